This design comes from an exercise in tuning for small area, a short achievable clock period and few clock cycles on the open sky130 flow, not from production work. Function was checked by simulation only, so behaviour that the tests miss may differ from the original. The runs stand in the order in which they began. Some may have run side by side, so a run need not build on the results above it, and the first need not be the original design. Not every run is shown, and edits may drop behaviour that the tests do not exercise.

## flow/design.v

```verilog
module bicubic_scaler (
    input  wire        clk,
    input  wire        rst,
    input  wire        start,
    input  wire        ch4,
    input  wire [15:0] src_addr,
    input  wire [15:0] dst_addr,
    input  wire [7:0]  old_w,
    input  wire [7:0]  old_h,
    input  wire [7:0]  new_w,
    input  wire [7:0]  new_h,
    output reg         busy,
    output reg         done,
    output reg         error,
    output reg         mem_valid,
    output reg         mem_we,
    output reg  [15:0] mem_addr,
    output reg  [7:0]  mem_wdata,
    input  wire        mem_ready,
    input  wire [7:0]  mem_rdata
);
    localparam S_IDLE   = 4'd0;
    localparam S_DIVX   = 4'd1;
    localparam S_DIVY   = 4'd2;
    localparam S_DEN    = 4'd3;
    localparam S_WX     = 4'd4;
    localparam S_WY     = 4'd5;
    localparam S_READ   = 4'd6;
    localparam S_ROW    = 4'd7;
    localparam S_ROUND  = 4'd8;
    localparam S_DIV    = 4'd9;
    localparam S_WRITE  = 4'd10;
    localparam S_NEXT   = 4'd11;
    reg [3:0]  state;
    reg        c4;
    reg [15:0] src_r, dst_r;
    reg [7:0]  ow, oh, nw, nh;
    reg [7:0]  qx, rxs;    
    reg [7:0]  qy, rys;    
    reg [7:0]  dv_rem;
    reg [7:0]  dv_quo;
    reg [2:0]  dv_cnt;
    reg [7:0]  dx, dy;
    reg [7:0]  fx, rx;
    reg [7:0]  fy, ry;
    reg [15:0] dst_ptr;
    reg signed [26:0] wx0, wx1, wx2, wx3;
    reg signed [26:0] wy0, wy1, wy2, wy3;
    reg [49:0] den;
    reg [1:0]  k;
    reg [1:0]  ti;      
    reg [1:0]  tj;      
    reg signed [35:0] row_acc;
    reg signed [63:0] num;
    reg signed [64:0] t;
    reg [7:0]  quo;
    reg [2:0]  bit_i;
    wire [2:0] cn = c4 ? 3'd4 : 3'd3;
    wire [7:0]  w_r = (state == S_WX) ? rx : ry;
    wire [7:0]  w_n = (state == S_WX) ? nw : nh;
    wire [15:0] r2  = w_r * w_r;
    wire [23:0] r3  = r2 * w_r;
    wire [15:0] n2  = w_n * w_n;
    wire [23:0] n3  = n2 * w_n;
    wire [23:0] rn2 = w_r * n2;
    wire [23:0] r2n = r2 * w_n;
    wire signed [26:0] s_r3  = {3'd0, r3};
    wire signed [26:0] s_n3  = {3'd0, n3};
    wire signed [26:0] s_rn2 = {3'd0, rn2};
    wire signed [26:0] s_r2n = {3'd0, r2n};
    wire signed [26:0] w0 = -s_rn2 + 2 * s_r2n - s_r3;
    wire signed [26:0] w1 = 2 * s_n3 - 5 * s_r2n + 3 * s_r3;
    wire signed [26:0] w2 = s_rn2 + 4 * s_r2n - 3 * s_r3;
    wire signed [26:0] w3 = -s_r2n + s_r3;
    wire [7:0] ow_m1 = ow - 8'd1;
    wire [7:0] oh_m1 = oh - 8'd1;
    reg  [7:0] tx, ty;
    always @(*) begin
        case (ti)
            2'd0: tx = (fx == 8'd0) ? 8'd0 : fx - 8'd1;
            2'd1: tx = fx;
            2'd2: tx = (fx >= ow_m1) ? ow_m1 : fx + 8'd1;
            default: tx = ({1'b0, fx} + 9'd2 > {1'b0, ow_m1}) ? ow_m1 : fx + 8'd2;
        endcase
        case (tj)
            2'd0: ty = (fy == 8'd0) ? 8'd0 : fy - 8'd1;
            2'd1: ty = fy;
            2'd2: ty = (fy >= oh_m1) ? oh_m1 : fy + 8'd1;
            default: ty = ({1'b0, fy} + 9'd2 > {1'b0, oh_m1}) ? oh_m1 : fy + 8'd2;
        endcase
    end
    wire [15:0] tpix = ty * ow + tx;
    wire [15:0] tbyte = c4 ? {tpix[13:0], 2'b00} : tpix + {tpix[14:0], 1'b0};
    wire [15:0] taddr = src_r + tbyte + {14'd0, k};
    reg signed [26:0] wxi, wyj;
    always @(*) begin
        case (ti)
            2'd0: wxi = wx0;
            2'd1: wxi = wx1;
            2'd2: wxi = wx2;
            default: wxi = wx3;
        endcase
        case (tj)
            2'd0: wyj = wy0;
            2'd1: wyj = wy1;
            2'd2: wyj = wy2;
            default: wyj = wy3;
        endcase
    end
    wire signed [8:0]  s_pix = {1'b0, mem_rdata};
    wire signed [35:0] row_acc_n = row_acc + wxi * s_pix;
    wire signed [63:0] row_term = wyj * row_acc;
    wire [64:0] den2 = {14'd0, den, 1'b0};
    wire [64:0] den2_sh = den2 << bit_i;
    wire [8:0] rx_sum = rx + rxs;
    wire       rx_wrap = (rx_sum >= {1'b0, nw});
    wire [8:0] ry_sum = ry + rys;
    wire       ry_wrap = (ry_sum >= {1'b0, nh});
    wire [7:0] dv_div = (state == S_DIVX) ? nw : nh;
    wire [7:0] dv_num = (state == S_DIVX) ? ow : oh;
    wire [8:0] dv_trial = {dv_rem, dv_num[dv_cnt]};
    wire       dv_ge = (dv_trial >= {1'b0, dv_div});
    wire [7:0] dv_rem_n = dv_ge ? dv_trial - {1'b0, dv_div} : dv_trial[7:0];
    wire [7:0] dv_quo_n = {dv_quo[6:0], dv_ge};
    wire [23:0] nw3 = nw * nw * nw;
    wire [23:0] nh3 = nh * nh * nh;
    wire [47:0] den6 = nw3 * nh3;
    always @(posedge clk) begin
        if (rst) begin
            state     <= S_IDLE;
            busy      <= 1'b0;
            done      <= 1'b0;
            error     <= 1'b0;
            mem_valid <= 1'b0;
            mem_we    <= 1'b0;
            mem_addr  <= 16'd0;
            mem_wdata <= 8'd0;
        end else begin
            done <= 1'b0;
            case (state)
                S_IDLE: begin
                    if (start) begin
                        c4    <= ch4;
                        src_r <= src_addr;
                        dst_r <= dst_addr;
                        ow    <= old_w;
                        oh    <= old_h;
                        nw    <= new_w;
                        nh    <= new_h;
                        error <= 1'b0;
                        if (old_w == 8'd0 || old_h == 8'd0 ||
                            new_w == 8'd0 || new_h == 8'd0) begin
                            error <= 1'b1;
                            done  <= 1'b1;
                        end else begin
                            busy   <= 1'b1;
                            state  <= S_DIVX;
                            dv_rem <= 8'd0;
                            dv_quo <= 8'd0;
                            dv_cnt <= 3'd7;
                        end
                    end
                end
                S_DIVX, S_DIVY: begin
                    dv_rem <= dv_rem_n;
                    dv_quo <= dv_quo_n;
                    dv_cnt <= dv_cnt - 3'd1;
                    if (dv_cnt == 3'd0) begin
                        dv_rem <= 8'd0;
                        dv_quo <= 8'd0;
                        dv_cnt <= 3'd7;
                        if (state == S_DIVX) begin
                            qx    <= dv_quo_n;
                            rxs   <= dv_rem_n;
                            state <= S_DIVY;
                        end else begin
                            qy    <= dv_quo_n;
                            rys   <= dv_rem_n;
                            state <= S_DEN;
                        end
                    end
                end
                S_DEN: begin
                    den     <= {den6, 2'b00};
                    dx      <= 8'd0;
                    dy      <= 8'd0;
                    fx      <= 8'd0;
                    rx      <= 8'd0;
                    fy      <= 8'd0;
                    ry      <= 8'd0;
                    dst_ptr <= dst_r;
                    state   <= S_WX;
                end
                S_WX: begin
                    wx0 <= w0; wx1 <= w1; wx2 <= w2; wx3 <= w3;
                    state <= S_WY;
                end
                S_WY: begin
                    wy0 <= w0; wy1 <= w1; wy2 <= w2; wy3 <= w3;
                    k       <= 2'd0;
                    ti      <= 2'd0;
                    tj      <= 2'd0;
                    row_acc <= 36'sd0;
                    num     <= 64'sd0;
                    state   <= S_READ;
                end
                S_READ: begin
                    if (!mem_valid) begin
                        mem_valid <= 1'b1;
                        mem_we    <= 1'b0;
                        mem_addr  <= taddr;
                    end else if (mem_ready) begin
                        mem_valid <= 1'b0;
                        row_acc   <= row_acc_n;
                        ti        <= ti + 2'd1;
                        if (ti == 2'd3)
                            state <= S_ROW;
                    end
                end
                S_ROW: begin
                    num     <= num + row_term;
                    row_acc <= 36'sd0;
                    tj      <= tj + 2'd1;
                    if (tj == 2'd3)
                        state <= S_ROUND;
                    else
                        state <= S_READ;
                end
                S_ROUND: begin
                    t     <= {num, 1'b0} + {15'd0, den};
                    quo   <= 8'd0;
                    bit_i <= 3'd7;
                    state <= S_DIV;
                end
                S_DIV: begin
                    if (t < 65'sd0) begin
                        quo   <= 8'd0;
                        state <= S_WRITE;
                    end else if ({1'b0, t[63:0]} >= (den2 << 8)) begin
                        quo   <= 8'd255;
                        state <= S_WRITE;
                    end else begin
                        if (t >= $signed(den2_sh)) begin
                            t <= t - $signed(den2_sh);
                            quo[bit_i] <= 1'b1;
                        end
                        bit_i <= bit_i - 3'd1;
                        if (bit_i == 3'd0)
                            state <= S_WRITE;
                    end
                end
                S_WRITE: begin
                    if (!mem_valid) begin
                        mem_valid <= 1'b1;
                        mem_we    <= 1'b1;
                        mem_addr  <= dst_ptr;
                        mem_wdata <= quo;
                    end else if (mem_ready) begin
                        mem_valid <= 1'b0;
                        mem_we    <= 1'b0;
                        dst_ptr   <= dst_ptr + 16'd1;
                        if ({1'b0, k} == cn - 3'd1) begin
                            state <= S_NEXT;
                        end else begin
                            k       <= k + 2'd1;
                            ti      <= 2'd0;
                            tj      <= 2'd0;
                            row_acc <= 36'sd0;
                            num     <= 64'sd0;
                            state   <= S_READ;
                        end
                    end
                end
                S_NEXT: begin
                    state <= S_WX;
                    if (dx == nw - 8'd1) begin
                        dx <= 8'd0;
                        fx <= 8'd0;
                        rx <= 8'd0;
                        if (dy == nh - 8'd1) begin
                            busy  <= 1'b0;
                            done  <= 1'b1;
                            state <= S_IDLE;
                        end else begin
                            dy <= dy + 8'd1;
                            fy <= fy + qy + {7'd0, ry_wrap};
                            ry <= ry_wrap ? ry_sum - {1'b0, nh} : ry_sum[7:0];
                        end
                    end else begin
                        dx <= dx + 8'd1;
                        fx <= fx + qx + {7'd0, rx_wrap};
                        rx <= rx_wrap ? rx_sum - {1'b0, nw} : rx_sum[7:0];
                    end
                end
                default: state <= S_IDLE;
            endcase
        end
    end
endmodule
```

## flow/run.sh

```bash
#!/bin/bash
# synth_recipe.tcl (not shown) runs the flow's synth.tcl, then flattens the netlist and writes it again
# the make line also repeats each setting of config.mk as NAME=value (left out here)
make -C /OpenROAD-flow-scripts/flow DESIGN_CONFIG=/design/flow/config.mk WORK_HOME=/design/flow/orfs CLKGATE_MAP_FILE= SYNTH_SCRIPT=/design/flow/synth_recipe.tcl finish
```

## flow/constraint.sdc

```tcl
create_clock -name core_clock -period 20.0 [get_ports {clk}]
set_input_delay 4.0000 -clock core_clock [delete_from_list [all_inputs] [get_ports {clk}]]
set_output_delay 4.0000 -clock core_clock [all_outputs]
set_load 0.01 [all_outputs]
```

## flow/config.mk

```make
export PLATFORM = sky130hd
export DESIGN_NAME = bicubic_scaler
export DESIGN_NICKNAME = bicubic_scaler
export VERILOG_FILES = /design/flow/design.v
export SDC_FILE = /design/flow/constraint.sdc
export NUM_CORES = 4
export LEC_CHECK = 0
export CAP_MARGIN = 20
export CORE_MARGIN = 2
export CORE_UTILIZATION = 40
export SLEW_MARGIN = 20
```

==> summary.md, run 1 <==
| Metric | Value |
|---|---|
| Total number of vias | 103000 |
| PortBufs | 105 |
| Worst setup SP type | flop |
| Avg WL per Cell | 19.5 um |
| WP data required | 20.47 ns |
| Pin count of the biggest net entering global routing | 73 |
| Setup bufs post-CTS | 0 |
| Cts bufs inserted | 81 |
| Crit path max-delay family | adder cells |
| FF+latch count, synth | 651 |
| Core Region | 0.346 sq mm |
| Hold WC Path Type | reg2reg |
| Full die area | 0.352 sq mm |
| Most used cell, CP | fa_1 |
| Synth cell types | 92 |
| Post-synthesis sequential area ratio | 0.139 |
| Routed vias/inst | 5.28 |
| Sum Neg Setup Slack | 0 ns |
| Layout cell share with drive strength beyond 1 | 0.0398 |
| Global-route usage over all layers | 0.219 |
| Slew Limit Fails | 0 |
| H-tree levels | 3 |
| Max Root-Sink Buffers | 3 |
| Vias in the first global route | 106000 |
| Worst Path Max Fanout | 13 |
| Main synth FF type | edfxtp_1 |
| Final HPWL DP | 309000 um |
| Min cycle time layout | 16.63 ns |
| FF+latch area | 0.0192 sq mm |
| Buf/Inv on CP | 10 |
| Rel. slew slack | 0.213 |
| Gate Count Post-Synth | 15000 |
| Count leader, synth | inv_1 |
| Final Hold Violating Endpoints | 0 |
| Synth async-reset ratio | 0 |
| Ys Warns | 1 |
| PostCTS Resize Cnt | 0 |
| Post-Route WL | 381000 um |
| FMAX | 60.1 MHz |
| Clock transition at path regs | 0.06 ns |
| Number of DRC markers in iteration 0 | 7217 |
| Post-synth EDFFs | 618 |
| Main area contributors after synthesis | fa_1, edfxtp_1, ha_1 |
| CTS root buffer | clkbuf_16 |
| Filler cells | 34000 |
| Crit. End Element | flop |
| Layout Skew | 0.0996 ns |
| Post-route DRC | 0 |
| Final period utilization | 0.832 |
| Chip Height | 593 um |
| Mapped Avg Cell Area | 9.22 sq um |
| Fin nets | 18700 |
| Final setup fails | 0 |
| Final ANT Viol Nets | 0 |
| Worst skew pair latency | 0.73 ns |
| CP Class | reg2reg |
| Yosys top cell by area | fa_1 |
| Routability Congestion | 0.914 |
| Actual slew at the worst max-slew pin | 1.16 ns |
| Clk sinks | 651 |
| Slowest-stage cell, CP | xor2_1 |
| GR Overflow Total | 0 |
| Initial antenna violation count | 21 |
| Drt pass-1 iters | 8 |
| Hold_buf cts | 0 |
| DIE WIDTH | 593 um |
| Top post-synthesis cells by count | inv_1, fa_1, nand2_1, ha_1, nor2_1 |
| CP arrival | 17.11 ns |
| Cell area after synthesis | 0.139 sq mm |
| Area delta synth->final | 7.19% |
| Row cnt | 216 |
| Top cell type's share of synthesized area | 0.353 |
| Multi-input gate area | 0.107 sq mm |
| Unrepaired setup endpoints after global routing | no |
| Boundary pin count | 106 |
| First-pass GRT wire length | 603000 um |
| Max Cap Viol | 0 |
| Initial Util | 0.401 |
| CTS tree | built |
| Status | complete, no violations |
| Slowest stage delay, CP | 0.73 ns |
[layout make-up]
type / count / area share
Clock inverter: 54 / 0.00429
Timing Repair Buffer: 339 / 0.0189
Sequential cell: 651 / 0.129
Antenna cell: 2 / 0.0000337
Tap cell: 4578 / 0.0385
Clock buffer: 95 / 0.0145
Multi-Input combinational cell: 10900 / 0.721
Inverter: 2929 / 0.0739
[registers in the layout, indices dropped and copies added, names as in the netlist, 27 cells and up]
name and cells:
t 64, wy1 27, den 48, num 64, wx3 27, row_acc 36
[cell families after synthesis]
family | after synthesis | share of synthesized area
fa+ha+maj | 3785 | 0.474
mux | 173 | 0.0165
other cells | 2 | 0.0000541
buf+inv | 3520 | 0.0953
compound gates | 1972 | 0.0918
simple gates | 4261 | 0.141
xor+xnor | 682 | 0.0432
flops | 651 | 0.139
[worst paths after layout]
kind,cells past startpoint,end,slack [ns],from
setup / recovery,56,den[47],3.37,nw[0]
hold / removal,0,qx[7],0.45,dv_quo[6]
setup reg to reg,56,den[47],3.37,nw[0]
hold reg to reg,0,qx[7],0.45,dv_quo[6]
[cell usage in the layout (no fill, tap or decap), drive strengths merged, types with 236 or more instances in the layout]
master | Yosys | routed
a21o | 275 | 275
buf | 74 | 236
nor2 | 852 | 852
and2 | 689 | 689
fa | 2446 | 2446
edfxtp | 618 | 618
a21oi | 625 | 625
nand2 | 1869 | 1869
xor2 | 259 | 259
ha | 1339 | 1339
xnor2 | 422 | 422
inv | 2922 | 2931
o21ai | 378 | 378
[through the flow]
stage               utilization  cell area [sq um]  hold WS (ns)  cells  setup WS (ns)
floorplan                     -             139000         0.421  15000           5.03
global route              0.430             149000         0.464  19500           2.55
global placement          0.422             146000         0.431  19400           3.56
finish                    0.430             149000         0.452  19500           3.37
CTS                       0.430             149000         0.450  19500           3.47
detailed placement        0.422             146000         0.436  19400           3.53
[per-layer routing]
| metal | GRT usage | part of all wire | vias up | routed length (um) |
|---|---|---|---|---|
| met5 | 0 | 0.000071 | - | 27 |
| met1 | 0.304 | 0.45 | 52600 | 170000 |
| met4 | 0.0503 | 0.025 | 4 | 9350 |
| met2 | 0.367 | 0.47 | 2760 | 180000 |
| met3 | 0.0246 | 0.056 | 477 | 21300 |
| li1 | - | - | 47300 | - |
Testbench counts, summed over its fixed seeds: cycles 630,567.
Power of run 1 is left out: the tool's default activity adds up to more than one toggle a clock period on the data nets, which glitch-free logic cannot reach.
==> run 2: changes to the inputs <==
==> flow/design.v (replaced) <==
module bicubic_scaler (
    input  wire        clk,
    input  wire        rst,
    input  wire        start,
    input  wire        ch4,
    input  wire [15:0] src_addr,
    input  wire [15:0] dst_addr,
    input  wire [7:0]  old_w,
    input  wire [7:0]  old_h,
    input  wire [7:0]  new_w,
    input  wire [7:0]  new_h,
    output reg         busy,
    output reg         done,
    output reg         error,
    output wire        mem_valid,
    output wire        mem_we,
    output wire [15:0] mem_addr,
    output wire [7:0]  mem_wdata,
    input  wire        mem_ready,
    input  wire [7:0]  mem_rdata
);
    localparam ST_IDLE  = 3'd0;
    localparam ST_SETUP = 3'd1;
    localparam ST_READ  = 3'd2;
    localparam ST_WAITW = 3'd3;
    localparam ST_FIN   = 3'd4;
    reg [2:0]  st;
    reg [3:0]  sc;         
    reg        c4;
    reg [7:0]  ow, oh, nw, nh;
    reg [15:0] dst_ptr;
    reg [15:0] rowbase;    
    wire [2:0] cn = c4 ? 3'd4 : 3'd3;
    reg [7:0]  qx, rxs, qy, rys;
    reg [9:0]  stride;     
    reg [9:0]  cqx;        
    reg [15:0] qstride;    
    reg [24:0] n3x, n3y;   
    reg [49:0] den;        
    reg [15:0] t16;
    reg [7:0]  dvx_rem, dvx_quo, dvy_rem, dvy_quo;
    wire [2:0] dbit = 3'd7 - sc[2:0];
    wire [8:0] dvx_tr = {dvx_rem, ow[dbit]};
    wire [8:0] dvy_tr = {dvy_rem, oh[dbit]};
    wire       dvx_ge = dvx_tr >= {1'b0, nw};
    wire       dvy_ge = dvy_tr >= {1'b0, nh};
    wire [8:0] dvx_sub = dvx_tr - {1'b0, nw};
    wire [8:0] dvy_sub = dvy_tr - {1'b0, nh};
    wire [7:0] dvx_rem_n = dvx_ge ? dvx_sub[7:0] : dvx_tr[7:0];
    wire [7:0] dvy_rem_n = dvy_ge ? dvy_sub[7:0] : dvy_tr[7:0];
    reg [7:0]  dx, fx, rx, dy, fy, ry;
    reg [15:0] pixaddr;    
    reg [15:0] bytestart, rowstart, cur;
    reg [1:0]  k, ti, tj;
    reg [1:0]  ix0, ix1, jy0, jy1;
    reg        need_y;     
    reg signed [26:0] A0, A1, A2, A3, B0, B1, B2, B3;
    reg [7:0]  np_rx, np_fx;
    reg [15:0] np_pix;
    reg        np_wrap;
    reg [1:0]  np_ix0, np_ix1;
    reg [15:0] np_bs;
    reg [7:0]  nr_ry, nr_fy;
    reg [15:0] nr_rowbase;
    reg [1:0]  nr_jy0, nr_jy1;
    reg [15:0] nr_bs;
    localparam W_IDLE = 2'd0;
    localparam W_ADV  = 2'd1;
    localparam W_MUL  = 2'd2;
    localparam W_FULL = 2'd3;
    reg [1:0]  wst;
    reg [2:0]  wc;
    reg        wkind;      
    reg [7:0]  wdx, wfx, wrx, wdy, wfy, wry;
    reg [7:0]  ws;
    reg        fl_f0, fl_fo1, fl_fo2, fl_nz3;
    reg [15:0] T1, T2, T3;
    reg [17:0] E1, E2;
    reg signed [26:0] WN0, WN1, WN2, WN3;
    reg  [7:0]  mul_a;
    reg  [17:0] mul_b;
    wire [25:0] mul_p = mul_a * mul_b;
    wire [7:0] w_r  = wkind ? wry : wrx;
    wire [7:0] w_f  = wkind ? wfy : wfx;
    wire [7:0] w_o  = wkind ? oh : ow;
    wire [7:0] w_n  = wkind ? nh : nw;
    wire [24:0] w_n3 = wkind ? n3y : n3x;
    always @(*) begin
        mul_a = 8'd0;
        mul_b = 18'd0;
        if (st == ST_SETUP) begin
            case (sc)
                4'd0: begin mul_a = nw; mul_b = {10'd0, nw}; end
                4'd1: begin mul_a = nw; mul_b = {2'd0, t16}; end
                4'd2: begin mul_a = nh; mul_b = {10'd0, nh}; end
                4'd3: begin mul_a = nh; mul_b = {2'd0, t16}; end
                default: begin mul_a = qy; mul_b = {8'd0, stride}; end
            endcase
        end else begin
            case (wc)
                3'd0: begin mul_a = w_r; mul_b = {10'd0, w_r}; end
                3'd1: begin mul_a = ws;  mul_b = {10'd0, ws}; end
                3'd2: begin mul_a = w_r; mul_b = {10'd0, ws}; end
                3'd3: begin mul_a = w_r; mul_b = {2'd0, T2}; end
                3'd4: begin mul_a = ws;  mul_b = E1; end
                3'd5: begin mul_a = w_r; mul_b = E2; end
                default: begin mul_a = ws; mul_b = {2'd0, T1}; end
            endcase
        end
    end
    wire [8:0] wrx_sum = wrx + rxs;
    wire       wrx_wr  = wrx_sum >= {1'b0, nw};
    wire [8:0] wrx_sub = wrx_sum - {1'b0, nw};
    wire [7:0] wrx_n   = wrx_wr ? wrx_sub[7:0] : wrx_sum[7:0];
    wire [8:0] wry_sum = wry + rys;
    wire       wry_wr  = wry_sum >= {1'b0, nh};
    wire [8:0] wry_sub = wry_sum - {1'b0, nh};
    wire [7:0] wry_n   = wry_wr ? wry_sub[7:0] : wry_sum[7:0];
    reg        s1_v, s1_rf, s1_rl, s1_bf, s1_bl;
    reg [7:0]  rd;
    reg signed [26:0] s1_a, s1_b;
    reg signed [35:0] ra;
    reg        s2_v, s2_bf, s2_bl;
    reg signed [26:0] s2_b;
    reg signed [62:0] P;
    reg        s3_v, s3_bf, s3_bl;
    reg signed [62:0] num;
    wire signed [35:0] mac1 = s1_a * $signed({1'b0, rd});
    wire signed [62:0] numn = (s3_bf ? $signed({14'd0, den[49:1]}) : num) + P;
    reg        dv_busy, dv_hold, dv_neg;
    reg [2:0]  dv_cnt;
    reg [58:0] R;
    reg [7:0]  dq;
    wire [57:0] D8 = {den, 8'd0};
    wire [59:0] dt1 = {1'b0, R} - {2'b0, D8};
    wire        db1 = ~dt1[59];
    wire [58:0] dR1 = db1 ? dt1[58:0] : R;
    wire [59:0] dR1s = {dR1, 1'b0};
    wire [59:0] dt2 = dR1s - {2'b0, D8};
    wire        db2 = ~dt2[59];
    wire [59:0] dR2 = db2 ? dt2 : dR1s;
    wire [8:0]  dq_fin = {dq, db1};
    wire [7:0]  dres = dv_neg ? 8'd0 : (dq_fin[8] ? 8'd255 : dq_fin[7:0]);
    reg        wreg_v;
    reg [7:0]  wreg_d;
    reg [1:0]  pend;
    reg [2:0]  timer;
    wire is_bl = (ti == ix1) && (tj == jy1);
    wire rd_ok = (st == ST_READ) && (!is_bl || (pend <= 2'd1 && timer >= 3'd4));
    assign mem_valid = wreg_v || rd_ok;
    assign mem_we    = wreg_v;
    assign mem_addr  = wreg_v ? dst_ptr : cur;
    assign mem_wdata = wreg_d;
    wire rd_acc = rd_ok && !wreg_v && mem_ready;
    wire wr_acc = wreg_v && mem_ready;
    wire bl_acc = rd_acc && is_bl;
    wire dv_fin = dv_busy && (dv_cnt == 3'd4);
    wire to_wreg = !wreg_v && ((dv_fin && !dv_hold) || dv_hold);
    reg signed [26:0] A_sel, B_sel;
    always @(*) begin
        case (ti)
            2'd0: A_sel = A0;
            2'd1: A_sel = A1;
            2'd2: A_sel = A2;
            default: A_sel = A3;
        endcase
        case (tj)
            2'd0: B_sel = B0;
            2'd1: B_sel = B1;
            2'd2: B_sel = B2;
            default: B_sel = B3;
        endcase
    end
    wire [8:0]  g_rx_sum = rx + rxs;
    wire        g_rx_wr  = g_rx_sum >= {1'b0, nw};
    wire [8:0]  g_rx_sub = g_rx_sum - {1'b0, nw};
    wire [8:0]  g_ry_sum = ry + rys;
    wire        g_ry_wr  = g_ry_sum >= {1'b0, nh};
    wire [8:0]  g_ry_sub = g_ry_sum - {1'b0, nh};
    wire [7:0]  ow_m1 = ow - 8'd1;
    wire [7:0]  ow_m2 = ow - 8'd2;
    wire [7:0]  oh_m1 = oh - 8'd1;
    wire [7:0]  oh_m2 = oh - 8'd2;
    wire        npb_ix0 = (np_fx == 8'd0) || (np_rx == 8'd0);
    wire [1:0]  npb_ix1 = (np_rx == 8'd0 || np_fx == ow_m1) ? 2'd1 :
                          (np_fx == ow_m2) ? 2'd2 : 2'd3;
    wire        nrb_jy0 = (nr_fy == 8'd0) || (nr_ry == 8'd0);
    wire [1:0]  nrb_jy1 = (nr_ry == 8'd0 || nr_fy == oh_m1) ? 2'd1 :
                          (nr_fy == oh_m2) ? 2'd2 : 2'd3;
    wire [15:0] rowoff  = (jy0 == 2'd0) ? {6'd0, stride} : 16'd0;
    wire last_in_row = (dx == nw - 8'd1);
    wire last_row    = (dy == nh - 8'd1);
    always @(posedge clk) begin
        rd    <= mem_rdata;
        s1_a  <= A_sel;
        s1_b  <= B_sel;
        s1_rf <= (ti == ix0);
        s1_rl <= (ti == ix1);
        s1_bf <= (tj == jy0);
        s1_bl <= (tj == jy1);
        if (s1_v)
            ra <= (s1_rf ? 36'sd0 : ra) + mac1;
        if (s1_v) begin
            s2_b  <= s1_b;
            s2_bf <= s1_bf;
            s2_bl <= s1_bl;
        end
        P     <= s2_b * ra;
        s3_bf <= s2_bf;
        s3_bl <= s2_bl;
        if (s3_v)
            num <= numn;
        np_rx   <= g_rx_wr ? g_rx_sub[7:0] : g_rx_sum[7:0];
        np_fx   <= fx + qx + {7'd0, g_rx_wr};
        np_pix  <= pixaddr + {6'd0, cqx} + (g_rx_wr ? {13'd0, cn} : 16'd0);
        np_ix0  <= npb_ix0 ? 2'd1 : 2'd0;
        np_ix1  <= npb_ix1;
        np_bs   <= np_pix - rowoff - (npb_ix0 ? 16'd0 : {13'd0, cn});
        nr_ry   <= g_ry_wr ? g_ry_sub[7:0] : g_ry_sum[7:0];
        nr_fy   <= fy + qy + {7'd0, g_ry_wr};
        nr_rowbase <= rowbase + qstride + (g_ry_wr ? {6'd0, stride} : 16'd0);
        nr_jy0  <= nrb_jy0 ? 2'd1 : 2'd0;
        nr_jy1  <= nrb_jy1;
        nr_bs   <= nr_rowbase - (nrb_jy0 ? 16'd0 : {6'd0, stride});
        if (rst) begin
            st      <= ST_IDLE;
            busy    <= 1'b0;
            done    <= 1'b0;
            error   <= 1'b0;
            wst     <= W_IDLE;
            s1_v    <= 1'b0;
            s2_v    <= 1'b0;
            s3_v    <= 1'b0;
            dv_busy <= 1'b0;
            dv_hold <= 1'b0;
            wreg_v  <= 1'b0;
            pend    <= 2'd0;
            timer   <= 3'd7;
        end else begin
            done <= 1'b0;
            s1_v <= rd_acc;
            s2_v <= s1_v && s1_rl;
            s3_v <= s2_v;
            if (dv_busy) begin
                if (!dv_hold) begin
                    R      <= {dR2[57:0], 1'b0};
                    dq     <= {dq[5:0], db1, db2};
                    dv_cnt <= dv_cnt + 3'd1;
                end
                if (dv_fin && !dv_hold) begin
                    if (!wreg_v) begin
                        dv_busy <= 1'b0;
                        wreg_d  <= dres;
                    end else begin
                        dv_hold <= 1'b1;
                        dq      <= dres;
                    end
                end
                if (dv_hold && !wreg_v) begin
                    dv_hold <= 1'b0;
                    dv_busy <= 1'b0;
                    wreg_d  <= dq;
                end
            end
            if (s3_v && s3_bl) begin
                dv_busy <= 1'b1;
                dv_hold <= 1'b0;
                dv_cnt  <= 3'd0;
                dv_neg  <= numn[62];
                R       <= numn[58:0];
                dq      <= 8'd0;
            end
            if (wr_acc) begin
                wreg_v  <= 1'b0;
                dst_ptr <= dst_ptr + 16'd1;
            end else if (to_wreg)
                wreg_v <= 1'b1;
            pend <= pend + {1'b0, bl_acc} - {1'b0, wr_acc};
            if (bl_acc)
                timer <= 3'd0;
            else if (timer != 3'd7)
                timer <= timer + 3'd1;
            case (wst)
                W_ADV: begin
                    if (wdx != nw - 8'd1) begin
                        wdx   <= wdx + 8'd1;
                        wrx   <= wrx_n;
                        wfx   <= wfx + qx + {7'd0, wrx_wr};
                        wkind <= 1'b0;
                        if (wrx_n != 8'd0) begin
                            wst <= W_MUL;
                            wc  <= 3'd0;
                        end
                    end else if (wdy != nh - 8'd1) begin
                        wdy   <= wdy + 8'd1;
                        wry   <= wry_n;
                        wfy   <= wfy + qy + {7'd0, wry_wr};
                        wdx   <= 8'd0;
                        wfx   <= 8'd0;
                        wrx   <= 8'd0;
                        wkind <= 1'b1;
                        if (wry_n != 8'd0) begin
                            wst <= W_MUL;
                            wc  <= 3'd0;
                        end
                    end else begin
                        wst <= W_IDLE;
                    end
                end
                W_MUL: begin
                    wc <= wc + 3'd1;
                    case (wc)
                        3'd0: begin
                            T1     <= mul_p[15:0];
                            ws     <= w_n - w_r;
                            fl_f0  <= (w_f == 8'd0);
                            fl_fo1 <= (w_f == w_o - 8'd1);
                            fl_fo2 <= (w_f == w_o - 8'd2);
                            fl_nz3 <= ({1'b0, w_f} + 9'd2 < {1'b0, w_o});
                        end
                        3'd1: T2 <= mul_p[15:0];
                        3'd2: T3 <= mul_p[15:0];
                        3'd3: begin
                            WN0 <= fl_f0 ? 27'sd0 : -$signed({1'b0, mul_p});
                            E1  <= {2'd0, T1} + {T3, 2'b00} + (fl_f0 ? {2'd0, T3} : {1'b0, T3, 1'b0}) + {1'b0, T2, 1'b0};
                            E2  <= {2'd0, T2} + {T3, 2'b00} + (fl_fo2 ? {2'd0, T3} : {1'b0, T3, 1'b0}) + {1'b0, T1, 1'b0};
                        end
                        3'd4: WN1 <= fl_fo1 ? $signed({2'd0, w_n3}) - WN0 : $signed({1'b0, mul_p});
                        3'd5: WN2 <= fl_fo1 ? 27'sd0 : $signed({1'b0, mul_p});
                        default: begin
                            WN3 <= fl_nz3 ? -$signed({1'b0, mul_p}) : 27'sd0;
                            wst <= W_FULL;
                        end
                    endcase
                end
                default: ;
            endcase
            case (st)
                ST_IDLE: begin
                    if (start) begin
                        c4      <= ch4;
                        rowbase <= src_addr;
                        dst_ptr <= dst_addr;
                        ow      <= old_w;
                        oh      <= old_h;
                        nw      <= new_w;
                        nh      <= new_h;
                        error   <= 1'b0;
                        wst     <= W_IDLE;
                        if (old_w == 8'd0 || old_h == 8'd0 ||
                            new_w == 8'd0 || new_h == 8'd0) begin
                            error <= 1'b1;
                            done  <= 1'b1;
                        end else begin
                            busy    <= 1'b1;
                            st      <= ST_SETUP;
                            sc      <= 4'd0;
                            dvx_rem <= 8'd0;
                            dvy_rem <= 8'd0;
                        end
                    end
                end
                ST_SETUP: begin
                    sc <= sc + 4'd1;
                    if (sc[3] == 1'b0) begin
                        dvx_rem <= dvx_rem_n;
                        dvy_rem <= dvy_rem_n;
                        dvx_quo <= {dvx_quo[6:0], dvx_ge};
                        dvy_quo <= {dvy_quo[6:0], dvy_ge};
                    end
                    case (sc)
                        4'd0: begin
                            t16    <= mul_p[15:0];
                            stride <= c4 ? {ow, 2'b00} : {1'b0, ow, 1'b0} + {2'b00, ow};
                        end
                        4'd1: n3x <= {mul_p[23:0], 1'b0};
                        4'd2: t16 <= mul_p[15:0];
                        4'd3: n3y <= {mul_p[23:0], 1'b0};
                        4'd4: begin
                            s2_b <= $signed({2'd0, n3x});
                            ra   <= $signed({11'd0, n3y});
                        end
                        4'd5: ;
                        4'd6: den <= P[49:0];
                        4'd7: begin
                            qx  <= {dvx_quo[6:0], dvx_ge};
                            rxs <= dvx_rem_n;
                            qy  <= {dvy_quo[6:0], dvy_ge};
                            rys <= dvy_rem_n;
                        end
                        4'd8: begin
                            qstride <= mul_p[15:0];
                            cqx     <= c4 ? {qx, 2'b00} : {1'b0, qx, 1'b0} + {2'b00, qx};
                        end
                        default: begin
                            dx <= 8'd0; fx <= 8'd0; rx <= 8'd0;
                            dy <= 8'd0; fy <= 8'd0; ry <= 8'd0;
                            pixaddr   <= rowbase;
                            bytestart <= rowbase;
                            rowstart  <= rowbase;
                            cur       <= rowbase;
                            k   <= 2'd0;
                            ti  <= 2'd1; tj  <= 2'd1;
                            ix0 <= 2'd1; ix1 <= 2'd1;
                            jy0 <= 2'd1; jy1 <= 2'd1;
                            A1  <= $signed({2'd0, n3x});
                            B1  <= $signed({2'd0, n3y});
                            timer <= 3'd7;
                            st  <= ST_READ;
                            wst <= W_ADV;
                            wdx <= 8'd0; wfx <= 8'd0; wrx <= 8'd0;
                            wdy <= 8'd0; wfy <= 8'd0; wry <= 8'd0;
                        end
                    endcase
                end
                ST_READ: begin
                    if (rd_acc) begin
                        if (ti != ix1) begin
                            ti  <= ti + 2'd1;
                            cur <= cur + {13'd0, cn};
                        end else if (tj != jy1) begin
                            tj       <= tj + 2'd1;
                            ti       <= ix0;
                            rowstart <= rowstart + {6'd0, stride};
                            cur      <= rowstart + {6'd0, stride};
                        end else if ({1'b0, k} != cn - 3'd1) begin
                            k         <= k + 2'd1;
                            tj        <= jy0;
                            ti        <= ix0;
                            bytestart <= bytestart + 16'd1;
                            rowstart  <= bytestart + 16'd1;
                            cur       <= bytestart + 16'd1;
                        end else begin
                            k <= 2'd0;
                            if (!last_in_row) begin
                                dx        <= dx + 8'd1;
                                fx        <= np_fx;
                                rx        <= np_rx;
                                pixaddr   <= np_pix;
                                ix0       <= np_ix0;
                                ix1       <= np_ix1;
                                ti        <= np_ix0;
                                tj        <= jy0;
                                bytestart <= np_bs;
                                rowstart  <= np_bs;
                                cur       <= np_bs;
                                need_y    <= 1'b0;
                                if (np_rx == 8'd0) begin
                                    A1 <= $signed({2'd0, n3x});
                                end else if (wst == W_FULL) begin
                                    A0 <= WN0; A1 <= WN1; A2 <= WN2; A3 <= WN3;
                                    wst <= W_ADV;
                                end else
                                    st <= ST_WAITW;
                            end else if (!last_row) begin
                                dx        <= 8'd0;
                                fx        <= 8'd0;
                                rx        <= 8'd0;
                                dy        <= dy + 8'd1;
                                fy        <= nr_fy;
                                ry        <= nr_ry;
                                rowbase   <= nr_rowbase;
                                pixaddr   <= nr_rowbase;
                                ix0       <= 2'd1;
                                ix1       <= 2'd1;
                                jy0       <= nr_jy0;
                                jy1       <= nr_jy1;
                                ti        <= 2'd1;
                                tj        <= nr_jy0;
                                bytestart <= nr_bs;
                                rowstart  <= nr_bs;
                                cur       <= nr_bs;
                                need_y    <= 1'b1;
                                A1        <= $signed({2'd0, n3x});
                                if (nr_ry == 8'd0) begin
                                    B1 <= $signed({2'd0, n3y});
                                end else if (wst == W_FULL) begin
                                    B0 <= WN0; B1 <= WN1; B2 <= WN2; B3 <= WN3;
                                    wst <= W_ADV;
                                end else
                                    st <= ST_WAITW;
                            end else begin
                                st <= ST_FIN;
                            end
                        end
                    end
                end
                ST_WAITW: begin
                    if (wst == W_FULL) begin
                        if (need_y) begin
                            B0 <= WN0; B1 <= WN1; B2 <= WN2; B3 <= WN3;
                        end else begin
                            A0 <= WN0; A1 <= WN1; A2 <= WN2; A3 <= WN3;
                        end
                        wst <= W_ADV;
                        st  <= ST_READ;
                    end
                end
                ST_FIN: begin
                    if (pend == 2'd0 || (pend == 2'd1 && wr_acc)) begin
                        busy <= 1'b0;
                        done <= 1'b1;
                        st   <= ST_IDLE;
                    end
                end
                default: st <= ST_IDLE;
            endcase
        end
    end
endmodule
==> summary.md, run 2 <==
| Metric | Value |
|---|---|
| Area delta synth->final | 8.94% |
| Commonest non-fill, non-tap cell in the layout | inv_1 |
| PostCTS Resize Cnt | 0 (unchanged) |
| Final HPWL DP | 261000 um (-15%) |
| Most frequent cells in the layout | inv_1, nand2_1, fa_1, edfxtp_1, ha_1 |
| Initial antenna violation count | 10 (-52%) |
| Worst r2r path cells | 27 (-52%) |
| Routed vias/inst | 5.36 (+1.5%) |
| Setup bufs post-CTS | 0 (unchanged) |
| Post-synth EDFFs | 1019 (+65%) |
| CTS root buffer | clkbuf_16 |
| Buf/Inv on CP | 5 (-5) |
| Slowest-stage cell, CP | nand2b_1 |
| Post-route DRC | 0 (unchanged) |
| Total number of vias | 87000 (-16%) |
| Rel. slew slack | 0.278 (+0.0649) |
| H-tree levels | 4 (+1) |
| Boundary pin count | 106 (unchanged) |
| Hold EP | s3_bl |
| Max Root-Sink Buffers | 4 (+1) |
| Most used cell, CP | inv_1 |
| Clk sinks | 1334 (+100%) |
| Worst setup SP type | flop |
| CP arrival | 9.35 ns (-7.76 ns) |
| Post-synthesis sequential area ratio | 0.304 (+0.165) |
| Worst skew pair latency | 0.85 ns (+0.12 ns) |
| Slowest stage delay, CP | 0.65 ns (-0.08 ns) |
| Actual slew at the worst max-slew pin | 1.07 ns (-0.0843 ns) |
| Row cnt | 202 (-6.5%) |
| First-pass GRT wire length | 530000 um (-12%) |
| Yosys top cell by area | edfxtp_1 |
| Post-Route WL | 344000 um (-9.6%) |
| Top cell type's share of synthesized area | 0.252 (-0.101) |
| R2r setup slk | 11.22 ns (+7.85 ns) |
| CP Class | reg2reg |
| FMAX | 114 MHz (+89%) |
| Drt pass-1 iters | 6 (-2) |
| Global-route usage over all layers | 0.222 (+0.00301) |
| Fin nets | 14400 (-23%) |
| Regs by FF count | P: 63 flops, num: 63 flops, R: 59 flops |
| CTS tree | built |
| Pin count of the biggest net entering global routing | 89 (+22%) |
| Vias in the first global route | 87400 (-18%) |
| Number of DRC markers in iteration 0 | 6851 (-5.1%) |
| Status | complete, no violations |
| Final period utilization | 0.439 (-0.393) |
| Hold WC Path Type | reg2reg |
| Core Region | 0.303 sq mm (-12%) |
| Synth cell types | 103 (+12%) |
| Main synth FF type | edfxtp_1 |
| Final Hold Violating Endpoints | 0 (unchanged) |
| Sum Neg Setup Slack | 0 ns (unchanged) |
| PortBufs | 105 (unchanged) |
| Routability Congestion | 0.916 (+0.19%) |
| Initial Util | 0.401 (about the same) |
| Final ANT Viol Nets | 0 (unchanged) |
| GR Overflow Total | 0 (unchanged) |
| DIE WIDTH | 555 um (-6.4%) |
| Avg WL per Cell | 21.2 um (+8.7%) |
| Chip Height | 555 um (-6.4%) |
| R2R Path End | WN3[26] |
| Crit path max-delay family | simple AND/OR/NAND/NOR gates |
| Gate Count Post-Synth | 12200 (-19%) |
| Hold Crit Start | s2_bl |
| Layout cell share with drive strength beyond 1 | 0.0610 (+0.0212) |
| Min cycle time layout | 8.78 ns (-7.85 ns) |
| Main area contributors after synthesis | edfxtp_1, fa_1, ha_1 |
| Clock transition at path regs | 0.06 ns (about the same) |
| Reg-to-Reg Start | sc[0] |
| Hold_buf cts | 0 (unchanged) |
| Count leader, synth | inv_1 |
| Final setup fails | 0 (unchanged) |
| Unrepaired setup endpoints after global routing | no |
| Cell area after synthesis | 0.121 sq mm (-12%) |
| Layout Skew | 0.0901 ns (-0.00949 ns) |
| Max Cap Viol | 0 (unchanged) |
| Slew Limit Fails | 0 (unchanged) |
| Hold Path Depth | 0 (unchanged) |
| Ys Warns | 1 (unchanged) |
| Synth async-reset ratio | 0 (unchanged) |
| Cts bufs inserted | 161 (+99%) |
| Top post-synthesis cells by count | inv_1, nand2_1, fa_1, edfxtp_1, ha_1 |
| Full die area | 0.308 sq mm (-12%) |
| Crit. End Element | flop |
| Mapped Avg Cell Area | 9.94 sq um (+7.8%) |
| Worst Path Max Fanout | 18 (+5) |
| WP data required | 20.57 ns (+0.10 ns) |
| FF+latch count, synth | 1334 (+100%) |
run 2: changes by cell type after synthesis, sizes merged, moves of 57 or more:
cell,before,now
mux2i,119,197
inv,2922,1741
nor2,852,710
nor3,152,95
and2,689,376
nand2,1869,1506
edfxtp,618,1019
mux2,11,211
dfxtp,33,315
nor2b,85,154
fa,2446,1389
o21ai,378,473
ha,1339,789
run 2: cell type report:
| type | count | area, sq um |
|---|---|---|
| Clock inverter | 86 | 945 |
| Fill cell | 28800 | 170000 |
| Timing Repair Buffer | 267 | 2260 |
| Clock buffer | 210 | 4460 |
| Antenna cell | 3 | 7.51 |
| Multi-Input combinational cell | 8612 | 76200 |
| Tap cell | 3978 | 4980 |
| Sequential cell | 1334 | 36900 |
| Inverter | 1744 | 6550 |
run 2: cells by family (layout without fill, tap and decap cells):
group	after synthesis	count (layout)	synth area share
AO/OA/AOI/OAI	1944	1944	0.103
XOR/XNOR	620	620	0.0448
adder cells (fa/ha/maj)	2178	2178	0.310
buffers and inverters	2267	2307	0.0704
flip-flops	1334	1334	0.304
multiplexers	412	412	0.0366
other	0	3	0
AND/OR/NAND/NOR	3458	3458	0.131
run 2: through the flow:
stage | setup slack, ns | cell area, sq um | utilization | std cells | hold slack (ns)
2_1_floorplan | 10.43 | 121000 | - | 12200 | 0.323
3_3_place_gp | 11.32 | 127000 | 0.419 | 15900 | 0.327
3_5_place_dp | 11.30 | 127000 | 0.419 | 15900 | 0.330
4_1_cts | 11.34 | 132000 | 0.437 | 16200 | 0.344
5_1_grt | 10.64 | 132000 | 0.437 | 16200 | 0.346
6_report | 11.22 | 132000 | 0.437 | 16200 | 0.342
run 2: per-layer routing:
layer,up-vias,GRT usage,part of all wire
met2,2664,0.370,0.47
met1,43600,0.303,0.44
met4,2,0.0686,0.033
met5,-,0,0.000029
met3,508,0.0245,0.058
li1,40200,-,-
run 2: how the worst max path moves through the flow:
stage	to	slack [ns]	cells past startpoint	start
floorplan	R[0]	10.43	3	rst
global placement	P[62]	11.32	26	ra[7]
detailed placement	WN3[26]	11.30	29	sc[0]
CTS	WN3[26]	11.34	29	sc[0]
global route	WN3[22]	10.64	27	sc[0]
finish	WN3[26]	11.22	27	sc[0]
Testbench counts for the RTL of run 2, summed over its fixed seeds: cycles 83,090.
Power of run 2 is left out for the same reason.
==> run 3: changes to the inputs <==
--- a/flow/design.v
+++ b/flow/design.v
@@ -13,8 +13,8 @@
     output reg         done,
     output reg         error,
-    output wire        mem_valid,
-    output wire        mem_we,
-    output wire [15:0] mem_addr,
-    output wire [7:0]  mem_wdata,
+    output reg         mem_valid,
+    output reg         mem_we,
+    output reg  [15:0] mem_addr,
+    output reg  [7:0]  mem_wdata,
     input  wire        mem_ready,
     input  wire [7:0]  mem_rdata
@@ -38,5 +38,5 @@
     reg [24:0] n3x, n3y;   
     reg [49:0] den;        
-    reg [15:0] t16;
+    reg [51:0] den3;       
     reg [7:0]  dvx_rem, dvx_quo, dvy_rem, dvy_quo;
     wire [2:0] dbit = 3'd7 - sc[2:0];
@@ -52,11 +52,21 @@
     reg [15:0] pixaddr;    
     reg [15:0] bytestart, rowstart, cur;
-    reg [1:0]  k, ti, tj;
+    reg [1:0]  k, tn, to;          
     reg [1:0]  ix0, ix1, jy0, jy1;
-    reg        need_y;     
+    reg        need_y;             
     reg signed [26:0] A0, A1, A2, A3, B0, B1, B2, B3;
+    wire [1:0] nxs = ix1 - ix0;
+    wire [1:0] nys = jy1 - jy0;
+    wire       axis = nys > nxs;
+    wire [1:0] n0 = axis ? jy0 : ix0;
+    wire [1:0] n1 = axis ? jy1 : ix1;
+    wire [1:0] o0 = axis ? ix0 : jy0;
+    wire [1:0] o1 = axis ? ix1 : jy1;
+    wire [15:0] instep  = axis ? {6'd0, stride} : {13'd0, cn};
+    wire [15:0] outstep = axis ? {13'd0, cn} : {6'd0, stride};
+    wire [1:0] ai = axis ? to : tn;
+    wire [1:0] bj = axis ? tn : to;
     reg [7:0]  np_rx, np_fx;
     reg [15:0] np_pix;
-    reg        np_wrap;
     reg [1:0]  np_ix0, np_ix1;
     reg [15:0] np_bs;
@@ -77,8 +87,8 @@
     reg [15:0] T1, T2, T3;
     reg [17:0] E1, E2;
-    reg signed [26:0] WN0, WN1, WN2, WN3;
-    reg  [7:0]  mul_a;
-    reg  [17:0] mul_b;
-    wire [25:0] mul_p = mul_a * mul_b;
+    reg [26:0] WN0, WN1, WN2, WN3;
+    reg  [7:0]  ma;
+    reg  [17:0] mb;
+    wire [25:0] mp = ma * mb;
     wire [7:0] w_r  = wkind ? wry : wrx;
     wire [7:0] w_f  = wkind ? wfy : wfx;
@@ -86,27 +96,5 @@
     wire [7:0] w_n  = wkind ? nh : nw;
     wire [24:0] w_n3 = wkind ? n3y : n3x;
-    always @(*) begin
-        mul_a = 8'd0;
-        mul_b = 18'd0;
-        if (st == ST_SETUP) begin
-            case (sc)
-                4'd0: begin mul_a = nw; mul_b = {10'd0, nw}; end
-                4'd1: begin mul_a = nw; mul_b = {2'd0, t16}; end
-                4'd2: begin mul_a = nh; mul_b = {10'd0, nh}; end
-                4'd3: begin mul_a = nh; mul_b = {2'd0, t16}; end
-                default: begin mul_a = qy; mul_b = {8'd0, stride}; end
-            endcase
-        end else begin
-            case (wc)
-                3'd0: begin mul_a = w_r; mul_b = {10'd0, w_r}; end
-                3'd1: begin mul_a = ws;  mul_b = {10'd0, ws}; end
-                3'd2: begin mul_a = w_r; mul_b = {10'd0, ws}; end
-                3'd3: begin mul_a = w_r; mul_b = {2'd0, T2}; end
-                3'd4: begin mul_a = ws;  mul_b = E1; end
-                3'd5: begin mul_a = w_r; mul_b = E2; end
-                default: begin mul_a = ws; mul_b = {2'd0, T1}; end
-            endcase
-        end
-    end
+    wire [7:0] w_s  = w_n - w_r;
     wire [8:0] wrx_sum = wrx + rxs;
     wire       wrx_wr  = wrx_sum >= {1'b0, nw};
@@ -117,4 +105,6 @@
     wire [8:0] wry_sub = wry_sum - {1'b0, nh};
     wire [7:0] wry_n   = wry_wr ? wry_sub[7:0] : wry_sum[7:0];
+    reg signed [26:0] q_a, q_b;    
+    reg        q_rf, q_rl, q_bf, q_bl;
     reg        s1_v, s1_rf, s1_rl, s1_bf, s1_bl;
     reg [7:0]  rd;
@@ -123,41 +113,53 @@
     reg        s2_v, s2_bf, s2_bl;
     reg signed [26:0] s2_b;
-    reg signed [62:0] P;
-    reg        s3_v, s3_bf, s3_bl;
+    reg signed [17:0] rhi;
+    reg        lo_v, lo_bf, lo_bl, hi_v, hi_bl;
+    reg signed [45:0] M;
     reg signed [62:0] num;
     wire signed [35:0] mac1 = s1_a * $signed({1'b0, rd});
-    wire signed [62:0] numn = (s3_bf ? $signed({14'd0, den[49:1]}) : num) + P;
+    wire signed [18:0] m_op = lo_v ? {rhi[17], rhi} : {1'b0, ra[17:0]};
+    wire signed [45:0] m_p  = s2_b * m_op;
+    wire signed [62:0] acc_x = (lo_v && lo_bf) ? $signed({14'd0, den[49:1]}) : num;
+    wire signed [62:0] acc_y = lo_v ? {{17{M[45]}}, M} : {M[44:0], 18'd0};
+    wire signed [62:0] numn = acc_x + acc_y;
     reg        dv_busy, dv_hold, dv_neg;
     reg [2:0]  dv_cnt;
     reg [58:0] R;
     reg [7:0]  dq;
-    wire [57:0] D8 = {den, 8'd0};
-    wire [59:0] dt1 = {1'b0, R} - {2'b0, D8};
-    wire        db1 = ~dt1[59];
-    wire [58:0] dR1 = db1 ? dt1[58:0] : R;
-    wire [59:0] dR1s = {dR1, 1'b0};
-    wire [59:0] dt2 = dR1s - {2'b0, D8};
-    wire        db2 = ~dt2[59];
-    wire [59:0] dR2 = db2 ? dt2 : dR1s;
-    wire [8:0]  dq_fin = {dq, db1};
+    wire [59:0] D1 = {3'd0, den, 7'd0};
+    wire [59:0] D2 = {2'd0, den, 8'd0};
+    wire [59:0] D3 = {1'b0, den3, 7'd0};
+    wire [60:0] dt1 = {2'b0, R} - {1'b0, D1};
+    wire [60:0] dt2 = {2'b0, R} - {1'b0, D2};
+    wire [60:0] dt3 = {2'b0, R} - {1'b0, D3};
+    wire        g1 = ~dt1[60];
+    wire        g2 = ~dt2[60];
+    wire        g3 = ~dt3[60];
+    wire [1:0]  dd = g3 ? 2'd3 : g2 ? 2'd2 : g1 ? 2'd1 : 2'd0;
+    wire [58:0] dRn = g3 ? dt3[58:0] : g2 ? dt2[58:0] : g1 ? dt1[58:0] : R;
+    wire [8:0]  dq_fin = {dq, dd[1]};
     wire [7:0]  dres = dv_neg ? 8'd0 : (dq_fin[8] ? 8'd255 : dq_fin[7:0]);
-    reg        wreg_v;
-    reg [7:0]  wreg_d;
+    wire        dv_fin = dv_busy && !dv_hold && (dv_cnt == 3'd4);
+    reg        wq0_v, wq1_v;
+    reg [7:0]  wq0_d, wq1_d;
+    wire       res_push = !wq1_v && (dv_fin || (dv_busy && dv_hold));
+    wire [7:0] res_d    = dv_hold ? dq : dres;
+    wire       wreg_v   = wq0_v;
     reg [1:0]  pend;
     reg [2:0]  timer;
-    wire is_bl = (ti == ix1) && (tj == jy1);
-    wire rd_ok = (st == ST_READ) && (!is_bl || (pend <= 2'd1 && timer >= 3'd4));
-    assign mem_valid = wreg_v || rd_ok;
-    assign mem_we    = wreg_v;
-    assign mem_addr  = wreg_v ? dst_ptr : cur;
-    assign mem_wdata = wreg_d;
-    wire rd_acc = rd_ok && !wreg_v && mem_ready;
-    wire wr_acc = wreg_v && mem_ready;
-    wire bl_acc = rd_acc && is_bl;
-    wire dv_fin = dv_busy && (dv_cnt == 3'd4);
-    wire to_wreg = !wreg_v && ((dv_fin && !dv_hold) || dv_hold);
+    wire is_bl   = (tn == n1) && (to == o1);
+    wire out_bl  = mem_valid && !mem_we && q_rl && q_bl;
+    wire cand_ok = (st == ST_READ) &&
+                   (!is_bl || (pend <= 2'd2 && timer >= 3'd3 && !out_bl));
+    wire take    = !mem_valid || mem_ready;
+    wire acc     = mem_valid && mem_ready;
+    wire rd_acc  = acc && !mem_we;
+    wire wr_acc  = acc && mem_we;
+    wire bl_acc  = rd_acc && q_rl && q_bl;
+    wire issue_w = take && wreg_v;
+    wire issue_r = take && !wreg_v && cand_ok;
     reg signed [26:0] A_sel, B_sel;
     always @(*) begin
-        case (ti)
+        case (ai)
             2'd0: A_sel = A0;
             2'd1: A_sel = A1;
@@ -165,5 +167,5 @@
             default: A_sel = A3;
         endcase
-        case (tj)
+        case (bj)
             2'd0: B_sel = B0;
             2'd1: B_sel = B1;
@@ -193,21 +195,26 @@
     always @(posedge clk) begin
         rd    <= mem_rdata;
-        s1_a  <= A_sel;
-        s1_b  <= B_sel;
-        s1_rf <= (ti == ix0);
-        s1_rl <= (ti == ix1);
-        s1_bf <= (tj == jy0);
-        s1_bl <= (tj == jy1);
+        if (rd_acc) begin
+            s1_a  <= q_a;
+            s1_b  <= q_b;
+            s1_rf <= q_rf;
+            s1_rl <= q_rl;
+            s1_bf <= q_bf;
+            s1_bl <= q_bl;
+        end
         if (s1_v)
             ra <= (s1_rf ? 36'sd0 : ra) + mac1;
-        if (s1_v) begin
+        if (s1_v && s1_rl) begin
             s2_b  <= s1_b;
             s2_bf <= s1_bf;
             s2_bl <= s1_bl;
         end
-        P     <= s2_b * ra;
-        s3_bf <= s2_bf;
-        s3_bl <= s2_bl;
-        if (s3_v)
+        M <= m_p;
+        if (s2_v)
+            rhi <= ra[35:18];
+        lo_bf <= s2_bf;
+        lo_bl <= s2_bl;
+        hi_bl <= lo_bl;
+        if (lo_v || hi_v)
             num <= numn;
         np_rx   <= g_rx_wr ? g_rx_sub[7:0] : g_rx_sum[7:0];
@@ -224,44 +231,45 @@
         nr_bs   <= nr_rowbase - (nrb_jy0 ? 16'd0 : {6'd0, stride});
         if (rst) begin
-            st      <= ST_IDLE;
-            busy    <= 1'b0;
-            done    <= 1'b0;
-            error   <= 1'b0;
-            wst     <= W_IDLE;
-            s1_v    <= 1'b0;
-            s2_v    <= 1'b0;
-            s3_v    <= 1'b0;
-            dv_busy <= 1'b0;
-            dv_hold <= 1'b0;
-            wreg_v  <= 1'b0;
-            pend    <= 2'd0;
-            timer   <= 3'd7;
+            st        <= ST_IDLE;
+            busy      <= 1'b0;
+            done      <= 1'b0;
+            error     <= 1'b0;
+            mem_valid <= 1'b0;
+            mem_we    <= 1'b0;
+            wst       <= W_IDLE;
+            s1_v      <= 1'b0;
+            s2_v      <= 1'b0;
+            lo_v      <= 1'b0;
+            hi_v      <= 1'b0;
+            dv_busy   <= 1'b0;
+            dv_hold   <= 1'b0;
+            wq0_v     <= 1'b0;
+            wq1_v     <= 1'b0;
+            pend      <= 2'd0;
+            timer     <= 3'd7;
         end else begin
             done <= 1'b0;
             s1_v <= rd_acc;
             s2_v <= s1_v && s1_rl;
-            s3_v <= s2_v;
-            if (dv_busy) begin
-                if (!dv_hold) begin
-                    R      <= {dR2[57:0], 1'b0};
-                    dq     <= {dq[5:0], db1, db2};
-                    dv_cnt <= dv_cnt + 3'd1;
-                end
-                if (dv_fin && !dv_hold) begin
-                    if (!wreg_v) begin
-                        dv_busy <= 1'b0;
-                        wreg_d  <= dres;
-                    end else begin
-                        dv_hold <= 1'b1;
-                        dq      <= dres;
-                    end
-                end
-                if (dv_hold && !wreg_v) begin
-                    dv_hold <= 1'b0;
+            lo_v <= s2_v;
+            hi_v <= lo_v;
+            if (dv_busy && !dv_hold) begin
+                R      <= {dRn[56:0], 2'b00};
+                dq     <= {dq[5:0], dd};
+                dv_cnt <= dv_cnt + 3'd1;
+            end
+            if (dv_fin) begin
+                if (!wq1_v) begin
                     dv_busy <= 1'b0;
-                    wreg_d  <= dq;
+                end else begin
+                    dv_hold <= 1'b1;
+                    dq      <= dres;
                 end
             end
-            if (s3_v && s3_bl) begin
+            if (dv_busy && dv_hold && !wq1_v) begin
+                dv_hold <= 1'b0;
+                dv_busy <= 1'b0;
+            end
+            if (hi_v && hi_bl) begin
                 dv_busy <= 1'b1;
                 dv_hold <= 1'b0;
@@ -271,10 +279,44 @@
                 dq      <= 8'd0;
             end
-            if (wr_acc) begin
-                wreg_v  <= 1'b0;
-                dst_ptr <= dst_ptr + 16'd1;
-            end else if (to_wreg)
-                wreg_v <= 1'b1;
-            pend <= pend + {1'b0, bl_acc} - {1'b0, wr_acc};
+            if (issue_w) begin
+                if (res_push) begin
+                    wq0_d  <= res_d;
+                end else begin
+                    wq0_v  <= wq1_v;
+                    wq0_d  <= wq1_d;
+                end
+                wq1_v <= 1'b0;
+            end else if (res_push) begin
+                if (!wq0_v) begin
+                    wq0_v <= 1'b1;
+                    wq0_d <= res_d;
+                end else begin
+                    wq1_v <= 1'b1;
+                    wq1_d <= res_d;
+                end
+            end
+            if (take) begin
+                if (wreg_v) begin
+                    mem_valid <= 1'b1;
+                    mem_we    <= 1'b1;
+                    mem_addr  <= dst_ptr;
+                    mem_wdata <= wq0_d;
+                    dst_ptr   <= dst_ptr + 16'd1;
+                end else if (cand_ok) begin
+                    mem_valid <= 1'b1;
+                    mem_we    <= 1'b0;
+                    mem_addr  <= cur;
+                    q_a       <= axis ? B_sel : A_sel;
+                    q_b       <= axis ? A_sel : B_sel;
+                    q_rf      <= (tn == n0);
+                    q_rl      <= (tn == n1);
+                    q_bf      <= (to == o0);
+                    q_bl      <= (to == o1);
+                end else begin
+                    mem_valid <= 1'b0;
+                    mem_we    <= 1'b0;
+                end
+            end
+            pend <= pend + {1'b0, issue_r && is_bl} - {1'b0, wr_acc};
             if (bl_acc)
                 timer <= 3'd0;
@@ -288,4 +330,6 @@
                         wfx   <= wfx + qx + {7'd0, wrx_wr};
                         wkind <= 1'b0;
+                        ma    <= wrx_n;
+                        mb    <= {10'd0, wrx_n};
                         if (wrx_n != 8'd0) begin
                             wst <= W_MUL;
@@ -300,4 +344,6 @@
                         wrx   <= 8'd0;
                         wkind <= 1'b1;
+                        ma    <= wry_n;
+                        mb    <= {10'd0, wry_n};
                         if (wry_n != 8'd0) begin
                             wst <= W_MUL;
@@ -312,22 +358,42 @@
                     case (wc)
                         3'd0: begin
-                            T1     <= mul_p[15:0];
-                            ws     <= w_n - w_r;
+                            T1     <= mp[15:0];
+                            ws     <= w_s;
                             fl_f0  <= (w_f == 8'd0);
                             fl_fo1 <= (w_f == w_o - 8'd1);
                             fl_fo2 <= (w_f == w_o - 8'd2);
                             fl_nz3 <= ({1'b0, w_f} + 9'd2 < {1'b0, w_o});
+                            ma     <= w_s;
+                            mb     <= {10'd0, w_s};
+                        end
+                        3'd1: begin
+                            T2 <= mp[15:0];
+                            ma <= w_r;
+                            mb <= {10'd0, ws};
+                        end
+                        3'd2: begin
+                            T3 <= mp[15:0];
+                            ma <= w_r;
+                            mb <= {2'd0, T2};
                         end
-                        3'd1: T2 <= mul_p[15:0];
-                        3'd2: T3 <= mul_p[15:0];
                         3'd3: begin
-                            WN0 <= fl_f0 ? 27'sd0 : -$signed({1'b0, mul_p});
+                            WN0 <= fl_f0 ? 27'd0 : {1'b0, mp};
                             E1  <= {2'd0, T1} + {T3, 2'b00} + (fl_f0 ? {2'd0, T3} : {1'b0, T3, 1'b0}) + {1'b0, T2, 1'b0};
                             E2  <= {2'd0, T2} + {T3, 2'b00} + (fl_fo2 ? {2'd0, T3} : {1'b0, T3, 1'b0}) + {1'b0, T1, 1'b0};
+                            ma  <= ws;
+                            mb  <= {2'd0, T1};
+                        end
+                        3'd4: begin
+                            WN3 <= fl_nz3 ? {1'b0, mp} : 27'd0;
+                            ma  <= ws;
+                            mb  <= E1;
+                        end
+                        3'd5: begin
+                            WN1 <= fl_fo1 ? {2'd0, w_n3} + WN0 : {1'b0, mp};
+                            ma  <= w_r;
+                            mb  <= E2;
                         end
-                        3'd4: WN1 <= fl_fo1 ? $signed({2'd0, w_n3}) - WN0 : $signed({1'b0, mul_p});
-                        3'd5: WN2 <= fl_fo1 ? 27'sd0 : $signed({1'b0, mul_p});
                         default: begin
-                            WN3 <= fl_nz3 ? -$signed({1'b0, mul_p}) : 27'sd0;
+                            WN2 <= fl_fo1 ? 27'd0 : {1'b0, mp};
                             wst <= W_FULL;
                         end
@@ -371,16 +437,31 @@
                     case (sc)
                         4'd0: begin
-                            t16    <= mul_p[15:0];
+                            ma     <= nw;
+                            mb     <= {10'd0, nw};
+                            den    <= 50'd0;
                             stride <= c4 ? {ow, 2'b00} : {1'b0, ow, 1'b0} + {2'b00, ow};
                         end
-                        4'd1: n3x <= {mul_p[23:0], 1'b0};
-                        4'd2: t16 <= mul_p[15:0];
-                        4'd3: n3y <= {mul_p[23:0], 1'b0};
-                        4'd4: begin
-                            s2_b <= $signed({2'd0, n3x});
-                            ra   <= $signed({11'd0, n3y});
+                        4'd1: begin
+                            ma <= nw;
+                            mb <= {2'd0, mp[15:0]};
+                        end
+                        4'd2: begin
+                            n3x <= {mp[23:0], 1'b0};
+                            ma  <= nh;
+                            mb  <= {10'd0, nh};
+                        end
+                        4'd3: begin
+                            ma <= nh;
+                            mb <= {2'd0, mp[15:0]};
+                        end
+                        4'd4: n3y <= {mp[23:0], 1'b0};
+                        4'd5: begin
+                            s2_b  <= $signed({2'd0, n3x});
+                            ra    <= $signed({11'd0, n3y});
+                            s2_v  <= 1'b1;
+                            s2_bf <= 1'b1;
+                            s2_bl <= 1'b0;
                         end
-                        4'd5: ;
-                        4'd6: den <= P[49:0];
+                        4'd6: ;
                         4'd7: begin
                             qx  <= {dvx_quo[6:0], dvx_ge};
@@ -390,6 +471,14 @@
                         end
                         4'd8: begin
-                            qstride <= mul_p[15:0];
-                            cqx     <= c4 ? {qx, 2'b00} : {1'b0, qx, 1'b0} + {2'b00, qx};
+                            ma  <= qy;
+                            mb  <= {8'd0, stride};
+                            cqx <= c4 ? {qx, 2'b00} : {1'b0, qx, 1'b0} + {2'b00, qx};
+                        end
+                        4'd9: begin
+                            qstride <= mp[15:0];
+                            den     <= num[49:0];
+                        end
+                        4'd10: begin
+                            den3 <= {2'b00, den} + {1'b0, den, 1'b0};
                         end
                         default: begin
@@ -401,5 +490,5 @@
                             cur       <= rowbase;
                             k   <= 2'd0;
-                            ti  <= 2'd1; tj  <= 2'd1;
+                            tn  <= 2'd1; to  <= 2'd1;
                             ix0 <= 2'd1; ix1 <= 2'd1;
                             jy0 <= 2'd1; jy1 <= 2'd1;
@@ -415,17 +504,17 @@
                 end
                 ST_READ: begin
-                    if (rd_acc) begin
-                        if (ti != ix1) begin
-                            ti  <= ti + 2'd1;
-                            cur <= cur + {13'd0, cn};
-                        end else if (tj != jy1) begin
-                            tj       <= tj + 2'd1;
-                            ti       <= ix0;
-                            rowstart <= rowstart + {6'd0, stride};
-                            cur      <= rowstart + {6'd0, stride};
+                    if (issue_r) begin
+                        if (tn != n1) begin
+                            tn  <= tn + 2'd1;
+                            cur <= cur + instep;
+                        end else if (to != o1) begin
+                            to       <= to + 2'd1;
+                            tn       <= n0;
+                            rowstart <= rowstart + outstep;
+                            cur      <= rowstart + outstep;
                         end else if ({1'b0, k} != cn - 3'd1) begin
                             k         <= k + 2'd1;
-                            tj        <= jy0;
-                            ti        <= ix0;
+                            tn        <= n0;
+                            to        <= o0;
                             bytestart <= bytestart + 16'd1;
                             rowstart  <= bytestart + 16'd1;
@@ -440,14 +529,18 @@
                                 ix0       <= np_ix0;
                                 ix1       <= np_ix1;
-                                ti        <= np_ix0;
-                                tj        <= jy0;
                                 bytestart <= np_bs;
                                 rowstart  <= np_bs;
                                 cur       <= np_bs;
+                                if (((jy1 - jy0) > (np_ix1 - np_ix0))) begin
+                                    tn <= jy0; to <= np_ix0;
+                                end else begin
+                                    tn <= np_ix0; to <= jy0;
+                                end
                                 need_y    <= 1'b0;
                                 if (np_rx == 8'd0) begin
                                     A1 <= $signed({2'd0, n3x});
                                 end else if (wst == W_FULL) begin
-                                    A0 <= WN0; A1 <= WN1; A2 <= WN2; A3 <= WN3;
+                                    A0 <= -$signed(WN0); A1 <= $signed(WN1);
+                                    A2 <= $signed(WN2);  A3 <= -$signed(WN3);
                                     wst <= W_ADV;
                                 end else
@@ -466,6 +559,9 @@
                                 jy0       <= nr_jy0;
                                 jy1       <= nr_jy1;
-                                ti        <= 2'd1;
-                                tj        <= nr_jy0;
+                                if (nr_jy1 != nr_jy0) begin
+                                    tn <= nr_jy0; to <= 2'd1;
+                                end else begin
+                                    tn <= 2'd1; to <= nr_jy0;
+                                end
                                 bytestart <= nr_bs;
                                 rowstart  <= nr_bs;
@@ -476,5 +572,6 @@
                                     B1 <= $signed({2'd0, n3y});
                                 end else if (wst == W_FULL) begin
-                                    B0 <= WN0; B1 <= WN1; B2 <= WN2; B3 <= WN3;
+                                    B0 <= -$signed(WN0); B1 <= $signed(WN1);
+                                    B2 <= $signed(WN2);  B3 <= -$signed(WN3);
                                     wst <= W_ADV;
                                 end else
@@ -489,7 +586,9 @@
                     if (wst == W_FULL) begin
                         if (need_y) begin
-                            B0 <= WN0; B1 <= WN1; B2 <= WN2; B3 <= WN3;
+                            B0 <= -$signed(WN0); B1 <= $signed(WN1);
+                            B2 <= $signed(WN2);  B3 <= -$signed(WN3);
                         end else begin
-                            A0 <= WN0; A1 <= WN1; A2 <= WN2; A3 <= WN3;
+                            A0 <= -$signed(WN0); A1 <= $signed(WN1);
+                            A2 <= $signed(WN2);  A3 <= -$signed(WN3);
                         end
                         wst <= W_ADV;
==> summary.md, run 3 <==
| Metric | Value |
|---|---|
| Initial Util | 0.401 (about the same) |
| CTS root buffer | clkbuf_16 |
| Main area contributors after synthesis | edfxtp_1, fa_1, ha_1 |
| Crit. End Element | flop |
| Hold WC Path Type | reg2reg |
| Final period utilization | 0.463 (+0.0240) |
| Ys Warns | 1 (unchanged) |
| Boundary pin count | 106 (unchanged) |
| Routability Congestion | 0.925 (+0.94%) |
| Final ANT Viol Nets | 0 (unchanged) |
| Synth async-reset ratio | 0 (unchanged) |
| Chip Height | 552 um (-0.57%) |
| Slew Limit Fails | 0 (unchanged) |
| Slowest-stage cell, CP | a2111oi_0 |
| FF+latch count, synth | 1490 (+12%) |
| Top cell type's share of synthesized area | 0.311 (+0.0590) |
| Post-synthesis sequential area ratio | 0.352 (+0.0482) |
| DIE WIDTH | 552 um (-0.57%) |
| Most used cell, CP | fa_1 |
| Regs by FF count | num: 63 flops, R: 59 flops, den3: 52 flops |
| Post-Route WL | 350000 um (+1.8%) |
| CP arrival | 9.98 ns (+0.63 ns) |
| Final HPWL DP | 264000 um (+1.2%) |
| Layout cell share with drive strength beyond 1 | 0.0632 (+0.00218) |
| FMAX | 108 MHz (-5.2%) |
| Main synth FF type | edfxtp_1 |
| Gate Count Post-Synth | 12000 (-1.7%) |
| Rel. slew slack | 0.193 (-0.0855) |
| Actual slew at the worst max-slew pin | 1.21 ns (+0.138 ns) |
| Initial antenna violation count | 22 (+12) |
| Top post-synthesis cells by count | nand2_1, inv_1, edfxtp_1, fa_1, ha_1 |
| Vias in the first global route | 87300 (-0.094%) |
| Total number of vias | 87800 (+0.87%) |
| PortBufs | 105 (unchanged) |
| Post-synth EDFFs | 1243 (+22%) |
| Cts bufs inserted | 176 (+9.3%) |
| Avg WL per Cell | 21.9 um (+3.0%) |
| Full die area | 0.304 sq mm (-1.1%) |
| Worst setup SP type | flop |
| Row cnt | 201 (-0.50%) |
| Hold_buf cts | 0 (unchanged) |
| CP Class | reg2reg |
| Fin worst setup slack | 10.74 ns (-0.480 ns) |
| WHS | 0.373 ns (+0.0311 ns) |
| Sum Neg Setup Slack | 0 ns (unchanged) |
| Most frequent cells in the layout | nand2_1, inv_1, edfxtp_1, fa_1, ha_1 |
| Pre-CTS setup slack | 10.84 ns (-0.459 ns) |
| CTS tree | built |
| PostCTS Resize Cnt | 0 (unchanged) |
| Max Cap Viol | 0 (unchanged) |
| First-pass GRT wire length | 537000 um (+1.2%) |
| Cell area after synthesis | 0.120 sq mm (-1.2%) |
| Cell area after layout | 0.131 sq mm (-0.76%) |
| Synth cell types | 81 (-21%) |
| Setup bufs post-CTS | 0 (unchanged) |
| Min cycle time layout | 9.26 ns (+0.480 ns) |
| Post-Place Cell Area | 0.126 sq mm (-1.1%) |
| GR Overflow Total | 0 (unchanged) |
| Clk sinks | 1490 (+12%) |
| Mapped Avg Cell Area | 10.0 sq um (+0.54%) |
| Number of DRC markers in iteration 0 | 7919 (+16%) |
| Worst skew pair latency | 0.88 ns (+0.03 ns) |
| Final setup fails | 0 (unchanged) |
| Clock transition at path regs | 0.06 ns (about the same) |
| Layout Skew | 0.108 ns (+0.0175 ns) |
| Status | complete, no violations |
| Global-route usage over all layers | 0.230 (+0.00740) |
| Count leader, synth | nand2_1 |
| Drt pass-1 iters | 8 (+2) |
| H-tree levels | 4 (unchanged) |
| Commonest non-fill, non-tap cell in the layout | nand2_1 |
| Fin nets | 13800 (-4.2%) |
| Worst Path Max Fanout | 71 (+53) |
| Core Region | 0.299 sq mm (-1.1%) |
| Unrepaired setup endpoints after global routing | no |
| Max Root-Sink Buffers | 4 (unchanged) |
| Routed vias/inst | 5.48 (+2.2%) |
| Largest Register | num |
| Final Hold Violating Endpoints | 0 (unchanged) |
| WP data required | 20.72 ns (+0.15 ns) |
| Post-route DRC | 0 (unchanged) |
| Yosys top cell by area | edfxtp_1 |
| Area delta synth->final | 9.37% |
| Largest register FFs | 63 |
| Slowest stage delay, CP | 0.70 ns (+0.05 ns) |
| Pin count of the biggest net entering global routing | 77 (-13%) |
run 3: stage by stage:
stage                util  cells
global placement    0.419  15700
CTS                 0.439  16000
detailed placement  0.419  15700
global route        0.439  16000
floorplan               -  12000
finish              0.439  16000
run 3: cell families (layout without fill, tap and decap cells):
| family | Yosys count | in the layout | share of synthesized area |
|---|---|---|---|
| AND/OR/NAND/NOR | 3637 | 3637 | 0.142 |
| flip-flops | 1490 | 1490 | 0.352 |
| multiplexers | 346 | 346 | 0.0367 |
| buffers and inverters | 1734 | 1793 | 0.0544 |
| AO/OA/AOI/OAI | 2297 | 2297 | 0.120 |
| other | 0 | 5 | 0 |
| adder cells (fa/ha/maj) | 1763 | 1763 | 0.241 |
| XOR/XNOR | 741 | 741 | 0.0541 |
run 3: worst max-delay path: cells and delay by family, from the launching register on:
kind	cells	cell delay [ns]
AOI/OAI and AO/OA	10	2.83
xor gates and xnor gates	1	0.14
adders and majority gates	8	3.77
buffers and inverters	8	1.46
DFF	1	0.54
and+or+nand+nor	3	0.32
run 3: worst paths after layout:
kind / start / end / cells after the start / slack [ns]
max: lo_v / M[45] / 30 / 10.74
min: lo_bl / hi_bl / 0 / 0.37
max reg2reg: lo_v / M[45] / 30 / 10.74
min reg2reg: lo_bl / hi_bl / 0 / 0.37
run 3: layout make-up:
cell class                 count  area (sq um)
antenna                        5          12.5
tap                         3958          4950
sequential                  1490         42300
clock buffer                 244          4930
timing repair buffer         235          2020
fill                       28700        168000
inverter                    1247          4680
clock inverter                67           800
multi-input combinational   8784         71600
run 3: per-layer routing:
layer | global-route usage | share of wire
met1 | 0.316 | 0.44
met2 | 0.382 | 0.47
met3 | 0.0264 | 0.062
met4 | 0.0633 | 0.029
met5 | 0 | 0.00020
Testbench counts for the RTL of run 3, summed over its fixed seeds: cycles 83,642.
Power of run 3 is left out for the same reason.
## Run 4: large edit since run 3, in outline
flow/design.v: 609 -> 5183 lines; modules unchanged: 0
  bicubic_scaler: edited, 609 -> 637 lines
  csamac_27x9: new, 1583 lines, not shown
  csamul_27x19: new, 2963 lines, shown in part
==> module bicubic_scaler, changes in run 4 <==
@@ -67,4 +67,6 @@
     wire [1:0] ai = axis ? to : tn;
     wire [1:0] bj = axis ? tn : to;
+    reg        np_wr, nr_wr;
+    reg [7:0]  np_rsum, nr_rsum;
     reg [7:0]  np_rx, np_fx;
     reg [15:0] np_pix;
@@ -110,17 +112,25 @@
     reg [7:0]  rd;
     reg signed [26:0] s1_a, s1_b;
-    reg signed [35:0] ra;
+    reg [35:0] ra_s, ra_c;
     reg        s2_v, s2_bf, s2_bl;
     reg signed [26:0] s2_b;
+    reg signed [26:0] mbw;         
+    reg [18:0] mop;                
     reg signed [17:0] rhi;
-    reg        lo_v, lo_bf, lo_bl, hi_v, hi_bl;
-    reg signed [45:0] M;
+    reg        m1_v, m1_bf, m1_bl, lo_v, lo_bf, lo_bl, hi_v, hi_bl, dl_v;
+    reg [62:0] Ms, Mc;
     reg signed [62:0] num;
-    wire signed [35:0] mac1 = s1_a * $signed({1'b0, rd});
-    wire signed [18:0] m_op = lo_v ? {rhi[17], rhi} : {1'b0, ra[17:0]};
-    wire signed [45:0] m_p  = s2_b * m_op;
+    wire [35:0] mac1_s, mac1_c;
+    csamac_27x9 u_mac1 (
+        .a(s1_a), .b({1'b0, rd}),
+        .x0(s1_rf ? 36'd0 : ra_s), .x1(s1_rf ? 36'd0 : ra_c),
+        .s(mac1_s), .c(mac1_c));
+    wire [35:0] ra_full = ra_s + ra_c;
+    wire [62:0] m_s, m_c;
+    csamul_27x19 u_mac2 (.a(mbw), .b(mop), .s(m_s), .c(m_c));
     wire signed [62:0] acc_x = (lo_v && lo_bf) ? $signed({14'd0, den[49:1]}) : num;
-    wire signed [62:0] acc_y = lo_v ? {{17{M[45]}}, M} : {M[44:0], 18'd0};
-    wire signed [62:0] numn = acc_x + acc_y;
+    wire [62:0] acc_ys = lo_v ? Ms : {Ms[44:0], 18'd0};
+    wire [62:0] acc_yc = lo_v ? Mc : {Mc[44:0], 18'd0};
+    wire signed [62:0] numn = acc_x + acc_ys + acc_yc;
     reg        dv_busy, dv_hold, dv_neg;
     reg [2:0]  dv_cnt;
@@ -203,6 +213,8 @@
             s1_bl <= q_bl;
         end
-        if (s1_v)
-            ra <= (s1_rf ? 36'sd0 : ra) + mac1;
+        if (s1_v) begin
+            ra_s <= mac1_s;
+            ra_c <= mac1_c;
+        end
         if (s1_v && s1_rl) begin
             s2_b  <= s1_b;
@@ -210,21 +222,32 @@
             s2_bl <= s1_bl;
         end
-        M <= m_p;
-        if (s2_v)
-            rhi <= ra[35:18];
-        lo_bf <= s2_bf;
-        lo_bl <= s2_bl;
+        if (s2_v) begin
+            mbw <= s2_b;
+            mop <= {1'b0, ra_full[17:0]};
+            rhi <= ra_full[35:18];
+        end else if (m1_v)
+            mop <= {rhi[17], rhi};
+        Ms <= m_s;
+        Mc <= m_c;
+        m1_bf <= s2_bf;
+        m1_bl <= s2_bl;
+        lo_bf <= m1_bf;
+        lo_bl <= m1_bl;
         hi_bl <= lo_bl;
         if (lo_v || hi_v)
             num <= numn;
-        np_rx   <= g_rx_wr ? g_rx_sub[7:0] : g_rx_sum[7:0];
-        np_fx   <= fx + qx + {7'd0, g_rx_wr};
-        np_pix  <= pixaddr + {6'd0, cqx} + (g_rx_wr ? {13'd0, cn} : 16'd0);
+        np_wr   <= g_rx_wr;
+        np_rsum <= g_rx_wr ? g_rx_sub[7:0] : g_rx_sum[7:0];
+        np_rx   <= np_rsum;
+        np_fx   <= fx + qx + {7'd0, np_wr};
+        np_pix  <= pixaddr + {6'd0, cqx} + (np_wr ? {13'd0, cn} : 16'd0);
         np_ix0  <= npb_ix0 ? 2'd1 : 2'd0;
         np_ix1  <= npb_ix1;
         np_bs   <= np_pix - rowoff - (npb_ix0 ? 16'd0 : {13'd0, cn});
-        nr_ry   <= g_ry_wr ? g_ry_sub[7:0] : g_ry_sum[7:0];
-        nr_fy   <= fy + qy + {7'd0, g_ry_wr};
-        nr_rowbase <= rowbase + qstride + (g_ry_wr ? {6'd0, stride} : 16'd0);
+        nr_wr   <= g_ry_wr;
+        nr_rsum <= g_ry_wr ? g_ry_sub[7:0] : g_ry_sum[7:0];
+        nr_ry   <= nr_rsum;
+        nr_fy   <= fy + qy + {7'd0, nr_wr};
+        nr_rowbase <= rowbase + qstride + (nr_wr ? {6'd0, stride} : 16'd0);
         nr_jy0  <= nrb_jy0 ? 2'd1 : 2'd0;
         nr_jy1  <= nrb_jy1;
@@ -240,6 +263,8 @@
             s1_v      <= 1'b0;
             s2_v      <= 1'b0;
+            m1_v      <= 1'b0;
             lo_v      <= 1'b0;
             hi_v      <= 1'b0;
+            dl_v      <= 1'b0;
             dv_busy   <= 1'b0;
             dv_hold   <= 1'b0;
@@ -252,6 +277,8 @@
             s1_v <= rd_acc;
             s2_v <= s1_v && s1_rl;
-            lo_v <= s2_v;
+            m1_v <= s2_v;
+            lo_v <= m1_v;
             hi_v <= lo_v;
+            dl_v <= hi_v && hi_bl;
             if (dv_busy && !dv_hold) begin
                 R      <= {dRn[56:0], 2'b00};
@@ -271,10 +298,10 @@
                 dv_busy <= 1'b0;
             end
-            if (hi_v && hi_bl) begin
+            if (dl_v) begin
                 dv_busy <= 1'b1;
                 dv_hold <= 1'b0;
                 dv_cnt  <= 3'd0;
-                dv_neg  <= numn[62];
-                R       <= numn[58:0];
+                dv_neg  <= num[62];
+                R       <= num[58:0];
                 dq      <= 8'd0;
             end
@@ -457,9 +484,10 @@
                         4'd4: n3y <= {mp[23:0], 1'b0};
                         4'd5: begin
-                            s2_b  <= $signed({2'd0, n3x});
-                            ra    <= $signed({11'd0, n3y});
-                            s2_v  <= 1'b1;
-                            s2_bf <= 1'b1;
-                            s2_bl <= 1'b0;
+                            mbw   <= $signed({2'd0, n3x});
+                            mop   <= {1'b0, n3y[17:0]};
+                            rhi   <= {11'd0, n3y[24:18]};
+                            m1_v  <= 1'b1;
+                            m1_bf <= 1'b1;
+                            m1_bl <= 1'b0;
                         end
                         4'd6: ;
==> module csamul_27x19 as of run 4, first 124 of 2963 lines <==
module csamul_27x19 (
    input  wire [26:0] a,
    input  wire [18:0] b,
    output wire [62:0] s,
    output wire [62:0] c
);
    wire t1;
    wire t2;
    wire t3;
    wire t4;
    wire t5;
    wire t6;
    wire t7;
    wire t8;
    wire t9;
    wire t10;
    wire t11;
    wire t12;
    wire t13;
    wire t14;
    wire t15;
    wire t16;
    wire t17;
    wire t18;
    wire t19;
    wire t20;
    wire t21;
    wire t22;
    wire t23;
    wire t24;
    wire t25;
    wire t26;
    wire t27;
    wire t28;
    wire t29;
    wire t30;
    wire t31;
    wire t32;
    wire t33;
    wire t34;
    wire t35;
    wire t36;
    wire t37;
    wire t38;
    wire t39;
    wire t40;
    wire t41;
    wire t42;
    wire t43;
    wire t44;
    wire t45;
    wire t46;
    wire t47;
    wire t48;
    wire t49;
    wire t50;
    wire t51;
    wire t52;
    wire t53;
    wire t54;
    wire t55;
    wire t56;
    wire t57;
    wire t58;
    wire t59;
    wire t60;
    wire t61;
    wire t62;
    wire t63;
    wire t64;
    wire t65;
    wire t66;
    wire t67;
    wire t68;
    wire t69;
    wire t70;
    wire t71;
    wire t72;
    wire t73;
    wire t74;
    wire t75;
    wire t76;
    wire t77;
    wire t78;
    wire t79;
    wire t80;
    wire t81;
    wire t82;
    wire t83;
    wire t84;
    wire t85;
    wire t86;
    wire t87;
    wire t88;
    wire t89;
    wire t90;
    wire t91;
    wire t92;
    wire t93;
    wire t94;
    wire t95;
    wire t96;
    wire t97;
    wire t98;
    wire t99;
    wire t100;
    wire t101;
    wire t102;
    wire t103;
    wire t104;
    wire t105;
    wire t106;
    wire t107;
    wire t108;
    wire t109;
    wire t110;
    wire t111;
    wire t112;
    wire t113;
    wire t114;
    wire t115;
    wire t116;
    wire t117;
    wire t118;
==> summary.md, run 4 <==
| Metric | Value |
|---|---|
| Status | complete, no violations |
| Routability Congestion | 0.913 (-1.2%) |
| Post-Place Cell Area | 0.129 sq mm (+2.6%) |
| Simple-gate share of the synthesized area | 0.141 (-0.00103) |
| Layout cell share with drive strength beyond 1 | 0.0604 (-0.00286) |
| Yosys top cell by area | edfxtp_1 |
| Sum Neg Setup Slack | 0 ns (unchanged) |
| CTS root buffer | clkbuf_16 |
| Clk sinks | 1636 (+9.8%) |
| PostCTS Resize Cnt | 0 (unchanged) |
| Post-synthesis mux area share | 0.0441 (+0.00738) |
| Final ANT Viol Nets | 0 (unchanged) |
| Pin count of the biggest net entering global routing | 95 (+23%) |
| Top post-synthesis cells by count | inv_1, edfxtp_1, nand2_1, fa_1, ha_1 |
| Cell area after layout | 0.135 sq mm (+3.0%) |
| Main synth FF type | edfxtp_1 |
| Area delta synth->final | 9.78% |
| Largest register FFs | 63 (unchanged) |
| DP Cell Count | 16000 (+1.5%) |
| Max Cap Viol | 0 (unchanged) |
| CP Class | in2reg |
| Reg-to-Reg Start | jy0[0] |
| Post-synthesis sequential area ratio | 0.373 (+0.0213) |
| CTS tree | built |
| FMAX | 132 MHz (+22%) |
| First-pass GRT wire length | 536000 um (-0.22%) |
| Number of DRC markers in iteration 0 | 7442 (-6.0%) |
| Routed vias/inst | 5.38 (-1.8%) |
| Slew Limit Fails | 0 (unchanged) |
| Worst r2r path cells | 15 (-50%) |
| GR Overflow Total | 0 (unchanged) |
| Initial antenna violation count | 10 (-55%) |
| Full die area | 0.312 sq mm (+2.6%) |
| Mapped Avg Cell Area | 10.2 sq um (+1.8%) |
| Xor/xnor share of the synthesized area | 0.0476 (-0.00652) |
| Non-filler instance count after layout | 16300 (+1.8%) |
| Largest Register | num |
| Total number of vias | 87800 (-0.033%) |
| Count leader, synth | inv_1 |
| Fin worst setup slack | 12.41 ns (+1.67 ns) |
| Boundary pin count | 106 (unchanged) |
| Fin nets | 13800 (+0.022%) |
| Adder-Cell Fraction of Synth Area | 0.223 (-0.0179) |
| Unrepaired setup endpoints after global routing | no |
| Pre-CTS setup slack | 11.60 ns (+0.761 ns) |
| DIE WIDTH | 559 um (+1.3%) |
| Final Hold Violating Endpoints | 0 (unchanged) |
| Avg WL per Cell | 21.5 um (-1.6%) |
| Initial Util | 0.403 (+0.00152) |
| Most frequent cells in the layout | inv_1, edfxtp_1, nand2_1, fa_1, ha_1 |
| Worst setup path endpoint | A3[23] |
| Chip Height | 559 um (+1.3%) |
| Ys Warns | 1 (unchanged) |
| Synth cell types | 93 (+15%) |
| Regs by FF count | num: 63 flops, R: 59 flops, den3: 52 flops |
| R2R Path End | A3[23] |
| Hold WC Path Type | reg2reg |
| Post-route DRC | 0 (unchanged) |
| Top cell type's share of synthesized area | 0.323 (+0.0119) |
| Post-Route WL | 351000 um (+0.12%) |
| Row cnt | 203 (+1.0%) |
| Worst setup SP type | primary input |
| Synth async-reset ratio | 0 (unchanged) |
| Multi-input gate area | 0.0700 sq mm (-2.3%) |
| Max Root-Sink Buffers | 4 (unchanged) |
| Actual slew at the worst max-slew pin | 1.11 ns (-0.0996 ns) |
| Setup bufs post-CTS | 0 (unchanged) |
| FF+latch area | 0.0460 sq mm (+8.9%) |
| Filler cells | 29100 (+1.3%) |
| Cell area after synthesis | 0.123 sq mm (+2.7%) |
| CP arrival | 8.06 ns (-1.92 ns) |
| Gate Count Post-Synth | 12100 (+0.86%) |
| Final setup fails | 0 (unchanged) |
| H-tree levels | 4 (unchanged) |
| Hold_buf cts | 0 (unchanged) |
| Main area contributors after synthesis | edfxtp_1, fa_1, ha_1 |
| Final period utilization | 0.380 (-0.0834) |
| Cts bufs inserted | 190 (+8.0%) |
| Global-route usage over all layers | 0.221 (-0.00856) |
| Min cycle time layout | 7.59 ns (-1.67 ns) |
| Final HPWL DP | 262000 um (-0.74%) |
| FF+latch count, synth | 1636 (+9.8%) |
| Worst skew pair latency | 0.90 ns (+0.02 ns) |
| Commonest non-fill, non-tap cell in the layout | inv_1 |
| Main combinational cell family by area after synthesis | adder cells |
| Crit. End Element | flop |
| R2r setup slk | 13.23 ns (+2.49 ns) |
| Worst Path Max Fanout | 62 (-13%) |
| Worst Setup SP | mem_ready |
| Post-synth EDFFs | 1325 (+6.6%) |
| Vias in the first global route | 87500 (+0.24%) |
| WP data required | 20.47 ns (-0.25 ns) |
| Layout Skew | 0.0800 ns (-0.0276 ns) |
| Rel. slew slack | 0.259 (+0.0664) |
| PortBufs | 105 (unchanged) |
| Core Region | 0.306 sq mm (+2.3%) |
| Drt pass-1 iters | 6 (-2) |
| Compound-cell area share of the yosys netlist | 0.110 (-0.00986) |
| Clock transition at path regs | 0.06 ns (about the same) |
[run 4: cell count changes after synthesis, moves of 131 or more]
cell,delta
inv_1,+252
nor2b_1,-131
o21ai_0,-144
and2_1,+322
mux2i_1,+156
nand2_1,-235
[run 4: through the flow]
stage,util,hold WS [ns]
final,0.442,0.278
after global routing,0.442,0.285
after CTS,0.442,0.278
after detailed placement,0.421,0.312
after global placement,0.421,0.310
after floorplan,-,0.310
[run 4: final cells by class]
| cell class | count | share of cell area |
|---|---|---|
| sequential | 1636 | 0.340 |
| clock buffer | 245 | 0.0382 |
| inverter | 1502 | 0.0417 |
| tap | 4100 | 0.0379 |
| clock inverter | 106 | 0.00917 |
| timing repair buffer | 238 | 0.0153 |
| multi-input combinational | 8482 | 0.517 |
| antenna | 5 | 0.0000925 |
[run 4: how the worst min path moves through the flow]
stage                          start        to  slack (ns)  depth (start not counted)
after floorplan                lo_bl     hi_bl        0.31                          0
after global placement    np_rsum[0]  np_rx[0]        0.31                          0
after CTS                 nr_rsum[3]  nr_ry[3]        0.28                          0
after global routing      nr_rsum[3]  nr_ry[3]        0.29                          0
after detailed placement  np_rsum[1]  np_rx[1]        0.31                          0
final                     nr_rsum[3]  nr_ry[3]        0.28                          0
[run 4: kinds of logic after synthesis]
family,count (synthesis)
xor gates and xnor gates,669
AOI/OAI and AO/OA,2134
muxes,454
buffers and inverters,1993
DFF,1636
adders and majority gates,1650
and+or+nand+nor,3575
[run 4: layer usage]
layer	global-route usage	wire length [um]
met1	0.297	151000
met2	0.368	166000
met3	0.0283	21000
met4	0.0745	12500
met5	0	18
[run 4: critical path, stage by stage]
cell and delay (ns):
clkdlybuf4s50_1 0.78, nor2b_1 0.21, nor2_1 0.46, nand4_1 0.43, nor2_1 0.38, o21ai_0 0.35
nor2_4 0.59, buf_4 0.76
Testbench counts for the RTL of run 4, summed over its fixed seeds: cycles 83,799.
Power of run 4 is left out for the same reason.
==> run 5: changes to the inputs <==
--- a/flow/config.mk
+++ b/flow/config.mk
@@ -6,6 +6,6 @@
 export NUM_CORES = 4
 export LEC_CHECK = 0
-export CAP_MARGIN = 20
+export CAP_MARGIN = 70
 export CORE_MARGIN = 2
 export CORE_UTILIZATION = 40
-export SLEW_MARGIN = 20
+export SLEW_MARGIN = 70
==> summary.md, run 5 <==
| Metric | Value |
|---|---|
| Largest register FFs | 63 (unchanged) |
| H-tree levels | 4 (unchanged) |
| Avg WL per Cell | 21.4 um (-0.57%) |
| Vias in the first global route | 88400 (+1.1%) |
| Chip Height | 559 um (unchanged) |
| Fin nets | 13900 (+1.2%) |
| Cell area after synthesis | 0.123 sq mm (unchanged) |
| Pin count of the biggest net entering global routing | 71 (-25%) |
| Final period utilization | 0.315 (-0.0647) |
| PostCTS Resize Cnt | 0 (unchanged) |
| FMAX | 159 MHz (+21%) |
| Max Cap Viol | 0 (unchanged) |
| Worst setup SP type | primary input |
| Unrepaired setup endpoints after global routing | no |
| Final cell utilization of the core | 0.453 (+0.0109) |
| Final setup fails | 0 (unchanged) |
| Layout Skew | 0.0808 ns (+0.000782 ns) |
| Final Hold Violating Endpoints | 0 (unchanged) |
| Global-route usage over all layers | 0.222 (+0.00115) |
| Post-synth EDFFs | 1325 (unchanged) |
| Drt pass-1 iters | 6 (unchanged) |
| WP data required | 20.53 ns (+0.06 ns) |
| Setup bufs post-CTS | 0 (unchanged) |
| Routability Congestion | 0.913 (unchanged) |
| Layout cell share with drive strength beyond 1 | 0.0891 (+0.0288) |
| Filler cells | 28700 (-1.5%) |
| Status | complete, no violations |
| FF+latch count, synth | 1636 (unchanged) |
| Post-synthesis sequential area ratio | 0.373 (unchanged) |
| Routed vias/inst | 5.37 (-0.17%) |
| Hold Crit Start | nr_rsum[5] |
| Non-filler instance count after layout | 16500 (+1.0%) |
| Area delta synth->final | 12.5% |
| GR Overflow Total | 0 (unchanged) |
| R2R Path End | WN1[21] |
| Total number of vias | 88500 (+0.86%) |
| Rel. slew slack | 0.663 (+0.404) |
| Top cell type's share of synthesized area | 0.323 (unchanged) |
| Full die area | 0.312 sq mm (unchanged) |
| Initial Util | 0.403 (unchanged) |
| Cts bufs inserted | 189 (-0.53%) |
| Hold WC Path Type | reg2reg |
| Post-Route WL | 352000 um (+0.46%) |
| Boundary pin count | 106 (unchanged) |
| Crit. End Element | flop |
| Initial antenna violation count | 13 (+3) |
| Commonest non-fill, non-tap cell in the layout | inv_1 |
| Regs by FF count | num: 63 flops, R: 59 flops, den3: 52 flops |
| Main synth FF type | edfxtp_1 |
| Final ANT Viol Nets | 0 (unchanged) |
| R2r setup slk | 13.99 ns (+0.76 ns) |
| Reg-to-Reg Start | ma[2] |
| Final HPWL DP | 270000 um (+2.9%) |
| Hold EP | nr_ry[5] |
| Row cnt | 203 (unchanged) |
| Ys Warns | 1 (unchanged) |
| Worst skew pair latency | 0.91 ns (about the same) |
| Core Region | 0.306 sq mm (unchanged) |
| PortBufs | 105 (unchanged) |
| Hold Path Depth | 0 (unchanged) |
| Worst r2r path cells | 20 (+5) |
| Clock transition at path regs | 0.07 ns (about the same) |
| Actual slew at the worst max-slew pin | 0.505 ns (-0.606 ns) |
| CTS tree | built |
| Slew Limit Fails | 0 (unchanged) |
| CTS root buffer | clkbuf_16 |
| Most frequent cells in the layout | inv_1, edfxtp_1, nand2_1, fa_1, ha_1 |
| DP Cell Count | 16100 (+0.94%) |
| First-pass GRT wire length | 540000 um (+0.77%) |
| Post-route DRC | 0 (unchanged) |
| Main area contributors after synthesis | edfxtp_1, fa_1, ha_1 |
| CP arrival | 6.83 ns (-1.23 ns) |
| Min cycle time layout | 6.30 ns (-1.29 ns) |
| Worst Path Max Fanout | 38 (-39%) |
| Synth async-reset ratio | 0 (unchanged) |
| Largest Register | num |
| Gate Count Post-Synth | 12100 (unchanged) |
| Number of DRC markers in iteration 0 | 7282 (-2.1%) |
| Fin worst setup slack | 13.70 ns (+1.29 ns) |
| Pre-CTS setup slack | 12.90 ns (+1.30 ns) |
| Mapped Avg Cell Area | 10.2 sq um (unchanged) |
| Yosys top cell by area | edfxtp_1 |
| Synth cell types | 93 (unchanged) |
| Top post-synthesis cells by count | inv_1, edfxtp_1, nand2_1, fa_1, ha_1 |
| Clk sinks | 1636 (unchanged) |
| DIE WIDTH | 559 um (unchanged) |
| Max Root-Sink Buffers | 4 (unchanged) |
| Count leader, synth | inv_1 |
| CP Class | in2reg |
| Hold_buf cts | 0 (unchanged) |
| Sum Neg Setup Slack | 0 ns (unchanged) |
## run 5: cell types whose count changed in the layout (fill, tap and decap cells not counted), moves of 18 or more
cell     delta
nor2_1     -24
dfxtp_4    +18
buf_2      +61
buf_4      -20
buf_6      +23
buf_12     +22
buf_16     +21
o21ai_0    -20
buf_8      +28
## run 5: cell type report
type	instances	area, sq um	share of cell area
flip-flops and latches	1636	46100	0.333
inverters	1502	5650	0.0408
diodes	7	17.5	0.000126
clock inverters	108	1100	0.00794
multi-input cells	8482	71200	0.514
well taps	4100	5130	0.0370
clock buffers	244	5190	0.0375
repair buffers	404	4150	0.0299
## run 5: metal layers
| metal | vias up | GRT usage | routed length [um] | part of all wire |
|---|---|---|---|---|
| met5 | - | 0 | 32 | 0.000091 |
| met3 | 603 | 0.0266 | 20100 | 0.057 |
| met1 | 43900 | 0.297 | 151000 | 0.43 |
| met4 | 4 | 0.0835 | 14600 | 0.042 |
| li1 | 41500 | - | - | - |
| met2 | 2555 | 0.368 | 166000 | 0.47 |
## run 5: metrics by stage
stage	hold WS, ns	area, sq um
after CTS	0.308	138000
after global placement	0.310	129000
after global routing	0.320	139000
after floorplan	0.310	123000
final	0.313	139000
after detailed placement	0.312	132000
## run 5: logic make-up after synthesis
group           after synthesis  synth area share
mux                         454            0.0441
simple gates               3575             0.141
buf+inv                    1993            0.0611
compound gates             2134             0.110
xor+xnor                    669            0.0476
flops                      1636             0.373
fa+ha+maj                  1650             0.223
## run 5: worst max-delay path, stage by stage
cell	delay [ns]
buf_2	0.23
nor2b_1	0.17
nor2_2	0.29
nand4_1	0.40
nor2_1	0.39
o21ai_2	0.18
nor2_4	0.33
buf_4	0.26
buf_8	0.25
buf_12	0.26
## run 5: how the worst max path moves through the flow
stage,end,from,cells after the start
6_report,B0[23],mem_ready,10
5_1_grt,B2[24],mem_ready,10
4_1_cts,B0[23],mem_ready,10
3_5_place_dp,A0[23],mem_ready,11
3_3_place_gp,A0[23],mem_ready,8
2_1_floorplan,A0[0],mem_ready,6
Power of run 5 is left out for the same reason.
==> run 6: changes to the inputs <==
--- a/flow/design.v
+++ b/flow/design.v
@@ -40,7 +40,7 @@
     reg [51:0] den3;       
     reg [7:0]  dvx_rem, dvx_quo, dvy_rem, dvy_quo;
-    wire [2:0] dbit = 3'd7 - sc[2:0];
-    wire [8:0] dvx_tr = {dvx_rem, ow[dbit]};
-    wire [8:0] dvy_tr = {dvy_rem, oh[dbit]};
+    reg  [7:0] owsh, ohsh;     
+    wire [8:0] dvx_tr = {dvx_rem, owsh[7]};
+    wire [8:0] dvy_tr = {dvy_rem, ohsh[7]};
     wire       dvx_ge = dvx_tr >= {1'b0, nw};
     wire       dvy_ge = dvy_tr >= {1'b0, nh};
@@ -56,11 +56,8 @@
     reg        need_y;             
     reg signed [26:0] A0, A1, A2, A3, B0, B1, B2, B3;
-    wire [1:0] nxs = ix1 - ix0;
-    wire [1:0] nys = jy1 - jy0;
-    wire       axis = nys > nxs;
-    wire [1:0] n0 = axis ? jy0 : ix0;
-    wire [1:0] n1 = axis ? jy1 : ix1;
-    wire [1:0] o0 = axis ? ix0 : jy0;
-    wire [1:0] o1 = axis ? ix1 : jy1;
+    reg        axis;
+    reg [1:0]  n0, n1, o0, o1;
+    reg        ldA, ldA_wn, ldB, ldB_wn;
+    reg        np_axis, nr_axis;
     wire [15:0] instep  = axis ? {6'd0, stride} : {13'd0, cn};
     wire [15:0] outstep = axis ? {13'd0, cn} : {6'd0, stride};
@@ -172,14 +169,14 @@
     always @(*) begin
         case (ai)
-            2'd0: A_sel = A0;
-            2'd1: A_sel = A1;
-            2'd2: A_sel = A2;
-            default: A_sel = A3;
+            2'd0: A_sel = ldA ? -$signed(WN0) : A0;
+            2'd1: A_sel = ldA ? (ldA_wn ? $signed(WN1) : $signed({2'd0, n3x})) : A1;
+            2'd2: A_sel = ldA ? $signed(WN2) : A2;
+            default: A_sel = ldA ? -$signed(WN3) : A3;
         endcase
         case (bj)
-            2'd0: B_sel = B0;
-            2'd1: B_sel = B1;
-            2'd2: B_sel = B2;
-            default: B_sel = B3;
+            2'd0: B_sel = ldB ? -$signed(WN0) : B0;
+            2'd1: B_sel = ldB ? (ldB_wn ? $signed(WN1) : $signed({2'd0, n3y})) : B1;
+            2'd2: B_sel = ldB ? $signed(WN2) : B2;
+            default: B_sel = ldB ? -$signed(WN3) : B3;
         endcase
     end
@@ -244,4 +241,5 @@
         np_ix0  <= npb_ix0 ? 2'd1 : 2'd0;
         np_ix1  <= npb_ix1;
+        np_axis <= (jy1 - jy0) > (npb_ix1 - (npb_ix0 ? 2'd1 : 2'd0));
         np_bs   <= np_pix - rowoff - (npb_ix0 ? 16'd0 : {13'd0, cn});
         nr_wr   <= g_ry_wr;
@@ -252,4 +250,5 @@
         nr_jy0  <= nrb_jy0 ? 2'd1 : 2'd0;
         nr_jy1  <= nrb_jy1;
+        nr_axis <= nrb_jy1 != (nrb_jy0 ? 2'd1 : 2'd0);
         nr_bs   <= nr_rowbase - (nrb_jy0 ? 16'd0 : {6'd0, stride});
         if (rst) begin
@@ -271,4 +270,6 @@
             wq0_v     <= 1'b0;
             wq1_v     <= 1'b0;
+            ldA       <= 1'b0;
+            ldB       <= 1'b0;
             pend      <= 2'd0;
             timer     <= 3'd7;
@@ -429,4 +430,22 @@
                 default: ;
             endcase
+            if (ldA) begin
+                ldA <= 1'b0;
+                if (ldA_wn) begin
+                    A0 <= -$signed(WN0); A1 <= $signed(WN1);
+                    A2 <= $signed(WN2);  A3 <= -$signed(WN3);
+                end else
+                    A1 <= $signed({2'd0, n3x});
+            end
+            if (ldB) begin
+                ldB <= 1'b0;
+                if (ldB_wn) begin
+                    B0 <= -$signed(WN0); B1 <= $signed(WN1);
+                    B2 <= $signed(WN2);  B3 <= -$signed(WN3);
+                end else
+                    B1 <= $signed({2'd0, n3y});
+            end
+            if ((ldA && ldA_wn) || (ldB && ldB_wn))
+                wst <= W_ADV;
             case (st)
                 ST_IDLE: begin
@@ -451,4 +470,6 @@
                             dvx_rem <= 8'd0;
                             dvy_rem <= 8'd0;
+                            owsh    <= old_w;
+                            ohsh    <= old_h;
                         end
                     end
@@ -459,4 +480,6 @@
                         dvx_rem <= dvx_rem_n;
                         dvy_rem <= dvy_rem_n;
+                        owsh    <= {owsh[6:0], 1'b0};
+                        ohsh    <= {ohsh[6:0], 1'b0};
                         dvx_quo <= {dvx_quo[6:0], dvx_ge};
                         dvy_quo <= {dvy_quo[6:0], dvy_ge};
@@ -519,4 +542,7 @@
                             k   <= 2'd0;
                             tn  <= 2'd1; to  <= 2'd1;
+                            axis <= 1'b0;
+                            n0 <= 2'd1; n1 <= 2'd1; o0 <= 2'd1; o1 <= 2'd1;
+                            ldA <= 1'b0; ldB <= 1'b0;
                             ix0 <= 2'd1; ix1 <= 2'd1;
                             jy0 <= 2'd1; jy1 <= 2'd1;
@@ -560,16 +586,19 @@
                                 rowstart  <= np_bs;
                                 cur       <= np_bs;
-                                if (((jy1 - jy0) > (np_ix1 - np_ix0))) begin
+                                axis <= np_axis;
+                                if (np_axis) begin
                                     tn <= jy0; to <= np_ix0;
+                                    n0 <= jy0; n1 <= jy1; o0 <= np_ix0; o1 <= np_ix1;
                                 end else begin
                                     tn <= np_ix0; to <= jy0;
+                                    n0 <= np_ix0; n1 <= np_ix1; o0 <= jy0; o1 <= jy1;
                                 end
                                 need_y    <= 1'b0;
                                 if (np_rx == 8'd0) begin
-                                    A1 <= $signed({2'd0, n3x});
+                                    ldA    <= 1'b1;
+                                    ldA_wn <= 1'b0;
                                 end else if (wst == W_FULL) begin
-                                    A0 <= -$signed(WN0); A1 <= $signed(WN1);
-                                    A2 <= $signed(WN2);  A3 <= -$signed(WN3);
-                                    wst <= W_ADV;
+                                    ldA    <= 1'b1;
+                                    ldA_wn <= 1'b1;
                                 end else
                                     st <= ST_WAITW;
@@ -587,8 +616,11 @@
                                 jy0       <= nr_jy0;
                                 jy1       <= nr_jy1;
-                                if (nr_jy1 != nr_jy0) begin
+                                axis <= nr_axis;
+                                if (nr_axis) begin
                                     tn <= nr_jy0; to <= 2'd1;
+                                    n0 <= nr_jy0; n1 <= nr_jy1; o0 <= 2'd1; o1 <= 2'd1;
                                 end else begin
                                     tn <= 2'd1; to <= nr_jy0;
+                                    n0 <= 2'd1; n1 <= 2'd1; o0 <= nr_jy0; o1 <= nr_jy1;
                                 end
                                 bytestart <= nr_bs;
@@ -596,11 +628,12 @@
                                 cur       <= nr_bs;
                                 need_y    <= 1'b1;
-                                A1        <= $signed({2'd0, n3x});
+                                ldA       <= 1'b1;
+                                ldA_wn    <= 1'b0;
                                 if (nr_ry == 8'd0) begin
-                                    B1 <= $signed({2'd0, n3y});
+                                    ldB    <= 1'b1;
+                                    ldB_wn <= 1'b0;
                                 end else if (wst == W_FULL) begin
-                                    B0 <= -$signed(WN0); B1 <= $signed(WN1);
-                                    B2 <= $signed(WN2);  B3 <= -$signed(WN3);
-                                    wst <= W_ADV;
+                                    ldB    <= 1'b1;
+                                    ldB_wn <= 1'b1;
                                 end else
                                     st <= ST_WAITW;
==> summary.md, run 6 <==
| Metric | Value |
|---|---|
| Slew Limit Fails | 0 (unchanged) |
| Commonest non-fill, non-tap cell in the layout | inv_1 |
| Hold Path Depth | 0 (unchanged) |
| Final ANT Viol Nets | 0 (unchanged) |
| DP Cell Count | 16900 (+5.0%) |
| Largest register FFs | 63 (unchanged) |
| Main synth FF type | edfxtp_1 |
| Post-Route WL | 386000 um (+9.5%) |
| Post-synth EDFFs | 1349 (+1.8%) |
| Rel. slew slack | 0.676 (+0.0123) |
| Initial Util | 0.402 (-0.000779) |
| DIE WIDTH | 569 um (+1.8%) |
| R2R Path End | WN1[23] |
| Initial antenna violation count | 19 (+6) |
| Status | complete, no violations |
| Pin count of the biggest net entering global routing | 65 (-8.5%) |
| WL met1 | 160000 um (+5.5%) |
| Number of DRC markers in iteration 0 | 8175 (+12%) |
| Hold_buf cts | 0 (unchanged) |
| Unrepaired setup endpoints after global routing | no |
| GR Overflow Total | 0 (unchanged) |
| Post-route DRC | 0 (unchanged) |
| Cts bufs inserted | 194 (+2.6%) |
| Top cell type's share of synthesized area | 0.317 (-0.00593) |
| Hold WC Path Type | reg2reg |
| Post-synthesis sequential area ratio | 0.366 (-0.00711) |
| Main area contributors after synthesis | edfxtp_1, fa_1, ha_1 |
| Final HPWL DP | 292000 um (+8.2%) |
| CTS root buffer | clkbuf_16 |
| FMAX | 162 MHz (+2.3%) |
| Global-route usage over all layers | 0.235 (+0.0126) |
| Layout cell share with drive strength beyond 1 | 0.0910 (+0.00185) |
| Full die area | 0.324 sq mm (+3.7%) |
| Cell area after synthesis | 0.128 sq mm (+3.7%) |
| Fin nets | 14700 (+5.3%) |
| PostCTS Resize Cnt | 0 (unchanged) |
| Top layer used by detailed routing | met5 |
| Clk sinks | 1664 (+1.7%) |
| Gate Count Post-Synth | 12900 (+6.4%) |
| Regs by FF count | num: 63 flops, R: 59 flops, den3: 52 flops |
| Pre-CTS setup slack | 13.44 ns (+0.538 ns) |
| Mapped Avg Cell Area | 9.92 sq um (-2.5%) |
| Min cycle time layout | 6.16 ns (-0.139 ns) |
| Synth cell types | 111 (+19%) |
| Reg-to-Reg Start | ma[2] |
| CTS tree | built |
| Max Root-Sink Buffers | 4 (unchanged) |
| Actual slew at the worst max-slew pin | 0.473 ns (-0.0321 ns) |
| Worst skew pair latency | 0.93 ns (+0.02 ns) |
| Area delta synth->final | 13.0% |
| Worst setup SP type | flop |
| Hold EP | nr_ry[0] |
| Worst Path Max Fanout | 10 (-74%) |
| FF+latch count, synth | 1664 (+1.7%) |
| H-tree levels | 4 (unchanged) |
| Total number of vias | 94500 (+6.8%) |
| Yosys top cell by area | edfxtp_1 |
| Setup bufs post-CTS | 0 (unchanged) |
| Avg WL per Cell | 22.3 um (+4.2%) |
| Clock transition at path regs | 0.06 ns (about the same) |
| Synth async-reset ratio | 0 (unchanged) |
| Chip Height | 569 um (+1.8%) |
| R2r setup slk | 13.84 ns (-0.15 ns) |
| Cell area after layout | 0.144 sq mm (+4.2%) |
| Max Cap Viol | 0 (unchanged) |
| Largest Register | num |
| Met3 WL | 24100 um (+20%) |
| Layout Skew | 0.137 ns (+0.0564 ns) |
| Boundary pin count | 106 (unchanged) |
| Fin worst setup slack | 13.84 ns (+0.139 ns) |
| Final setup fails | 0 (unchanged) |
| Worst r2r path cells | 21 (+5.0%) |
| Row cnt | 207 (+2.0%) |
| Top post-synthesis cells by count | inv_1, nand2_1, edfxtp_1, fa_1, nor2_1 |
| Final period utilization | 0.308 (-0.00695) |
| Most frequent cells in the layout | inv_1, nand2_1, edfxtp_1, fa_1, nor2_1 |
| CP arrival | 6.79 ns (-0.04 ns) |
| Routability Congestion | 0.912 (-0.11%) |
| WL met2 | 186000 um (+12%) |
| WP data required | 20.63 ns (+0.10 ns) |
| Post-Place Cell Area | 0.137 sq mm (+4.1%) |
| Hold Crit Start | nr_rsum[0] |
| PortBufs | 105 (unchanged) |
| Final Hold Violating Endpoints | 0 (unchanged) |
| Routed vias/inst | 5.46 (+1.7%) |
| Vias in the first global route | 94200 (+6.5%) |
| Ys Warns | 1 (unchanged) |
| Drt pass-1 iters | 6 (unchanged) |
| Sum Neg Setup Slack | 0 ns (unchanged) |
| Core Region | 0.318 sq mm (+3.9%) |
| Count leader, synth | inv_1 |
| Non-filler instance count after layout | 17300 (+5.0%) |
| Crit. End Element | flop |
| CP Class | reg2reg |
| First-pass GRT wire length | 585000 um (+8.4%) |
## run 6: worst max path at each step
stage           from  endpoint  cells after the start
2_1_floorplan    rst     E1[0]                      3
3_3_place_gp     rst   WN2[21]                      6
3_5_place_dp     rst    rxs[3]                      9
4_1_cts        error     error                      1
5_1_grt        ma[2]   WN1[23]                     21
6_report       ma[2]   WN1[23]                     21
## run 6: area by class of cell
class / instances / area, sq um
antenna: 10 / 25.0
clock buffer: 236 / 5330
clock inverter: 126 / 1450
fill: 29900 / 174000
inverter: 1473 / 5550
multi-input combinational: 9199 / 75200
sequential: 1664 / 47000
tap: 4180 / 5230
timing repair buffer: 426 / 4630
## run 6: layer usage
metal  vias up  global-route usage
li1      44100                   -
met1     46700               0.306
met2      3117               0.397
met3       648              0.0296
met4         2              0.0907
met5         -                   0
## run 6: critical path: stages, from the launching register on
cell and delay (ns):
edfxtp_1 0.44, buf_2 0.22, buf_2 0.20, and2_1 0.17
fa_1 0.53, inv_1 0.06, fa_1 0.54, fa_1 0.42
fa_1 0.48, inv_1 0.04, ha_1 0.35, a21o_1 0.21
a21o_1 0.18, a21oi_1 0.25, o21ai_0 0.14, nor3_1 0.34
o41a_1 0.31, o21bai_1 0.10, a21oi_1 0.24, xor2_2 0.38
nor2_1 0.10, a21o_1 0.16
## run 6: kinds of logic after synthesis
family | Yosys count | synth area share
buffers and inverters | 2018 | 0.0597
DFF | 1664 | 0.366
muxes | 533 | 0.0452
adders and majority gates | 1649 | 0.215
xor gates and xnor gates | 724 | 0.0496
and+or+nand+nor | 3873 | 0.145
AOI/OAI and AO/OA | 2420 | 0.119
## run 6: stage by stage
step | util | hold slack [ns]
finish | 0.454 | 0.324
global route | 0.454 | 0.332
CTS | 0.452 | 0.325
detailed placement | 0.431 | 0.312
global placement | 0.419 | 0.310
floorplan | - | 0.310
Testbench counts for the RTL of run 6, summed over its fixed seeds: cycles 83,799.
Power of run 6 is left out for the same reason.
==> run 7: changes to the inputs <==
--- a/flow/design.v
+++ b/flow/design.v
@@ -85,9 +85,10 @@
     reg        fl_f0, fl_fo1, fl_fo2, fl_nz3;
     reg [15:0] T1, T2, T3;
-    reg [17:0] E1, E2;
+    reg [17:0] E2;
     reg [26:0] WN0, WN1, WN2, WN3;
     reg  [7:0]  ma;
     reg  [17:0] mb;
     wire [25:0] mp = ma * mb;
+    reg  [25:0] mpr;           
     wire [7:0] w_r  = wkind ? wry : wrx;
     wire [7:0] w_f  = wkind ? wfy : wfx;
@@ -108,5 +109,5 @@
     reg        s1_v, s1_rf, s1_rl, s1_bf, s1_bl;
     reg [7:0]  rd;
-    reg signed [26:0] s1_a, s1_b;
+    reg signed [26:0] s1_a;
     reg [35:0] ra_s, ra_c;
     reg        s2_v, s2_bf, s2_bl;
@@ -202,7 +203,7 @@
     always @(posedge clk) begin
         rd    <= mem_rdata;
+        mpr   <= mp;
         if (rd_acc) begin
             s1_a  <= q_a;
-            s1_b  <= q_b;
             s1_rf <= q_rf;
             s1_rl <= q_rl;
@@ -214,6 +215,7 @@
             ra_c <= mac1_c;
         end
+        if (rd_acc && q_rl)
+            s2_b  <= q_b;
         if (s1_v && s1_rl) begin
-            s2_b  <= s1_b;
             s2_bf <= s1_bf;
             s2_bl <= s1_bl;
@@ -386,5 +388,4 @@
                     case (wc)
                         3'd0: begin
-                            T1     <= mp[15:0];
                             ws     <= w_s;
                             fl_f0  <= (w_f == 8'd0);
@@ -396,32 +397,34 @@
                         end
                         3'd1: begin
-                            T2 <= mp[15:0];
+                            T1 <= mpr[15:0];
                             ma <= w_r;
                             mb <= {10'd0, ws};
                         end
                         3'd2: begin
-                            T3 <= mp[15:0];
+                            T2 <= mpr[15:0];
                             ma <= w_r;
-                            mb <= {2'd0, T2};
+                            mb <= {2'd0, mpr[15:0]};
                         end
                         3'd3: begin
-                            WN0 <= fl_f0 ? 27'd0 : {1'b0, mp};
-                            E1  <= {2'd0, T1} + {T3, 2'b00} + (fl_f0 ? {2'd0, T3} : {1'b0, T3, 1'b0}) + {1'b0, T2, 1'b0};
-                            E2  <= {2'd0, T2} + {T3, 2'b00} + (fl_fo2 ? {2'd0, T3} : {1'b0, T3, 1'b0}) + {1'b0, T1, 1'b0};
-                            ma  <= ws;
-                            mb  <= {2'd0, T1};
+                            T3 <= mpr[15:0];
+                            ma <= ws;
+                            mb <= {2'd0, T1};
                         end
                         3'd4: begin
-                            WN3 <= fl_nz3 ? {1'b0, mp} : 27'd0;
+                            WN0 <= fl_f0 ? 27'd0 : {1'b0, mpr};
+                            E2  <= {2'd0, T2} + {T3, 2'b00} + (fl_fo2 ? {2'd0, T3} : {1'b0, T3, 1'b0}) + {1'b0, T1, 1'b0};
                             ma  <= ws;
-                            mb  <= E1;
+                            mb  <= {2'd0, T1} + {T3, 2'b00} + (fl_f0 ? {2'd0, T3} : {1'b0, T3, 1'b0}) + {1'b0, T2, 1'b0};
                         end
                         3'd5: begin
-                            WN1 <= fl_fo1 ? {2'd0, w_n3} + WN0 : {1'b0, mp};
+                            WN3 <= fl_nz3 ? {1'b0, mpr} : 27'd0;
                             ma  <= w_r;
                             mb  <= E2;
                         end
+                        3'd6: begin
+                            WN1 <= fl_fo1 ? {2'd0, w_n3} + WN0 : {1'b0, mpr};
+                        end
                         default: begin
-                            WN2 <= fl_fo1 ? 27'd0 : {1'b0, mp};
+                            WN2 <= fl_fo1 ? 27'd0 : {1'b0, mpr};
                             wst <= W_FULL;
                         end
@@ -492,27 +495,17 @@
                             stride <= c4 ? {ow, 2'b00} : {1'b0, ow, 1'b0} + {2'b00, ow};
                         end
-                        4'd1: begin
+                        4'd2: begin
                             ma <= nw;
-                            mb <= {2'd0, mp[15:0]};
+                            mb <= {2'd0, mpr[15:0]};
                         end
-                        4'd2: begin
-                            n3x <= {mp[23:0], 1'b0};
+                        4'd4: begin
+                            n3x <= {mpr[23:0], 1'b0};
                             ma  <= nh;
                             mb  <= {10'd0, nh};
                         end
-                        4'd3: begin
+                        4'd6: begin
                             ma <= nh;
-                            mb <= {2'd0, mp[15:0]};
-                        end
-                        4'd4: n3y <= {mp[23:0], 1'b0};
-                        4'd5: begin
-                            mbw   <= $signed({2'd0, n3x});
-                            mop   <= {1'b0, n3y[17:0]};
-                            rhi   <= {11'd0, n3y[24:18]};
-                            m1_v  <= 1'b1;
-                            m1_bf <= 1'b1;
-                            m1_bl <= 1'b0;
+                            mb <= {2'd0, mpr[15:0]};
                         end
-                        4'd6: ;
                         4'd7: begin
                             qx  <= {dvx_quo[6:0], dvx_ge};
@@ -522,4 +515,5 @@
                         end
                         4'd8: begin
+                            n3y <= {mpr[23:0], 1'b0};
                             ma  <= qy;
                             mb  <= {8'd0, stride};
@@ -527,10 +521,15 @@
                         end
                         4'd9: begin
-                            qstride <= mp[15:0];
-                            den     <= num[49:0];
-                        end
-                        4'd10: begin
-                            den3 <= {2'b00, den} + {1'b0, den, 1'b0};
+                            mbw   <= $signed({2'd0, n3x});
+                            mop   <= {1'b0, n3y[17:0]};
+                            rhi   <= {11'd0, n3y[24:18]};
+                            m1_v  <= 1'b1;
+                            m1_bf <= 1'b1;
+                            m1_bl <= 1'b0;
                         end
+                        4'd10: qstride <= mpr[15:0];
+                        4'd13: den <= num[49:0];
+                        4'd14: den3 <= {2'b00, den} + {1'b0, den, 1'b0};
+                        4'd1, 4'd3, 4'd5, 4'd11, 4'd12: ;
                         default: begin
                             dx <= 8'd0; fx <= 8'd0; rx <= 8'd0;
==> summary.md, run 7 <==
| Metric | Value |
|---|---|
| Boundary pin count | 106 (unchanged) |
| Yosys top cell by area | edfxtp_1 |
| Chip Height | 568 um (-0.16%) |
| Synth cell types | 88 (-21%) |
| Max Cap Viol | 0 (unchanged) |
| WP data required | 16.00 ns (-4.63 ns) |
| Regs by FF count | num: 63 flops, R: 59 flops, den3: 52 flops |
| Row cnt | 207 (unchanged) |
| First-pass GRT wire length | 584000 um (-0.20%) |
| Layout Skew | 0.0911 ns (-0.0461 ns) |
| Layout cell share with drive strength beyond 1 | 0.0886 (-0.00237) |
| Initial antenna violation count | 17 (-2) |
| Total number of vias | 94900 (+0.35%) |
| H-tree levels | 4 (unchanged) |
| Min cycle time layout | 6.14 ns (-0.0210 ns) |
| Synth async-reset ratio | 0 (unchanged) |
| Global-route usage over all layers | 0.235 (+0.000428) |
| Slew Limit Fails | 0 (unchanged) |
| Clock transition at path regs | 0.06 ns (about the same) |
| Actual slew at the worst max-slew pin | 0.490 ns (+0.0168 ns) |
| Largest register FFs | 63 (unchanged) |
| Hold_buf cts | 0 (unchanged) |
| CTS tree | built |
| Cell area after synthesis | 0.127 sq mm (-0.32%) |
| Slowest-stage cell, CP | clkdlybuf4s50_1 |
| Number of DRC markers in iteration 0 | 8080 (-1.2%) |
| Routed vias/inst | 5.47 (about the same) |
| Filler cells | 30100 (+0.77%) |
| Post-route DRC | 0 (unchanged) |
| Crit. End Element | output pin |
| Status | complete, no violations |
| Commonest non-fill, non-tap cell in the layout | nand2_1 |
| PostCTS Resize Cnt | 0 (unchanged) |
| Largest Register | num |
| Main synth FF type | edfxtp_1 |
| FMAX | 163 MHz (+0.34%) |
| Buf/Inv on CP | 1 (-3) |
| Fin nets | 14700 (+0.33%) |
| Rel. slew slack | 0.672 (-0.00339) |
| Cts bufs inserted | 196 (+1.0%) |
| Count leader, synth | nand2_1 |
| CP Class | reg2out |
| Final period utilization | 0.307 (-0.00105) |
| CP arrival | 2.14 ns (-4.65 ns) |
| Sum Neg Setup Slack | 0 ns (unchanged) |
| Gate Count Post-Synth | 12900 (+0.40%) |
| Most frequent cells in the layout | nand2_1, inv_1, edfxtp_1, fa_1, ha_1 |
| FF+latch count, synth | 1645 (-1.1%) |
| Mapped Avg Cell Area | 9.85 sq um (-0.72%) |
| Drt pass-1 iters | 7 (+1) |
| Top post-synthesis cells by count | nand2_1, inv_1, edfxtp_1, fa_1, nor2_1 |
| Worst setup SP type | flop |
| Final setup fails | 0 (unchanged) |
| Area delta synth->final | 12.9% (about the same) |
| Slowest stage delay, CP | 0.78 ns (+0.24 ns) |
| Worst Path Max Fanout | 6 (-4) |
| Core Region | 0.318 sq mm (-0.16%) |
| Routability Congestion | 0.919 (+0.79%) |
| Final HPWL DP | 292000 um (+0.17%) |
| GR Overflow Total | 0 (unchanged) |
| Main area contributors after synthesis | edfxtp_1, fa_1, ha_1 |
| Crit-path cells | clkdlybuf4s50_1 |
| Initial Util | 0.401 (-0.000649) |
| Final Hold Violating Endpoints | 0 (unchanged) |
| Top cell type's share of synthesized area | 0.307 (-0.00958) |
| Full die area | 0.323 sq mm (-0.32%) |
| Crit path max-delay family | buffers and inverters |
| DIE WIDTH | 568 um (-0.16%) |
| Avg WL per Cell | 22.2 um (-0.47%) |
| Setup bufs post-CTS | 0 (unchanged) |
| CTS root buffer | clkbuf_16 |
| PortBufs | 105 (unchanged) |
| Ys Warns | 1 (unchanged) |
| Unrepaired setup endpoints after global routing | no |
| Worst skew pair latency | 0.92 ns (about the same) |
| Pin count of the biggest net entering global routing | 81 (+25%) |
| Post-synthesis sequential area ratio | 0.361 (-0.00533) |
| Hold WC Path Type | reg2reg |
| Final ANT Viol Nets | 0 (unchanged) |
| Clk sinks | 1645 (-1.1%) |
| Post-synth EDFFs | 1304 (-3.3%) |
| Max Root-Sink Buffers | 4 (unchanged) |
| Vias in the first global route | 94600 (+0.40%) |
| Post-Route WL | 385000 um (-0.21%) |
## run 7: changes by cell type in the layout (fill, tap and decap cells not counted), moves of 25 or more
cell / previous run / this run
nand2_1: 1371 / 1456
edfxtp_1: 1349 / 1304
mux2i_1: 343 / 380
nor2_1: 762 / 709
o21ai_0: 640 / 594
o211ai_1: 27 / 73
dfxtp_1: 270 / 295
and2_1: 685 / 730
and3_1: 134 / 105
## run 7: cell families after synthesis
group	after synthesis	share of synthesized area
adder cells (fa/ha/maj)	1649	0.215
AND/OR/NAND/NOR	3906	0.147
multiplexers	565	0.0478
flip-flops	1645	0.361
XOR/XNOR	706	0.0485
buffers and inverters	2020	0.0597
AO/OA/AOI/OAI	2441	0.121
## run 7: routing by layer
layer	GRT usage	wire length, um	vias to the layer above
met5	0	93	-
met4	0.101	18800	18
met3	0.0282	22900	700
met2	0.401	186000	2994
met1	0.300	158000	47000
li1	-	-	44200
## run 7: worst reg2reg max path: cells and delay by family, from the launching register on
kind	cells	cell delay [ns]
AOI/OAI and AO/OA	9	2.10
buffers and inverters	3	0.35
DFF	1	0.50
and+or+nand+nor	2	0.31
adders and majority gates	5	2.20
xor gates and xnor gates	1	0.14
## run 7: through the flow
step	area [sq um]	util	setup WS, ns	hold slack (ns)	std cells
4_1_cts	143000	0.451	13.76	0.323	17300
3_3_place_gp	133000	0.418	12.69	0.310	16800
3_5_place_dp	136000	0.430	13.23	0.312	17000
6_report	144000	0.453	13.86	0.323	17400
2_1_floorplan	127000	-	4.86	0.310	12900
5_1_grt	144000	0.453	13.82	0.329	17400
## run 7: final timing paths
path / slack [ns] / to / cells past startpoint / startpoint
setup / recovery: 13.86 / mem_we / 1 / mem_we
setup reg to reg: 14.21 / mpr[25] / 20 / ma[2]
hold reg to reg: 0.32 / np_rx[6] / 0 / np_rsum[6]
hold / removal: 0.32 / np_rx[6] / 0 / np_rsum[6]
## run 7: final cells by class
| type | instances | area [sq um] | share of cell area |
|---|---|---|---|
| repair buffers | 434 | 4570 | 0.0318 |
| multi-input cells | 9267 | 75600 | 0.526 |
| flip-flops and latches | 1645 | 46100 | 0.321 |
| clock buffers | 253 | 5440 | 0.0378 |
| clock inverters | 110 | 1310 | 0.00912 |
| inverters | 1462 | 5510 | 0.0383 |
| well taps | 4180 | 5230 | 0.0364 |
| diodes | 7 | 17.5 | 0.000122 |
Testbench counts for the RTL of run 7, summed over its fixed seeds: cycles 84,119.
Power of run 7 is left out for the same reason.
==> run 8: changes to the inputs <==
--- a/flow/design.v
+++ b/flow/design.v
@@ -170,14 +170,14 @@
     always @(*) begin
         case (ai)
-            2'd0: A_sel = ldA ? -$signed(WN0) : A0;
+            2'd0: A_sel = ldA ? $signed(WN0) : A0;
             2'd1: A_sel = ldA ? (ldA_wn ? $signed(WN1) : $signed({2'd0, n3x})) : A1;
             2'd2: A_sel = ldA ? $signed(WN2) : A2;
-            default: A_sel = ldA ? -$signed(WN3) : A3;
+            default: A_sel = ldA ? $signed(WN3) : A3;
         endcase
         case (bj)
-            2'd0: B_sel = ldB ? -$signed(WN0) : B0;
+            2'd0: B_sel = ldB ? $signed(WN0) : B0;
             2'd1: B_sel = ldB ? (ldB_wn ? $signed(WN1) : $signed({2'd0, n3y})) : B1;
             2'd2: B_sel = ldB ? $signed(WN2) : B2;
-            default: B_sel = ldB ? -$signed(WN3) : B3;
+            default: B_sel = ldB ? $signed(WN3) : B3;
         endcase
     end
@@ -412,5 +412,5 @@
                         end
                         3'd4: begin
-                            WN0 <= fl_f0 ? 27'd0 : {1'b0, mpr};
+                            WN0 <= fl_f0 ? 27'd0 : -{1'b0, mpr};
                             E2  <= {2'd0, T2} + {T3, 2'b00} + (fl_fo2 ? {2'd0, T3} : {1'b0, T3, 1'b0}) + {1'b0, T1, 1'b0};
                             ma  <= ws;
@@ -418,10 +418,10 @@
                         end
                         3'd5: begin
-                            WN3 <= fl_nz3 ? {1'b0, mpr} : 27'd0;
+                            WN3 <= fl_nz3 ? -{1'b0, mpr} : 27'd0;
                             ma  <= w_r;
                             mb  <= E2;
                         end
                         3'd6: begin
-                            WN1 <= fl_fo1 ? {2'd0, w_n3} + WN0 : {1'b0, mpr};
+                            WN1 <= fl_fo1 ? {2'd0, w_n3} - WN0 : {1'b0, mpr};
                         end
                         default: begin
@@ -436,6 +436,6 @@
                 ldA <= 1'b0;
                 if (ldA_wn) begin
-                    A0 <= -$signed(WN0); A1 <= $signed(WN1);
-                    A2 <= $signed(WN2);  A3 <= -$signed(WN3);
+                    A0 <= $signed(WN0); A1 <= $signed(WN1);
+                    A2 <= $signed(WN2);  A3 <= $signed(WN3);
                 end else
                     A1 <= $signed({2'd0, n3x});
@@ -444,6 +444,6 @@
                 ldB <= 1'b0;
                 if (ldB_wn) begin
-                    B0 <= -$signed(WN0); B1 <= $signed(WN1);
-                    B2 <= $signed(WN2);  B3 <= -$signed(WN3);
+                    B0 <= $signed(WN0); B1 <= $signed(WN1);
+                    B2 <= $signed(WN2);  B3 <= $signed(WN3);
                 end else
                     B1 <= $signed({2'd0, n3y});
@@ -646,9 +646,9 @@
                     if (wst == W_FULL) begin
                         if (need_y) begin
-                            B0 <= -$signed(WN0); B1 <= $signed(WN1);
-                            B2 <= $signed(WN2);  B3 <= -$signed(WN3);
+                            B0 <= $signed(WN0); B1 <= $signed(WN1);
+                            B2 <= $signed(WN2);  B3 <= $signed(WN3);
                         end else begin
-                            A0 <= -$signed(WN0); A1 <= $signed(WN1);
-                            A2 <= $signed(WN2);  A3 <= -$signed(WN3);
+                            A0 <= $signed(WN0); A1 <= $signed(WN1);
+                            A2 <= $signed(WN2);  A3 <= $signed(WN3);
                         end
                         wst <= W_ADV;
--- a/flow/config.mk
+++ b/flow/config.mk
@@ -8,4 +8,4 @@
 export CAP_MARGIN = 70
 export CORE_MARGIN = 2
-export CORE_UTILIZATION = 40
+export CORE_UTILIZATION = 55
 export SLEW_MARGIN = 70
==> summary.md, run 8 <==
| Metric | Value |
|---|---|
| Clk sinks | 1647 (+0.12%) |
| CTS root buffer | clkbuf_16 |
| Gate Count Post-Synth | 12500 (-3.4%) |
| Full die area | 0.234 sq mm (-27%) |
| PortBufs | 105 (unchanged) |
| Actual slew at the worst max-slew pin | 0.508 ns (+0.0176 ns) |
| Drt pass-1 iters | 8 (+1) |
| Final period utilization | 0.311 (+0.00358) |
| Cts bufs inserted | 187 (-4.6%) |
| PostCTS Resize Cnt | 0 (unchanged) |
| Post-route DRC | 0 (unchanged) |
| Count leader, synth | inv_1 |
| Clock transition at path regs | 0.06 ns (about the same) |
| Crit-path cells | clkdlybuf4s50_1 > nor2b_1 > or3_1 > inv_1 > o21ai_2 > nand2b_1 > nor2_4 > buf_4 > buf_6 |
| Core Region | 0.230 sq mm (-28%) |
| Slowest stage delay, CP | 0.56 ns (-0.22 ns) |
| Routability Congestion | 0.938 (+2.1%) |
| Number of DRC markers in iteration 0 | 8833 (+9.3%) |
| GR Overflow Total | 0 (unchanged) |
| Chip Height | 484 um (-15%) |
| Commonest non-fill, non-tap cell in the layout | inv_1 |
| CTS tree | built |
| Top post-synthesis cells by count | inv_1, edfxtp_1, nand2_1, fa_1, ha_1 |
| Layout cell share with drive strength beyond 1 | 0.102 (+0.0135) |
| Initial Util | 0.552 (+0.151) |
| Slowest-stage cell, CP | clkdlybuf4s50_1 |
| Final setup fails | 0 (unchanged) |
| H-tree levels | 4 (unchanged) |
| FMAX | 161 MHz (-1.2%) |
| Regs by FF count | num: 63 flops, R: 59 flops, den3: 52 flops |
| Total number of vias | 95300 (+0.44%) |
| Crit. End Element | flop |
| Vias in the first global route | 95400 (+0.87%) |
| Synth async-reset ratio | 0 (unchanged) |
| Slew Limit Fails | 0 (unchanged) |
| Ys Warns | 1 (unchanged) |
| Post-synth EDFFs | 1306 (+0.15%) |
| Worst skew pair latency | 0.86 ns (-0.06 ns) |
| Status | complete, no violations |
| Worst Path Max Fanout | 37 (+31) |
| Mapped Avg Cell Area | 10.1 sq um (+3.0%) |
| Boundary pin count | 106 (unchanged) |
| Largest Register | num |
| Post-Route WL | 400000 um (+3.9%) |
| Pin count of the biggest net entering global routing | 71 (-12%) |
| Max Cap Viol | 0 (unchanged) |
| Unrepaired setup endpoints after global routing | no |
| Top cell type's share of synthesized area | 0.309 (+0.00188) |
| FF+latch count, synth | 1647 (+0.12%) |
| Min cycle time layout | 6.21 ns (+0.0717 ns) |
| Rel. slew slack | 0.662 (-0.0105) |
| Filler cells | 18900 (-37%) |
| Multi-input gate area | 0.0746 sq mm (-1.3%) |
| Main synth FF type | edfxtp_1 |
| Fin nets | 14300 (-2.8%) |
| Row cnt | 176 (-15%) |
| FF+latch area | 0.0462 sq mm (about the same) |
| Layout Skew | 0.0623 ns (-0.0288 ns) |
| Routed vias/inst | 6.03 (+10%) |
| WP data required | 20.52 ns (+4.52 ns) |
| Max Root-Sink Buffers | 3 (-1) |
| Initial antenna violation count | 21 (+4) |
| Hold_buf cts | 0 (unchanged) |
| Synth cell types | 108 (+23%) |
| Hold WC Path Type | reg2reg |
| Cell area after synthesis | 0.127 sq mm (-0.45%) |
| Avg WL per Cell | 25.3 um (+14%) |
| Yosys top cell by area | edfxtp_1 |
| Largest register FFs | 63 (unchanged) |
| Setup bufs post-CTS | 0 (unchanged) |
| Area delta synth->final | 11.6% |
| Most frequent cells in the layout | inv_1, edfxtp_1, nand2_1, fa_1, ha_1 |
| CP Class | in2reg |
| First-pass GRT wire length | 599000 um (+2.5%) |
| Final HPWL DP | 304000 um (+3.9%) |
| CP arrival | 6.73 ns (+4.59 ns) |
| Global-route usage over all layers | 0.337 (+0.102) |
| Worst setup SP type | primary input |
| Sum Neg Setup Slack | 0 ns (unchanged) |
| DIE WIDTH | 484 um (-15%) |
| Final ANT Viol Nets | 0 (unchanged) |
| Main area contributors after synthesis | edfxtp_1, fa_1, ha_1 |
| Final Hold Violating Endpoints | 0 (unchanged) |
| Post-synthesis sequential area ratio | 0.363 (+0.00212) |
| R2r setup slk | 14.42 ns (+0.21 ns) |
-- run 8: changes by cell type after synthesis, sizes merged, moves of 35 or more --
| cell | delta |
|---|---|
| nand2 | -340 |
| mux2 | +121 |
| o21ai | -74 |
| mux2i | -65 |
| a211oi | +63 |
| nor2 | -63 |
| a31oi | +37 |
| clkbuf | -35 |
-- run 8: final timing paths --
path | start | end | cells past startpoint
hold / removal | np_rsum[7] | np_rx[7] | 0
hold reg to reg | np_rsum[7] | np_rx[7] | 0
setup reg to reg | rxs[1] | wfx[7] | 27
setup / recovery | mem_ready | rx[6] | 9
-- run 8: logic make-up after synthesis --
group | Yosys count | share of synthesized area
AO/OA/AOI/OAI | 2402 | 0.122
XOR/XNOR | 669 | 0.0462
AND/OR/NAND/NOR | 3458 | 0.134
flip-flops | 1647 | 0.363
multiplexers | 649 | 0.0586
buffers and inverters | 2023 | 0.0604
adder cells (fa/ha/maj) | 1648 | 0.216
-- run 8: routing by layer --
metal	part of all wire	wire length, um	up-vias	track usage
li1	-	-	43000	-
met1	0.41	163000	47600	0.452
met2	0.46	185000	3819	0.539
met3	0.082	32600	778	0.0628
met4	0.046	18600	8	0.140
met5	0.00050	201	-	0
-- run 8: cell type report --
| cell class | instances | area share |
|---|---|---|
| inverter | 1470 | 0.0391 |
| tap | 3026 | 0.0268 |
| timing repair buffer | 461 | 0.0342 |
| sequential | 1647 | 0.326 |
| clock buffer | 244 | 0.0363 |
| clock inverter | 110 | 0.00998 |
| multi-input combinational | 8826 | 0.527 |
| antenna | 17 | 0.000301 |
-- run 8: stage by stage --
step                 util  hold slack [ns]  area [sq um]  instances  setup WS, ns
floorplan               -            0.310        127000      12500          4.86
global placement    0.570            0.311        131000      15200         12.62
detailed placement  0.585            0.314        134000      15400         12.84
CTS                 0.613            0.325        141000      15800         13.73
global route        0.616            0.333        141000      15800         13.75
finish              0.616            0.326        141000      15800         13.79
-- run 8: worst max-delay path, delay by kind of cell --
| kind | cells | cell delay [ns] |
|---|---|---|
| buffers and inverters | 4 | 1.39 |
| and+or+nand+nor | 4 | 1.12 |
| AOI/OAI and AO/OA | 1 | 0.15 |
Testbench counts for the RTL of run 8, summed over its fixed seeds: cycles 84,119.
Power of run 8 is left out for the same reason.
==> run 9: changes to the inputs <==
--- a/flow/design.v
+++ b/flow/design.v
@@ -38,5 +38,4 @@
     reg [24:0] n3x, n3y;   
     reg [49:0] den;        
-    reg [51:0] den3;       
     reg [7:0]  dvx_rem, dvx_quo, dvy_rem, dvy_quo;
     reg  [7:0] owsh, ohsh;     
@@ -137,8 +136,12 @@
     wire [59:0] D1 = {3'd0, den, 7'd0};
     wire [59:0] D2 = {2'd0, den, 8'd0};
-    wire [59:0] D3 = {1'b0, den3, 7'd0};
     wire [60:0] dt1 = {2'b0, R} - {1'b0, D1};
     wire [60:0] dt2 = {2'b0, R} - {1'b0, D2};
-    wire [60:0] dt3 = {2'b0, R} - {1'b0, D3};
+    wire [60:0] d3_x = ~{1'b0, D1};
+    wire [60:0] d3_y = ~{1'b0, D2};
+    wire [60:0] d3_r = {2'b0, R};
+    wire [60:0] d3_s = d3_r ^ d3_x ^ d3_y;
+    wire [60:0] d3_c = (d3_r & d3_x) | (d3_r & d3_y) | (d3_x & d3_y);
+    wire [60:0] dt3 = d3_s + {d3_c[59:0], 1'b0} + 61'd2;
     wire        g1 = ~dt1[60];
     wire        g2 = ~dt2[60];
@@ -530,6 +533,5 @@
                         4'd10: qstride <= mpr[15:0];
                         4'd13: den <= num[49:0];
-                        4'd14: den3 <= {2'b00, den} + {1'b0, den, 1'b0};
-                        4'd1, 4'd3, 4'd5, 4'd11, 4'd12: ;
+                        4'd1, 4'd3, 4'd5, 4'd11, 4'd12, 4'd14: ;
                         default: begin
                             dx <= 8'd0; fx <= 8'd0; rx <= 8'd0;
==> summary.md, run 9 <==
| Metric | Value |
|---|---|
| Status | complete, no violations |
| Post-synth EDFFs | 1254 (-4.0%) |
| Final setup fails | 0 (unchanged) |
| Avg WL per Cell | 25.1 um (-0.96%) |
| CTS tree | built |
| Final ANT Viol Nets | 0 (unchanged) |
| Main synth FF type | edfxtp_1 |
| Crit. End Element | output pin |
| Routability Congestion | 0.931 (-0.74%) |
| Rel. slew slack | 0.657 (-0.00416) |
| Layout cell share with drive strength beyond 1 | 0.102 (+0.000107) |
| CP Class | reg2out |
| H-tree levels | 4 (unchanged) |
| Hold WC Path Type | reg2reg |
| Slowest stage delay, CP | 0.82 ns (+0.26 ns) |
| FF+latch count, synth | 1595 (-3.2%) |
| FMAX | 161 MHz (+0.15%) |
| Cts bufs inserted | 183 (-2.1%) |
| Total number of vias | 92700 (-2.7%) |
| Yosys top cell by area | edfxtp_1 |
| Row cnt | 174 (-1.1%) |
| Max Root-Sink Buffers | 3 (unchanged) |
| Cell area after layout | 0.139 sq mm (-1.9%) |
| Main area contributors after synthesis | edfxtp_1, fa_1, ha_1 |
| Full die area | 0.230 sq mm (-2.0%) |
| Min cycle time layout | 6.20 ns (-0.00940 ns) |
| Final Hold Violating Endpoints | 0 (unchanged) |
| Slowest-stage cell, CP | clkdlybuf4s50_1 |
| Actual slew at the worst max-slew pin | 0.512 ns (+0.00463 ns) |
| Crit-path cells | clkdlybuf4s50_1 |
| Setup bufs post-CTS | 0 (unchanged) |
| Chip Height | 479 um (-1.0%) |
| PortBufs | 105 (unchanged) |
| Routed vias/inst | 6.00 (-0.59%) |
| Layout Skew | 0.0567 ns (-0.00558 ns) |
| Global-route usage over all layers | 0.336 (-0.00111) |
| Initial Util | 0.553 (+0.000892) |
| Boundary pin count | 106 (unchanged) |
| Gate Count Post-Synth | 12200 (-2.5%) |
| PostCTS Resize Cnt | 0 (unchanged) |
| Final HPWL DP | 295000 um (-2.7%) |
| Ys Warns | 1 (unchanged) |
| Post-Place Cell Area | 0.132 sq mm (-1.9%) |
| GR Overflow Total | 0 (unchanged) |
| Max Cap Viol | 0 (unchanged) |
| DIE WIDTH | 479 um (-1.0%) |
| Vias in the first global route | 93500 (-2.0%) |
| Post-synthesis sequential area ratio | 0.358 (-0.00508) |
| Pin count of the biggest net entering global routing | 71 (unchanged) |
| CP arrival | 2.20 ns (-4.53 ns) |
| Count leader, synth | inv_1 |
| Largest register FFs | 63 (unchanged) |
| Unrepaired setup endpoints after global routing | no |
| First-pass GRT wire length | 585000 um (-2.3%) |
| Crit path max-delay family | buffers and inverters |
| Worst Path Max Fanout | 7 (-81%) |
| Final period utilization | 0.310 (-0.000470) |
| Post-route DRC | 0 (unchanged) |
| Clock transition at path regs | 0.06 ns (about the same) |
| Post-Route WL | 387000 um (-3.1%) |
| Hold_buf cts | 0 (unchanged) |
| Worst skew pair latency | 0.85 ns (about the same) |
| WP data required | 16.00 ns (-4.52 ns) |
| Largest Register | num |
| Top post-synthesis cells by count | inv_1, edfxtp_1, nand2_1, fa_1, ha_1 |
| Area delta synth->final | 11.7% |
| Sum Neg Setup Slack | 0 ns (unchanged) |
| Buf/Inv on CP | 1 (-3) |
| Worst setup SP type | flop |
| Slew Limit Fails | 0 (unchanged) |
| Synth cell types | 89 (-18%) |
| Drt pass-1 iters | 8 (unchanged) |
| Commonest non-fill, non-tap cell in the layout | inv_1 |
| Top cell type's share of synthesized area | 0.303 (-0.00619) |
| Clk sinks | 1595 (-3.2%) |
| Synth async-reset ratio | 0 (unchanged) |
| Initial antenna violation count | 21 (unchanged) |
| Fin nets | 14100 (-1.7%) |
| Cell area after synthesis | 0.124 sq mm (-2.0%) |
| CTS root buffer | clkbuf_16 |
| WHS | 0.327 ns (+0.000946 ns) |
| Number of DRC markers in iteration 0 | 8882 (+0.55%) |
| Regs by FF count | num: 63 flops, R: 59 flops, den: 50 flops |
| Filler cells | 18700 (-1.1%) |
| Most frequent cells in the layout | inv_1, edfxtp_1, nand2_1, fa_1, ha_1 |
| Core Region | 0.225 sq mm (-2.2%) |
| Mapped Avg Cell Area | 10.2 sq um (+0.46%) |
-- run 9: changes by cell type in the layout (fill, tap and decap cells not counted), sizes merged, moves of 42 or more --
| cell | previous run | this run |
|---|---|---|
| nor2 | 686 | 568 |
| o21ai | 562 | 635 |
| edfxtp | 1306 | 1254 |
| xnor2 | 411 | 353 |
| nand2 | 1139 | 1081 |
| a21o | 272 | 228 |
| nor3 | 104 | 146 |
| fa | 906 | 955 |
-- run 9: metal layers --
metal	up-vias	wire (um)	global-route usage
met4	8	20200	0.148
met3	740	29900	0.0572
met5	-	54	0
li1	41900	-	-
met2	3540	176000	0.532
met1	46500	161000	0.456
-- run 9: final cells by class --
| class | count | area (sq um) | area share |
|---|---|---|---|
| inverters | 1438 | 5420 | 0.0390 |
| clock inverters | 115 | 1460 | 0.0105 |
| multi-input cells | 8606 | 73500 | 0.530 |
| flip-flops and latches | 1595 | 44600 | 0.321 |
| clock buffers | 232 | 5010 | 0.0361 |
| diodes | 4 | 10.0 | 0.0000721 |
| repair buffers | 475 | 5040 | 0.0363 |
| well taps | 2992 | 3740 | 0.0270 |
-- run 9: cells by family (layout without fill, tap and decap cells) --
family | Yosys count | after routing | synth area share
other | 0 | 4 | 0
AO/OA/AOI/OAI | 2306 | 2306 | 0.116
flip-flops | 1595 | 1595 | 0.358
multiplexers | 656 | 656 | 0.0605
buffers and inverters | 1987 | 2260 | 0.0603
XOR/XNOR | 601 | 601 | 0.0424
AND/OR/NAND/NOR | 3348 | 3348 | 0.134
adder cells (fa/ha/maj) | 1695 | 1695 | 0.228
-- run 9: path summary, 6_finish.rpt --
check	start	endpoint	slack, ns	cells after the start
worst min-delay path	np_rsum[2]	np_rx[2]	0.33	0
worst min register to register	np_rsum[2]	np_rx[2]	0.33	0
worst max register to register	lo_v	num[61]	14.27	21
worst max-delay path	mem_we	mem_we	13.80	1
-- run 9: through the flow --
| step | cells | setup slack [ns] | util |
|---|---|---|---|
| finish | 15500 | 13.80 | 0.618 |
| global route | 15500 | 13.75 | 0.618 |
| floorplan | 12200 | 5.00 | - |
| detailed placement | 15100 | 13.24 | 0.586 |
| CTS | 15400 | 13.74 | 0.615 |
| global placement | 14900 | 12.45 | 0.571 |
Testbench counts for the RTL of run 9, summed over its fixed seeds: cycles 84,119.
Power of run 9 is left out for the same reason.
==> run 10: changes to the inputs <==
--- a/flow/design.v
+++ b/flow/design.v
@@ -130,10 +130,10 @@
     wire [62:0] acc_yc = lo_v ? Mc : {Mc[44:0], 18'd0};
     wire signed [62:0] numn = acc_x + acc_ys + acc_yc;
-    reg        dv_busy, dv_hold, dv_neg;
+    reg        dv_busy, dv_hold, dv_neg, dv_big;
     reg [2:0]  dv_cnt;
     reg [58:0] R;
     reg [7:0]  dq;
-    wire [59:0] D1 = {3'd0, den, 7'd0};
-    wire [59:0] D2 = {2'd0, den, 8'd0};
+    wire [59:0] D1 = {4'd0, den, 6'd0};
+    wire [59:0] D2 = {3'd0, den, 7'd0};
     wire [60:0] dt1 = {2'b0, R} - {1'b0, D1};
     wire [60:0] dt2 = {2'b0, R} - {1'b0, D2};
@@ -149,18 +149,17 @@
     wire [1:0]  dd = g3 ? 2'd3 : g2 ? 2'd2 : g1 ? 2'd1 : 2'd0;
     wire [58:0] dRn = g3 ? dt3[58:0] : g2 ? dt2[58:0] : g1 ? dt1[58:0] : R;
-    wire [8:0]  dq_fin = {dq, dd[1]};
-    wire [7:0]  dres = dv_neg ? 8'd0 : (dq_fin[8] ? 8'd255 : dq_fin[7:0]);
-    wire        dv_fin = dv_busy && !dv_hold && (dv_cnt == 3'd4);
-    reg        wq0_v, wq1_v;
-    reg [7:0]  wq0_d, wq1_d;
-    wire       res_push = !wq1_v && (dv_fin || (dv_busy && dv_hold));
+    wire [7:0]  dres = dv_neg ? 8'd0 : (dv_big ? 8'd255 : {dq[5:0], dd});
+    wire        dv_fin = dv_busy && !dv_hold && (dv_cnt == 3'd3);
+    reg        wq0_v, wq1_v, wq2_v;
+    reg [7:0]  wq0_d, wq1_d, wq2_d;
+    wire       res_push = !wq2_v && (dv_fin || (dv_busy && dv_hold));
     wire [7:0] res_d    = dv_hold ? dq : dres;
     wire       wreg_v   = wq0_v;
-    reg [1:0]  pend;
+    reg [2:0]  pend;
     reg [2:0]  timer;
     wire is_bl   = (tn == n1) && (to == o1);
     wire out_bl  = mem_valid && !mem_we && q_rl && q_bl;
     wire cand_ok = (st == ST_READ) &&
-                   (!is_bl || (pend <= 2'd2 && timer >= 3'd3 && !out_bl));
+                   (!is_bl || (pend <= 3'd3 && timer >= 3'd2 && !out_bl));
     wire take    = !mem_valid || mem_ready;
     wire acc     = mem_valid && mem_ready;
@@ -275,7 +274,8 @@
             wq0_v     <= 1'b0;
             wq1_v     <= 1'b0;
+            wq2_v     <= 1'b0;
             ldA       <= 1'b0;
             ldB       <= 1'b0;
-            pend      <= 2'd0;
+            pend      <= 3'd0;
             timer     <= 3'd7;
         end else begin
@@ -293,5 +293,5 @@
             end
             if (dv_fin) begin
-                if (!wq1_v) begin
+                if (!wq2_v) begin
                     dv_busy <= 1'b0;
                 end else begin
@@ -300,5 +300,5 @@
                 end
             end
-            if (dv_busy && dv_hold && !wq1_v) begin
+            if (dv_busy && dv_hold && !wq2_v) begin
                 dv_hold <= 1'b0;
                 dv_busy <= 1'b0;
@@ -309,22 +309,33 @@
                 dv_cnt  <= 3'd0;
                 dv_neg  <= num[62];
+                dv_big  <= num[61:0] >= {4'd0, den, 8'd0};
                 R       <= num[58:0];
                 dq      <= 8'd0;
             end
             if (issue_w) begin
+                wq0_v <= wq1_v;
+                wq0_d <= wq1_d;
+                wq1_v <= wq2_v;
+                wq1_d <= wq2_d;
+                wq2_v <= 1'b0;
                 if (res_push) begin
-                    wq0_d  <= res_d;
-                end else begin
-                    wq0_v  <= wq1_v;
-                    wq0_d  <= wq1_d;
+                    if (!wq1_v) begin
+                        wq0_v <= 1'b1;
+                        wq0_d <= res_d;
+                    end else begin
+                        wq1_v <= 1'b1;
+                        wq1_d <= res_d;
+                    end
                 end
-                wq1_v <= 1'b0;
             end else if (res_push) begin
                 if (!wq0_v) begin
                     wq0_v <= 1'b1;
                     wq0_d <= res_d;
-                end else begin
+                end else if (!wq1_v) begin
                     wq1_v <= 1'b1;
                     wq1_d <= res_d;
+                end else begin
+                    wq2_v <= 1'b1;
+                    wq2_d <= res_d;
                 end
             end
@@ -351,5 +362,5 @@
                 end
             end
-            pend <= pend + {1'b0, issue_r && is_bl} - {1'b0, wr_acc};
+            pend <= pend + {2'b0, issue_r && is_bl} - {2'b0, wr_acc};
             if (bl_acc)
                 timer <= 3'd0;
@@ -659,5 +670,5 @@
                 end
                 ST_FIN: begin
-                    if (pend == 2'd0 || (pend == 2'd1 && wr_acc)) begin
+                    if (pend == 3'd0 || (pend == 3'd1 && wr_acc)) begin
                         busy <= 1'b0;
                         done <= 1'b1;
==> summary.md, run 10 <==
| Metric | Value |
|---|---|
| Status | complete, no violations |
| Fin nets | 14300 (+1.9%) |
| Count leader, synth | inv_1 |
| Max Cap Viol | 0 (unchanged) |
| Post-synth EDFFs | 1263 (+0.72%) |
| Sum Neg Setup Slack | 0 ns (unchanged) |
| Filler cells | 19100 (+1.9%) |
| Largest register FFs | 63 (unchanged) |
| Hold_buf cts | 0 (unchanged) |
| Post-Route WL | 386000 um (-0.46%) |
| Most frequent cells in the layout | inv_1, edfxtp_1, nand2_1, fa_1, ha_1 |
| Area delta synth->final | 11.2% |
| WP data required | 20.48 ns (+4.48 ns) |
| Slowest stage delay, CP | 0.51 ns (-0.31 ns) |
| Worst setup SP type | primary input |
| Hold WC Path Type | reg2reg |
| Total number of vias | 94100 (+1.6%) |
| CTS tree | built |
| Post-route DRC | 0 (unchanged) |
| Chip Height | 483 um (+0.82%) |
| Slowest-stage cell, CP | clkdlybuf4s50_1 |
| Full die area | 0.233 sq mm (+1.6%) |
| Routed vias/inst | 6.00 (about the same) |
| CP Class | in2reg |
| Cts bufs inserted | 184 (+0.55%) |
| FMAX | 164 MHz (+1.5%) |
| Synth async-reset ratio | 0 (unchanged) |
| PostCTS Resize Cnt | 0 (unchanged) |
| Pin count of the biggest net entering global routing | 71 (unchanged) |
| Avg WL per Cell | 24.6 um (-1.9%) |
| FF+latch area | 0.0449 sq mm (+0.75%) |
| Yosys top cell by area | edfxtp_1 |
| Commonest non-fill, non-tap cell in the layout | inv_1 |
| Initial antenna violation count | 15 (-29%) |
| Rel. slew slack | 0.666 (+0.00819) |
| Final HPWL DP | 292000 um (-1.0%) |
| Min cycle time layout | 6.11 ns (-0.0932 ns) |
| Worst Path Max Fanout | 42 (+35) |
| Final period utilization | 0.305 (-0.00466) |
| Multi-input gate area | 0.0754 sq mm (+2.5%) |
| Layout cell share with drive strength beyond 1 | 0.0976 (-0.00461) |
| Fin worst setup slack | 13.89 ns (+0.0932 ns) |
| Initial Util | 0.554 (+0.00110) |
| Setup bufs post-CTS | 0 (unchanged) |
| Actual slew at the worst max-slew pin | 0.500 ns (-0.0122 ns) |
| Global-route layer with the greatest usage | met2 |
| Pre-CTS setup slack | 13.05 ns (-0.194 ns) |
| Row cnt | 175 (+0.57%) |
| Final ANT Viol Nets | 0 (unchanged) |
| FF+latch count, synth | 1606 (+0.69%) |
| Met1 Use GR | 0.432 (-0.0236) |
| Max Root-Sink Buffers | 3 (unchanged) |
| CTS root buffer | clkbuf_16 |
| Clk sinks | 1606 (+0.69%) |
| DIE WIDTH | 483 um (+0.82%) |
| Drt pass-1 iters | 6 (-2) |
| Global-route usage over all layers | 0.327 (-0.00943) |
| Vias in the first global route | 95600 (+2.2%) |
| CP arrival | 6.58 ns (+4.38 ns) |
| Final setup fails | 0 (unchanged) |
| Routability Congestion | 0.937 (+0.55%) |
| GRT met3 Usage | 0.0423 (-0.0149) |
| Top post-synthesis cells by count | inv_1, edfxtp_1, nand2_1, fa_1, ha_1 |
| Unrepaired setup endpoints after global routing | no |
| PortBufs | 105 (unchanged) |
| Worst skew pair latency | 0.88 ns (+0.03 ns) |
| Ys Warns | 1 (unchanged) |
| Number of DRC markers in iteration 0 | 8165 (-8.1%) |
| Cell area after synthesis | 0.126 sq mm (+1.7%) |
| Crit-path cells | clkdlybuf4s50_1 > nand2b_2 > nand3_1 > nor2_1 > o21ai_1 > o21bai_2 > a21oi_4 > buf_8 |
| First-pass GRT wire length | 585000 um (about the same) |
| Main synth FF type | edfxtp_1 |
| Post-synthesis sequential area ratio | 0.355 (-0.00337) |
| Boundary pin count | 106 (unchanged) |
| GR Overflow Total | 0 (unchanged) |
| Crit. End Element | flop |
| Core Region | 0.228 sq mm (+1.5%) |
| Top cell type's share of synthesized area | 0.300 (-0.00279) |
| Synth cell types | 103 (+16%) |
| H-tree levels | 4 (unchanged) |
| Gate Count Post-Synth | 12500 (+2.2%) |
| Met2 GRT Util | 0.544 (+0.0121) |
| Slew Limit Fails | 0 (unchanged) |
| Largest Register | num |
| Layout Skew | 0.0773 ns (+0.0205 ns) |
| Regs by FF count | num: 63 flops, R: 59 flops, den: 50 flops |
| Final Hold Violating Endpoints | 0 (unchanged) |
| Clock transition at path regs | 0.06 ns (about the same) |
| Main area contributors after synthesis | edfxtp_1, fa_1, ha_1 |
| Mapped Avg Cell Area | 10.1 sq um (-0.53%) |
## run 10: cell families after synthesis
family,synth area share
buffers and inverters,0.0598
AOI/OAI and AO/OA,0.119
and+or+nand+nor,0.135
adders and majority gates,0.230
DFF,0.355
xor gates and xnor gates,0.0431
muxes,0.0588
## run 10: path summary, 6_finish.rpt
path | start | endpoint | slack (ns) | cells past startpoint
setup reg to reg | rxs[1] | wfx[7] | 14.01 | 27
hold / removal | m1_bl | lo_bl | 0.31 | 0
hold reg to reg | m1_bl | lo_bl | 0.31 | 0
setup / recovery | mem_ready | dx[0] | 13.89 | 8
## run 10: cell type report
| cell class | count | share of cell area |
|---|---|---|
| diodes | 8 | 0.000143 |
| clock buffers | 254 | 0.0366 |
| clock inverters | 95 | 0.00948 |
| inverters | 1430 | 0.0383 |
| multi-input cells | 8860 | 0.537 |
| flip-flops and latches | 1606 | 0.320 |
| well taps | 3009 | 0.0268 |
| repair buffers | 425 | 0.0321 |
## run 10: stage by stage
stage	hold WS (ns)	utilization	instances	area [sq um]
3_3_place_gp	0.310	0.572	15200	130000
2_1_floorplan	0.310	-	12500	126000
3_5_place_dp	0.313	0.585	15300	133000
6_report	0.313	0.616	15700	140000
4_1_cts	0.317	0.613	15700	140000
5_1_grt	0.328	0.616	15700	140000
## run 10: critical path: cells and delay by family
family                 cells  cell delay (ns)
AO/OA/AOI/OAI              3             0.77
AND/OR/NAND/NOR            3             0.87
buffers and inverters      2             0.86
## run 10: metal layers
layer / vias to the layer above / wire length, um / share of wire
met5: - / 36 / 0.000093
met4: 4 / 17500 / 0.045
met3: 757 / 26000 / 0.067
met2: 3518 / 185000 / 0.48
met1: 47100 / 158000 / 0.41
li1: 42700 / - / -
Testbench counts for the RTL of run 10, summed over its fixed seeds: cycles 79,571.
Power of run 10 is left out for the same reason.
==> run 11: changes to the inputs <==
--- a/flow/config.mk
+++ b/flow/config.mk
@@ -8,4 +8,4 @@
 export CAP_MARGIN = 70
 export CORE_MARGIN = 2
-export CORE_UTILIZATION = 55
+export CORE_UTILIZATION = 40
 export SLEW_MARGIN = 70
==> summary.md, run 11 <==
| Metric | Value |
|---|---|
| Drt pass-1 iters | 7 (+1) |
| WP data required | 16.00 ns (-4.48 ns) |
| Worst Path Max Fanout | 1 (-98%) |
| Boundary pin count | 106 (unchanged) |
| Final period utilization | 0.304 (-0.00194) |
| Crit-path cells | clkdlybuf4s50_1 |
| Vias in the first global route | 92100 (-3.7%) |
| Post-Route WL | 364000 um (-5.5%) |
| Status | complete, no violations |
| Fin nets | 14300 (+0.10%) |
| Post-route DRC | 0 (unchanged) |
| Worst setup SP type | flop |
| Clk sinks | 1606 (unchanged) |
| Top layer used by detailed routing | met5 |
| Top post-synthesis cells by count | inv_1, edfxtp_1, nand2_1, fa_1, ha_1 |
| Synth async-reset ratio | 0 (unchanged) |
| Multi-input gate area | 0.0754 sq mm (about the same) |
| Final ANT Viol Nets | 0 (unchanged) |
| Clock transition at path regs | 0.06 ns (about the same) |
| Area delta synth->final | 12.7% |
| Unrepaired setup endpoints after global routing | no |
| PostCTS Resize Cnt | 0 (unchanged) |
| GR Overflow Total | 0 (unchanged) |
| Post-synthesis sequential area ratio | 0.355 (unchanged) |
| Pin count of the biggest net entering global routing | 86 (+21%) |
| Worst r2r path cells | 19 (-30%) |
| CP arrival | 2.07 ns (-4.51 ns) |
| Rel. slew slack | 0.683 (+0.0176) |
| Worst skew pair latency | 0.92 ns (+0.04 ns) |
| Post-synth EDFFs | 1263 (unchanged) |
| Crit path max-delay family | buffers and inverters |
| R2r setup slk | 14.00 ns (about the same) |
| Hold WC Path Type | reg2reg |
| Most frequent cells in the layout | inv_1, edfxtp_1, nand2_1, fa_1, ha_1 |
| Slowest stage delay, CP | 0.63 ns (+0.12 ns) |
| Regs by FF count | num: 63 flops, R: 59 flops, den: 50 flops |
| Routed vias/inst | 5.44 (-9.4%) |
| Commonest non-fill, non-tap cell in the layout | inv_1 |
| Worst Setup SP | done |
| Initial antenna violation count | 12 (-3) |
| CTS tree | built |
| Final Hold Violating Endpoints | 0 (unchanged) |
| Max Cap Viol | 0 (unchanged) |
| Total number of vias | 91600 (-2.6%) |
| Hold EP | np_rx[5] |
| Min cycle time layout | 6.07 ns (-0.0388 ns) |
| Number of DRC markers in iteration 0 | 7358 (-9.9%) |
| Count leader, synth | inv_1 |
| Hold_buf cts | 0 (unchanged) |
| Cell area after synthesis | 0.126 sq mm (unchanged) |
| Post-Place Cell Area | 0.135 sq mm (+1.3%) |
| Filler cells | 29500 (+55%) |
| Row cnt | 206 (+18%) |
| Largest register FFs | 63 (unchanged) |
| Actual slew at the worst max-slew pin | 0.475 ns (-0.0253 ns) |
| Chip Height | 566 um (+17%) |
| Final HPWL DP | 276000 um (-5.5%) |
| DIE WIDTH | 566 um (+17%) |
| Ys Warns | 1 (unchanged) |
| Main area contributors after synthesis | edfxtp_1, fa_1, ha_1 |
| Gate Count Post-Synth | 12500 (unchanged) |
| Top cell type's share of synthesized area | 0.300 (unchanged) |
| Layout cell share with drive strength beyond 1 | 0.0988 (+0.00116) |
| Sum Neg Setup Slack | 0 ns (unchanged) |
| Mapped Avg Cell Area | 10.1 sq um (unchanged) |
| Full die area | 0.320 sq mm (+37%) |
| Yosys top cell by area | edfxtp_1 |
| Crit. End Element | output pin |
| PortBufs | 105 (unchanged) |
| Hold Crit Start | np_rsum[5] |
| Setup bufs post-CTS | 0 (unchanged) |
| Largest Register | num |
| R2R Path End | wq0_d[1] |
| Cts bufs inserted | 190 (+3.3%) |
| FMAX | 165 MHz (+0.64%) |
| FF+latch area | 0.0449 sq mm (about the same) |
| CP Class | reg2out |
| Core Region | 0.314 sq mm (+38%) |
| WL met1 | 154000 um (-2.3%) |
| Main synth FF type | edfxtp_1 |
| Routability Congestion | 0.925 (-1.2%) |
| H-tree levels | 4 (unchanged) |
| Hold Path Depth | 0 (unchanged) |
| Synth cell types | 103 (unchanged) |
| CTS root buffer | clkbuf_16 |
| Buf/Inv on CP | 1 (-1) |
| Reg-to-Reg Start | den[1] |
| Initial Util | 0.402 (-0.152) |
| WL met2 | 178000 um (-3.8%) |
| FF+latch count, synth | 1606 (unchanged) |
| First-pass GRT wire length | 560000 um (-4.2%) |
| Max Root-Sink Buffers | 4 (+1) |
| Met3 WL | 20900 um (-19%) |
| Global-route usage over all layers | 0.224 (-0.102) |
| Cell area after layout | 0.142 sq mm (+1.3%) |
| Slew Limit Fails | 0 (unchanged) |
| Avg WL per Cell | 21.6 um (-12%) |
| Slowest-stage cell, CP | clkdlybuf4s50_1 |
| Layout Skew | 0.132 ns (+0.0544 ns) |
| Final setup fails | 0 (unchanged) |
==> run 11: final cells by class <==
cell class | instances | area share
inverter | 1430 | 0.0379
sequential | 1606 | 0.316
tap | 4160 | 0.0366
multi-input combinational | 8860 | 0.530
clock buffer | 241 | 0.0369
timing repair buffer | 434 | 0.0330
antenna | 8 | 0.000141
clock inverter | 112 | 0.0101
==> run 11: logic make-up after synthesis <==
family | synth area share
flops | 0.355
simple gates | 0.135
xor+xnor | 0.0431
mux | 0.0588
fa+ha+maj | 0.230
buf+inv | 0.0598
compound gates | 0.119
==> run 11: how the worst max path moves through the flow <==
stage | end | slack [ns] | depth (start not counted)
2_1_floorplan | cqx[0] | 4.83 | 4
6_report | done | 13.93 | 1
3_5_place_dp | ry[7] | 13.01 | 8
4_1_cts | busy | 13.87 | 1
5_1_grt | wq0_d[1] | 13.73 | 19
3_3_place_gp | pixaddr[15] | 12.23 | 8
==> run 11: metrics by stage <==
step / std cells / hold WS (ns) / worst slack, ns / utilization
after floorplan: 12500 / 0.310 / 4.83 / -
after global routing: 16800 / 0.329 / 13.73 / 0.452
after detailed placement: 16500 / 0.313 / 13.01 / 0.430
after CTS: 16800 / 0.327 / 13.87 / 0.451
after global placement: 16300 / 0.311 / 12.23 / 0.419
final: 16900 / 0.325 / 13.93 / 0.453
==> run 11: metal layers <==
layer  vias to the layer above  track usage
met5                         -            0
met4                         6       0.0680
met3                       585       0.0262
met2                      2624        0.387
li1                      42800            -
met1                     45600        0.295
Power of run 11 is left out for the same reason.

-- static timing again, ports no longer ideal --
In the flow no input, the clock included, has a driving cell. The finished layouts below were timed again as built, in two steps.
Step 1: set_driving_cell puts a clkbuf_16 on clk and a buf_2 on each other input, an assumption about the parent block.
Step 2 times the ports against the registers' clock, not the clock port: input delays grow and output delays shrink by t, the midpoint of the rising clock arrivals with the driver on.
Three values: ideal, step 1, step 2; two values: the first two.
run	t (ns)	setup WS [ns]	worst register clock-pin slew, ns	pins driven straight from the clock port
run 1	0.774	3.366 / 3.366 / 3.366	0.08 / 0.08	1
run 2	0.901	11.218 / 11.218 / 11.218	0.08 / 0.08	1
run 3	0.929	10.738 / 10.738 / 10.738	0.07 / 0.07	1
run 4	0.960	12.406 / 12.477 / 11.517	0.07 / 0.07	1
run 5	0.962	13.700 / 13.772 / 12.810	0.07 / 0.07	1
run 6	0.960	13.839 / 13.839 / 13.358	0.07 / 0.07	1
run 7	0.974	13.860 / 13.763 / 13.104	0.07 / 0.07	1
run 8	0.924	13.788 / 13.707 / 12.794	0.07 / 0.07	1
run 9	0.919	13.798 / 13.703 / 13.084	0.07 / 0.07	1
run 10	0.923	13.891 / 13.798 / 12.875	0.07 / 0.07	1
run 11	0.955	13.930 / 13.832 / 13.050	0.07 / 0.07	1
After both steps every run listed still meets setup and hold. The setup slack of run 10, which loses most, moves by -0.093 ns with the drivers and by -1.016 ns with both steps.
